From an optimization exercise on the open Yosys and OpenROAD flow, aimed at small area, a short achievable clock period and few clock cycles; shortcuts taken in it are not production practice. At most, simulation tests tie the RTL to the original design; equivalence was not proved. The runs stand in the order in which they began. Some may have run side by side, so a run need not build on the results above it, and the first need not be the original design. The series may have gaps, and a smaller design here may also do less where the tests do not look. No functional check of the RTL was part of run 1.

### flow/config.mk
export PLATFORM = sky130hd
export DESIGN_NAME = trpx_terse_enc
export DESIGN_NICKNAME = trpx_terse_enc
export VERILOG_FILES = /design/flow/design.v
export SDC_FILE = /design/flow/constraint.sdc
export NUM_CORES = 4
export LEC_CHECK = 0
export CAP_MARGIN = 20
export CORE_MARGIN = 5
export CORE_UTILIZATION = 40
export PLACE_DENSITY = 0.6
export SLEW_MARGIN = 20
### flow/constraint.sdc
create_clock -name core_clock -period 8.0 [get_ports {clk}]
set_input_delay 1.6000 -clock core_clock [delete_from_list [all_inputs] [get_ports {clk}]]
set_output_delay 1.6000 -clock core_clock [all_outputs]
set_load 0.01 [all_outputs]
### flow/design.v
module trpx_terse_enc (
    input  wire        clk,
    input  wire        rst,
    input  wire        start,
    output wire        start_ready,
    input  wire [6:0]  cfg_block,     
    input  wire        cfg_signed,    
    input  wire [6:0]  cfg_pb,        
    input  wire [15:0] cfg_n,         
    input  wire        in_valid,
    output wire        in_ready,
    input  wire [31:0] in_data,
    output wire        out_valid,
    input  wire        out_ready,
    output wire [31:0] out_data,
    output wire        out_last,
    output reg         done,
    output reg  [1:0]  done_err,      
    output reg  [21:0] done_bits      
);
    localparam MAXB = 32;
    localparam S_IDLE    = 3'd0;
    localparam S_COLLECT = 3'd1;
    localparam S_EVAL    = 3'd2;
    localparam S_HDR     = 3'd3;
    localparam S_BODY    = 3'd4;
    localparam S_FLUSH   = 3'd5;
    localparam S_DONE    = 3'd6;
    reg [2:0]  state;
    reg [5:0]  blk;           
    reg        sgn;
    reg [5:0]  pb;            
    reg [16:0] rem;           
    reg [31:0] vals [0:MAXB-1];
    reg [5:0]  nblk;          
    reg [5:0]  idx;           
    reg [31:0] orbits;        
    reg        bad;           
    reg [5:0]  s;             
    reg [5:0]  prev_s;
    reg [21:0] bits;          
    reg [1:0]  err;
    reg [63:0] acc;
    reg [6:0]  acc_cnt;
    wire [31:0] pb_mask  = (pb == 6'd32) ? 32'hFFFF_FFFF : ((32'd1 << pb) - 32'd1);
    wire [5:0]  pb_m1    = pb - 6'd1;
    wire        in_sign  = in_data[pb_m1[4:0]];
    wire [31:0] in_sext  = in_sign ? (in_data | ~pb_mask) : (in_data & pb_mask);
    wire        in_legal = sgn ? (in_data == in_sext) : ((in_data & ~pb_mask) == 32'd0);
    wire [31:0] in_mag   = (sgn && in_data[31]) ? (32'd0 - in_data) : in_data;
    function [5:0] bitlen32;
        input [31:0] x;
        integer k;
        begin
            bitlen32 = 6'd0;
            for (k = 0; k < 32; k = k + 1)
                if (x[k]) bitlen32 = k[5:0] + 6'd1;
        end
    endfunction
    wire [5:0] or_len = bitlen32(orbits);
    wire [6:0] s_sgn  = {1'b0, or_len} + 7'd1;
    wire [5:0] s_calc = (orbits == 32'd0) ? 6'd0 :
                        !sgn              ? or_len :
                        (s_sgn > {1'b0, pb}) ? pb : s_sgn[5:0];
    reg [11:0] hdr;
    reg [3:0]  hdr_len;
    always @(*) begin
        if (s == prev_s) begin
            hdr = 12'd1;                              hdr_len = 4'd1;
        end else if (s < 6'd7) begin
            hdr = {5'd0, s, 1'b0};                    hdr_len = 4'd4;
        end else if (s < 6'd10) begin
            hdr = 12'd14 + {2'd0, s - 6'd7, 4'd0};    hdr_len = 4'd6;
        end else begin
            hdr = 12'd62 + {s - 6'd10, 6'd0};         hdr_len = 4'd12;
        end
    end
    wire flushing = (state == S_FLUSH);
    assign out_valid = (acc_cnt > 7'd32) || (flushing && acc_cnt != 7'd0);
    assign out_data  = acc[31:0];
    assign out_last  = flushing && acc_cnt <= 7'd32;
    wire   out_fire  = out_valid && out_ready;
    wire [63:0] acc_rest = out_fire ? {32'd0, acc[63:32]} : acc;
    wire [6:0]  cnt_rest = out_fire ? ((acc_cnt > 7'd32) ? acc_cnt - 7'd32 : 7'd0) : acc_cnt;
    wire        can_put  = cnt_rest <= 7'd32;
    wire [31:0] s_mask   = (s == 6'd32) ? 32'hFFFF_FFFF : ((32'd1 << s) - 32'd1);
    wire [31:0] body_fld = vals[idx[4:0]] & s_mask;
    reg        put;
    reg [31:0] put_data;
    reg [5:0]  put_len;
    always @(*) begin
        put      = 1'b0;
        put_data = 32'd0;
        put_len  = 6'd0;
        if (state == S_HDR && can_put) begin
            put = 1'b1; put_data = {20'd0, hdr}; put_len = {2'd0, hdr_len};
        end else if (state == S_BODY && can_put) begin
            put = 1'b1; put_data = body_fld;      put_len = s;
        end
    end
    wire [63:0] acc_next = acc_rest | ({32'd0, put_data} << cnt_rest);
    wire [6:0]  cnt_next = cnt_rest + (put ? {1'b0, put_len} : 7'd0);
    assign start_ready = (state == S_IDLE);
    assign in_ready    = (state == S_COLLECT);
    wire   in_fire     = in_valid && in_ready;
    wire [16:0] blk17 = {11'd0, blk};
    always @(posedge clk) begin
        if (in_fire)
            vals[idx[4:0]] <= in_data;
    end
    always @(posedge clk) begin
        if (rst) begin
            state     <= S_IDLE;
            blk       <= 6'd12;
            sgn       <= 1'b0;
            pb        <= 6'd16;
            rem       <= 17'd0;
            nblk      <= 6'd0;
            idx       <= 6'd0;
            orbits    <= 32'd0;
            bad       <= 1'b0;
            s         <= 6'd0;
            prev_s    <= 6'd0;
            bits      <= 22'd0;
            err       <= 2'd0;
            acc       <= 64'd0;
            acc_cnt   <= 7'd0;
            done      <= 1'b0;
            done_err  <= 2'd0;
            done_bits <= 22'd0;
        end else begin
            done    <= 1'b0;
            acc     <= acc_next;
            acc_cnt <= cnt_next;
            case (state)
                S_IDLE: begin
                    if (start) begin
                        blk    <= cfg_block[5:0];
                        sgn    <= cfg_signed;
                        pb     <= cfg_pb[5:0];
                        rem    <= {1'b0, cfg_n};
                        prev_s <= 6'd0;
                        bits   <= 22'd0;
                        if (cfg_block == 7'd0 || cfg_block > 7'd32) begin
                            err   <= 2'd1;
                            state <= S_DONE;
                        end else if (cfg_pb == 7'd0 || cfg_pb > 7'd32) begin
                            err   <= 2'd2;
                            state <= S_DONE;
                        end else begin
                            err    <= 2'd0;
                            idx    <= 6'd0;
                            orbits <= 32'd0;
                            bad    <= 1'b0;
                            nblk   <= (cfg_n < {10'd0, cfg_block[5:0]}) ? cfg_n[5:0] : cfg_block[5:0];
                            state  <= (cfg_n == 16'd0) ? S_FLUSH : S_COLLECT;
                        end
                    end
                end
                S_COLLECT: begin
                    if (in_fire) begin
                        orbits <= orbits | in_mag;
                        if (!in_legal) bad <= 1'b1;
                        if (idx + 6'd1 == nblk) begin
                            idx   <= 6'd0;
                            state <= S_EVAL;
                        end else begin
                            idx <= idx + 6'd1;
                        end
                    end
                end
                S_EVAL: begin
                    if (bad) begin
                        err   <= 2'd3;
                        state <= S_FLUSH;
                    end else begin
                        s     <= s_calc;
                        state <= S_HDR;
                    end
                end
                S_HDR: begin
                    if (put) begin
                        bits   <= bits + {18'd0, hdr_len};
                        prev_s <= s;
                        rem    <= rem - {11'd0, nblk};
                        state  <= S_BODY;
                    end
                end
                S_BODY: begin
                    if (s == 6'd0 || put) begin
                        if (s != 6'd0)
                            bits <= bits + {16'd0, s};
                        if (s == 6'd0 || idx + 6'd1 == nblk) begin
                            idx    <= 6'd0;
                            orbits <= 32'd0;
                            bad    <= 1'b0;
                            nblk   <= (rem < blk17) ? rem[5:0] : blk;
                            state  <= (rem == 17'd0) ? S_FLUSH : S_COLLECT;
                        end else begin
                            idx <= idx + 6'd1;
                        end
                    end
                end
                S_FLUSH: begin
                    if (cnt_next == 7'd0)
                        state <= S_DONE;
                end
                S_DONE: begin
                    done      <= 1'b1;
                    done_err  <= err;
                    done_bits <= bits;
                    state     <= S_IDLE;
                end
                default: state <= S_IDLE;
            endcase
        end
    end
endmodule
### flow/run.sh
#!/bin/bash
# synth_recipe.tcl (not shown) runs the flow's synth.tcl, then flattens the netlist and writes it again
# the make line also repeats each setting of config.mk as NAME=value (left out here)
make -C /OpenROAD-flow-scripts/flow DESIGN_CONFIG=/design/flow/config.mk WORK_HOME=/design/flow/orfs CLKGATE_MAP_FILE= SYNTH_SCRIPT=/design/flow/synth_recipe.tcl finish
==> flow_metrics.env, run 1 <==
export IMPL_share_of_final_layout_standard_cells_stronger_than_drive_strength_1=0.125
export IMPL_via_count=39600
export IMPL_post_synth_instance_area_mm2=0.0579
export IMPL_wl_met1_um=75500
export IMPL_number_of_flops_mapped_to_enable_cells_by_yosys=1024
export IMPL_die_area_mm2=0.152
export IMPL_worst_clock_skew_ns=0.0470
export IMPL_maximum_number_of_pins_on_one_net_before_global_route_repair=101
export IMPL_crit_arrival_ns=6.08
export IMPL_synthDistinctLibCells=114
export IMPL_netlist_instances=4453
export IMPL_critical_path_reg2reg_startpoint="orbits[1]"
export IMPL_yosysTopAreaCellShare=0.531
export IMPL_yosys_warnings=1
export IMPL_synth_nets=4580
export IMPL_timing_hold_violations_final=0
export IMPL_status="complete, no violations"
export IMPL_clock_root_buffer="sky130_fd_sc_hd__clkbuf_16"
export IMPL_cp_required_ns=8.69
export IMPL_final_core_util=0.456
export IMPL_placementRows=139
export IMPL_netlist_top_cells_area="sky130_fd_sc_hd__edfxtp_1 (53%), sky130_fd_sc_hd__dfxtp_1 (7.4%), sky130_fd_sc_hd__mux4_2 (5.3%)"
export IMPL_clock_tree_from_tritoncts="built"
export IMPL_placement_io_buffers=128
export IMPL_post_cts_resized_instances=0
export IMPL_synth_cells_most_frequent="sky130_fd_sc_hd__edfxtp_1 (1,024), sky130_fd_sc_hd__nand2_1 (391), sky130_fd_sc_hd__nor2_1 (313), sky130_fd_sc_hd__mux2i_1 (269), sky130_fd_sc_hd__a21oi_1 (258)"
export IMPL_cpPeakStageDelay_ns=0.58
export IMPL_cts_repair_timing_setup_buffer_count=0
export IMPL_path_common_cell="sky130_fd_sc_hd__a21oi_1"
export IMPL_finalCritPeriodShare=0.674
export IMPL_source_of_the_critical_timing_path="out_ready"
export IMPL_yosys_register_bits=1239
export IMPL_drc=0
export IMPL_worstHoldPathType="reg -> reg"
export IMPL_grt_total_usage=0.232
export IMPL_initial_core_util=0.403
export IMPL_max_slew_violations=0
export IMPL_placeableCoreArea_mm2=0.144
export IMPL_cts_buffers_inserted=133
export IMPL_hold_path_startpoint="acc[51]"
export IMPL_critical_path_cell_with_the_highest_stage_delay="sky130_fd_sc_hd__clkdlybuf4s50_1"
export IMPL_wl_per_cell_um=27.6
export IMPL_post_dp_hpwl_um=111000
export IMPL_post_synth_top_count_cell="sky130_fd_sc_hd__edfxtp_1"
export IMPL_worst_setup_path_type="in -> reg"
export IMPL_worst_pin_slew_ns=1.13
export IMPL_cp_end_kind="register"
export IMPL_die_w_um=390
export IMPL_tns_ns=0
export IMPL_ios=129
export IMPL_dr_wl_met3_um=14000
export IMPL_ys_flop_type="sky130_fd_sc_hd__edfxtp_1"
export IMPL_synth_area_per_cell_um2=13.0
export IMPL_syn_to_final_growth_pct=13.2
export IMPL_clock_tree_buffer_depth=3
export IMPL_grt_overflow=0
export IMPL_critical_path_startpoint_type="input pin"
export IMPL_post_route_min_period_ns=5.39
export IMPL_finalWeightedCongestion=0.937
export IMPL_grt_pass1_vias=38200
export IMPL_grt_setup_unrepaired="no"
export IMPL_synth_async_sr_flop_share=0
export IMPL_global_route_wire_length_before_repair_um=264000
export IMPL_synth_yosys_seq_area_share=0.606
export IMPL_crit_path_max_fanout=13
export IMPL_setup_viol=0
export IMPL_worstPathCellList="clkdlybuf4s50_1 -> nor2b_1 -> a2bb2oi_1 -> nor3_2 -> buf_4 -> o21ai_1 -> o22ai_1 -> fa_1 -> a21o_1 -> a21oi_1 -> o21bai_1 -> a21oi_1 -> xnor2_1 -> a31oi_1 -> nor2_1 -> o221ai_1 -> mux2_2 -> a21oi_1"
export IMPL_clkLatencyLatePin_ns=0.78
export IMPL_antenna_found_initial=5
export IMPL_antenna_violating_nets_post_route=0
export IMPL_chipHeight_um=390
export IMPL_clock_tree_htree_level_count=4
export IMPL_sinks_on_the_clock_net=1239
export IMPL_fin_nets=4671
export IMPL_timing_slew_headroom=0.235
export IMPL_cap_violations=0
export IMPL_wl_um=181000
export IMPL_initialDrtViolationCount=4275
export IMPL_cts_hold_fix_buffers=0
export IMPL_viasPerCell=6.05
export IMPL_route_met2_wl_um=84100
export IMPL_highest_signal_layer_in_the_routed_design="met5"
export IMPL_fmaxAchievable_mhz=186
export IMPL_synthDominantAreaCellType="sky130_fd_sc_hd__edfxtp_1"
export IMPL_dr_pass1_iters=6
export IMPL_clk_pin_slew_ns=0.06
flip-flops by register name, indices dropped and copies added, names as in the netlist, named ones only:
name       flops
vals        1024
acc           64
orbits        32
bits          22
done_bits     22
rem           17
acc_cnt        7
blk            6
idx            6
nblk           6
pb             6
prev_s         6
s              6
state          3
done_err       2
err            2
bad            1
done           1
sgn            1
layout by cell type, fill, tap and decap left out, types with 38 or more instances in the layout:
cell,n
sky130_fd_sc_hd__mux4_2,137
sky130_fd_sc_hd__dfxtp_1,210
sky130_fd_sc_hd__nand2_1,390
sky130_fd_sc_hd__nor2_1,279
sky130_fd_sc_hd__mux2i_1,269
sky130_fd_sc_hd__clkbuf_16,133
sky130_fd_sc_hd__edfxtp_1,1024
sky130_fd_sc_hd__nand2b_1,38
sky130_fd_sc_hd__a21oi_1,258
sky130_fd_sc_hd__a211oi_1,49
sky130_fd_sc_hd__nand3_1,115
sky130_fd_sc_hd__a22oi_1,124
sky130_fd_sc_hd__o22ai_1,66
sky130_fd_sc_hd__a31oi_1,51
sky130_fd_sc_hd__buf_4,126
sky130_fd_sc_hd__xnor2_1,59
sky130_fd_sc_hd__inv_1,82
sky130_fd_sc_hd__nor2b_1,52
sky130_fd_sc_hd__o21ai_0,113
sky130_fd_sc_hd__clkdlybuf4s50_1,127
sky130_fd_sc_hd__nor3_1,80
sky130_fd_sc_hd__ha_1,56
cell type report:
class	instances	area [um^2]
Inverter	86	323
Clock inverter	81	905
Timing Repair Buffer	257	2290
Antenna cell	2	5.00
Fill cell	12900	78200
Sequential cell	1239	35100
Tap cell	1903	2380
Clock buffer	160	3430
Multi-Input combinational cell	2827	21100
final timing paths:
path               to  depth (start not counted)  slack (ns)
max          state[2]                         18        2.61
max reg2reg      s[4]                         20        2.67
min reg2reg   acc[51]                          2        0.44
min           acc[51]                          2        0.44
critical path: cells and delay by family:
family | cells | cell delay (ns)
xor gates and xnor gates | 1 | 0.17
muxes | 1 | 0.30
buffers and inverters | 2 | 0.78
AOI/OAI and AO/OA | 10 | 2.17
and+or+nand+nor | 3 | 0.55
adders and majority gates | 1 | 0.49
metal layers:
metal | up-vias | track usage
met3 | 353 | 0.0461
met2 | 1780 | 0.372
met5 | - | 0
met1 | 20000 | 0.315
met4 | 2 | 0.0882
li1 | 17500 | -
logic make-up (layout without fill, tap and decap cells):
group / Yosys count / in the layout / share of synthesized area
adder cells (fa/ha/maj): 59 / 59 / 0.0131
other: 0 / 2 / 0
AO/OA/AOI/OAI: 998 / 998 / 0.117
AND/OR/NAND/NOR: 1251 / 1251 / 0.105
multiplexers: 436 / 436 / 0.110
XOR/XNOR: 83 / 83 / 0.0126
buffers and inverters: 387 / 584 / 0.0360
flip-flops: 1239 / 1239 / 0.606
stage by stage:
step | cell area (um^2) | cells | hold WS [ns] | setup WS (ns)
detailed placement | 61100 | 6312 | 0.432 | 1.99
global route | 65500 | 6553 | 0.467 | 2.22
global placement | 61100 | 6312 | 0.426 | 2.01
floorplan | 57900 | 4453 | 0.415 | 2.98
CTS | 65400 | 6553 | 0.440 | 2.75
finish | 65500 | 6555 | 0.435 | 2.61
Power of run 1 is not shown: the default activity estimate is doubtful for this run.
==> run 2, diff against run 1 <==
==> flow/design.v (replaced) <==
module trpx_terse_enc (
    input  wire        clk,
    input  wire        rst,
    input  wire        start,
    output wire        start_ready,
    input  wire [6:0]  cfg_block,     
    input  wire        cfg_signed,    
    input  wire [6:0]  cfg_pb,        
    input  wire [15:0] cfg_n,         
    input  wire        in_valid,
    output wire        in_ready,
    input  wire [31:0] in_data,
    output wire        out_valid,
    input  wire        out_ready,
    output wire [31:0] out_data,
    output wire        out_last,
    output reg         done,
    output reg  [1:0]  done_err,      
    output reg  [21:0] done_bits      
);
    function [5:0] bitlen32;
        input [31:0] x;
        integer k;
        begin
            bitlen32 = 6'd0;
            for (k = 0; k < 32; k = k + 1)
                if (x[k]) bitlen32 = k[5:0] + 6'd1;
        end
    endfunction
    function [31:0] lowmask;
        input [5:0] w;
        begin
            lowmask = (w[5]) ? 32'hFFFF_FFFF : ((32'd1 << w[4:0]) - 32'd1);
        end
    endfunction
    reg         start_rdy_r;
    reg         in_rdy_r;
    reg         i_act;           
    reg         i_sgn;
    reg  [5:0]  i_pb;
    reg  [5:0]  i_blk;
    reg  [15:0] i_frm_left;      
    reg  [5:0]  i_blk_left;      
    reg         i_bfirst;        
    reg         i_ffirst;        
    reg  [31:0] orbits;
    reg         i_bad;
    reg  [5:0]  wr_ptr;
    assign start_ready = start_rdy_r;
    assign in_ready    = in_rdy_r;
    wire start_fire = start && start_rdy_r;
    wire in_fire    = in_valid && in_rdy_r;
    wire [31:0] m_pb   = lowmask(i_pb);
    wire [31:0] m_pb1  = lowmask(i_pb - 6'd1);
    wire        lg_uns = ~|(in_data & ~m_pb);
    wire        lg_sgn = (~|(in_data & ~m_pb1)) | (&(in_data | m_pb1));
    wire        in_legal = i_sgn ? lg_sgn : lg_uns;
    wire [31:0] in_mag = (i_sgn && in_data[31]) ? (32'd0 - in_data) : in_data;
    wire        blk_end  = (i_blk_left == 6'd1);
    wire        frm_end  = (i_frm_left == 16'd1);
    wire        bad_now  = (i_bad & ~i_bfirst) | ~in_legal;      
    wire        close_fire = in_fire && blk_end;
    wire        frame_over = close_fire && (frm_end || bad_now);
    wire        cfg_bad_b  = (cfg_block == 7'd0) || (cfg_block > 7'd32);
    wire        cfg_bad_pb = (cfg_pb == 7'd0) || (cfg_pb > 7'd32);
    wire        cfg_empty  = cfg_bad_b || cfg_bad_pb || (cfg_n == 16'd0);
    wire [1:0]  cfg_err    = cfg_bad_b ? 2'd1 : cfg_bad_pb ? 2'd2 : 2'd0;
    wire [15:0] blk16      = {10'd0, cfg_block[5:0]};
    wire [5:0]  cfg_first_n = (cfg_n < blk16) ? cfg_n[5:0] : cfg_block[5:0];
    wire [15:0] frm_left_after = i_frm_left - 16'd1;
    wire [5:0]  next_blk_n = (frm_left_after < {10'd0, i_blk}) ? frm_left_after[5:0] : i_blk;
    reg         c_vld;
    reg         c_end;           
    reg  [1:0]  c_err;
    reg         c_bad;
    reg         c_last;
    reg         c_first;
    reg  [5:0]  c_n;
    reg  [5:0]  c_prev;
    wire [5:0]  or_len = bitlen32(orbits);
    wire [6:0]  s_sgn  = {1'b0, or_len} + 7'd1;
    wire [5:0]  c_s    = (orbits == 32'd0) ? 6'd0 :
                         !i_sgn ? or_len :
                         (s_sgn > {1'b0, i_pb}) ? i_pb : s_sgn[5:0];
    wire [5:0]  c_pv   = c_first ? 6'd0 : c_prev;
    wire [1:0]  c_ht   = (c_s == c_pv) ? 2'd0 :
                         (c_s < 6'd7)  ? 2'd1 :
                         (c_s < 6'd10) ? 2'd2 : 2'd3;
    reg  [1:0]  q_kind [0:1];
    reg  [5:0]  q_s    [0:1];
    reg  [1:0]  q_ht   [0:1];
    reg  [5:0]  q_n    [0:1];
    reg         q_last [0:1];
    reg  [1:0]  q_err  [0:1];
    reg         q_wp, q_rp;
    reg  [1:0]  q_cnt;
    wire        h_vld  = (q_cnt != 2'd0);
    wire [1:0]  h_kind = q_kind[q_rp];
    wire [5:0]  h_s    = q_s[q_rp];
    wire [1:0]  h_ht   = q_ht[q_rp];
    wire [5:0]  h_n    = q_n[q_rp];
    wire        h_last = q_last[q_rp];
    wire [1:0]  h_err  = q_err[q_rp];
    reg  [31:0] vbuf [0:31];
    reg  [5:0]  rd_ptr;
    always @(posedge clk) begin
        if (in_fire)
            vbuf[wr_ptr[4:0]] <= in_data;
    end
    reg  [4:0]  e_k;             
    reg         f_vld;
    reg  [43:0] f_data;
    reg  [5:0]  f_len;
    reg         f_end;
    reg  [1:0]  f_err;
    wire        f_acc;           
    wire        f_free = !f_vld || f_acc;
    wire        e_go   = h_vld && f_free;
    wire        e_hdr  = (e_k == 5'd0) && (h_kind == 2'd0);
    wire        e_lastv = ({1'b0, e_k} + 6'd1 == h_n);
    wire        e_skip = (h_kind != 2'd0) || (h_s == 6'd0);    
    wire        e_pop  = e_go && (e_skip || e_lastv);
    wire [31:0] e_v    = vbuf[rd_ptr[4:0]] & lowmask(h_s);
    reg  [11:0] e_h;
    reg  [3:0]  e_hl;
    always @(*) begin
        case (h_ht)
            2'd0: begin e_h = 12'd1;                               e_hl = 4'd1;  end
            2'd1: begin e_h = {8'd0, h_s[2:0], 1'b0};              e_hl = 4'd4;  end
            2'd2: begin e_h = {6'd0, h_s[1:0] - 2'd3, 4'b1110};    e_hl = 4'd6;  end
            default: begin e_h = {h_s - 6'd10, 6'b111110};         e_hl = 4'd12; end
        endcase
    end
    reg  [43:0] e_data;
    always @(*) begin
        if (!e_hdr)
            e_data = {12'd0, e_v};
        else case (h_ht)
            2'd0:    e_data = {11'd0, e_v, 1'b1};
            2'd1:    e_data = {8'd0, e_v, e_h[3:0]};
            2'd2:    e_data = {6'd0, e_v, e_h[5:0]};
            default: e_data = {e_v, e_h};
        endcase
    end
    wire        e_isblk = (h_kind == 2'd0);
    wire [5:0]  e_len   = !e_isblk ? 6'd0 : (h_s + (e_hdr ? {2'd0, e_hl} : 6'd0));
    wire        e_end   = !e_isblk || (h_last && (e_skip || e_lastv));
    wire [1:0]  e_err   = (h_kind == 2'd1) ? 2'd3 : (h_kind == 2'd2) ? h_err : 2'd0;
    reg  [74:0] acc;
    reg  [6:0]  cnt;
    reg         flushing;
    reg  [1:0]  p_err;
    reg  [21:0] p_bits;
    wire   f_bits    = f_vld && (f_len != 6'd0);
    wire   c_gt32    = cnt[6] || (cnt[5] && cnt[4:0] != 5'd0);
    wire   c_eq32    = !cnt[6] && cnt[5] && cnt[4:0] == 5'd0;
    assign out_valid = flushing ? (cnt != 7'd0) : (c_gt32 || (c_eq32 && f_bits));
    assign out_data  = acc[31:0];
    assign out_last  = flushing && (cnt <= 7'd32);
    wire   pop       = out_valid && out_ready;
    wire   fin       = flushing && (cnt == 7'd0 || (pop && cnt <= 7'd32));
    assign f_acc = f_vld && !flushing &&
                   (!f_bits || !(cnt[6] || cnt[5]) || (!cnt[6] && out_ready));
    wire [74:0] acc_sh  = pop ? {32'd0, acc[74:32]} : acc;
    wire [74:0] f_sh    = {31'd0, f_data} << cnt[4:0];
    wire [74:0] acc_nx  = acc_sh | (f_acc ? f_sh : 75'd0);
    wire [6:0]  cnt_sh  = pop ? (cnt - 7'd32) : cnt;
    wire [6:0]  cnt_nx  = cnt_sh + (f_acc ? {1'b0, f_len} : 7'd0);
    wire [5:0]  wr_ptr_nx = wr_ptr + (in_fire ? 6'd1 : 6'd0);
    wire [5:0]  occ_cons  = wr_ptr_nx - rd_ptr;             
    wire        c_vld_nx  = close_fire || (start_fire && cfg_empty);
    wire [2:0]  qo_cons   = {1'b0, q_cnt} + {2'd0, c_vld} + {2'd0, c_vld_nx};
    reg         i_act_nx;
    reg  [5:0]  i_blk_left_nx;
    always @(*) begin
        i_act_nx      = i_act;
        i_blk_left_nx = i_blk_left;
        if (start_fire) begin
            i_act_nx      = !cfg_empty;
            i_blk_left_nx = cfg_first_n;
        end else if (in_fire) begin
            if (frame_over)
                i_act_nx = 1'b0;
            if (blk_end)
                i_blk_left_nx = next_blk_n;
            else
                i_blk_left_nx = i_blk_left - 6'd1;
        end
    end
    always @(posedge clk) begin
        if (rst) begin
            start_rdy_r <= 1'b1;
            in_rdy_r    <= 1'b0;
            i_act       <= 1'b0;
            i_sgn       <= 1'b0;
            i_pb        <= 6'd16;
            i_blk       <= 6'd12;
            i_frm_left  <= 16'd0;
            i_blk_left  <= 6'd0;
            i_bfirst    <= 1'b1;
            i_ffirst    <= 1'b1;
            orbits      <= 32'd0;
            i_bad       <= 1'b0;
            wr_ptr      <= 6'd0;
            c_vld       <= 1'b0;
            c_end       <= 1'b0;
            c_err       <= 2'd0;
            c_bad       <= 1'b0;
            c_last      <= 1'b0;
            c_first     <= 1'b0;
            c_n         <= 6'd0;
            c_prev      <= 6'd0;
            q_wp        <= 1'b0;
            q_rp        <= 1'b0;
            q_cnt       <= 2'd0;
            rd_ptr      <= 6'd0;
            e_k         <= 5'd0;
            f_vld       <= 1'b0;
            f_data      <= 44'd0;
            f_len       <= 6'd0;
            f_end       <= 1'b0;
            f_err       <= 2'd0;
            acc         <= 75'd0;
            cnt         <= 7'd0;
            flushing    <= 1'b0;
            p_err       <= 2'd0;
            p_bits      <= 22'd0;
            done        <= 1'b0;
            done_err    <= 2'd0;
            done_bits   <= 22'd0;
        end else begin
            i_act      <= i_act_nx;
            i_blk_left <= i_blk_left_nx;
            in_rdy_r   <= i_act_nx && !occ_cons[5] &&
                          (i_blk_left_nx != 6'd1 || qo_cons < 3'd2);
            start_rdy_r <= !i_act_nx && qo_cons < 3'd2;
            if (start_fire) begin
                i_sgn      <= cfg_signed;
                i_pb       <= cfg_pb[5:0];
                i_blk      <= cfg_block[5:0];
                i_frm_left <= cfg_n;
                i_bfirst   <= 1'b1;
                i_ffirst   <= 1'b1;
            end else if (in_fire) begin
                i_frm_left <= i_frm_left - 16'd1;
                i_bfirst   <= blk_end;
                if (blk_end) i_ffirst <= 1'b0;
            end
            if (in_fire) begin
                wr_ptr <= wr_ptr + 6'd1;
                orbits <= (i_bfirst ? 32'd0 : orbits) | in_mag;
                i_bad  <= bad_now;
            end
            c_vld <= c_vld_nx;
            if (start_fire) begin
                c_end <= 1'b1;
                c_err <= cfg_err;
            end else if (in_fire) begin
                c_end   <= 1'b0;
                c_bad   <= bad_now;
                c_last  <= frm_end;
                c_first <= i_ffirst;
                c_n     <= (i_bfirst ? 6'd0 : c_n) + 6'd1;
            end
            if (c_vld && !c_end && !c_bad)
                c_prev <= c_s;
            if (c_vld) begin
                q_kind[q_wp] <= c_end ? 2'd2 : c_bad ? 2'd1 : 2'd0;
                q_s[q_wp]    <= (c_end || c_bad) ? 6'd0 : c_s;
                q_ht[q_wp]   <= c_ht;
                q_n[q_wp]    <= c_n;
                q_last[q_wp] <= c_last;
                q_err[q_wp]  <= c_err;
                q_wp         <= ~q_wp;
            end
            if (e_pop)
                q_rp <= ~q_rp;
            q_cnt <= q_cnt + (c_vld ? 2'd1 : 2'd0) - (e_pop ? 2'd1 : 2'd0);
            if (e_go) begin
                if (e_skip)
                    rd_ptr <= rd_ptr + (h_kind == 2'd2 ? 6'd0 : h_n);
                else
                    rd_ptr <= rd_ptr + 6'd1;
                e_k <= e_pop ? 5'd0 : e_k + 5'd1;
            end
            if (f_free) begin
                f_vld  <= e_go;
                f_data <= e_data;
                f_len  <= e_len;
                f_end  <= e_end;
                f_err  <= e_err;
            end
            done <= fin;
            if (fin) begin
                done_err  <= p_err;
                done_bits <= p_bits;
            end
            if (fin) begin
                acc      <= 75'd0;
                cnt      <= 7'd0;
                flushing <= 1'b0;
                p_bits   <= 22'd0;
            end else begin
                acc <= acc_nx;
                cnt <= cnt_nx;
                if (f_acc) begin
                    p_bits <= p_bits + {16'd0, f_len};
                    if (f_end) begin
                        flushing <= 1'b1;
                        p_err    <= f_err;
                    end
                end
            end
        end
    end
endmodule
==> run 2 against run 1 <==
  * Still clean on timing, DRC and antenna
  * Sequential cell count increased by 128
  * Setup slack got worse by 0.17 ns
  * Area after synthesis increased by 8.0%
  * Fmax decreased by 3.0%
  * Sequential share of layout area increased by 0.20 points
  * Register-to-register slack got worse by 0.23 ns
  * Via count increased by 0.75%
  * Largest cell class unchanged
==> flow_metrics.env, run 2 <==
export IMPL_fin_nets=4733
export IMPL_hold_path_startpoint="c_err[0]"
export IMPL_number_of_flops_mapped_to_enable_cells_by_yosys=1062
export IMPL_synth_cells_most_frequent="sky130_fd_sc_hd__edfxtp_1 (1,062), sky130_fd_sc_hd__nand2_1 (402), sky130_fd_sc_hd__nor2_1 (395), sky130_fd_sc_hd__mux4_2 (355), sky130_fd_sc_hd__dfxtp_1 (305)"
export IMPL_synth_nets=4662
export IMPL_setup_viol=0
export IMPL_critical_path_startpoint_type="register"
export IMPL_critical_path_reg2reg_endpoint="q_ht[1][0]"
export IMPL_post_cts_resized_instances=0
export IMPL_synthDominantAreaCellType="sky130_fd_sc_hd__edfxtp_1"
export IMPL_grt_overflow=0
export IMPL_wl_per_cell_um=26.0
export IMPL_post_synth_top_count_cell="sky130_fd_sc_hd__edfxtp_1"
export IMPL_synth_area_per_cell_um2=13.9
export IMPL_hold_path_sink="q_err[1][0]"
export IMPL_worst_setup_path_type="reg -> reg"
export IMPL_timing_reg2reg_worst_path_depth=20
export IMPL_initialDrtViolationCount=4532
export IMPL_yosys_register_bits=1367
export IMPL_critical_path_reg2reg_startpoint="orbits[11]"
export IMPL_clock_tree_from_tritoncts="built"
export IMPL_number_of_flip_flops_under_the_largest_register_name=1024
export IMPL_clock_tree_htree_level_count=4
export IMPL_synthDistinctLibCells=102
export IMPL_hold_depth=0
export IMPL_timing_hold_violations_final=0
export IMPL_ios=129
export IMPL_placementRows=145
export IMPL_regToRegSetupSlack_ns=2.44
export IMPL_ys_flop_type="sky130_fd_sc_hd__edfxtp_1"
export IMPL_placeableCoreArea_mm2=0.156
export IMPL_drc=0
export IMPL_crit_path_max_fanout=8
export IMPL_final_common_cell="sky130_fd_sc_hd__edfxtp_1"
export IMPL_initial_core_util=0.401
export IMPL_maximum_number_of_pins_on_one_net_before_global_route_repair=80
export IMPL_grt_setup_unrepaired="no"
export IMPL_chipHeight_um=405
export IMPL_numPlacedInstances=6490
export IMPL_global_route_wire_length_before_repair_um=260000
export IMPL_netlist_top_cells_area="sky130_fd_sc_hd__edfxtp_1 (51%), sky130_fd_sc_hd__mux4_2 (13%), sky130_fd_sc_hd__dfxtp_1 (9.8%)"
export IMPL_max_slew_violations=0
export IMPL_yosysTopAreaCellShare=0.510
export IMPL_final_cell_mix="sky130_fd_sc_hd__edfxtp_1 (1,062), sky130_fd_sc_hd__nand2_1 (399), sky130_fd_sc_hd__nor2_1 (362)"
export IMPL_share_of_final_layout_standard_cells_stronger_than_drive_strength_1=0.166
export IMPL_viasPerCell=5.92
export IMPL_post_layout_nonfiller_instances=6743
export IMPL_yosys_warnings=1
export IMPL_cap_violations=0
export IMPL_placement_io_buffers=128
export IMPL_clock_tree_buffer_depth=3
export IMPL_placement_setup_worst_slack_ns=2.50
export IMPL_via_count=39900
export IMPL_worstHoldPathType="reg -> reg"
export IMPL_netlist_instances=4506
export IMPL_worst_clock_skew_ns=0.0520
export IMPL_finalWeightedCongestion=0.902
export IMPL_dr_pass1_iters=6
export IMPL_antenna_found_initial=2
export IMPL_wl_um=176000
export IMPL_crit_arrival_ns=6.05
export IMPL_post_route_min_period_ns=5.56
export IMPL_die_w_um=405
export IMPL_cp_end_kind="register"
export IMPL_clock_root_buffer="sky130_fd_sc_hd__clkbuf_16"
export IMPL_synth_yosys_seq_area_share=0.608
export IMPL_clkLatencyLatePin_ns=0.77
export IMPL_post_dp_hpwl_um=111000
export IMPL_status="complete, no violations"
export IMPL_antenna_violating_nets_post_route=0
export IMPL_synth_async_sr_flop_share=0
export IMPL_finalWorstSetupSlack_ns=2.44
export IMPL_syn_to_final_growth_pct=13.2
export IMPL_finalCritPeriodShare=0.695
export IMPL_tns_ns=0
export IMPL_hold_worst_slack_ns=0.444
export IMPL_timing_slew_headroom=0.198
export IMPL_cts_buffers_inserted=143
export IMPL_worst_pin_slew_ns=1.20
export IMPL_sinks_on_the_clock_net=1367
export IMPL_grt_pass1_vias=38700
export IMPL_clk_pin_slew_ns=0.06
export IMPL_post_synth_instance_area_mm2=0.0625
export IMPL_cp_required_ns=8.49
export IMPL_fmaxAchievable_mhz=180
export IMPL_cts_repair_timing_setup_buffer_count=0
export IMPL_cts_hold_fix_buffers=0
export IMPL_grt_total_usage=0.210
export IMPL_die_area_mm2=0.164
-- run 2: cell types whose count changed in the layout (fill, tap and decap cells not counted), moves of 26 or more --
cell / previous run / this run
sky130_fd_sc_hd__nor2_1: 279 / 362
sky130_fd_sc_hd__dfxtp_1: 210 / 295
sky130_fd_sc_hd__a21oi_1: 258 / 205
sky130_fd_sc_hd__nor3_1: 80 / 54
sky130_fd_sc_hd__nand3_1: 115 / 76
sky130_fd_sc_hd__nor2b_1: 52 / 24
sky130_fd_sc_hd__o22ai_1: 66 / 30
sky130_fd_sc_hd__ha_1: 56 / 84
sky130_fd_sc_hd__edfxtp_1: 1024 / 1062
sky130_fd_sc_hd__a22oi_1: 124 / 89
sky130_fd_sc_hd__mux2i_1: 269 / 125
sky130_fd_sc_hd__mux4_2: 137 / 355
-- run 2: how the worst max path moves through the flow --
stage	start	end	slack, ns	cells after the start
6_report	orbits[11]	q_ht[1][0]	2.44	20
5_1_grt	orbits[11]	q_ht[1][0]	1.95	20
4_1_cts	orbits[11]	q_ht[0][1]	2.48	20
3_5_place_dp	orbits[11]	q_ht[0][1]	2.50	20
3_3_place_gp	in_data[9]	orbits[30]	2.06	11
2_1_floorplan	orbits[11]	q_ht[0][0]	3.10	20
-- run 2: routing by layer --
layer / routed length [um] / global-route usage
met5: 0 / 0
met1: 75800 / 0.296
met3: 11700 / 0.0344
met4: 3460 / 0.0517
met2: 84500 / 0.343
-- run 2: cell families (layout without fill, tap and decap cells) --
| family | count (synthesis) | after routing | share of synthesized area |
|---|---|---|---|
| multiplexers | 495 | 495 | 0.151 |
| flip-flops | 1367 | 1367 | 0.608 |
| other | 0 | 3 | 0 |
| AO/OA/AOI/OAI | 824 | 824 | 0.0893 |
| AND/OR/NAND/NOR | 1187 | 1187 | 0.0873 |
| buffers and inverters | 413 | 589 | 0.0282 |
| XOR/XNOR | 129 | 129 | 0.0181 |
| adder cells (fa/ha/maj) | 91 | 91 | 0.0186 |
-- run 2: critical path, cell delays in order, from the launching register on --
cell	delay, ns
sky130_fd_sc_hd__dfxtp_1	0.33
sky130_fd_sc_hd__or3_1	0.38
sky130_fd_sc_hd__a221o_1	0.26
sky130_fd_sc_hd__a21oi_1	0.26
sky130_fd_sc_hd__nor2_1	0.09
sky130_fd_sc_hd__nor3_1	0.28
sky130_fd_sc_hd__ha_1	0.28
sky130_fd_sc_hd__o21ai_0	0.20
sky130_fd_sc_hd__nor2_1	0.16
sky130_fd_sc_hd__xnor2_1	0.14
sky130_fd_sc_hd__nor2_1	0.06
sky130_fd_sc_hd__ha_1	0.30
sky130_fd_sc_hd__and3_1	0.20
sky130_fd_sc_hd__a21boi_0	0.18
sky130_fd_sc_hd__o21a_1	0.32
sky130_fd_sc_hd__a211o_1	0.30
sky130_fd_sc_hd__or4_1	0.47
sky130_fd_sc_hd__nand3_1	0.22
sky130_fd_sc_hd__or4b_2	0.61
sky130_fd_sc_hd__nand3_1	0.13
sky130_fd_sc_hd__a31oi_1	0.10
-- run 2: area by class of cell --
type	instances	area (um^2)
fill	13700	85100
sequential	1367	38000
multi-input combinational	2726	23000
clock buffer	186	3810
tap	2058	2570
timing repair buffer	247	2250
clock inverter	64	686
inverter	92	345
antenna	3	7.51
-- run 2: through the flow --
stage	utilization	area (um^2)
2_1_floorplan	-	62500
3_5_place_dp	0.425	66200
6_report	0.454	70700
5_1_grt	0.454	70700
3_3_place_gp	0.424	66200
4_1_cts	0.454	70700
Testbench counts for the RTL of run 2, summed over its fixed seeds: cycles 9,321.
Power of run 2 is not shown: the default activity estimate is doubtful for this run.
==> run 3, diff against run 2 <==
==> flow/design.v (replaced) <==
module trpx_terse_enc (
    input  wire        clk,
    input  wire        rst,
    input  wire        start,
    output wire        start_ready,
    input  wire [6:0]  cfg_block,     
    input  wire        cfg_signed,    
    input  wire [6:0]  cfg_pb,        
    input  wire [15:0] cfg_n,         
    input  wire        in_valid,
    output wire        in_ready,
    input  wire [31:0] in_data,
    output wire        out_valid,
    input  wire        out_ready,
    output wire [31:0] out_data,
    output wire        out_last,
    output reg         done,
    output reg  [1:0]  done_err,      
    output reg  [21:0] done_bits      
);
    localparam K_BLK = 2'd0;      
    localparam K_BAD = 2'd1;      
    localparam K_END = 2'd2;      
    function [31:0] lowmask;
        input [5:0] w;
        integer k;
        begin
            for (k = 0; k < 32; k = k + 1)
                lowmask[k] = (w > k);
        end
    endfunction
    reg         start_rdy_r;
    reg         in_rdy_r;
    reg         i_act;           
    reg         i_sgn;
    reg  [5:0]  i_pb;
    reg  [5:0]  i_blk;
    reg  [15:0] i_frm_left;      
    reg  [5:0]  i_blk_left;      
    reg  [5:0]  i_bn;            
    reg         i_bfirst;        
    reg         i_ffirst;        
    reg         i_bad;
    reg  [31:0] wr_oh;           
    reg  [5:0]  occ;             
    assign start_ready = start_rdy_r;
    assign in_ready    = in_rdy_r;
    wire start_fire = start && start_rdy_r;
    wire in_fire    = in_valid && in_rdy_r;
    reg  [31:0] i_hm;
    wire        lg_uns = ~|(in_data & {i_hm[30:0], 1'b0});
    wire        lg_sgn = (~|(in_data & i_hm)) | (&(in_data | ~i_hm));
    wire        in_legal = i_sgn ? lg_sgn : lg_uns;
    wire        blk_end  = (i_blk_left == 6'd1);
    wire        frm_end  = (i_frm_left == 16'd1);
    wire        bad_now  = (i_bad & ~i_bfirst) | ~in_legal;
    wire        close_fire = in_fire && blk_end;
    wire        frame_over = close_fire && (frm_end || bad_now);
    wire        cfg_bad_b  = (cfg_block == 7'd0) || (cfg_block > 7'd32);
    wire        cfg_bad_pb = (cfg_pb == 7'd0) || (cfg_pb > 7'd32);
    wire        cfg_empty  = cfg_bad_b || cfg_bad_pb || (cfg_n == 16'd0);
    wire [1:0]  cfg_err    = cfg_bad_b ? 2'd1 : cfg_bad_pb ? 2'd2 : 2'd0;
    wire [5:0]  cfg_first_n = (cfg_n < {10'd0, cfg_block[5:0]}) ? cfg_n[5:0] : cfg_block[5:0];
    wire        new_item   = close_fire || (start_fire && cfg_empty);
    wire [15:0] frm_left_after = i_frm_left - 16'd1;
    wire [5:0]  next_blk_n = (frm_left_after < {10'd0, i_blk}) ? frm_left_after[5:0] : i_blk;
    reg  [31:0] rd_oh;           
    reg  [31:0] e_raw;
    wire [1023:0] vflat;
    genvar gi;
    generate
        for (gi = 0; gi < 32; gi = gi + 1) begin : vb
            reg [31:0] v;
            always @(posedge clk)
                if (wr_oh[gi] && in_rdy_r)
                    v <= in_data;
            assign vflat[gi*32 +: 32] = v;
        end
    endgenerate
    integer j;
    always @(*) begin
        e_raw = 32'd0;
        for (j = 0; j < 32; j = j + 1)
            e_raw = e_raw | (vflat[j*32 +: 32] & {32{rd_oh[j]}});
    end
    reg  [31:0] r1;              
    reg         r1_neg;
    reg         r1_vld;          
    reg         r1_bfirst;
    reg         r1_item;         
    reg  [1:0]  r1_kind;
    reg  [1:0]  r1_err;
    reg         r1_last;
    reg         r1_first;
    reg  [5:0]  r1_n;
    reg  [31:0] therm;           
    wire [31:0] r1_x   = r1;
    reg  [31:0] sm_or;           
    reg  [31:0] sm_and;          
    always @(*) begin
        sm_or = r1_x;
        sm_or = sm_or | (sm_or >> 1);
        sm_or = sm_or | (sm_or >> 2);
        sm_or = sm_or | (sm_or >> 4);
        sm_or = sm_or | (sm_or >> 8);
        sm_or = sm_or | (sm_or >> 16);
        sm_and = {r1_x[30:0], 1'b1};
        sm_and = sm_and & {sm_and[30:0], 1'b1};
        sm_and = sm_and & {sm_and[29:0], 2'b11};
        sm_and = sm_and & {sm_and[27:0], 4'hF};
        sm_and = sm_and & {sm_and[23:0], 8'hFF};
        sm_and = sm_and & {sm_and[15:0], 16'hFFFF};
    end
    wire [31:0] r1_th = sm_or | (sm_and & {32{r1_neg}});
    reg         c1_vld;
    reg  [1:0]  c1_kind;
    reg  [1:0]  c1_err;
    reg         c1_last;
    reg         c1_first;
    reg  [5:0]  c1_n;
    reg         c1_sgn;
    reg  [5:0]  c1_pb;
    wire [31:0] s_th  = c1_sgn ? ({therm[30:0], therm[0]} & lowmask(c1_pb)) : therm;
    wire [32:0] s_edg = {1'b0, s_th} ^ {s_th, 1'b1};      
    reg  [5:0]  s_bin;
    integer k;
    always @(*) begin
        s_bin = 6'd0;
        for (k = 1; k <= 32; k = k + 1)
            if (s_edg[k]) s_bin = s_bin | k[5:0];
    end
    reg         c2_vld;
    reg  [1:0]  c2_kind;
    reg  [1:0]  c2_err;
    reg         c2_last;
    reg         c2_first;
    reg  [5:0]  c2_n;
    reg  [5:0]  c2_s;
    reg         c2_lt7;
    reg         c2_lt10;
    reg  [5:0]  prev_s;
    wire [5:0]  c2_pv = c2_first ? 6'd0 : prev_s;
    wire [1:0]  c2_ht = (c2_s == c2_pv) ? 2'd0 : c2_lt7 ? 2'd1 : c2_lt10 ? 2'd2 : 2'd3;
    localparam DW = 19;
    wire [DW-1:0] c2_desc = {c2_kind, c2_err, c2_last, c2_n, c2_ht,
                             (c2_kind == K_BLK) ? c2_s : 6'd0};
    reg  [DW-1:0] q [0:2];
    reg  [2:0]    qv;
    reg           h_hdr;         
    wire [1:0]  h_kind = q[0][18:17];
    wire [1:0]  h_err  = q[0][16:15];
    wire        h_last = q[0][14];
    wire [5:0]  h_n    = q[0][13:8];
    wire [1:0]  h_ht   = q[0][7:6];
    wire [5:0]  h_s    = q[0][5:0];
    wire        h_vld  = qv[0];
    reg  [1:0]  x_cnt;
    reg         f_vld;
    reg  [43:0] f_data;
    reg  [5:0]  f_len;
    reg         f_nz;            
    reg         f_end;
    reg  [1:0]  f_err;
    wire        f_acc;
    wire        f_free  = !f_vld || f_acc;
    wire        e_go    = h_vld && f_free;
    wire        e_isend = (h_kind == K_END);
    wire        e_lastv = (h_n == 6'd1);
    wire        e_pop   = e_go && (e_isend || e_lastv);
    wire        e_read  = e_go && !e_isend;
    wire        e_hdr   = h_hdr && (h_kind == K_BLK);
    wire [31:0] e_v = e_raw & lowmask(h_s);
    reg  [11:0] e_h;
    reg  [3:0]  e_hl;
    always @(*) begin
        case (h_ht)
            2'd0: begin e_h = 12'd1;                               e_hl = 4'd1;  end
            2'd1: begin e_h = {8'd0, h_s[2:0], 1'b0};              e_hl = 4'd4;  end
            2'd2: begin e_h = {6'd0, h_s[1:0] - 2'd3, 4'b1110};    e_hl = 4'd6;  end
            default: begin e_h = {h_s - 6'd10, 6'b111110};         e_hl = 4'd12; end
        endcase
    end
    reg  [43:0] e_data;
    always @(*) begin
        if (!e_hdr)
            e_data = {12'd0, e_v};
        else case (h_ht)
            2'd0:    e_data = {11'd0, e_v, 1'b1};
            2'd1:    e_data = {8'd0, e_v, e_h[3:0]};
            2'd2:    e_data = {6'd0, e_v, e_h[5:0]};
            default: e_data = {e_v, e_h};
        endcase
    end
    wire [5:0]  e_len = h_s + (e_hdr ? {2'd0, e_hl} : 6'd0);
    wire        e_nz  = e_hdr || (h_s != 6'd0);
    wire        e_end = e_isend || (e_lastv && (h_last || h_kind == K_BAD));
    wire [1:0]  e_err = (h_kind == K_BAD) ? 2'd3 : (h_kind == K_END) ? h_err : 2'd0;
    reg  [74:0] acc;
    reg  [6:0]  cnt;
    reg         flushing;
    reg  [1:0]  p_err;
    reg  [21:0] p_bits;
    reg  [31:0] w0, w1;
    reg         w0_v, w1_v, w0_l, w1_l;
    reg         pend;            
    assign out_valid = w0_v;
    assign out_data  = w0;
    assign out_last  = w0_l;
    wire   pop       = w0_v && out_ready;
    wire   f_bits    = f_vld && f_nz;
    wire   c_z5      = (cnt[4:0] == 5'd0);
    wire   c_lt32    = !cnt[6] && !cnt[5];
    wire   c_gt32    = cnt[6] || (cnt[5] && !c_z5);
    wire   c_eq32    = !cnt[6] && cnt[5] && c_z5;
    wire   c_le32    = c_lt32 || c_eq32;
    wire   c_zero    = c_lt32 && c_z5;
    wire   wrd_rdy   = flushing ? (!c_zero && (c_gt32 || !pend))
                                : (c_gt32 || (c_eq32 && f_bits));
    wire   prod      = wrd_rdy && !w1_v;                  
    wire   prod_l    = flushing && c_le32;                
    wire   fin0      = flushing && c_zero && !w0_v;       
    wire   fin       = (prod && prod_l) || fin0;
    assign f_acc = f_vld && !flushing &&
                   (!f_nz || c_lt32 || (!cnt[6] && prod));
    wire [74:0] acc_sh  = prod ? {32'd0, acc[74:32]} : acc;
    wire [74:0] f_sh    = {31'd0, f_data} << cnt[4:0];
    wire [74:0] acc_nx  = acc_sh | (f_acc ? f_sh : 75'd0);
    wire [6:0]  cnt_add = cnt + {1'b0, f_len};
    wire [6:0]  cnt_nx  = f_acc ? (prod ? cnt_add - 7'd32 : cnt_add)
                                : (prod ? cnt - 7'd32     : cnt);
    wire [21:0] p_add   = p_bits + {16'd0, f_len};
    reg         i_act_nx;
    reg  [5:0]  i_blk_left_nx;
    always @(*) begin
        i_act_nx      = i_act;
        i_blk_left_nx = i_blk_left;
        if (start_fire) begin
            i_act_nx      = !cfg_empty;
            i_blk_left_nx = cfg_first_n;
        end else if (in_fire) begin
            if (frame_over)
                i_act_nx = 1'b0;
            if (blk_end)
                i_blk_left_nx = next_blk_n;
            else
                i_blk_left_nx = i_blk_left - 6'd1;
        end
    end
    wire [2:0]  qv_sh = e_pop ? {1'b0, qv[2:1]} : qv;
    always @(posedge clk) begin
        r1     <= in_data ^ {32{i_sgn & in_data[31]}};
        r1_neg <= i_sgn & in_data[31];
        if (rst) begin
            start_rdy_r <= 1'b1;
            in_rdy_r    <= 1'b0;
            i_act       <= 1'b0;
            i_sgn       <= 1'b0;
            i_pb        <= 6'd16;
            i_blk       <= 6'd12;
            i_frm_left  <= 16'd0;
            i_blk_left  <= 6'd0;
            i_bn        <= 6'd0;
            i_bfirst    <= 1'b1;
            i_ffirst    <= 1'b1;
            i_bad       <= 1'b0;
            wr_oh       <= 32'd1;
            rd_oh       <= 32'd1;
            occ         <= 6'd0;
            r1_vld      <= 1'b0;
            r1_bfirst   <= 1'b0;
            r1_item     <= 1'b0;
            r1_kind     <= 2'd0;
            r1_err      <= 2'd0;
            r1_last     <= 1'b0;
            r1_first    <= 1'b0;
            r1_n        <= 6'd0;
            therm       <= 32'd0;
            c1_vld      <= 1'b0;
            c1_kind     <= 2'd0;
            c1_err      <= 2'd0;
            c1_last     <= 1'b0;
            c1_first    <= 1'b0;
            c1_n        <= 6'd0;
            c1_sgn      <= 1'b0;
            c1_pb       <= 6'd0;
            c2_vld      <= 1'b0;
            c2_kind     <= 2'd0;
            c2_err      <= 2'd0;
            c2_last     <= 1'b0;
            c2_first    <= 1'b0;
            c2_n        <= 6'd0;
            c2_s        <= 6'd0;
            c2_lt7      <= 1'b0;
            c2_lt10     <= 1'b0;
            prev_s      <= 6'd0;
            qv          <= 3'd0;
            h_hdr       <= 1'b1;
            f_vld       <= 1'b0;
            f_data      <= 44'd0;
            f_len       <= 6'd0;
            f_nz        <= 1'b0;
            f_end       <= 1'b0;
            f_err       <= 2'd0;
            acc         <= 75'd0;
            cnt         <= 7'd0;
            flushing    <= 1'b0;
            p_err       <= 2'd0;
            p_bits      <= 22'd0;
            w0_v        <= 1'b0;
            w1_v        <= 1'b0;
            w0_l        <= 1'b0;
            w1_l        <= 1'b0;
            pend        <= 1'b0;
            done        <= 1'b0;
            done_err    <= 2'd0;
            done_bits   <= 22'd0;
            x_cnt       <= 2'd0;
            i_hm        <= 32'd0;
        end else begin
            i_act      <= i_act_nx;
            i_blk_left <= i_blk_left_nx;
            in_rdy_r   <= i_act_nx && (occ <= 6'd30 || (occ == 6'd31 && !in_fire)) &&
                          (i_blk_left_nx != 6'd1 || !x_cnt[1] || (x_cnt == 2'd2 && !close_fire));
            start_rdy_r <= !i_act_nx && (!x_cnt[1] || (x_cnt == 2'd2 && !new_item));
            if (new_item && !e_pop)
                x_cnt <= x_cnt + 2'd1;
            else if (!new_item && e_pop)
                x_cnt <= x_cnt - 2'd1;
            if (start_fire) begin
                i_sgn      <= cfg_signed;
                i_pb       <= cfg_pb[5:0];
                i_hm       <= ~lowmask(cfg_pb[5:0] - 6'd1);
                i_blk      <= cfg_block[5:0];
                i_frm_left <= cfg_n;
                i_bn       <= cfg_first_n;
                i_bfirst   <= 1'b1;
                i_ffirst   <= 1'b1;
            end else if (in_fire) begin
                i_frm_left <= frm_left_after;
                i_bfirst   <= blk_end;
                if (blk_end) begin
                    i_ffirst <= 1'b0;
                    i_bn     <= next_blk_n;
                end
            end
            if (in_fire) begin
                wr_oh <= {wr_oh[30:0], wr_oh[31]};
                i_bad <= bad_now;
            end
            if (in_fire && !e_read)
                occ <= occ + 6'd1;
            else if (!in_fire && e_read)
                occ <= occ - 6'd1;
            r1_vld    <= in_fire;
            r1_bfirst <= i_bfirst;
            r1_item   <= new_item;
            if (start_fire) begin
                r1_kind <= K_END;
                r1_err  <= cfg_err;
            end else begin
                r1_kind <= bad_now ? K_BAD : K_BLK;
                r1_err  <= 2'd3;
            end
            r1_last  <= frm_end;
            r1_first <= i_ffirst;
            r1_n     <= i_bn;
            if (r1_vld)
                therm <= (r1_bfirst ? 32'd0 : therm) | r1_th;
            c1_vld <= r1_item;
            if (r1_item) begin
                c1_kind  <= r1_kind;
                c1_err   <= r1_err;
                c1_last  <= r1_last;
                c1_first <= r1_first;
                c1_n     <= r1_n;
                c1_sgn   <= i_sgn;
                c1_pb    <= i_pb;
            end
            c2_vld <= c1_vld;
            if (c1_vld) begin
                c2_kind  <= c1_kind;
                c2_err   <= c1_err;
                c2_last  <= c1_last;
                c2_first <= c1_first;
                c2_n     <= c1_n;
                c2_s     <= s_bin;
                c2_lt7   <= !s_th[6];
                c2_lt10  <= !s_th[9];
            end
            if (c2_vld && c2_kind == K_BLK)
                prev_s <= c2_s;
            if (e_pop) begin
                q[0] <= q[1];
                q[1] <= q[2];
            end else if (e_go) begin
                q[0][13:8] <= h_n - 6'd1;
            end
            if (c2_vld) begin
                if (!qv_sh[0])      q[0] <= c2_desc;
                else if (!qv_sh[1]) q[1] <= c2_desc;
                else                q[2] <= c2_desc;
            end
            qv <= c2_vld ? {qv_sh[1], qv_sh[0], 1'b1} : qv_sh;
            if (e_pop)
                h_hdr <= 1'b1;
            else if (e_go)
                h_hdr <= 1'b0;
            if (e_read)
                rd_oh <= {rd_oh[30:0], rd_oh[31]};
            if (f_free) begin
                f_vld  <= e_go;
                f_data <= e_data;
                f_len  <= e_len;
                f_nz   <= e_nz;
                f_end  <= e_end;
                f_err  <= e_err;
            end
            if (fin) begin
                acc      <= 75'd0;
                cnt      <= 7'd0;
                flushing <= 1'b0;
                p_bits   <= 22'd0;
                done_err  <= p_err;
                done_bits <= p_bits;
            end else begin
                acc <= acc_nx;
                cnt <= cnt_nx;
                if (f_acc) begin
                    p_bits <= p_add;
                    if (f_end) begin
                        flushing <= 1'b1;
                        p_err    <= f_err;
                    end
                end
            end
            if (!w0_v || pop) begin
                if (w1_v) begin
                    w0   <= w1;
                    w0_l <= w1_l;
                end else begin
                    w0   <= acc[31:0];
                    w0_l <= prod_l;
                end
                w0_v <= w1_v || prod;
                w1_v <= 1'b0;
            end else if (prod) begin
                w1   <= acc[31:0];
                w1_l <= prod_l;
                w1_v <= 1'b1;
            end
            if (prod && prod_l)
                pend <= 1'b1;
            else if (pop && w0_l)
                pend <= 1'b0;
            done <= (pop && w0_l) || fin0;
        end
    end
endmodule
--- a/flow/config.mk
+++ b/flow/config.mk
@@ -9,4 +9,5 @@
 export CORE_MARGIN = 5
 export CORE_UTILIZATION = 40
 export PLACE_DENSITY = 0.6
+export SETUP_SLACK_MARGIN = 4
 export SLEW_MARGIN = 20
==> run 3 against run 2 <==
  * Hold slack gained 0.0047 ns
  * Utilization is 0.73 points higher
  * Die area increased by 6.5%
  * Clock skew is 0.00081 ns lower
  * Largest cell class unchanged
  * Sequential cell count up 252
  * Routed wire length rose by 26%
==> flow_metrics.env, run 3 <==
export IMPL_synth_yosys_seq_area_share=0.658
export IMPL_grt_setup_unrepaired="yes"
export IMPL_drc=0
export IMPL_cp_required_ns=8.70
export IMPL_worstPathBufferInverterCount=1
export IMPL_die_area_mm2=0.175
export IMPL_critical_path_startpoint_type="register"
export IMPL_netlist_top_cells_area="sky130_fd_sc_hd__edfxtp_1 (52%), sky130_fd_sc_hd__dfxtp_1 (14%), sky130_fd_sc_hd__a22oi_1 (3.7%)"
export IMPL_timing_slew_headroom=0.172
export IMPL_grt_overflow=0
export IMPL_source_of_the_critical_timing_path="rd_oh[24]"
export IMPL_synthDominantAreaCellType="sky130_fd_sc_hd__edfxtp_1"
export IMPL_grt_total_usage=0.245
export IMPL_worstHoldPathType="reg -> reg"
export IMPL_crit_arrival_ns=4.74
export IMPL_critical_path_cell_with_the_highest_stage_delay="sky130_fd_sc_hd__a2bb2oi_1"
export IMPL_setup_viol=0
export IMPL_sinks_on_the_clock_net=1619
export IMPL_path_common_cell="sky130_fd_sc_hd__o211ai_1"
export IMPL_finalWorstSetupSlack_ns=3.96
export IMPL_synth_nets=5394
export IMPL_status="complete, no violations"
export IMPL_worst_setup_path_type="reg -> reg"
export IMPL_synth_async_sr_flop_share=0
export IMPL_initialDrtViolationCount=6412
export IMPL_cp_end_kind="register"
export IMPL_wl_um=222000
export IMPL_final_common_cell="sky130_fd_sc_hd__edfxtp_1"
export IMPL_chipHeight_um=418
export IMPL_yosys_register_bits=1619
export IMPL_finalCritPeriodShare=0.505
export IMPL_fill_cells=14600
export IMPL_ios=129
export IMPL_viasPerCell=6.09
export IMPL_cap_violations=0
export IMPL_placement_setup_worst_slack_ns=3.17
export IMPL_clock_tree_htree_level_count=4
export IMPL_placementRows=149
export IMPL_antenna_found_initial=8
export IMPL_placement_io_buffers=128
export IMPL_worst_pin_slew_ns=1.24
export IMPL_synthDistinctLibCells=87
export IMPL_antenna_violating_nets_post_route=0
export IMPL_clkLatencyLatePin_ns=0.83
export IMPL_synth_area_per_cell_um2=12.7
export IMPL_tns_ns=0
export IMPL_share_of_final_layout_standard_cells_stronger_than_drive_strength_1=0.114
export IMPL_synth_cells_most_frequent="sky130_fd_sc_hd__edfxtp_1 (1,145), sky130_fd_sc_hd__nand2_1 (518), sky130_fd_sc_hd__dfxtp_1 (474), sky130_fd_sc_hd__nor2_1 (375), sky130_fd_sc_hd__a22oi_1 (331)"
export IMPL_cts_buffers_inserted=168
export IMPL_worst_clock_skew_ns=0.0512
export IMPL_number_of_flip_flops_under_the_largest_register_name=1024
export IMPL_placeableCoreArea_mm2=0.165
export IMPL_post_route_min_period_ns=4.04
export IMPL_post_synth_instance_area_mm2=0.0667
export IMPL_clock_tree_buffer_depth=3
export IMPL_global_route_wire_length_before_repair_um=315000
export IMPL_maximum_number_of_pins_on_one_net_before_global_route_repair=105
export IMPL_crit_path_max_fanout=18
export IMPL_clock_tree_from_tritoncts="built"
export IMPL_clock_root_buffer="sky130_fd_sc_hd__clkbuf_16"
export IMPL_number_of_flops_mapped_to_enable_cells_by_yosys=1145
export IMPL_post_synth_top_count_cell="sky130_fd_sc_hd__edfxtp_1"
export IMPL_path_delay_family="compound AO/OA/AOI/OAI gates"
export IMPL_post_dp_hpwl_um=127000
export IMPL_cts_hold_fix_buffers=0
export IMPL_dr_pass1_iters=13
export IMPL_max_slew_violations=0
export IMPL_ys_flop_type="sky130_fd_sc_hd__edfxtp_1"
export IMPL_fmaxAchievable_mhz=248
export IMPL_finalWeightedCongestion=0.889
export IMPL_yosysTopAreaCellShare=0.516
export IMPL_initial_core_util=0.403
export IMPL_netlist_instances=5265
export IMPL_yosys_warnings=2
export IMPL_hold_path_startpoint="done_bits[0]"
export IMPL_final_cell_mix="sky130_fd_sc_hd__edfxtp_1 (1,145), sky130_fd_sc_hd__nand2_1 (513), sky130_fd_sc_hd__dfxtp_1 (436)"
export IMPL_critical_path_reg2reg_startpoint="rd_oh[24]"
export IMPL_syn_to_final_growth_pct=14.4
export IMPL_wl_per_cell_um=28.9
export IMPL_via_count=46700
export IMPL_worstPathCellList="buf_4 -> a22o_1 -> a221oi_1 -> nand4_1 -> a2bb2oi_1 -> a222oi_1 -> o211ai_1 -> o211ai_1 -> a21oi_1"
export IMPL_cpPeakStageDelay_ns=1.02
export IMPL_grt_pass1_vias=43900
export IMPL_die_w_um=418
export IMPL_timing_hold_violations_final=0
export IMPL_fin_nets=5469
export IMPL_clk_pin_slew_ns=0.06
run 3: kinds of logic (layout without fill, tap and decap cells):
group,count (synthesis),in the layout,share of synthesized area
xor gates and xnor gates,115,115,0.0151
adders and majority gates,61,61,0.0119
other,0,8,0
DFF,1619,1619,0.658
muxes,266,266,0.0473
buffers and inverters,454,667,0.0262
AOI/OAI and AO/OA,1393,1393,0.148
and+or+nand+nor,1357,1357,0.0937
run 3: worst reg2reg max path, delay by kind of cell (launching register included):
family / cells / cell delay, ns
AOI/OAI and AO/OA: 7 / 2.17
and+or+nand+nor: 1 / 0.32
DFF: 1 / 0.87
buffers and inverters: 1 / 0.57
run 3: routing by layer:
metal,GRT usage,vias to the layer above,share of wire
met5,0.00410,-,0.00037
li1,-,20400,-
met1,0.333,23300,0.40
met2,0.390,2629,0.46
met4,0.0814,2,0.037
met3,0.0554,463,0.11
run 3: final timing paths:
kind / to / slack, ns / cells past startpoint
worst max register to register: f_data[23] / 3.96 / 9
worst max-delay path: f_data[23] / 3.96 / 9
worst min-delay path: done_bits[0] / 0.45 / 2
worst min register to register: done_bits[0] / 0.45 / 2
run 3: repair_timing:
action / CTS / global route
pin swaps: 3 / 2
setup endpoints to repair: 7 / 5
gates cloned: 1 / 0
setup buffers: 6 / 3
resized for setup: 13 / 6
endpoints found under the hold margin: 0 / 0
run 3: metrics by stage:
step	hold slack, ns	util	std cells	area (um^2)
2_1_floorplan	0.416	-	5265	66700
3_3_place_gp	0.439	0.426	7349	70500
3_5_place_dp	0.444	0.427	7349	70500
4_1_cts	0.454	0.461	7664	76200
5_1_grt	0.469	0.461	7670	76300
6_report	0.449	0.461	7675	76300
run 3: final cells by class:
class                           count  area [um^2]  area share
Tap cell                         2189         2740      0.0359
Timing Repair Buffer              265         2350      0.0308
Clock buffer                      220         4580      0.0601
Sequential cell                  1619        43900       0.576
Inverter                           94          353     0.00463
Multi-Input combinational cell   3192        21300       0.280
Antenna cell                        8         20.0    0.000262
Clock inverter                     88          965      0.0126
Testbench counts for the RTL of run 3, summed over its fixed seeds: cycles 9,308.
Power of run 3 is not shown: the default activity estimate is doubtful for this run.
==> run 4, diff against run 3 <==
==> flow/design.v (replaced) <==
module trpx_terse_enc (
    input  wire        clk,
    input  wire        rst,
    input  wire        start,
    output wire        start_ready,
    input  wire [6:0]  cfg_block,     
    input  wire        cfg_signed,    
    input  wire [6:0]  cfg_pb,        
    input  wire [15:0] cfg_n,         
    input  wire        in_valid,
    output wire        in_ready,
    input  wire [31:0] in_data,
    output wire        out_valid,
    input  wire        out_ready,
    output wire [31:0] out_data,
    output wire        out_last,
    output reg         done,
    output reg  [1:0]  done_err,      
    output reg  [21:0] done_bits      
);
    localparam K_BLK = 2'd0;      
    localparam K_BAD = 2'd1;      
    localparam K_END = 2'd2;      
    localparam QD = 3;            
    function [31:0] lowmask;
        input [5:0] w;
        integer k;
        begin
            for (k = 0; k < 32; k = k + 1)
                lowmask[k] = (w > k);
        end
    endfunction
    reg         start_rdy_r;
    reg         in_rdy_r;
    reg         i_act;           
    reg         i_sgn;
    reg  [5:0]  i_pb;
    reg  [5:0]  i_blk;
    reg  [15:0] i_frm_left;      
    reg  [5:0]  i_blk_left;      
    reg  [5:0]  i_bn;            
    reg         i_bfirst;        
    reg         i_ffirst;        
    reg         i_bad;
    reg  [4:0]  wr_ptr;          
    reg  [5:0]  occ;             
    reg         e_read_d;
    reg  [31:0] therm;           
    assign start_ready = start_rdy_r;
    assign in_ready    = in_rdy_r;
    wire start_fire = start && start_rdy_r;
    wire in_fire    = in_valid && in_rdy_r;
    reg  [31:0] i_hm;
    integer     m;
    always @(*)
        for (m = 0; m < 32; m = m + 1)
            i_hm[m] = (i_pb <= m + 1);
    wire        lg_uns = ~|(in_data & {i_hm[30:0], 1'b0});
    wire        lg_sgn = (~|(in_data & i_hm)) | (&(in_data | ~i_hm));
    wire        in_legal = i_sgn ? lg_sgn : lg_uns;
    wire        in_neg = i_sgn & in_data[31];
    wire [31:0] in_x   = in_data ^ {32{in_neg}};
    reg  [31:0] sm_or;           
    reg  [31:0] sm_and;          
    always @(*) begin
        sm_or = in_x;
        sm_or = sm_or | (sm_or >> 1);
        sm_or = sm_or | (sm_or >> 2);
        sm_or = sm_or | (sm_or >> 4);
        sm_or = sm_or | (sm_or >> 8);
        sm_or = sm_or | (sm_or >> 16);
        sm_and = {in_x[30:0], 1'b1};
        sm_and = sm_and & {sm_and[30:0], 1'b1};
        sm_and = sm_and & {sm_and[29:0], 2'b11};
        sm_and = sm_and & {sm_and[27:0], 4'hF};
        sm_and = sm_and & {sm_and[23:0], 8'hFF};
        sm_and = sm_and & {sm_and[15:0], 16'hFFFF};
    end
    wire [31:0] in_th = sm_or | (sm_and & {32{in_neg}});
    wire        blk_end  = (i_blk_left == 6'd1);
    wire        frm_end  = (i_frm_left == 16'd1);
    wire        bad_now  = (i_bad & ~i_bfirst) | ~in_legal;
    wire        close_fire = in_fire && blk_end;
    wire        frame_over = close_fire && (frm_end || bad_now);
    wire        cfg_bad_b  = (cfg_block == 7'd0) || (cfg_block > 7'd32);
    wire        cfg_bad_pb = (cfg_pb == 7'd0) || (cfg_pb > 7'd32);
    wire        cfg_empty  = cfg_bad_b || cfg_bad_pb || (cfg_n == 16'd0);
    wire [1:0]  cfg_err    = cfg_bad_b ? 2'd1 : cfg_bad_pb ? 2'd2 : 2'd0;
    wire        cfg_n_lt   = (cfg_n[15:6] == 10'd0) && (cfg_n[5:0] < cfg_block[5:0]);
    wire [5:0]  cfg_first_n = cfg_n_lt ? cfg_n[5:0] : cfg_block[5:0];
    wire        cfg_first1 = (cfg_n == 16'd1) || (cfg_block[5:0] == 6'd1);
    wire        new_item   = close_fire || (start_fire && cfg_empty);
    wire [15:0] frm_left_after = i_frm_left - 16'd1;
    wire        frm_le_blk = (i_frm_left[15:6] == 10'd0) && (i_frm_left[5:0] <= i_blk);
    wire [5:0]  next_blk_n = frm_le_blk ? (i_frm_left[5:0] - 6'd1) : i_blk;
    wire        next_blk1  = (i_frm_left == 16'd2) || (i_blk == 6'd1);
    reg  [31:0] rd_oh;           
    reg  [31:0] e_raw;
    wire [1023:0] vflat;
    genvar gi;
    generate
        for (gi = 0; gi < 32; gi = gi + 1) begin : vb
            reg [31:0] v;
            always @(posedge clk)
                if (wr_ptr == gi && in_rdy_r)
                    v <= in_data;
            assign vflat[gi*32 +: 32] = v;
        end
    endgenerate
    integer j;
    always @(*) begin
        e_raw = 32'd0;
        for (j = 0; j < 32; j = j + 1)
            e_raw = e_raw | (vflat[j*32 +: 32] & {32{rd_oh[j]}});
    end
    reg         c_vld;
    reg  [1:0]  c_kind;
    reg  [1:0]  c_err;
    reg         c_last;
    reg         c_first;
    reg  [5:0]  c_n;
    wire [31:0] s_th  = i_sgn ? ({therm[30:0], therm[0]} & lowmask(i_pb)) : therm;
    wire [32:0] s_edg = {1'b0, s_th} ^ {s_th, 1'b1};      
    reg  [5:0]  s_bin;
    integer k;
    always @(*) begin
        s_bin = 6'd0;
        for (k = 1; k <= 32; k = k + 1)
            if (s_edg[k]) s_bin = s_bin | k[5:0];
    end
    localparam DW = 18;
    wire [DW-1:0] c_desc = {c_kind, c_err, c_last, c_first, c_n,
                            (c_kind == K_BLK) ? s_bin : 6'd0};
    reg  [DW-1:0] q [0:QD-1];
    reg  [QD-1:0] qv;
    reg           h_hdr;         
    reg  [1:0]    x_cnt;         
    wire [1:0]  h_kind  = q[0][17:16];
    wire [1:0]  h_err   = q[0][15:14];
    wire        h_last  = q[0][13];
    wire        h_first = q[0][12];
    wire [5:0]  h_n     = q[0][11:6];
    wire [5:0]  h_s     = q[0][5:0];
    wire        h_vld   = qv[0];
    reg  [5:0]  prev_s;          
    reg         f_vld;
    reg  [43:0] f_data;
    reg  [5:0]  f_len;
    reg         f_nz;            
    reg         f_end;
    reg  [1:0]  f_err;
    wire        f_acc;
    wire        f_free  = !f_vld || f_acc;
    wire        e_go    = h_vld && f_free;
    wire        e_isend = (h_kind == K_END);
    wire        e_lastv = (h_n == 6'd1);
    wire        e_pop   = e_go && (e_isend || e_lastv);
    wire        e_read  = e_go && !e_isend;
    wire        e_hdr   = h_hdr && (h_kind == K_BLK);
    wire [5:0]  e_pv = h_first ? 6'd0 : prev_s;
    wire [1:0]  h_ht = (h_s == e_pv) ? 2'd0 : (h_s < 6'd7) ? 2'd1 : (h_s < 6'd10) ? 2'd2 : 2'd3;
    wire [31:0] e_v = e_raw & lowmask(h_s);
    reg  [11:0] e_h;
    reg  [3:0]  e_hl;
    always @(*) begin
        case (h_ht)
            2'd0: begin e_h = 12'd1;                               e_hl = 4'd1;  end
            2'd1: begin e_h = {8'd0, h_s[2:0], 1'b0};              e_hl = 4'd4;  end
            2'd2: begin e_h = {6'd0, h_s[1:0] - 2'd3, 4'b1110};    e_hl = 4'd6;  end
            default: begin e_h = {h_s - 6'd10, 6'b111110};         e_hl = 4'd12; end
        endcase
    end
    reg  [43:0] e_data;
    always @(*) begin
        if (!e_hdr)
            e_data = {12'd0, e_v};
        else case (h_ht)
            2'd0:    e_data = {11'd0, e_v, 1'b1};
            2'd1:    e_data = {8'd0, e_v, e_h[3:0]};
            2'd2:    e_data = {6'd0, e_v, e_h[5:0]};
            default: e_data = {e_v, e_h};
        endcase
    end
    wire [5:0]  e_len = h_s + (e_hdr ? {2'd0, e_hl} : 6'd0);
    wire        e_nz  = e_hdr || (h_s != 6'd0);
    wire        e_end = e_isend || (e_lastv && (h_last || h_kind == K_BAD));
    wire [1:0]  e_err = (h_kind == K_BAD) ? 2'd3 : (h_kind == K_END) ? h_err : 2'd0;
    reg  [74:0] acc;
    reg  [6:0]  cnt;
    reg         flushing;
    reg  [1:0]  p_err;
    reg  [21:0] p_bits;
    reg  [31:0] w0, w1;
    reg         w0_v, w1_v, w0_l, w1_l;
    reg         pend;            
    assign out_valid = w0_v;
    assign out_data  = w0;
    assign out_last  = w0_l;
    wire   pop       = w0_v && out_ready;
    wire   f_bits    = f_vld && f_nz;
    wire   c_z5      = (cnt[4:0] == 5'd0);
    wire   c_lt32    = !cnt[6] && !cnt[5];
    wire   c_gt32    = cnt[6] || (cnt[5] && !c_z5);
    wire   c_eq32    = !cnt[6] && cnt[5] && c_z5;
    wire   c_le32    = c_lt32 || c_eq32;
    wire   c_zero    = c_lt32 && c_z5;
    wire   wrd_rdy   = flushing ? (!c_zero && (c_gt32 || !pend))
                                : (c_gt32 || (c_eq32 && f_bits));
    wire   prod      = wrd_rdy && !w1_v;                  
    wire   prod_l    = flushing && c_le32;                
    wire   fin0      = flushing && c_zero && !w0_v;       
    wire   fin       = (prod && prod_l) || fin0;
    assign f_acc = f_vld && !flushing &&
                   (!f_nz || c_lt32 || (!cnt[6] && prod));
    wire [74:0] acc_sh  = prod ? {32'd0, acc[74:32]} : acc;
    wire [74:0] f_sh    = {31'd0, f_data} << cnt[4:0];
    wire [74:0] acc_nx  = acc_sh | (f_acc ? f_sh : 75'd0);
    wire [6:0]  cnt_add = cnt + {1'b0, f_len};
    wire [6:0]  cnt_nx  = f_acc ? (prod ? cnt_add - 7'd32 : cnt_add)
                                : (prod ? cnt - 7'd32     : cnt);
    wire [21:0] p_add   = p_bits + {16'd0, f_len};
    reg         i_act_nx;
    reg  [5:0]  i_blk_left_nx;
    reg         i_bl1_nx;        
    always @(*) begin
        i_act_nx      = i_act;
        i_blk_left_nx = i_blk_left;
        i_bl1_nx      = blk_end;
        if (start_fire) begin
            i_act_nx      = !cfg_empty;
            i_blk_left_nx = cfg_first_n;
            i_bl1_nx      = cfg_first1;
        end else if (in_fire) begin
            if (frame_over)
                i_act_nx = 1'b0;
            if (blk_end) begin
                i_blk_left_nx = next_blk_n;
                i_bl1_nx      = next_blk1;
            end else begin
                i_blk_left_nx = i_blk_left - 6'd1;
                i_bl1_nx      = (i_blk_left == 6'd2);
            end
        end
    end
    wire [QD-1:0] qv_sh  = e_pop ? (qv >> 1) : qv;
    wire [QD-1:0] qv_in  = {qv_sh[QD-2:0], 1'b1};     
    wire [5:0]    occ_nx = (in_fire && !e_read_d) ? occ + 6'd1 :
                           (!in_fire && e_read_d) ? occ - 6'd1 : occ;
    wire [1:0]    x_nx   = (c_vld && !e_pop) ? x_cnt + 2'd1 :
                           (!c_vld && e_pop) ? x_cnt - 2'd1 : x_cnt;
    wire          x_room = ({1'b0, x_nx} + {2'd0, close_fire}) < QD;
    integer qi;
    always @(posedge clk) begin
        if (rst) begin
            start_rdy_r <= 1'b1;
            in_rdy_r    <= 1'b0;
            i_act       <= 1'b0;
            wr_ptr      <= 5'd0;
            rd_oh       <= 32'd1;
            occ         <= 6'd0;
            e_read_d    <= 1'b0;
            c_vld       <= 1'b0;
            qv          <= {QD{1'b0}};
            x_cnt       <= 2'd0;
            h_hdr       <= 1'b1;
            f_vld       <= 1'b0;
            acc         <= 75'd0;
            cnt         <= 7'd0;
            flushing    <= 1'b0;
            p_bits      <= 22'd0;
            w0_v        <= 1'b0;
            w1_v        <= 1'b0;
            pend        <= 1'b0;
            done        <= 1'b0;
        end else begin
            i_act      <= i_act_nx;
            i_blk_left <= i_blk_left_nx;
            in_rdy_r   <= i_act_nx && !occ_nx[5] && (!i_bl1_nx || x_room);
            start_rdy_r <= !i_act_nx && !start_fire && x_room;
            occ        <= occ_nx;
            e_read_d   <= e_read;
            if (start_fire) begin
                i_sgn      <= cfg_signed;
                i_pb       <= cfg_pb[5:0];
                i_blk      <= cfg_block[5:0];
                i_frm_left <= cfg_n;
                i_bn       <= cfg_first_n;
                i_bfirst   <= 1'b1;
                i_ffirst   <= 1'b1;
            end else if (in_fire) begin
                i_frm_left <= frm_left_after;
                i_bfirst   <= blk_end;
                if (blk_end) begin
                    i_ffirst <= 1'b0;
                    i_bn     <= next_blk_n;
                end
            end
            if (in_fire) begin
                wr_ptr <= wr_ptr + 5'd1;
                i_bad  <= bad_now;
                therm  <= (i_bfirst ? 32'd0 : therm) | in_th;
            end
            c_vld <= new_item;
            if (start_fire) begin
                c_kind <= K_END;
                c_err  <= cfg_err;
            end else begin
                c_kind <= bad_now ? K_BAD : K_BLK;
                c_err  <= 2'd3;
            end
            c_last  <= frm_end;
            c_first <= i_ffirst;
            c_n     <= i_bn;
            if (e_pop) begin
                for (qi = 0; qi < QD - 1; qi = qi + 1)
                    q[qi] <= q[qi + 1];
            end else if (e_go) begin
                q[0][11:6] <= h_n - 6'd1;
            end
            if (c_vld) begin
                for (qi = QD - 1; qi >= 0; qi = qi - 1)
                    if (!qv_sh[qi] && qv_in[qi])
                        q[qi] <= c_desc;
            end
            qv    <= c_vld ? {qv_sh[QD-2:0], 1'b1} : qv_sh;
            x_cnt <= x_nx;
            if (e_pop)
                h_hdr <= 1'b1;
            else if (e_go)
                h_hdr <= 1'b0;
            if (e_read)
                rd_oh <= {rd_oh[30:0], rd_oh[31]};
            if (e_pop && h_kind == K_BLK)
                prev_s <= h_s;
            if (f_free) begin
                f_vld  <= e_go;
                f_data <= e_data;
                f_len  <= e_len;
                f_nz   <= e_nz;
                f_end  <= e_end;
                f_err  <= e_err;
            end
            if (fin) begin
                acc       <= 75'd0;
                cnt       <= 7'd0;
                flushing  <= 1'b0;
                p_bits    <= 22'd0;
                done_err  <= p_err;
                done_bits <= p_bits;
            end else begin
                acc <= acc_nx;
                cnt <= cnt_nx;
                if (f_acc) begin
                    p_bits <= p_add;
                    if (f_end) begin
                        flushing <= 1'b1;
                        p_err    <= f_err;
                    end
                end
            end
            if (!w0_v || pop) begin
                if (w1_v) begin
                    w0   <= w1;
                    w0_l <= w1_l;
                end else begin
                    w0   <= acc[31:0];
                    w0_l <= prod_l;
                end
                w0_v <= w1_v || prod;
                w1_v <= 1'b0;
            end else if (prod) begin
                w1   <= acc[31:0];
                w1_l <= prod_l;
                w1_v <= 1'b1;
            end
            if (prod && prod_l)
                pend <= 1'b1;
            else if (pop && w0_l)
                pend <= 1'b0;
            done <= (pop && w0_l) || fin0;
        end
    end
endmodule
--- a/flow/config.mk
+++ b/flow/config.mk
@@ -9,5 +9,5 @@
 export CORE_MARGIN = 5
 export CORE_UTILIZATION = 40
 export PLACE_DENSITY = 0.6
-export SETUP_SLACK_MARGIN = 4
+export SETUP_SLACK_MARGIN = 5
 export SLEW_MARGIN = 20
==> run 4 against run 3 <==
  * Global-route usage up 1.7 points
  * Setup slack better by 0.73 ns
  * Fmax up 22%
  * Non-clock buffer count up 226
  * Highest routed layer unchanged
  * Still clean on timing, DRC and antenna
  * Cell area up 1.5%
  * Via count down 1.3%
  * Cell count down 5.3%
  * Utilization up 2.9 points
  * Clock skew up 0.017 ns
  * Area after synthesis down 5.0%
  * Routed wire length up 3.8%
==> flow_metrics.env, run 4 <==
export IMPL_antenna_found_initial=5
export IMPL_grt_pass1_vias=43200
export IMPL_die_w_um=408
export IMPL_sequential_cell_area_mm2=0.0430
export IMPL_clock_tree_htree_level_count=4
export IMPL_crit_path_max_fanout=4
export IMPL_fmaxAchievable_mhz=302
export IMPL_chipHeight_um=408
export IMPL_status="complete, no violations"
export IMPL_post_synth_top_count_cell="sky130_fd_sc_hd__edfxtp_1"
export IMPL_wl_um=231000
export IMPL_final_cell_mix="sky130_fd_sc_hd__edfxtp_1 (1,318), sky130_fd_sc_hd__nand2_1 (408), sky130_fd_sc_hd__a22oi_1 (375)"
export IMPL_fin_nets=5198
export IMPL_cts_hold_fix_buffers=0
export IMPL_worstPathBufferInverterCount=2
export IMPL_grt_overflow=0
export IMPL_path_delay_family="compound AO/OA/AOI/OAI gates"
export IMPL_drc=0
export IMPL_cap_violations=0
export IMPL_cp_end_kind="register"
export IMPL_crit_arrival_ns=3.83
export IMPL_finalWeightedCongestion=0.876
export IMPL_fill_cells=13500
export IMPL_timing_reg2reg_worst_path_depth=10
export IMPL_netlist_instances=4744
export IMPL_worst_pin_slew_ns=1.16
export IMPL_placementRows=146
export IMPL_synth_cells_most_frequent="sky130_fd_sc_hd__edfxtp_1 (1,318), sky130_fd_sc_hd__nand2_1 (416), sky130_fd_sc_hd__nor2_1 (402), sky130_fd_sc_hd__a22oi_1 (377), sky130_fd_sc_hd__clkbuf_1 (255)"
export IMPL_setup_viol=0
export IMPL_path_common_cell="sky130_fd_sc_hd__a21boi_4"
export IMPL_crit_cells=10
export IMPL_synthDominantAreaCellType="sky130_fd_sc_hd__edfxtp_1"
export IMPL_hold_depth=0
export IMPL_die_area_mm2=0.166
export IMPL_wl_per_cell_um=31.7
export IMPL_worst_setup_path_type="in -> reg"
export IMPL_via_count=46100
export IMPL_dr_pass1_iters=7
export IMPL_netlist_top_cells_area="sky130_fd_sc_hd__edfxtp_1 (62%), sky130_fd_sc_hd__dfxtp_1 (5.2%), sky130_fd_sc_hd__a22oi_1 (4.5%)"
export IMPL_synth_yosys_seq_area_share=0.677
export IMPL_critical_path_startpoint_type="input pin"
export IMPL_placeableCoreArea_mm2=0.158
export IMPL_yosys_register_bits=1482
export IMPL_worstPathCellList="buf_12 -> buf_12 -> or4_4 -> o22ai_4 -> o2111ai_4 -> nor4_4 -> a21boi_4 -> a21boi_4 -> a21boi_4 -> o2111ai_1"
export IMPL_maximum_number_of_pins_on_one_net_before_global_route_repair=97
export IMPL_syn_to_final_growth_pct=22.2
export IMPL_yosys_warnings=2
export IMPL_global_route_wire_length_before_repair_um=319000
export IMPL_clock_tree_from_tritoncts="built"
export IMPL_final_common_cell="sky130_fd_sc_hd__edfxtp_1"
export IMPL_post_route_min_period_ns=3.31
export IMPL_worstHoldPathType="reg -> reg"
export IMPL_post_synth_instance_area_mm2=0.0633
export IMPL_antenna_violating_nets_post_route=0
export IMPL_cpPeakStageDelay_ns=0.55
export IMPL_cp_required_ns=8.52
export IMPL_sinks_on_the_clock_net=1482
export IMPL_clkLatencyLatePin_ns=0.83
export IMPL_number_of_flops_mapped_to_enable_cells_by_yosys=1318
export IMPL_ios=129
export IMPL_synth_nets=4878
export IMPL_share_of_final_layout_standard_cells_stronger_than_drive_strength_1=0.208
export IMPL_clock_root_buffer="sky130_fd_sc_hd__clkbuf_16"
export IMPL_synthDistinctLibCells=91
export IMPL_critical_path_cell_with_the_highest_stage_delay="sky130_fd_sc_hd__or4_4"
export IMPL_synth_async_sr_flop_share=0
export IMPL_synth_area_per_cell_um2=13.4
export IMPL_timing_hold_violations_final=0
export IMPL_max_slew_violations=0
export IMPL_ys_flop_type="sky130_fd_sc_hd__edfxtp_1"
export IMPL_grt_total_usage=0.262
export IMPL_post_dp_hpwl_um=125000
export IMPL_yosysTopAreaCellShare=0.625
export IMPL_clk_pin_slew_ns=0.06
export IMPL_clock_tree_buffer_depth=3
export IMPL_timing_slew_headroom=0.222
export IMPL_grt_setup_unrepaired="yes"
export IMPL_viasPerCell=6.35
export IMPL_worst_clock_skew_ns=0.0686
export IMPL_tns_ns=0
export IMPL_initial_core_util=0.401
export IMPL_finalCritPeriodShare=0.413
export IMPL_cts_buffers_inserted=155
export IMPL_placement_io_buffers=128
export IMPL_number_of_flip_flops_under_the_largest_register_name=1024
export IMPL_total_area_of_multi_input_combinational_cells_mm2=0.0205
export IMPL_initialDrtViolationCount=6866
run 4: cell type report:
cell class,instances,area share
inverters,95,0.00521
clock buffers,194,0.0533
multi-input cells,2836,0.265
diodes,10,0.000323
well taps,2072,0.0335
clock inverters,86,0.0129
repair inverters,3,0.000291
flip-flops and latches,1482,0.555
repair buffers,491,0.0747
run 4: routing by layer:
| metal | vias up | wire length, um | part of all wire | GRT usage |
|---|---|---|---|---|
| met3 | 595 | 28400 | 0.12 | 0.0655 |
| met1 | 23200 | 86400 | 0.37 | 0.352 |
| li1 | 19300 | - | - | - |
| met5 | - | 13 | 0.000056 | 0 |
| met4 | 2 | 12100 | 0.052 | 0.109 |
| met2 | 3016 | 104000 | 0.45 | 0.409 |
run 4: timing repair:
action	CTS	global route
pin swaps	46	75
gates resized for setup	668	183
endpoints found under the setup margin	486	357
gates cloned	34	14
setup buffers	75	105
run 4: cell families after synthesis:
group / Yosys count / synth area share
and+or+nand+nor: 1244 / 0.0895
adders and majority gates: 66 / 0.0134
AOI/OAI and AO/OA: 1231 / 0.141
muxes: 196 / 0.0396
DFF: 1482 / 0.677
buffers and inverters: 429 / 0.0267
xor gates and xnor gates: 96 / 0.0133
run 4: per-stage QoR:
step	hold WS, ns	cells	instance area, um^2	utilization	setup slack, ns
floorplan	0.400	4744	63800	-	4.10
global placement	0.404	6751	67500	0.428	2.90
detailed placement	0.406	6751	67500	0.428	2.87
CTS	0.405	7140	75300	0.477	4.68
global route	0.414	7259	77400	0.490	4.60
finish	0.407	7269	77400	0.490	4.69
run 4: path summary, 6_finish.rpt:
kind,from,to,slack (ns)
worst min register to register,f_err[1],p_err[1],0.41
worst max register to register,i_pb[5],q[0][4],4.96
worst min-delay path,f_err[1],p_err[1],0.41
worst max-delay path,in_data[30],therm[3],4.69
Testbench counts for the RTL of run 4, summed over its fixed seeds: cycles 9,255.
Power of run 4 is not shown: the default activity estimate is doubtful for this run.
==> run 5, diff against run 4 <==
--- a/flow/design.v
+++ b/flow/design.v
@@ -44,7 +44,6 @@
     reg         i_bad;
     reg  [4:0]  wr_ptr;          
     reg  [5:0]  occ;             
-    reg         e_read_d;
     reg  [31:0] therm;           
     assign start_ready = start_rdy_r;
     assign in_ready    = in_rdy_r;
@@ -52,31 +51,34 @@
     wire in_fire    = in_valid && in_rdy_r;
     reg  [31:0] i_hm;
     integer     m;
-    always @(*)
-        for (m = 0; m < 32; m = m + 1)
-            i_hm[m] = (i_pb <= m + 1);
     wire        lg_uns = ~|(in_data & {i_hm[30:0], 1'b0});
     wire        lg_sgn = (~|(in_data & i_hm)) | (&(in_data | ~i_hm));
     wire        in_legal = i_sgn ? lg_sgn : lg_uns;
     wire        in_neg = i_sgn & in_data[31];
-    wire [31:0] in_x   = in_data ^ {32{in_neg}};
-    reg  [31:0] sm_or;           
-    reg  [31:0] sm_and;          
+    reg  [31:0] pt_or;           
+    reg  [31:0] pt_and;          
+    reg  [31:0] pb_or;           
     always @(*) begin
-        sm_or = in_x;
-        sm_or = sm_or | (sm_or >> 1);
-        sm_or = sm_or | (sm_or >> 2);
-        sm_or = sm_or | (sm_or >> 4);
-        sm_or = sm_or | (sm_or >> 8);
-        sm_or = sm_or | (sm_or >> 16);
-        sm_and = {in_x[30:0], 1'b1};
-        sm_and = sm_and & {sm_and[30:0], 1'b1};
-        sm_and = sm_and & {sm_and[29:0], 2'b11};
-        sm_and = sm_and & {sm_and[27:0], 4'hF};
-        sm_and = sm_and & {sm_and[23:0], 8'hFF};
-        sm_and = sm_and & {sm_and[15:0], 16'hFFFF};
+        pt_or  = in_data;
+        pt_or  = pt_or | (pt_or >> 1);
+        pt_or  = pt_or | (pt_or >> 2);
+        pt_or  = pt_or | (pt_or >> 4);
+        pt_or  = pt_or | (pt_or >> 8);
+        pt_or  = pt_or | (pt_or >> 16);
+        pt_and = in_data;
+        pt_and = pt_and & {1'b1, pt_and[31:1]};
+        pt_and = pt_and & {2'b11, pt_and[31:2]};
+        pt_and = pt_and & {4'hF, pt_and[31:4]};
+        pt_and = pt_and & {8'hFF, pt_and[31:8]};
+        pt_and = pt_and & {16'hFFFF, pt_and[31:16]};
+        pb_or  = {in_data[30:0], 1'b0};
+        pb_or  = pb_or | (pb_or << 1);
+        pb_or  = pb_or | (pb_or << 2);
+        pb_or  = pb_or | (pb_or << 4);
+        pb_or  = pb_or | (pb_or << 8);
+        pb_or  = pb_or | (pb_or << 16);
     end
-    wire [31:0] in_th = sm_or | (sm_and & {32{in_neg}});
+    wire [31:0] in_th = in_neg ? ~(pt_and & pb_or) : pt_or;
     wire        blk_end  = (i_blk_left == 6'd1);
     wire        frm_end  = (i_frm_left == 16'd1);
     wire        bad_now  = (i_bad & ~i_bfirst) | ~in_legal;
@@ -198,7 +200,7 @@
     assign out_last  = w0_l;
     wire   pop       = w0_v && out_ready;
     wire   f_bits    = f_vld && f_nz;
-    wire   c_z5      = (cnt[4:0] == 5'd0);
+    reg    c_z5;                                       
     wire   c_lt32    = !cnt[6] && !cnt[5];
     wire   c_gt32    = cnt[6] || (cnt[5] && !c_z5);
     wire   c_eq32    = !cnt[6] && cnt[5] && c_z5;
@@ -216,6 +218,7 @@
     wire [74:0] f_sh    = {31'd0, f_data} << cnt[4:0];
     wire [74:0] acc_nx  = acc_sh | (f_acc ? f_sh : 75'd0);
     wire [6:0]  cnt_add = cnt + {1'b0, f_len};
+    wire        z5_nx   = f_acc ? (cnt_add[4:0] == 5'd0) : c_z5;
     wire [6:0]  cnt_nx  = f_acc ? (prod ? cnt_add - 7'd32 : cnt_add)
                                 : (prod ? cnt - 7'd32     : cnt);
     wire [21:0] p_add   = p_bits + {16'd0, f_len};
@@ -244,10 +247,16 @@
     end
     wire [QD-1:0] qv_sh  = e_pop ? (qv >> 1) : qv;
     wire [QD-1:0] qv_in  = {qv_sh[QD-2:0], 1'b1};     
-    wire [5:0]    occ_nx = (in_fire && !e_read_d) ? occ + 6'd1 :
-                           (!in_fire && e_read_d) ? occ - 6'd1 : occ;
-    wire [1:0]    x_nx   = (c_vld && !e_pop) ? x_cnt + 2'd1 :
-                           (!c_vld && e_pop) ? x_cnt - 2'd1 : x_cnt;
+    wire [5:0]    occ_nx = (in_fire && !e_read) ? occ + 6'd1 :
+                           (!in_fire && e_read) ? occ - 6'd1 : occ;
+    wire          occ_lt31 = !occ[5] && occ[4:0] != 5'd31;
+    wire          occ_eq31 = !occ[5] && occ[4:0] == 5'd31;
+    wire          occ_room = occ_lt31 || (occ_eq31 && (e_read || !in_fire)) ||
+                             (occ[5] && e_read && !in_fire);
+    wire          c_push = c_vld && !qv_sh[QD-1];
+    wire          c_hold = c_vld && qv_sh[QD-1];
+    wire [1:0]    x_nx   = (c_push && !e_pop) ? x_cnt + 2'd1 :
+                           (!c_push && e_pop) ? x_cnt - 2'd1 : x_cnt;
     wire          x_room = ({1'b0, x_nx} + {2'd0, close_fire}) < QD;
     integer qi;
     always @(posedge clk) begin
@@ -258,7 +267,6 @@
             wr_ptr      <= 5'd0;
             rd_oh       <= 32'd1;
             occ         <= 6'd0;
-            e_read_d    <= 1'b0;
             c_vld       <= 1'b0;
             qv          <= {QD{1'b0}};
             x_cnt       <= 2'd0;
@@ -266,6 +274,7 @@
             f_vld       <= 1'b0;
             acc         <= 75'd0;
             cnt         <= 7'd0;
+            c_z5        <= 1'b1;
             flushing    <= 1'b0;
             p_bits      <= 22'd0;
             w0_v        <= 1'b0;
@@ -275,13 +284,14 @@
         end else begin
             i_act      <= i_act_nx;
             i_blk_left <= i_blk_left_nx;
-            in_rdy_r   <= i_act_nx && !occ_nx[5] && (!i_bl1_nx || x_room);
-            start_rdy_r <= !i_act_nx && !start_fire && x_room;
+            in_rdy_r   <= i_act_nx && occ_room && (!i_bl1_nx || x_room);
+            start_rdy_r <= !i_act_nx && !start_fire && !c_hold;
             occ        <= occ_nx;
-            e_read_d   <= e_read;
             if (start_fire) begin
                 i_sgn      <= cfg_signed;
                 i_pb       <= cfg_pb[5:0];
+                for (m = 0; m < 32; m = m + 1)
+                    i_hm[m] <= (cfg_pb[5:0] <= m + 1);
                 i_blk      <= cfg_block[5:0];
                 i_frm_left <= cfg_n;
                 i_bn       <= cfg_first_n;
@@ -300,29 +310,31 @@
                 i_bad  <= bad_now;
                 therm  <= (i_bfirst ? 32'd0 : therm) | in_th;
             end
-            c_vld <= new_item;
-            if (start_fire) begin
-                c_kind <= K_END;
-                c_err  <= cfg_err;
-            end else begin
-                c_kind <= bad_now ? K_BAD : K_BLK;
-                c_err  <= 2'd3;
+            c_vld <= new_item || c_hold;
+            if (!c_hold) begin
+                if (start_fire) begin
+                    c_kind <= K_END;
+                    c_err  <= cfg_err;
+                end else begin
+                    c_kind <= bad_now ? K_BAD : K_BLK;
+                    c_err  <= 2'd3;
+                end
+                c_last  <= frm_end;
+                c_first <= i_ffirst;
+                c_n     <= i_bn;
             end
-            c_last  <= frm_end;
-            c_first <= i_ffirst;
-            c_n     <= i_bn;
             if (e_pop) begin
                 for (qi = 0; qi < QD - 1; qi = qi + 1)
                     q[qi] <= q[qi + 1];
             end else if (e_go) begin
                 q[0][11:6] <= h_n - 6'd1;
             end
-            if (c_vld) begin
+            if (c_push) begin
                 for (qi = QD - 1; qi >= 0; qi = qi - 1)
                     if (!qv_sh[qi] && qv_in[qi])
                         q[qi] <= c_desc;
             end
-            qv    <= c_vld ? {qv_sh[QD-2:0], 1'b1} : qv_sh;
+            qv    <= c_push ? {qv_sh[QD-2:0], 1'b1} : qv_sh;
             x_cnt <= x_nx;
             if (e_pop)
                 h_hdr <= 1'b1;
@@ -343,6 +355,7 @@
             if (fin) begin
                 acc       <= 75'd0;
                 cnt       <= 7'd0;
+                c_z5      <= 1'b1;
                 flushing  <= 1'b0;
                 p_bits    <= 22'd0;
                 done_err  <= p_err;
@@ -350,6 +363,7 @@
             end else begin
                 acc <= acc_nx;
                 cnt <= cnt_nx;
+                c_z5 <= z5_nx;
                 if (f_acc) begin
                     p_bits <= p_add;
                     if (f_end) begin
==> run 5 against run 4 <==
  * Via count shrank 0.43%
  * Cell count grew 0.54%
  * Area after synthesis grew 1.9%
  * Setup slack gained 0.20 ns
  * Sequential share of layout area grew 0.89 points
  * Die area grew 1.9%
  * Fmax grew 6.5%
  * Non-clock buffer count shrank 44
  * Global-route usage shrank 0.45 points
  * Hold slack gained 0.0099 ns
  * Critical path depth shrank 2
  * Critical path type is now reg -> reg
  * Largest cell class unchanged
==> flow_metrics.env, run 5 <==
export IMPL_post_route_min_period_ns=3.10
export IMPL_ios=129
export IMPL_worst_setup_path_type="reg -> reg"
export IMPL_crit_path_max_fanout=24
export IMPL_crit_arrival_ns=3.62
export IMPL_synth_area_per_cell_um2=13.6
export IMPL_placement_io_buffers=128
export IMPL_finalCritPeriodShare=0.388
export IMPL_hold_worst_slack_ns=0.417
export IMPL_post_dp_hpwl_um=124000
export IMPL_number_of_flip_flops_under_the_largest_register_name=1024
export IMPL_yosysTopAreaCellShare=0.628
export IMPL_antenna_found_initial=4
export IMPL_die_w_um=412
export IMPL_initial_core_util=0.402
export IMPL_clock_root_buffer="sky130_fd_sc_hd__clkbuf_16"
export IMPL_fill_cells=13800
export IMPL_synth_yosys_seq_area_share=0.679
export IMPL_wl_um=226000
export IMPL_placement_setup_worst_slack_ns=3.23
export IMPL_fmaxAchievable_mhz=322
export IMPL_final_common_cell="sky130_fd_sc_hd__edfxtp_1"
export IMPL_number_of_flops_mapped_to_enable_cells_by_yosys=1350
export IMPL_global_route_wire_length_before_repair_um=317000
export IMPL_critical_path_startpoint_type="register"
export IMPL_syn_to_final_growth_pct=20.7
export IMPL_clock_tree_buffer_depth=3
export IMPL_yosys_register_bits=1514
export IMPL_status="complete, no violations"
export IMPL_die_area_mm2=0.170
export IMPL_layout_cell_area_non_filler_mm2=0.0779
export IMPL_via_count=45900
export IMPL_grt_overflow=0
export IMPL_clock_tree_htree_level_count=4
export IMPL_synth_cells_most_frequent="sky130_fd_sc_hd__edfxtp_1 (1,350), sky130_fd_sc_hd__nand2_1 (396), sky130_fd_sc_hd__a22oi_1 (351), sky130_fd_sc_hd__nor2_1 (300), sky130_fd_sc_hd__clkbuf_1 (260)"
export IMPL_fin_nets=5157
export IMPL_clk_pin_slew_ns=0.06
export IMPL_dpl_cell_area_mm2=0.0689
export IMPL_setup_viol=0
export IMPL_finalWeightedCongestion=0.893
export IMPL_dr_pass1_iters=10
export IMPL_placeableCoreArea_mm2=0.161
export IMPL_synth_async_sr_flop_share=0
export IMPL_initialDrtViolationCount=7535
export IMPL_critical_path_reg2reg_startpoint="rd_oh[7]"
export IMPL_post_synth_instance_area_mm2=0.0646
export IMPL_ys_flop_type="sky130_fd_sc_hd__edfxtp_1"
export IMPL_chipHeight_um=412
export IMPL_share_of_final_layout_standard_cells_stronger_than_drive_strength_1=0.205
export IMPL_hold_depth=0
export IMPL_timing_slew_headroom=0.310
export IMPL_cts_buffers_inserted=156
export IMPL_timing_reg2reg_worst_path_depth=8
export IMPL_worst_pin_slew_ns=1.03
export IMPL_viasPerCell=6.29
export IMPL_synthDistinctLibCells=103
export IMPL_maximum_number_of_pins_on_one_net_before_global_route_repair=97
export IMPL_placementRows=147
export IMPL_source_of_the_critical_timing_path="rd_oh[7]"
export IMPL_clkLatencyLatePin_ns=0.84
export IMPL_cp_end_kind="register"
export IMPL_cap_violations=0
export IMPL_antenna_violating_nets_post_route=0
export IMPL_timing_hold_violations_final=0
export IMPL_cp_required_ns=8.52
export IMPL_final_cell_mix="sky130_fd_sc_hd__edfxtp_1 (1,350), sky130_fd_sc_hd__nand2_1 (387), sky130_fd_sc_hd__a22oi_1 (351)"
export IMPL_wl_per_cell_um=30.9
export IMPL_netlist_instances=4755
export IMPL_grt_setup_unrepaired="yes"
export IMPL_finalWorstSetupSlack_ns=4.90
export IMPL_yosys_warnings=2
export IMPL_grt_total_usage=0.258
export IMPL_synth_nets=4890
export IMPL_netlist_top_cells_area="sky130_fd_sc_hd__edfxtp_1 (63%), sky130_fd_sc_hd__dfxtp_1 (5.1%), sky130_fd_sc_hd__a22oi_1 (4.1%)"
export IMPL_grt_pass1_vias=43200
export IMPL_post_synth_top_count_cell="sky130_fd_sc_hd__edfxtp_1"
export IMPL_synthDominantAreaCellType="sky130_fd_sc_hd__edfxtp_1"
export IMPL_worst_clock_skew_ns=0.0694
export IMPL_max_slew_violations=0
export IMPL_tns_ns=0
export IMPL_clock_tree_from_tritoncts="built"
export IMPL_worstHoldPathType="reg -> reg"
export IMPL_drc=0
export IMPL_hold_path_startpoint="i_bn[1]"
export IMPL_sinks_on_the_clock_net=1514
==> run 5: changes by cell type in the layout (fill, tap and decap cells not counted), sizes merged, moves of 15 or more <==
cell	previous run	this run
a221oi	101	118
a22o	92	116
a22oi	377	351
a31oi	74	95
and3	31	14
buf	393	361
edfxtp	1318	1350
mux2	58	81
mux2i	100	59
nand2	417	396
nand2b	19	39
nor2	405	300
or3	14	29
==> run 5: cell type report <==
cell class,instances,area (um^2),area share
Sequential cell,1514,43900,0.564
Multi-Input combinational cell,2805,20500,0.263
Timing Repair Buffer,447,5140,0.0659
Clock buffer,200,4200,0.0539
Tap cell,2160,2700,0.0347
Clock inverter,82,1000,0.0129
Inverter,92,402,0.00516
Timing Repair inverter,6,41.3,0.000530
Antenna cell,2,5.00,0.0000642
==> run 5: kinds of logic (layout without fill, tap and decap cells) <==
kind of cell    after synthesis  count (layout)  share of synthesized area
compound gates             1286            1287                      0.144
flops                      1514            1514                      0.679
fa+ha+maj                    67              67                     0.0134
mux                         179             179                     0.0369
buf+inv                     437             827                     0.0271
xor+xnor                     86              86                     0.0117
other cells                   0               2                          0
simple gates               1186            1186                     0.0880
==> run 5: layer usage <==
| metal | vias to the layer above | GRT usage | part of all wire |
|---|---|---|---|
| met3 | 503 | 0.0560 | 0.11 |
| met1 | 23100 | 0.349 | 0.38 |
| met5 | - | 0 | 0.000049 |
| met4 | 2 | 0.117 | 0.051 |
| li1 | 19400 | - | - |
| met2 | 2996 | 0.399 | 0.45 |
==> run 5: stage by stage <==
step | std cells | util
after floorplan | 4755 | -
after global placement | 6839 | 0.429
after detailed placement | 6840 | 0.429
after CTS | 7257 | 0.479
after global routing | 7308 | 0.485
final | 7308 | 0.485
==> run 5: worst paths after layout <==
check / to / slack [ns]
setup / recovery: f_data[19] / 4.90
hold / removal: c_n[1] / 0.42
hold reg to reg: c_n[1] / 0.42
setup reg to reg: f_data[19] / 4.90
==> run 5: repair_timing <==
action | CTS | global route
setup buffers | 91 | 45
pin swaps | 44 | 61
hold buffers | 0 | 0
endpoints found under the setup margin | 251 | 152
gates cloned | 44 | 4
resized for setup | 633 | 142
==> run 5: critical path, cell delays in order, from the launching register on <==
cell and delay (ns):
sky130_fd_sc_hd__dfxtp_4 0.43, sky130_fd_sc_hd__buf_12 0.23, sky130_fd_sc_hd__a22o_1 0.23, sky130_fd_sc_hd__a221oi_1 0.21, sky130_fd_sc_hd__nand4_1 0.71, sky130_fd_sc_hd__a2bb2oi_4 0.43, sky130_fd_sc_hd__a222oi_1 0.32, sky130_fd_sc_hd__and2_1 0.17
sky130_fd_sc_hd__o21ai_1 0.07
Testbench counts for the RTL of run 5, summed over its fixed seeds: cycles 9,222.
Power of run 5 is not shown: the default activity estimate is doubtful for this run.
==> run 6, diff against run 5 <==
--- a/flow/config.mk
+++ b/flow/config.mk
@@ -7,7 +7,9 @@
 export LEC_CHECK = 0
 export CAP_MARGIN = 20
 export CORE_MARGIN = 5
-export CORE_UTILIZATION = 40
-export PLACE_DENSITY = 0.6
+export CORE_UTILIZATION = 60
+export CTS_CLUSTER_DIAMETER = 80
+export CTS_CLUSTER_SIZE = 24
+export PLACE_DENSITY = 0.72
 export SETUP_SLACK_MARGIN = 5
 export SLEW_MARGIN = 20
==> run 6 against run 5 <==
  * Synthesized cell count unchanged
  * Critical endpoint is now in_rdy_r
  * Cell count decreased by 13%
  * Utilization increased by 21 points
  * Routed wire length decreased by 5.2%
==> flow_metrics.env, run 6 <==
export IMPL_status="complete, no violations"
export IMPL_synth_nets=4890
export IMPL_synth_area_per_cell_um2=13.6
export IMPL_synth_async_sr_flop_share=0
export IMPL_post_synth_instance_area_mm2=0.0646
export IMPL_netlist_top_cells_area="sky130_fd_sc_hd__edfxtp_1 (63%), sky130_fd_sc_hd__dfxtp_1 (5.1%), sky130_fd_sc_hd__a22oi_1 (4.1%)"
export IMPL_clkLatencyLatePin_ns=0.69
export IMPL_netlist_instances=4755
export IMPL_wl_um=214000
export IMPL_worstHoldPathType="reg -> reg"
export IMPL_synth_cells_most_frequent="sky130_fd_sc_hd__edfxtp_1 (1,350), sky130_fd_sc_hd__nand2_1 (396), sky130_fd_sc_hd__a22oi_1 (351), sky130_fd_sc_hd__nor2_1 (300), sky130_fd_sc_hd__clkbuf_1 (260)"
export IMPL_ys_flop_type="sky130_fd_sc_hd__edfxtp_1"
export IMPL_number_of_flip_flops_under_the_largest_register_name=1024
export IMPL_synthDominantAreaCellType="sky130_fd_sc_hd__edfxtp_1"
export IMPL_initial_core_util=0.603
export IMPL_path_delay_family="simple AND/OR/NAND/NOR gates"
export IMPL_grt_pass1_vias=43400
export IMPL_crit_arrival_ns=3.70
export IMPL_worst_pin_slew_ns=1.09
export IMPL_dr_pass1_iters=10
export IMPL_maximum_number_of_pins_on_one_net_before_global_route_repair=79
export IMPL_ios=129
export IMPL_cts_hold_fix_buffers=0
export IMPL_clock_root_buffer="sky130_fd_sc_hd__clkbuf_16"
export IMPL_cp_required_ns=8.60
export IMPL_antenna_found_initial=7
export IMPL_syn_to_final_growth_pct=14.6
export IMPL_placeableCoreArea_mm2=0.107
export IMPL_placementRows=120
export IMPL_regToRegSetupSlack_ns=4.90
export IMPL_finalCritPeriodShare=0.387
export IMPL_tns_ns=0
export IMPL_grt_total_usage=0.367
export IMPL_clock_tree_from_tritoncts="built"
export IMPL_clock_tree_htree_level_count=3
export IMPL_yosys_register_bits=1514
export IMPL_cts_buffers_inserted=77
export IMPL_viasPerCell=7.24
export IMPL_die_area_mm2=0.114
export IMPL_synthDistinctLibCells=103
export IMPL_cap_violations=0
export IMPL_placement_io_buffers=128
export IMPL_fill_cells=7265
export IMPL_max_slew_violations=0
export IMPL_critical_path_cell_with_the_highest_stage_delay="sky130_fd_sc_hd__dfxtp_2"
export IMPL_finalWeightedCongestion=0.906
export IMPL_yosysTopAreaCellShare=0.628
export IMPL_worst_clock_skew_ns=0.0216
export IMPL_die_w_um=338
export IMPL_grt_overflow=0
export IMPL_fin_nets=5065
export IMPL_synth_yosys_seq_area_share=0.679
export IMPL_final_cell_mix="sky130_fd_sc_hd__edfxtp_1 (1,350), sky130_fd_sc_hd__nand2_1 (386), sky130_fd_sc_hd__a22oi_1 (348)"
export IMPL_grt_setup_unrepaired="yes"
export IMPL_critical_path_startpoint_type="register"
export IMPL_antenna_violating_nets_post_route=0
export IMPL_final_core_util=0.691
export IMPL_yosys_warnings=2
export IMPL_crit_path_max_fanout=4
export IMPL_share_of_final_layout_standard_cells_stronger_than_drive_strength_1=0.172
export IMPL_number_of_flops_mapped_to_enable_cells_by_yosys=1350
export IMPL_worst_setup_path_type="reg -> reg"
export IMPL_post_synth_top_count_cell="sky130_fd_sc_hd__edfxtp_1"
export IMPL_global_route_wire_length_before_repair_um=303000
export IMPL_wl_per_cell_um=33.7
export IMPL_drc=0
export IMPL_timing_hold_violations_final=0
export IMPL_post_dp_hpwl_um=116000
export IMPL_via_count=46100
export IMPL_sinks_on_the_clock_net=1514
export IMPL_clock_tree_buffer_depth=3
export IMPL_setup_viol=0
export IMPL_fmaxAchievable_mhz=323
export IMPL_worstPathBufferInverterCount=3
export IMPL_clk_pin_slew_ns=0.10
export IMPL_post_route_min_period_ns=3.10
export IMPL_cpPeakStageDelay_ns=0.37
export IMPL_cp_end_kind="register"
export IMPL_timing_slew_headroom=0.270
export IMPL_initialDrtViolationCount=7793
export IMPL_worstPathCellList="inv_4 -> ha_4 -> and3_4 -> nor3_4 -> a21boi_4 -> buf_6 -> o211ai_4 -> buf_12 -> or3_4 -> and3b_1 -> nor2_2 -> ha_1 -> a21oi_2 -> nor2_1 -> a31o_2 -> a211oi_2"
export IMPL_final_common_cell="sky130_fd_sc_hd__edfxtp_1"
export IMPL_chipHeight_um=338
[run 6: cell count changes in the layout (fill, tap and decap cells not counted), sizes merged]
cell / delta
clkdlybuf4s15: +27
bufbuf: +7
diode: +3
nand2: +1
clkdlybuf4s18: -1
buf: -81
clkbuf: -96
bufinv: -12
dlygate4sd2: +34
clkdlybuf4s50: -14
clkinvlp: -1
clkinv: -58
inv: +6
dlymetal6s2s: +5
[run 6: per-layer routing]
metal / track usage / wire, um / vias up
met5: 0 / 8 / -
met4: 0.168 / 12600 / 2
met3: 0.106 / 31400 / 702
met2: 0.553 / 94600 / 3743
met1: 0.502 / 75800 / 22600
li1: - / - / 19100
[run 6: logic make-up (layout without fill, tap and decap cells)]
| family | count (synthesis) | in the layout | synth area share |
|---|---|---|---|
| other | 0 | 5 | 0 |
| buffers and inverters | 437 | 643 | 0.0271 |
| multiplexers | 179 | 179 | 0.0369 |
| adder cells (fa/ha/maj) | 67 | 67 | 0.0134 |
| AO/OA/AOI/OAI | 1286 | 1287 | 0.144 |
| AND/OR/NAND/NOR | 1186 | 1187 | 0.0880 |
| flip-flops | 1514 | 1514 | 0.679 |
| XOR/XNOR | 86 | 86 | 0.0117 |
[run 6: final timing paths]
| kind | from | end | cells past startpoint |
|---|---|---|---|
| worst max-delay path | cnt[6] | in_rdy_r | 16 |
| worst min-delay path | f_err[1] | p_err[1] | 0 |
| worst max register to register | cnt[6] | in_rdy_r | 16 |
| worst min register to register | f_err[1] | p_err[1] | 0 |
[run 6: worst reg2reg max path: stages (launching register included)]
cell and delay, ns:
sky130_fd_sc_hd__dfxtp_2 0.37, sky130_fd_sc_hd__inv_4 0.05, sky130_fd_sc_hd__ha_4 0.16, sky130_fd_sc_hd__and3_4 0.19, sky130_fd_sc_hd__nor3_4 0.14, sky130_fd_sc_hd__a21boi_4 0.24, sky130_fd_sc_hd__buf_6 0.14, sky130_fd_sc_hd__o211ai_4 0.09
sky130_fd_sc_hd__buf_12 0.15, sky130_fd_sc_hd__or3_4 0.35, sky130_fd_sc_hd__and3b_1 0.20, sky130_fd_sc_hd__nor2_2 0.12, sky130_fd_sc_hd__ha_1 0.26, sky130_fd_sc_hd__a21oi_2 0.13, sky130_fd_sc_hd__nor2_1 0.06, sky130_fd_sc_hd__a31o_2 0.24
sky130_fd_sc_hd__a211oi_2 0.13
[run 6: area by class of cell]
cell class                      count  area, um^2  share of cell area
Multi-Input combinational cell   2806       20400               0.275
Sequential cell                  1514       43900               0.593
Inverter                           92         405             0.00548
Timing Repair inverter              8        48.8            0.000659
Clock buffer                       97        2070              0.0279
Tap cell                         1403        1760              0.0237
Clock inverter                     15         193             0.00260
Timing Repair Buffer              431        5270              0.0711
Antenna cell                        5        12.5            0.000169
[run 6: what timing repair did]
item	CTS	global route
endpoints found under the hold margin	0	0
setup endpoints to repair	332	141
gates cloned	52	4
setup buffers	95	32
resized for setup	446	168
pin swaps	46	60
[run 6: metrics by stage]
step | area (um^2) | std cells | setup slack, ns | hold slack (ns)
after floorplan | 65300 | 4755 | 4.56 | 0.400
after global placement | 67900 | 6069 | 3.01 | 0.406
after detailed placement | 67900 | 6070 | 3.03 | 0.405
after CTS | 73100 | 6329 | 4.88 | 0.431
after global routing | 74000 | 6366 | 4.78 | 0.445
final | 74000 | 6371 | 4.90 | 0.426
Power of run 6 is not shown: the default activity estimate is doubtful for this run.
==> run 7, diff against run 6 <==
--- a/flow/design.v
+++ b/flow/design.v
@@ -15,13 +15,13 @@
     output wire [31:0] out_data,
     output wire        out_last,
     output reg         done,
-    output reg  [1:0]  done_err,      
-    output reg  [21:0] done_bits      
+    output wire [1:0]  done_err,      
+    output wire [21:0] done_bits      
 );
     localparam K_BLK = 2'd0;      
     localparam K_BAD = 2'd1;      
     localparam K_END = 2'd2;      
-    localparam QD = 3;            
+    localparam QD = 2;            
     function [31:0] lowmask;
         input [5:0] w;
         integer k;
@@ -34,7 +34,6 @@
     reg         in_rdy_r;
     reg         i_act;           
     reg         i_sgn;
-    reg  [5:0]  i_pb;
     reg  [5:0]  i_blk;
     reg  [15:0] i_frm_left;      
     reg  [5:0]  i_blk_left;      
@@ -44,6 +43,7 @@
     reg         i_bad;
     reg  [4:0]  wr_ptr;          
     reg  [5:0]  occ;             
+    reg         e_read_d;        
     reg  [31:0] therm;           
     assign start_ready = start_rdy_r;
     assign in_ready    = in_rdy_r;
@@ -121,7 +121,7 @@
     reg         c_last;
     reg         c_first;
     reg  [5:0]  c_n;
-    wire [31:0] s_th  = i_sgn ? ({therm[30:0], therm[0]} & lowmask(i_pb)) : therm;
+    wire [31:0] s_th  = i_sgn ? ({therm[30:0], therm[0]} & ~{i_hm[30:0], 1'b0}) : therm;
     wire [32:0] s_edg = {1'b0, s_th} ^ {s_th, 1'b1};      
     reg  [5:0]  s_bin;
     integer k;
@@ -130,21 +130,23 @@
         for (k = 1; k <= 32; k = k + 1)
             if (s_edg[k]) s_bin = s_bin | k[5:0];
     end
-    localparam DW = 18;
-    wire [DW-1:0] c_desc = {c_kind, c_err, c_last, c_first, c_n,
+    reg  [5:0]  c_prev_s;
+    wire        c_eq  = s_edg[c_first ? 6'd0 : c_prev_s];
+    wire [1:0]  c_ht  = c_eq ? 2'd0 : !s_th[6] ? 2'd1 : !s_th[9] ? 2'd2 : 2'd3;
+    localparam DW = 19;
+    wire [DW-1:0] c_desc = {c_kind, c_err, c_last, c_n, c_ht,
                             (c_kind == K_BLK) ? s_bin : 6'd0};
     reg  [DW-1:0] q [0:QD-1];
     reg  [QD-1:0] qv;
     reg           h_hdr;         
     reg  [1:0]    x_cnt;         
-    wire [1:0]  h_kind  = q[0][17:16];
-    wire [1:0]  h_err   = q[0][15:14];
-    wire        h_last  = q[0][13];
-    wire        h_first = q[0][12];
-    wire [5:0]  h_n     = q[0][11:6];
+    wire [1:0]  h_kind  = q[0][18:17];
+    wire [1:0]  h_err   = q[0][16:15];
+    wire        h_last  = q[0][14];
+    wire [5:0]  h_n     = q[0][13:8];
+    wire [1:0]  h_ht    = q[0][7:6];
     wire [5:0]  h_s     = q[0][5:0];
     wire        h_vld   = qv[0];
-    reg  [5:0]  prev_s;          
     reg         f_vld;
     reg  [43:0] f_data;
     reg  [5:0]  f_len;
@@ -159,8 +161,6 @@
     wire        e_pop   = e_go && (e_isend || e_lastv);
     wire        e_read  = e_go && !e_isend;
     wire        e_hdr   = h_hdr && (h_kind == K_BLK);
-    wire [5:0]  e_pv = h_first ? 6'd0 : prev_s;
-    wire [1:0]  h_ht = (h_s == e_pv) ? 2'd0 : (h_s < 6'd7) ? 2'd1 : (h_s < 6'd10) ? 2'd2 : 2'd3;
     wire [31:0] e_v = e_raw & lowmask(h_s);
     reg  [11:0] e_h;
     reg  [3:0]  e_hl;
@@ -212,8 +212,10 @@
     wire   prod_l    = flushing && c_le32;                
     wire   fin0      = flushing && c_zero && !w0_v;       
     wire   fin       = (prod && prod_l) || fin0;
-    assign f_acc = f_vld && !flushing &&
+    assign f_acc = f_vld && !flushing && !pend &&
                    (!f_nz || c_lt32 || (!cnt[6] && prod));
+    assign done_err  = p_err;
+    assign done_bits = p_bits;
     wire [74:0] acc_sh  = prod ? {32'd0, acc[74:32]} : acc;
     wire [74:0] f_sh    = {31'd0, f_data} << cnt[4:0];
     wire [74:0] acc_nx  = acc_sh | (f_acc ? f_sh : 75'd0);
@@ -221,7 +223,8 @@
     wire        z5_nx   = f_acc ? (cnt_add[4:0] == 5'd0) : c_z5;
     wire [6:0]  cnt_nx  = f_acc ? (prod ? cnt_add - 7'd32 : cnt_add)
                                 : (prod ? cnt - 7'd32     : cnt);
-    wire [21:0] p_add   = p_bits + {16'd0, f_len};
+    wire [21:0] p_base  = done ? 22'd0 : p_bits;
+    wire [21:0] p_add   = p_base + {16'd0, f_len};
     reg         i_act_nx;
     reg  [5:0]  i_blk_left_nx;
     reg         i_bl1_nx;        
@@ -247,12 +250,12 @@
     end
     wire [QD-1:0] qv_sh  = e_pop ? (qv >> 1) : qv;
     wire [QD-1:0] qv_in  = {qv_sh[QD-2:0], 1'b1};     
-    wire [5:0]    occ_nx = (in_fire && !e_read) ? occ + 6'd1 :
-                           (!in_fire && e_read) ? occ - 6'd1 : occ;
-    wire          occ_lt31 = !occ[5] && occ[4:0] != 5'd31;
-    wire          occ_eq31 = !occ[5] && occ[4:0] == 5'd31;
-    wire          occ_room = occ_lt31 || (occ_eq31 && (e_read || !in_fire)) ||
-                             (occ[5] && e_read && !in_fire);
+    wire [5:0]    occ_nx = (in_fire && !e_read_d) ? occ + 6'd1 :
+                           (!in_fire && e_read_d) ? occ - 6'd1 : occ;
+    wire [6:0]    occ_lim  = 7'd31 + {6'd0, e_read_d} - {6'd0, in_fire};
+    wire          occ_room0 = {1'b0, occ} <= occ_lim;
+    wire          occ_room1 = {1'b0, occ} <= occ_lim + 7'd1;
+    wire          occ_room  = e_read ? occ_room1 : occ_room0;
     wire          c_push = c_vld && !qv_sh[QD-1];
     wire          c_hold = c_vld && qv_sh[QD-1];
     wire [1:0]    x_nx   = (c_push && !e_pop) ? x_cnt + 2'd1 :
@@ -267,6 +270,7 @@
             wr_ptr      <= 5'd0;
             rd_oh       <= 32'd1;
             occ         <= 6'd0;
+            e_read_d    <= 1'b0;
             c_vld       <= 1'b0;
             qv          <= {QD{1'b0}};
             x_cnt       <= 2'd0;
@@ -287,9 +291,9 @@
             in_rdy_r   <= i_act_nx && occ_room && (!i_bl1_nx || x_room);
             start_rdy_r <= !i_act_nx && !start_fire && !c_hold;
             occ        <= occ_nx;
+            e_read_d   <= e_read;
             if (start_fire) begin
                 i_sgn      <= cfg_signed;
-                i_pb       <= cfg_pb[5:0];
                 for (m = 0; m < 32; m = m + 1)
                     i_hm[m] <= (cfg_pb[5:0] <= m + 1);
                 i_blk      <= cfg_block[5:0];
@@ -327,8 +331,10 @@
                 for (qi = 0; qi < QD - 1; qi = qi + 1)
                     q[qi] <= q[qi + 1];
             end else if (e_go) begin
-                q[0][11:6] <= h_n - 6'd1;
+                q[0][13:8] <= h_n - 6'd1;
             end
+            if (c_push && c_kind == K_BLK)
+                c_prev_s <= s_bin;
             if (c_push) begin
                 for (qi = QD - 1; qi >= 0; qi = qi - 1)
                     if (!qv_sh[qi] && qv_in[qi])
@@ -342,8 +348,6 @@
                 h_hdr <= 1'b0;
             if (e_read)
                 rd_oh <= {rd_oh[30:0], rd_oh[31]};
-            if (e_pop && h_kind == K_BLK)
-                prev_s <= h_s;
             if (f_free) begin
                 f_vld  <= e_go;
                 f_data <= e_data;
@@ -357,15 +361,11 @@
                 cnt       <= 7'd0;
                 c_z5      <= 1'b1;
                 flushing  <= 1'b0;
-                p_bits    <= 22'd0;
-                done_err  <= p_err;
-                done_bits <= p_bits;
             end else begin
                 acc <= acc_nx;
                 cnt <= cnt_nx;
                 c_z5 <= z5_nx;
                 if (f_acc) begin
-                    p_bits <= p_add;
                     if (f_end) begin
                         flushing <= 1'b1;
                         p_err    <= f_err;
@@ -387,6 +387,7 @@
                 w1_l <= prod_l;
                 w1_v <= 1'b1;
             end
+            p_bits <= f_acc ? p_add : p_base;
             if (prod && prod_l)
                 pend <= 1'b1;
             else if (pop && w0_l)
==> run 7 against run 6 <==
  * Sequential share of layout area shrank 0.73 points
  * Synthesized cell count shrank 1.9%
  * Sequential cell count decreased by 46
  * Fmax shrank 3.7%
  * Hold slack better by 0.0030 ns
  * Cell area shrank 1.9%
  * Global-route usage fell by 0.098 points
  * Register-to-register slack better by 0.095 ns
  * Die area fell by 2.4%
  * Clock-buffer cell count fell by 1
  * First-iteration DRC count decreased by 1.8%
  * Non-clock buffer count is 15 lower
  * Largest cell class unchanged
  * Highest routed layer unchanged
==> flow_metrics.env, run 7 <==
export IMPL_via_count=44800
export IMPL_synth_area_per_cell_um2=13.5
export IMPL_timing_hold_violations_final=0
export IMPL_dr_pass1_iters=10
export IMPL_clkLatencyLatePin_ns=0.71
export IMPL_critical_path_startpoint_type="input pin"
export IMPL_synthDominantAreaCellType="sky130_fd_sc_hd__edfxtp_1"
export IMPL_source_of_the_critical_timing_path="in_data[26]"
export IMPL_worst_clock_skew_ns=0.0340
export IMPL_status="complete, no violations"
export IMPL_setup_viol=0
export IMPL_chipHeight_um=334
export IMPL_grt_pass1_vias=41800
export IMPL_sinks_on_the_clock_net=1468
export IMPL_crit_cells=8
export IMPL_wl_um=211000
export IMPL_max_slew_violations=0
export IMPL_final_core_util=0.699
export IMPL_finalWorstSetupSlack_ns=4.78
export IMPL_share_of_final_layout_standard_cells_stronger_than_drive_strength_1=0.170
export IMPL_die_area_mm2=0.112
export IMPL_placement_setup_worst_slack_ns=2.81
export IMPL_post_route_min_period_ns=3.22
export IMPL_crit_end="therm[5]"
export IMPL_timing_slew_headroom=0.244
export IMPL_fmaxAchievable_mhz=311
export IMPL_clk_pin_slew_ns=0.10
export IMPL_grt_total_usage=0.366
export IMPL_cp_required_ns=8.46
export IMPL_path_delay_family="simple AND/OR/NAND/NOR gates"
export IMPL_crit_arrival_ns=3.67
export IMPL_crit_path_max_fanout=10
export IMPL_netlist_top_cells_area="sky130_fd_sc_hd__edfxtp_1 (62%), sky130_fd_sc_hd__dfxtp_1 (5.2%), sky130_fd_sc_hd__a22oi_1 (3.8%)"
export IMPL_finalCritPeriodShare=0.402
export IMPL_netlist_instances=4663
export IMPL_regToRegSetupSlack_ns=5.00
export IMPL_grt_overflow=0
export IMPL_worstPathBufferInverterCount=1
export IMPL_final_cell_mix="sky130_fd_sc_hd__edfxtp_1 (1,304), sky130_fd_sc_hd__nand2_1 (352), sky130_fd_sc_hd__a22oi_1 (313)"
export IMPL_critical_path_reg2reg_endpoint="f_data[26]"
export IMPL_synthDistinctLibCells=98
export IMPL_initial_core_util=0.606
export IMPL_worstPathCellList="buf_4 -> or4_4 -> or3_4 -> nor3_4 -> and3_4 -> nand2_4 -> nor4b_4 -> o21ai_1"
export IMPL_placeableCoreArea_mm2=0.104
export IMPL_number_of_flip_flops_under_the_largest_register_name=1024
export IMPL_post_dp_hpwl_um=120000
export IMPL_timing_reg2reg_worst_path_depth=9
export IMPL_syn_to_final_growth_pct=15.3
export IMPL_ios=129
export IMPL_placementRows=118
export IMPL_cpPeakStageDelay_ns=0.53
export IMPL_critical_path_cell_with_the_highest_stage_delay="sky130_fd_sc_hd__or4_4"
export IMPL_dpl_cell_area_mm2=0.0665
export IMPL_synth_xor_xnor_area_share=0.0163
export IMPL_cts_buffers_inserted=74
export IMPL_placement_io_buffers=128
export IMPL_synth_cells_most_frequent="sky130_fd_sc_hd__edfxtp_1 (1,304), sky130_fd_sc_hd__nand2_1 (365), sky130_fd_sc_hd__nor2_1 (346), sky130_fd_sc_hd__a22oi_1 (323), sky130_fd_sc_hd__clkbuf_1 (252)"
export IMPL_synth_yosys_seq_area_share=0.674
export IMPL_cap_violations=0
export IMPL_synth_comb_area_leader="compound AO/OA/AOI/OAI gates"
export IMPL_final_common_cell="sky130_fd_sc_hd__edfxtp_1"
export IMPL_fraction_of_the_mapped_netlist_area_in_adder_cells=0.0162
export IMPL_clock_tree_from_tritoncts="built"
export IMPL_yosys_register_bits=1468
export IMPL_antenna_found_initial=5
export IMPL_ys_flop_type="sky130_fd_sc_hd__edfxtp_1"
export IMPL_synthSimpleGateAreaFrac=0.0876
export IMPL_cp_end_kind="register"
export IMPL_worst_setup_path_type="in -> reg"
export IMPL_worst_pin_slew_ns=1.13
export IMPL_drc=0
export IMPL_finalWeightedCongestion=0.924
export IMPL_yosysTopAreaCellShare=0.622
export IMPL_grt_setup_unrepaired="yes"
export IMPL_post_synth_instance_area_mm2=0.0630
export IMPL_synth_compound_area_share=0.137
export IMPL_antenna_violating_nets_post_route=0
export IMPL_synth_nets=4810
export IMPL_die_w_um=334
export IMPL_post_synth_mux_area_share=0.0426
export IMPL_layout_cell_area_non_filler_mm2=0.0726
export IMPL_synth_async_sr_flop_share=0
export IMPL_critical_path_reg2reg_startpoint="rd_oh[28]"
export IMPL_wl_per_cell_um=33.7
export IMPL_initialDrtViolationCount=7650
export IMPL_fin_nets=4988
export IMPL_tns_ns=0
export IMPL_maximum_number_of_pins_on_one_net_before_global_route_repair=85
export IMPL_clock_tree_buffer_depth=3
export IMPL_post_synth_top_count_cell="sky130_fd_sc_hd__edfxtp_1"
export IMPL_global_route_wire_length_before_repair_um=297000
export IMPL_number_of_flops_mapped_to_enable_cells_by_yosys=1304
export IMPL_clock_root_buffer="sky130_fd_sc_hd__clkbuf_16"
export IMPL_worstHoldPathType="reg -> reg"
export IMPL_viasPerCell=7.15
export IMPL_cts_hold_fix_buffers=0
export IMPL_clock_tree_htree_level_count=3
export IMPL_yosys_warnings=2
## run 7: cell types whose count changed after synthesis, moves of 28 or more
| cell | previous run | this run |
|---|---|---|
| sky130_fd_sc_hd__a31oi_1 | 94 | 63 |
| sky130_fd_sc_hd__mux2i_1 | 59 | 107 |
| sky130_fd_sc_hd__edfxtp_1 | 1350 | 1304 |
| sky130_fd_sc_hd__a22oi_1 | 351 | 323 |
| sky130_fd_sc_hd__nor2_1 | 300 | 346 |
| sky130_fd_sc_hd__nand2_1 | 396 | 365 |
## run 7: metal layers
metal / part of all wire / wire, um / global-route usage
met1: 0.36 / 74900 / 0.501
met2: 0.44 / 92300 / 0.551
met3: 0.15 / 31900 / 0.109
met4: 0.056 / 11700 / 0.165
met5: 0.00028 / 59 / 0
## run 7: logic make-up after synthesis
group / Yosys count
multiplexers: 208
buffers and inverters: 431
AND/OR/NAND/NOR: 1165
AO/OA/AOI/OAI: 1195
XOR/XNOR: 117
flip-flops: 1468
adder cells (fa/ha/maj): 79
## run 7: worst min path at each step
stage	from	endpoint	slack, ns	depth (start not counted)
after detailed placement	i_bn[1]	c_n[1]	0.41	0
after global routing	i_bn[3]	c_n[3]	0.43	0
final	i_bn[3]	c_n[3]	0.43	0
after global placement	i_bn[0]	c_n[0]	0.40	0
after CTS	i_bn[1]	c_n[1]	0.43	0
after floorplan	i_ffirst	c_first	0.40	0
## run 7: timing repair
| item | in CTS | in global routing |
|---|---|---|
| resized for setup | 457 | 233 |
| pin swaps | 37 | 75 |
| setup buffers | 51 | 52 |
| gates cloned | 40 | 11 |
| setup endpoints to repair | 245 | 244 |
## run 7: through the flow
step                      cells  hold slack, ns
after floorplan            4663           0.400
after global placement     5989           0.401
after detailed placement   5990           0.408
after CTS                  6196           0.430
after global routing       6260           0.433
final                      6263           0.429
## run 7: layout make-up
cell class	count	area, um^2
antenna	3	7.51
clock buffer	96	1980
clock inverter	19	307
fill	7020	31300
inverter	114	463
multi-input combinational	2766	20400
sequential	1468	42600
tap	1380	1730
timing repair buffer	416	5180
timing repair inverter	1	5.00
Testbench counts for the RTL of run 7, summed over its fixed seeds: cycles 9,255.
Power of run 7 is not shown: the default activity estimate is doubtful for this run.
==> run 8, diff against run 7 <==
--- a/flow/design.v
+++ b/flow/design.v
@@ -148,7 +148,7 @@
     wire [5:0]  h_s     = q[0][5:0];
     wire        h_vld   = qv[0];
     reg         f_vld;
-    reg  [43:0] f_data;
+    reg  [31:0] f_data;
     reg  [5:0]  f_len;
     reg         f_nz;            
     reg         f_end;
@@ -158,9 +158,11 @@
     wire        e_go    = h_vld && f_free;
     wire        e_isend = (h_kind == K_END);
     wire        e_lastv = (h_n == 6'd1);
-    wire        e_pop   = e_go && (e_isend || e_lastv);
-    wire        e_read  = e_go && !e_isend;
     wire        e_hdr   = h_hdr && (h_kind == K_BLK);
+    wire        e_split = e_hdr && ((h_ht == 2'd0 && h_s[5]) ||
+                                    (h_ht == 2'd3 && h_s > 6'd20));
+    wire        e_pop   = e_go && !e_split && (e_isend || e_lastv);
+    wire        e_read  = e_go && !e_split && !e_isend;
     wire [31:0] e_v = e_raw & lowmask(h_s);
     reg  [11:0] e_h;
     reg  [3:0]  e_hl;
@@ -172,23 +174,25 @@
             default: begin e_h = {h_s - 6'd10, 6'b111110};         e_hl = 4'd12; end
         endcase
     end
-    reg  [43:0] e_data;
+    reg  [31:0] e_data;
     always @(*) begin
-        if (!e_hdr)
-            e_data = {12'd0, e_v};
+        if (e_split)
+            e_data = {20'd0, e_h};
+        else if (!e_hdr)
+            e_data = e_v;
         else case (h_ht)
-            2'd0:    e_data = {11'd0, e_v, 1'b1};
-            2'd1:    e_data = {8'd0, e_v, e_h[3:0]};
-            2'd2:    e_data = {6'd0, e_v, e_h[5:0]};
-            default: e_data = {e_v, e_h};
+            2'd0:    e_data = {e_v[30:0], 1'b1};
+            2'd1:    e_data = {e_v[27:0], e_h[3:0]};
+            2'd2:    e_data = {e_v[25:0], e_h[5:0]};
+            default: e_data = {e_v[19:0], e_h};
         endcase
     end
-    wire [5:0]  e_len = h_s + (e_hdr ? {2'd0, e_hl} : 6'd0);
+    wire [5:0]  e_len = e_split ? {2'd0, e_hl} : h_s + (e_hdr ? {2'd0, e_hl} : 6'd0);
     wire        e_nz  = e_hdr || (h_s != 6'd0);
-    wire        e_end = e_isend || (e_lastv && (h_last || h_kind == K_BAD));
+    wire        e_end = !e_split && (e_isend || (e_lastv && (h_last || h_kind == K_BAD)));
     wire [1:0]  e_err = (h_kind == K_BAD) ? 2'd3 : (h_kind == K_END) ? h_err : 2'd0;
-    reg  [74:0] acc;
-    reg  [6:0]  cnt;
+    reg  [62:0] acc;
+    reg  [5:0]  cnt;             
     reg         flushing;
     reg  [1:0]  p_err;
     reg  [21:0] p_bits;
@@ -201,9 +205,9 @@
     wire   pop       = w0_v && out_ready;
     wire   f_bits    = f_vld && f_nz;
     reg    c_z5;                                       
-    wire   c_lt32    = !cnt[6] && !cnt[5];
-    wire   c_gt32    = cnt[6] || (cnt[5] && !c_z5);
-    wire   c_eq32    = !cnt[6] && cnt[5] && c_z5;
+    wire   c_lt32    = !cnt[5];
+    wire   c_gt32    = cnt[5] && !c_z5;
+    wire   c_eq32    = cnt[5] && c_z5;
     wire   c_le32    = c_lt32 || c_eq32;
     wire   c_zero    = c_lt32 && c_z5;
     wire   wrd_rdy   = flushing ? (!c_zero && (c_gt32 || !pend))
@@ -213,16 +217,16 @@
     wire   fin0      = flushing && c_zero && !w0_v;       
     wire   fin       = (prod && prod_l) || fin0;
     assign f_acc = f_vld && !flushing && !pend &&
-                   (!f_nz || c_lt32 || (!cnt[6] && prod));
+                   (!f_nz || c_lt32 || prod);
     assign done_err  = p_err;
     assign done_bits = p_bits;
-    wire [74:0] acc_sh  = prod ? {32'd0, acc[74:32]} : acc;
-    wire [74:0] f_sh    = {31'd0, f_data} << cnt[4:0];
-    wire [74:0] acc_nx  = acc_sh | (f_acc ? f_sh : 75'd0);
-    wire [6:0]  cnt_add = cnt + {1'b0, f_len};
+    wire [62:0] acc_sh  = prod ? {32'd0, acc[62:32]} : acc;
+    wire [62:0] f_sh    = {31'd0, f_data} << cnt[4:0];
+    wire [62:0] acc_nx  = acc_sh | (f_acc ? f_sh : 63'd0);
+    wire [5:0]  cnt_add = cnt + f_len;
     wire        z5_nx   = f_acc ? (cnt_add[4:0] == 5'd0) : c_z5;
-    wire [6:0]  cnt_nx  = f_acc ? (prod ? cnt_add - 7'd32 : cnt_add)
-                                : (prod ? cnt - 7'd32     : cnt);
+    wire [5:0]  cnt_nx  = f_acc ? (prod ? cnt_add - 6'd32 : cnt_add)
+                                : (prod ? cnt - 6'd32     : cnt);
     wire [21:0] p_base  = done ? 22'd0 : p_bits;
     wire [21:0] p_add   = p_base + {16'd0, f_len};
     reg         i_act_nx;
@@ -276,8 +280,8 @@
             x_cnt       <= 2'd0;
             h_hdr       <= 1'b1;
             f_vld       <= 1'b0;
-            acc         <= 75'd0;
-            cnt         <= 7'd0;
+            acc         <= 63'd0;
+            cnt         <= 6'd0;
             c_z5        <= 1'b1;
             flushing    <= 1'b0;
             p_bits      <= 22'd0;
@@ -315,7 +319,7 @@
                 therm  <= (i_bfirst ? 32'd0 : therm) | in_th;
             end
             c_vld <= new_item || c_hold;
-            if (!c_hold) begin
+            if (!(c_vld && c_kind == K_END)) begin
                 if (start_fire) begin
                     c_kind <= K_END;
                     c_err  <= cfg_err;
@@ -330,7 +334,7 @@
             if (e_pop) begin
                 for (qi = 0; qi < QD - 1; qi = qi + 1)
                     q[qi] <= q[qi + 1];
-            end else if (e_go) begin
+            end else if (e_read) begin
                 q[0][13:8] <= h_n - 6'd1;
             end
             if (c_push && c_kind == K_BLK)
@@ -357,8 +361,8 @@
                 f_err  <= e_err;
             end
             if (fin) begin
-                acc       <= 75'd0;
-                cnt       <= 7'd0;
+                acc       <= 63'd0;
+                cnt       <= 6'd0;
                 c_z5      <= 1'b1;
                 flushing  <= 1'b0;
             end else begin
==> run 8 against run 7 <==
  * Critical endpoint is now f_data[9]
  * Register-to-register slack got worse by 0.19 ns
  * Hold slack got worse by 0.0077 ns
  * Die area down 2.9%
  * Sequential cell count decreased by 25
==> flow_metrics.env, run 8 <==
export IMPL_drc=0
export IMPL_synth_async_sr_flop_share=0
export IMPL_wl_per_cell_um=33.7
export IMPL_antenna_violating_nets_post_route=0
export IMPL_synth_area_per_cell_um2=13.6
export IMPL_grt_overflow=0
export IMPL_worstPathCellList="buf_12 -> a22o_1 -> a221oi_1 -> nand4_1 -> o32a_1 -> and2_1 -> a21oi_1 -> a21oi_1 -> a221o_1"
export IMPL_ys_flop_type="sky130_fd_sc_hd__edfxtp_1"
export IMPL_final_common_cell="sky130_fd_sc_hd__edfxtp_1"
export IMPL_finalWeightedCongestion=0.925
export IMPL_timing_hold_violations_final=0
export IMPL_status="complete, no violations"
export IMPL_initialDrtViolationCount=7847
export IMPL_chipHeight_um=329
export IMPL_via_count=43700
export IMPL_setup_viol=0
export IMPL_syn_to_final_growth_pct=15.6
export IMPL_cp_end_kind="register"
export IMPL_post_synth_mux_area_share=0.0315
export IMPL_worst_pin_slew_ns=1.05
export IMPL_viasPerCell=7.13
export IMPL_fmaxAchievable_mhz=313
export IMPL_number_of_flops_mapped_to_enable_cells_by_yosys=1292
export IMPL_yosys_register_bits=1443
export IMPL_sinks_on_the_clock_net=1443
export IMPL_post_dp_hpwl_um=117000
export IMPL_die_w_um=329
export IMPL_global_route_wire_length_before_repair_um=288000
export IMPL_synth_compound_area_share=0.136
export IMPL_path_common_cell="sky130_fd_sc_hd__a21oi_1"
export IMPL_clkLatencyLatePin_ns=0.70
export IMPL_clock_tree_buffer_depth=3
export IMPL_placeableCoreArea_mm2=0.101
export IMPL_post_synth_instance_area_mm2=0.0611
export IMPL_synthDominantAreaCellType="sky130_fd_sc_hd__edfxtp_1"
export IMPL_yosysTopAreaCellShare=0.635
export IMPL_fin_nets=4843
export IMPL_placement_io_buffers=128
export IMPL_crit_path_max_fanout=24
export IMPL_synth_xor_xnor_area_share=0.0163
export IMPL_cts_buffers_inserted=73
export IMPL_worst_setup_path_type="reg -> reg"
export IMPL_fill_cells=6877
export IMPL_synth_cells_most_frequent="sky130_fd_sc_hd__edfxtp_1 (1,292), sky130_fd_sc_hd__nand2_1 (373), sky130_fd_sc_hd__a22oi_1 (331), sky130_fd_sc_hd__nor2_1 (283), sky130_fd_sc_hd__clkbuf_1 (240)"
export IMPL_clock_root_buffer="sky130_fd_sc_hd__clkbuf_16"
export IMPL_ios=129
export IMPL_finalCritPeriodShare=0.399
export IMPL_fraction_of_the_mapped_netlist_area_in_adder_cells=0.0150
export IMPL_worstHoldPathType="reg -> reg"
export IMPL_cp_required_ns=8.44
export IMPL_synth_comb_area_leader="compound AO/OA/AOI/OAI gates"
export IMPL_cap_violations=0
export IMPL_grt_pass1_vias=40500
export IMPL_clock_tree_htree_level_count=3
export IMPL_maximum_number_of_pins_on_one_net_before_global_route_repair=73
export IMPL_grt_total_usage=0.368
export IMPL_post_synth_top_count_cell="sky130_fd_sc_hd__edfxtp_1"
export IMPL_wl_um=206000
export IMPL_synthDistinctLibCells=92
export IMPL_antenna_found_initial=7
export IMPL_placementRows=117
export IMPL_post_route_min_period_ns=3.19
export IMPL_netlist_top_cells_area="sky130_fd_sc_hd__edfxtp_1 (63%), sky130_fd_sc_hd__dfxtp_1 (4.9%), sky130_fd_sc_hd__a22oi_1 (4.1%)"
export IMPL_cpPeakStageDelay_ns=0.52
export IMPL_critical_path_startpoint_type="register"
export IMPL_clk_pin_slew_ns=0.10
export IMPL_timing_slew_headroom=0.299
export IMPL_netlist_instances=4494
export IMPL_initial_core_util=0.602
export IMPL_share_of_final_layout_standard_cells_stronger_than_drive_strength_1=0.166
export IMPL_max_slew_violations=0
export IMPL_yosys_warnings=2
export IMPL_synth_nets=4633
export IMPL_die_area_mm2=0.108
export IMPL_worst_clock_skew_ns=0.0340
export IMPL_final_cell_mix="sky130_fd_sc_hd__edfxtp_1 (1,292), sky130_fd_sc_hd__nand2_1 (363), sky130_fd_sc_hd__a22oi_1 (321)"
export IMPL_critical_path_cell_with_the_highest_stage_delay="sky130_fd_sc_hd__o32a_1"
export IMPL_crit_arrival_ns=3.63
export IMPL_clock_tree_from_tritoncts="built"
export IMPL_synthSimpleGateAreaFrac=0.0924
export IMPL_number_of_flip_flops_under_the_largest_register_name=1024
export IMPL_tns_ns=0
export IMPL_grt_setup_unrepaired="yes"
export IMPL_synth_yosys_seq_area_share=0.684
export IMPL_dr_pass1_iters=8
## run 8: cell types whose count changed after synthesis, moves of 12 or more
cell	before	now
sky130_fd_sc_hd__a222oi_1	27	1
sky130_fd_sc_hd__nand3_1	45	73
sky130_fd_sc_hd__clkbuf_1	252	240
sky130_fd_sc_hd__a21oi_1	152	176
sky130_fd_sc_hd__inv_1	109	83
sky130_fd_sc_hd__o22ai_1	33	14
sky130_fd_sc_hd__nor2b_1	56	68
sky130_fd_sc_hd__nor2_1	346	283
sky130_fd_sc_hd__a22o_1	129	141
sky130_fd_sc_hd__dfxtp_1	164	151
sky130_fd_sc_hd__mux4_2	42	17
sky130_fd_sc_hd__edfxtp_1	1304	1292
sky130_fd_sc_hd__o21ai_0	138	125
## run 8: final cells by class
cell class	instances	area, um^2	share of cell area
diodes	7	17.5	0.000248
flip-flops and latches	1443	41900	0.594
repair buffers	427	5290	0.0749
repair inverters	2	10.0	0.000142
clock buffers	103	1940	0.0274
inverters	89	379	0.00537
multi-input cells	2668	19100	0.270
well taps	1368	1710	0.0242
clock inverters	18	280	0.00397
## run 8: critical path, delay by kind of cell (launching register included)
kind | cells | cell delay [ns]
DFF | 1 | 0.46
AOI/OAI and AO/OA | 6 | 1.68
buffers and inverters | 1 | 0.25
and+or+nand+nor | 2 | 0.55
## run 8: final timing paths
check / from / to / slack, ns / cells past startpoint
max: rd_oh[10] / f_data[9] / 4.81 / 9
min: i_bn[3] / c_n[3] / 0.42 / 0
max reg2reg: rd_oh[10] / f_data[9] / 4.81 / 9
min reg2reg: i_bn[3] / c_n[3] / 0.42 / 0
## run 8: per-layer routing
layer  track usage  part of all wire  up-vias
met2         0.542              0.43     3778
li1              -                 -    18000
met4         0.170             0.056        0
met1         0.517              0.36    21200
met5             0                 0        -
met3         0.103              0.15      707
## run 8: cells by family after synthesis
family,Yosys count
AOI/OAI and AO/OA,1152
xor gates and xnor gates,114
adders and majority gates,71
buffers and inverters,387
DFF,1443
muxes,165
and+or+nand+nor,1162
## run 8: what timing repair did
item	in CTS	in global routing
gates resized for setup	505	237
hold buffers	0	0
endpoints found under the setup margin	434	145
pin swaps	43	60
gates cloned	46	8
setup buffers	53	71
hold endpoints to repair	0	0
## run 8: per-stage QoR
step	instance area [um^2]	util	hold WS [ns]	setup slack, ns	cells
2_1_floorplan	61500	-	0.400	4.53	4494
3_5_place_dp	64400	0.635	0.405	2.78	5818
6_report	70700	0.697	0.421	4.81	6125
5_1_grt	70600	0.696	0.437	4.84	6118
4_1_cts	69300	0.683	0.427	4.96	6038
3_3_place_gp	64400	0.635	0.406	2.87	5818
Testbench counts for the RTL of run 8, summed over its fixed seeds: cycles 9,271.
Power of run 8 is not shown: the default activity estimate is doubtful for this run.
==> run 9, diff against run 8 <==
--- a/flow/design.v
+++ b/flow/design.v
@@ -32,6 +32,7 @@
     endfunction
     reg         start_rdy_r;
     reg         in_rdy_r;
+    reg         i_stop;          
     reg         i_act;           
     reg         i_sgn;
     reg  [5:0]  i_blk;
@@ -46,44 +47,48 @@
     reg         e_read_d;        
     reg  [31:0] therm;           
     assign start_ready = start_rdy_r;
-    assign in_ready    = in_rdy_r;
+    assign in_ready    = in_rdy_r && !i_stop;
     wire start_fire = start && start_rdy_r;
-    wire in_fire    = in_valid && in_rdy_r;
+    wire in_fire    = in_valid && in_ready;
     reg  [31:0] i_hm;
     integer     m;
     wire        lg_uns = ~|(in_data & {i_hm[30:0], 1'b0});
     wire        lg_sgn = (~|(in_data & i_hm)) | (&(in_data | ~i_hm));
     wire        in_legal = i_sgn ? lg_sgn : lg_uns;
-    wire        in_neg = i_sgn & in_data[31];
+    reg  [31:0] r1;
+    reg         r1_vld;
+    reg         r1_bfirst;
+    wire        r1_neg = i_sgn & r1[31];
     reg  [31:0] pt_or;           
     reg  [31:0] pt_and;          
     reg  [31:0] pb_or;           
     always @(*) begin
-        pt_or  = in_data;
+        pt_or  = r1;
         pt_or  = pt_or | (pt_or >> 1);
         pt_or  = pt_or | (pt_or >> 2);
         pt_or  = pt_or | (pt_or >> 4);
         pt_or  = pt_or | (pt_or >> 8);
         pt_or  = pt_or | (pt_or >> 16);
-        pt_and = in_data;
+        pt_and = r1;
         pt_and = pt_and & {1'b1, pt_and[31:1]};
         pt_and = pt_and & {2'b11, pt_and[31:2]};
         pt_and = pt_and & {4'hF, pt_and[31:4]};
         pt_and = pt_and & {8'hFF, pt_and[31:8]};
         pt_and = pt_and & {16'hFFFF, pt_and[31:16]};
-        pb_or  = {in_data[30:0], 1'b0};
+        pb_or  = {r1[30:0], 1'b0};
         pb_or  = pb_or | (pb_or << 1);
         pb_or  = pb_or | (pb_or << 2);
         pb_or  = pb_or | (pb_or << 4);
         pb_or  = pb_or | (pb_or << 8);
         pb_or  = pb_or | (pb_or << 16);
     end
-    wire [31:0] in_th = in_neg ? ~(pt_and & pb_or) : pt_or;
+    wire [31:0] r1_th = r1_neg ? ~(pt_and & pb_or) : pt_or;
+    wire [31:0] r1_st = i_sgn ? ({r1_th[30:0], r1_th[0]} & ~{i_hm[30:0], 1'b0}) : r1_th;
     wire        blk_end  = (i_blk_left == 6'd1);
     wire        frm_end  = (i_frm_left == 16'd1);
     wire        bad_now  = (i_bad & ~i_bfirst) | ~in_legal;
     wire        close_fire = in_fire && blk_end;
-    wire        frame_over = close_fire && (frm_end || bad_now);
+    wire        frame_over = close_fire && frm_end;
     wire        cfg_bad_b  = (cfg_block == 7'd0) || (cfg_block > 7'd32);
     wire        cfg_bad_pb = (cfg_pb == 7'd0) || (cfg_pb > 7'd32);
     wire        cfg_empty  = cfg_bad_b || cfg_bad_pb || (cfg_n == 16'd0);
@@ -115,13 +120,19 @@
         for (j = 0; j < 32; j = j + 1)
             e_raw = e_raw | (vflat[j*32 +: 32] & {32{rd_oh[j]}});
     end
+    reg         p1_item;         
+    reg  [1:0]  p1_kind;
+    reg  [1:0]  p1_err;
+    reg         p1_last;
+    reg         p1_first;
+    reg  [5:0]  p1_n;
     reg         c_vld;
     reg  [1:0]  c_kind;
     reg  [1:0]  c_err;
     reg         c_last;
     reg         c_first;
     reg  [5:0]  c_n;
-    wire [31:0] s_th  = i_sgn ? ({therm[30:0], therm[0]} & ~{i_hm[30:0], 1'b0}) : therm;
+    wire [31:0] s_th  = therm;
     wire [32:0] s_edg = {1'b0, s_th} ^ {s_th, 1'b1};      
     reg  [5:0]  s_bin;
     integer k;
@@ -191,8 +202,8 @@
     wire        e_nz  = e_hdr || (h_s != 6'd0);
     wire        e_end = !e_split && (e_isend || (e_lastv && (h_last || h_kind == K_BAD)));
     wire [1:0]  e_err = (h_kind == K_BAD) ? 2'd3 : (h_kind == K_END) ? h_err : 2'd0;
-    reg  [62:0] acc;
-    reg  [5:0]  cnt;             
+    reg  [31:0] acc;             
+    reg  [5:0]  cnt;
     reg         flushing;
     reg  [1:0]  p_err;
     reg  [21:0] p_bits;
@@ -203,30 +214,21 @@
     assign out_data  = w0;
     assign out_last  = w0_l;
     wire   pop       = w0_v && out_ready;
-    wire   f_bits    = f_vld && f_nz;
-    reg    c_z5;                                       
-    wire   c_lt32    = !cnt[5];
-    wire   c_gt32    = cnt[5] && !c_z5;
-    wire   c_eq32    = cnt[5] && c_z5;
-    wire   c_le32    = c_lt32 || c_eq32;
-    wire   c_zero    = c_lt32 && c_z5;
-    wire   wrd_rdy   = flushing ? (!c_zero && (c_gt32 || !pend))
-                                : (c_gt32 || (c_eq32 && f_bits));
-    wire   prod      = wrd_rdy && !w1_v;                  
-    wire   prod_l    = flushing && c_le32;                
+    wire   room      = !w1_v;
+    wire   c_zero    = (cnt == 6'd0);
+    assign f_acc     = f_vld && !flushing && !pend && (!f_nz || room);
+    wire   f_put     = f_acc && f_nz;
+    wire [6:0]  cnt_add = {1'b0, cnt} + {1'b0, f_len};
+    wire   gt32      = cnt_add[6] || (cnt_add[5] && cnt_add[4:0] != 5'd0);
+    wire   fl_prod   = flushing && !c_zero && room && !pend;
+    wire   prod      = (f_put && gt32) || fl_prod;        
+    wire   prod_l    = flushing;                          
     wire   fin0      = flushing && c_zero && !w0_v;       
-    wire   fin       = (prod && prod_l) || fin0;
-    assign f_acc = f_vld && !flushing && !pend &&
-                   (!f_nz || c_lt32 || prod);
+    wire   fin       = fl_prod || fin0;
     assign done_err  = p_err;
     assign done_bits = p_bits;
-    wire [62:0] acc_sh  = prod ? {32'd0, acc[62:32]} : acc;
-    wire [62:0] f_sh    = {31'd0, f_data} << cnt[4:0];
-    wire [62:0] acc_nx  = acc_sh | (f_acc ? f_sh : 63'd0);
-    wire [5:0]  cnt_add = cnt + f_len;
-    wire        z5_nx   = f_acc ? (cnt_add[4:0] == 5'd0) : c_z5;
-    wire [5:0]  cnt_nx  = f_acc ? (prod ? cnt_add - 6'd32 : cnt_add)
-                                : (prod ? cnt - 6'd32     : cnt);
+    wire [63:0] f_sh    = {32'd0, f_data} << cnt;
+    wire [63:0] comb    = {32'd0, acc} | (f_put ? f_sh : 64'd0);
     wire [21:0] p_base  = done ? 22'd0 : p_bits;
     wire [21:0] p_add   = p_base + {16'd0, f_len};
     reg         i_act_nx;
@@ -240,6 +242,8 @@
             i_act_nx      = !cfg_empty;
             i_blk_left_nx = cfg_first_n;
             i_bl1_nx      = cfg_first1;
+        end else if (i_stop) begin
+            i_act_nx      = 1'b0;
         end else if (in_fire) begin
             if (frame_over)
                 i_act_nx = 1'b0;
@@ -264,25 +268,33 @@
     wire          c_hold = c_vld && qv_sh[QD-1];
     wire [1:0]    x_nx   = (c_push && !e_pop) ? x_cnt + 2'd1 :
                            (!c_push && e_pop) ? x_cnt - 2'd1 : x_cnt;
-    wire          x_room = ({1'b0, x_nx} + {2'd0, close_fire}) < QD;
+    wire [2:0]    x_s    = {1'b0, x_cnt} + {2'd0, c_vld} + {2'd0, p1_item};
+    wire          x_le0  = (x_s == 3'd0);
+    wire          x_le1  = (x_s <= 3'd1);
+    wire          x_le2  = (x_s <= 3'd2);
+    wire          x_room = e_pop ? (close_fire ? x_le1 : x_le2)
+                                 : (close_fire ? x_le0 : x_le1);
     integer qi;
     always @(posedge clk) begin
+        r1 <= in_data;
         if (rst) begin
             start_rdy_r <= 1'b1;
             in_rdy_r    <= 1'b0;
+            i_stop      <= 1'b0;
             i_act       <= 1'b0;
             wr_ptr      <= 5'd0;
             rd_oh       <= 32'd1;
             occ         <= 6'd0;
             e_read_d    <= 1'b0;
             c_vld       <= 1'b0;
+            r1_vld      <= 1'b0;
+            p1_item     <= 1'b0;
             qv          <= {QD{1'b0}};
             x_cnt       <= 2'd0;
             h_hdr       <= 1'b1;
             f_vld       <= 1'b0;
-            acc         <= 63'd0;
+            acc         <= 32'd0;
             cnt         <= 6'd0;
-            c_z5        <= 1'b1;
             flushing    <= 1'b0;
             p_bits      <= 22'd0;
             w0_v        <= 1'b0;
@@ -291,9 +303,10 @@
             done        <= 1'b0;
         end else begin
             i_act      <= i_act_nx;
+            i_stop     <= close_fire && bad_now;
             i_blk_left <= i_blk_left_nx;
             in_rdy_r   <= i_act_nx && occ_room && (!i_bl1_nx || x_room);
-            start_rdy_r <= !i_act_nx && !start_fire && !c_hold;
+            start_rdy_r <= !i_act_nx && !start_fire && !p1_item && !(c_vld && c_kind == K_END);
             occ        <= occ_nx;
             e_read_d   <= e_read;
             if (start_fire) begin
@@ -316,20 +329,29 @@
             if (in_fire) begin
                 wr_ptr <= wr_ptr + 5'd1;
                 i_bad  <= bad_now;
-                therm  <= (i_bfirst ? 32'd0 : therm) | in_th;
             end
-            c_vld <= new_item || c_hold;
+            r1_vld    <= in_fire;
+            r1_bfirst <= i_bfirst;
+            if (r1_vld)
+                therm <= (r1_bfirst ? 32'd0 : therm) | r1_st;
+            p1_item <= new_item;
+            if (start_fire) begin
+                p1_kind <= K_END;
+                p1_err  <= cfg_err;
+            end else begin
+                p1_kind <= bad_now ? K_BAD : K_BLK;
+                p1_err  <= 2'd3;
+            end
+            p1_last  <= frm_end;
+            p1_first <= i_ffirst;
+            p1_n     <= i_bn;
+            c_vld <= p1_item || c_hold;
             if (!(c_vld && c_kind == K_END)) begin
-                if (start_fire) begin
-                    c_kind <= K_END;
-                    c_err  <= cfg_err;
-                end else begin
-                    c_kind <= bad_now ? K_BAD : K_BLK;
-                    c_err  <= 2'd3;
-                end
-                c_last  <= frm_end;
-                c_first <= i_ffirst;
-                c_n     <= i_bn;
+                c_kind  <= p1_kind;
+                c_err   <= p1_err;
+                c_last  <= p1_last;
+                c_first <= p1_first;
+                c_n     <= p1_n;
             end
             if (e_pop) begin
                 for (qi = 0; qi < QD - 1; qi = qi + 1)
@@ -361,33 +383,29 @@
                 f_err  <= e_err;
             end
             if (fin) begin
-                acc       <= 63'd0;
-                cnt       <= 6'd0;
-                c_z5      <= 1'b1;
-                flushing  <= 1'b0;
-            end else begin
-                acc <= acc_nx;
-                cnt <= cnt_nx;
-                c_z5 <= z5_nx;
-                if (f_acc) begin
-                    if (f_end) begin
-                        flushing <= 1'b1;
-                        p_err    <= f_err;
-                    end
-                end
+                acc      <= 32'd0;
+                cnt      <= 6'd0;
+                flushing <= 1'b0;
+            end else if (f_put) begin
+                acc <= gt32 ? comb[63:32] : comb[31:0];
+                cnt <= gt32 ? cnt_add[5:0] - 6'd32 : cnt_add[5:0];
+            end
+            if (f_acc && f_end) begin
+                flushing <= 1'b1;
+                p_err    <= f_err;
             end
             if (!w0_v || pop) begin
                 if (w1_v) begin
                     w0   <= w1;
                     w0_l <= w1_l;
                 end else begin
-                    w0   <= acc[31:0];
+                    w0   <= comb[31:0];
                     w0_l <= prod_l;
                 end
                 w0_v <= w1_v || prod;
                 w1_v <= 1'b0;
             end else if (prod) begin
-                w1   <= acc[31:0];
+                w1   <= comb[31:0];
                 w1_l <= prod_l;
                 w1_v <= 1'b1;
             end
==> run 9 against run 8 <==
  * Still clean on timing, DRC and antenna
  * Hold slack worse by 0.0078 ns
  * Clock skew up 0.00087 ns
  * Clock-buffer cell count fell by 2
  * Sequential share of layout area up 1.5 points
  * Via count is 0.18% higher
  * Setup slack gained 0.12 ns
  * First-iteration DRC count grew 5.3%
  * Cell area is 1.4% lower
==> flow_metrics.env, run 9 <==
export IMPL_clock_tree_from_tritoncts="built"
export IMPL_post_layout_nonfiller_instances=5981
export IMPL_synth_cells_most_frequent="sky130_fd_sc_hd__edfxtp_1 (1,305), sky130_fd_sc_hd__nand2_1 (289), sky130_fd_sc_hd__a22oi_1 (277), sky130_fd_sc_hd__nor2_1 (249), sky130_fd_sc_hd__clkbuf_1 (236)"
export IMPL_post_synth_mux_area_share=0.0346
export IMPL_ios=129
export IMPL_synth_yosys_seq_area_share=0.685
export IMPL_synthDistinctLibCells=87
export IMPL_syn_to_final_growth_pct=12.9
export IMPL_netlist_instances=4431
export IMPL_fill_cells=7038
export IMPL_clock_root_buffer="sky130_fd_sc_hd__clkbuf_16"
export IMPL_global_route_wire_length_before_repair_um=290000
export IMPL_worst_setup_path_type="reg -> reg"
export IMPL_dr_pass1_iters=7
export IMPL_antenna_violating_nets_post_route=0
export IMPL_finalWeightedCongestion=0.954
export IMPL_timing_slew_headroom=0.302
export IMPL_clkLatencyLatePin_ns=0.70
export IMPL_synth_async_sr_flop_share=0
export IMPL_placeableCoreArea_mm2=0.102
export IMPL_max_slew_violations=0
export IMPL_synth_xor_xnor_area_share=0.0129
export IMPL_tns_ns=0
export IMPL_via_count=43800
export IMPL_clock_tree_htree_level_count=3
export IMPL_synth_nets=4576
export IMPL_post_dp_hpwl_um=113000
export IMPL_numPlacedInstances=5767
export IMPL_dpl_cell_area_mm2=0.0650
export IMPL_die_area_mm2=0.109
export IMPL_yosys_register_bits=1459
export IMPL_cap_violations=0
export IMPL_cp_end_kind="register"
export IMPL_clock_tree_buffer_depth=3
export IMPL_fin_nets=4712
export IMPL_final_cell_mix="sky130_fd_sc_hd__edfxtp_1 (1,305), sky130_fd_sc_hd__nand2_1 (285), sky130_fd_sc_hd__a22oi_1 (275)"
export IMPL_number_of_flops_mapped_to_enable_cells_by_yosys=1305
export IMPL_maximum_number_of_pins_on_one_net_before_global_route_repair=57
export IMPL_die_w_um=331
export IMPL_synth_comb_area_leader="compound AO/OA/AOI/OAI gates"
export IMPL_setup_viol=0
export IMPL_synthDominantAreaCellType="sky130_fd_sc_hd__edfxtp_1"
export IMPL_yosysTopAreaCellShare=0.635
export IMPL_initialDrtViolationCount=8262
export IMPL_post_synth_top_count_cell="sky130_fd_sc_hd__edfxtp_1"
export IMPL_antenna_found_initial=23
export IMPL_cts_buffers_inserted=74
export IMPL_wl_per_cell_um=35.0
export IMPL_netlist_top_cells_area="sky130_fd_sc_hd__edfxtp_1 (64%), sky130_fd_sc_hd__dfxtp_1 (5.0%), sky130_fd_sc_hd__a22oi_1 (3.4%)"
export IMPL_placementRows=117
export IMPL_synthSimpleGateAreaFrac=0.0783
export IMPL_fmaxAchievable_mhz=326
export IMPL_grt_setup_unrepaired="yes"
export IMPL_drc=0
export IMPL_grt_total_usage=0.372
export IMPL_sinks_on_the_clock_net=1459
export IMPL_critical_path_startpoint_type="register"
export IMPL_wl_um=209000
export IMPL_crit_path_max_fanout=27
export IMPL_crit_arrival_ns=3.50
export IMPL_worst_clock_skew_ns=0.0348
export IMPL_final_common_cell="sky130_fd_sc_hd__edfxtp_1"
export IMPL_number_of_flip_flops_under_the_largest_register_name=1024
export IMPL_timing_hold_violations_final=0
export IMPL_cts_hold_fix_buffers=0
export IMPL_post_route_min_period_ns=3.07
export IMPL_grt_overflow=0
export IMPL_placement_io_buffers=128
export IMPL_fraction_of_the_mapped_netlist_area_in_adder_cells=0.0162
export IMPL_chipHeight_um=331
export IMPL_share_of_final_layout_standard_cells_stronger_than_drive_strength_1=0.145
export IMPL_ys_flop_type="sky130_fd_sc_hd__edfxtp_1"
export IMPL_viasPerCell=7.32
export IMPL_synth_compound_area_share=0.147
export IMPL_worst_pin_slew_ns=1.04
export IMPL_post_synth_instance_area_mm2=0.0617
export IMPL_cp_required_ns=8.43
export IMPL_yosys_warnings=2
export IMPL_synth_area_per_cell_um2=13.9
export IMPL_layout_cell_area_non_filler_mm2=0.0697
export IMPL_worstHoldPathType="reg -> reg"
export IMPL_initial_core_util=0.605
export IMPL_finalCritPeriodShare=0.384
export IMPL_status="complete, no violations"
export IMPL_grt_pass1_vias=40500
export IMPL_clk_pin_slew_ns=0.10
[run 9: per-layer routing]
layer  GRT usage  vias to the layer above  share of wire
li1            -                    17800              -
met1       0.518                    21400           0.35
met2       0.564                     3756           0.44
met3      0.0923                      733           0.16
met4       0.166                        0          0.059
met5           0                        -              0
[run 9: kinds of logic (layout without fill, tap and decap cells)]
group,after synthesis,count (layout)
DFF,1459,1459
other,0,2
and+or+nand+nor,996,996
muxes,167,167
buffers and inverters,412,592
xor gates and xnor gates,91,91
adders and majority gates,77,77
AOI/OAI and AO/OA,1229,1229
[run 9: final timing paths]
path                  from    endpoint  slack, ns  cells past startpoint
setup / recovery  rd_oh[3]  f_data[26]       4.93                      8
hold / removal     p1_n[5]      c_n[5]       0.41                      0
setup reg to reg  rd_oh[3]  f_data[26]       4.93                      8
hold reg to reg    p1_n[5]      c_n[5]       0.41                      0
[run 9: through the flow]
stage	worst slack, ns	hold slack [ns]	utilization
finish	4.93	0.413	0.684
global placement	3.16	0.402	0.638
CTS	4.96	0.422	0.677
global route	4.97	0.428	0.684
detailed placement	2.99	0.405	0.638
floorplan	4.69	0.400	-
[run 9: area by class of cell]
| type | instances | area [um^2] | share of cell area |
|---|---|---|---|
| sequential | 1459 | 42400 | 0.608 |
| multi-input combinational | 2560 | 18800 | 0.270 |
| timing repair buffer | 340 | 4060 | 0.0583 |
| clock buffer | 101 | 1970 | 0.0283 |
| tap | 1368 | 1710 | 0.0246 |
| inverter | 130 | 538 | 0.00772 |
| clock inverter | 19 | 204 | 0.00293 |
| timing repair inverter | 2 | 12.5 | 0.000180 |
| antenna | 2 | 5.00 | 0.0000719 |
[run 9: what timing repair did]
action                     4_1_cts  5_1_grt
setup buffers                   29       25
setup endpoints to repair      303      165
pin swaps                       20       25
cloned                          28       10
gates resized for setup        358      132
[run 9: worst max-delay path, stage by stage, from the launching register on]
cell                       delay, ns
sky130_fd_sc_hd__dfxtp_2        0.45
sky130_fd_sc_hd__buf_6          0.31
sky130_fd_sc_hd__a22o_1         0.27
sky130_fd_sc_hd__a221oi_1       0.44
sky130_fd_sc_hd__nand4_1        0.25
sky130_fd_sc_hd__o32a_2         0.56
sky130_fd_sc_hd__a22oi_1        0.17
sky130_fd_sc_hd__nand2_1        0.07
sky130_fd_sc_hd__a22o_1         0.25
Testbench counts for the RTL of run 9, summed over its fixed seeds: cycles 9,290.
Power of run 9 is not shown: the default activity estimate is doubtful for this run.
==> run 10, diff against run 9 <==
--- a/flow/design.v
+++ b/flow/design.v
@@ -174,7 +174,7 @@
                                     (h_ht == 2'd3 && h_s > 6'd20));
     wire        e_pop   = e_go && !e_split && (e_isend || e_lastv);
     wire        e_read  = e_go && !e_split && !e_isend;
-    wire [31:0] e_v = e_raw & lowmask(h_s);
+    wire [31:0] e_m = lowmask(h_s);
     reg  [11:0] e_h;
     reg  [3:0]  e_hl;
     always @(*) begin
@@ -185,19 +185,23 @@
             default: begin e_h = {h_s - 6'd10, 6'b111110};         e_hl = 4'd12; end
         endcase
     end
-    reg  [31:0] e_data;
-    always @(*) begin
-        if (e_split)
-            e_data = {20'd0, e_h};
-        else if (!e_hdr)
-            e_data = e_v;
-        else case (h_ht)
-            2'd0:    e_data = {e_v[30:0], 1'b1};
-            2'd1:    e_data = {e_v[27:0], e_h[3:0]};
-            2'd2:    e_data = {e_v[25:0], e_h[5:0]};
-            default: e_data = {e_v[19:0], e_h};
-        endcase
-    end
+    wire        p_v0  = !e_hdr;                           
+    wire        p_v1  = e_hdr && !e_split && h_ht == 2'd0;
+    wire        p_v4  = e_hdr && !e_split && h_ht == 2'd1;
+    wire        p_v6  = e_hdr && !e_split && h_ht == 2'd2;
+    wire        p_v12 = e_hdr && !e_split && h_ht == 2'd3;
+    wire [31:0] g0    = e_m & {32{p_v0}};
+    wire [31:0] g1    = {e_m[30:0], 1'b0}  & {32{p_v1}};
+    wire [31:0] g4    = {e_m[27:0], 4'd0}  & {32{p_v4}};
+    wire [31:0] g6    = {e_m[25:0], 6'd0}  & {32{p_v6}};
+    wire [31:0] g12   = {e_m[19:0], 12'd0} & {32{p_v12}};
+    wire [11:0] e_hb  = e_hdr ? e_h : 12'd0;
+    wire [31:0] e_data = (g0  & e_raw) |
+                         (g1  & {e_raw[30:0], 1'b0}) |
+                         (g4  & {e_raw[27:0], 4'd0}) |
+                         (g6  & {e_raw[25:0], 6'd0}) |
+                         (g12 & {e_raw[19:0], 12'd0}) |
+                         {20'd0, e_hb};
     wire [5:0]  e_len = e_split ? {2'd0, e_hl} : h_s + (e_hdr ? {2'd0, e_hl} : 6'd0);
     wire        e_nz  = e_hdr || (h_s != 6'd0);
     wire        e_end = !e_split && (e_isend || (e_lastv && (h_last || h_kind == K_BAD)));
==> run 10 against run 9 <==
  * Via count is 0.68% lower
  * Utilization down 0.064 points
  * Fmax about the same
  * Setup slack improved by 0.0027 ns
  * First-iteration DRC count decreased by 3.7%
  * Area after synthesis fell by 0.50%
  * Die area decreased by 0.49%
  * Critical path depth stayed put
  * Global-route usage decreased by 0.50 points
  * Sequential share of layout area rose by 0.11 points
  * Routed wire length fell by 1.7%
==> flow_metrics.env, run 10 <==
export IMPL_viasPerCell=7.28
export IMPL_maximum_number_of_pins_on_one_net_before_global_route_repair=54
export IMPL_placement_io_buffers=128
export IMPL_max_slew_violations=0
export IMPL_crit_path_max_fanout=25
export IMPL_grt_overflow=0
export IMPL_synthDominantAreaCellType="sky130_fd_sc_hd__edfxtp_1"
export IMPL_cpPeakStageDelay_ns=0.49
export IMPL_timing_reg2reg_worst_path_depth=8
export IMPL_hold_depth=0
export IMPL_yosys_register_bits=1459
export IMPL_sequential_cell_area_mm2=0.0423
export IMPL_final_common_cell="sky130_fd_sc_hd__edfxtp_1"
export IMPL_clock_tree_from_tritoncts="built"
export IMPL_yosys_warnings=2
export IMPL_clock_tree_htree_level_count=3
export IMPL_numPlacedInstances=5748
export IMPL_clkLatencyLatePin_ns=0.68
export IMPL_clock_tree_buffer_depth=3
export IMPL_initialDrtViolationCount=7954
export IMPL_clock_root_buffer="sky130_fd_sc_hd__clkbuf_16"
export IMPL_critical_path_startpoint_type="register"
export IMPL_final_cell_mix="sky130_fd_sc_hd__edfxtp_1 (1,305), sky130_fd_sc_hd__a22oi_1 (291), sky130_fd_sc_hd__nand2_1 (247)"
export IMPL_post_route_min_period_ns=3.07
export IMPL_wl_per_cell_um=34.5
export IMPL_via_count=43500
export IMPL_tns_ns=0
export IMPL_timing_hold_violations_final=0
export IMPL_cap_violations=0
export IMPL_placementRows=117
export IMPL_share_of_final_layout_standard_cells_stronger_than_drive_strength_1=0.142
export IMPL_netlist_instances=4399
export IMPL_synth_async_sr_flop_share=0
export IMPL_ys_flop_type="sky130_fd_sc_hd__edfxtp_1"
export IMPL_worstPathCellList="buf_4 -> a22o_1 -> a221oi_1 -> nand4_1 -> nor3_4 -> nor2_1 -> a22oi_1 -> nand3_1"
export IMPL_groute_layer_met3_usage=0.106
export IMPL_drc=0
export IMPL_ios=129
export IMPL_dr_pass1_iters=10
export IMPL_grt_pass1_vias=40000
export IMPL_synth_area_per_cell_um2=14.0
export IMPL_die_w_um=330
export IMPL_groute_layer_met2_usage=0.554
export IMPL_syn_to_final_growth_pct=13.2
export IMPL_antenna_violating_nets_post_route=0
export IMPL_final_core_util=0.683
export IMPL_finalCritPeriodShare=0.383
export IMPL_sinks_on_the_clock_net=1459
export IMPL_cp_required_ns=8.39
export IMPL_cp_end_kind="register"
export IMPL_die_area_mm2=0.109
export IMPL_post_synth_instance_area_mm2=0.0614
export IMPL_worst_setup_path_type="reg -> reg"
export IMPL_status="complete, no violations"
export IMPL_hold_worst_slack_ns=0.423
export IMPL_synth_yosys_seq_area_share=0.689
export IMPL_synth_cells_most_frequent="sky130_fd_sc_hd__edfxtp_1 (1,305), sky130_fd_sc_hd__a22oi_1 (291), sky130_fd_sc_hd__nand2_1 (255), sky130_fd_sc_hd__nor2_1 (245), sky130_fd_sc_hd__clkbuf_1 (243)"
export IMPL_post_layout_nonfiller_instances=5971
export IMPL_grt_busiest_layer="met2"
export IMPL_global_route_wire_length_before_repair_um=287000
export IMPL_worst_clock_skew_ns=0.0240
export IMPL_synth_nets=4543
export IMPL_setup_viol=0
export IMPL_total_area_of_multi_input_combinational_cells_mm2=0.0186
export IMPL_fmaxAchievable_mhz=326
export IMPL_post_synth_top_count_cell="sky130_fd_sc_hd__edfxtp_1"
export IMPL_clk_pin_slew_ns=0.10
export IMPL_netlist_top_cells_area="sky130_fd_sc_hd__edfxtp_1 (64%), sky130_fd_sc_hd__dfxtp_1 (5.0%), sky130_fd_sc_hd__a22oi_1 (3.6%)"
export IMPL_crit_arrival_ns=3.45
export IMPL_finalWeightedCongestion=0.941
export IMPL_grt_setup_unrepaired="yes"
export IMPL_chipHeight_um=330
export IMPL_cts_hold_fix_buffers=0
export IMPL_critical_path_cell_with_the_highest_stage_delay="sky130_fd_sc_hd__dfxtp_2"
export IMPL_worst_pin_slew_ns=0.997
export IMPL_yosysTopAreaCellShare=0.639
export IMPL_cts_buffers_inserted=73
export IMPL_grt_use_met1=0.502
export IMPL_initial_core_util=0.603
export IMPL_post_dp_hpwl_um=110000
export IMPL_fin_nets=4696
export IMPL_number_of_flip_flops_under_the_largest_register_name=1024
export IMPL_antenna_found_initial=9
export IMPL_fill_cells=6972
export IMPL_wl_um=206000
export IMPL_placeableCoreArea_mm2=0.102
export IMPL_timing_slew_headroom=0.335
export IMPL_number_of_flops_mapped_to_enable_cells_by_yosys=1305
export IMPL_worstHoldPathType="reg -> reg"
export IMPL_synthDistinctLibCells=78
export IMPL_grt_total_usage=0.367
[run 10: metrics by stage]
step / cell area (um^2) / setup slack (ns)
3_5_place_dp: 64900 / 3.45
5_1_grt: 69500 / 4.97
2_1_floorplan: 61800 / 4.66
4_1_cts: 68800 / 4.96
3_3_place_gp: 64900 / 3.49
6_report: 69500 / 4.93
[run 10: cell type report]
cell class                 count  share of cell area
antenna                        8            0.000288
clock buffer                 107              0.0292
clock inverter                11             0.00180
inverter                     117             0.00682
multi-input combinational   2540               0.268
sequential                  1459               0.609
tap                         1368              0.0246
timing repair buffer         360              0.0600
timing repair inverter         1            0.000108
[run 10: what timing repair did]
| action | in CTS | in global routing |
|---|---|---|
| setup endpoints to repair | 338 | 195 |
| pin swaps | 15 | 26 |
| resized for setup | 329 | 127 |
| hold endpoints to repair | 0 | 0 |
| setup buffers | 28 | 33 |
| cloned | 29 | 6 |
[run 10: cell families (layout without fill, tap and decap cells)]
| family | after synthesis | after routing | synth area share |
|---|---|---|---|
| AO/OA/AOI/OAI | 1181 | 1181 | 0.142 |
| AND/OR/NAND/NOR | 1020 | 1021 | 0.0819 |
| multiplexers | 167 | 167 | 0.0330 |
| flip-flops | 1459 | 1459 | 0.689 |
| XOR/XNOR | 95 | 95 | 0.0136 |
| buffers and inverters | 401 | 596 | 0.0248 |
| adder cells (fa/ha/maj) | 76 | 76 | 0.0161 |
| other | 0 | 8 | 0 |
[run 10: worst paths after layout]
kind	slack, ns	from	endpoint
max	4.93	rd_oh[12]	f_data[26]
min	0.42	p1_err[1]	c_err[1]
max reg2reg	4.93	rd_oh[12]	f_data[26]
min reg2reg	0.42	p1_err[1]	c_err[1]
[run 10: layer usage]
metal	vias to the layer above	wire length, um
met5	-	57
met4	8	12500
met3	767	31100
met2	3675	90500
met1	21200	71700
li1	17800	-
[run 10: critical path, delay by kind of cell (launching register included)]
kind	cells	cell delay, ns
DFF	1	0.49
and+or+nand+nor	4	1.06
AOI/OAI and AO/OA	3	0.82
buffers and inverters	1	0.37
Testbench counts for the RTL of run 10, summed over its fixed seeds: cycles 9,290.
Power of run 10 is not shown: the default activity estimate is doubtful for this run.
==> run 11, diff against run 10 <==
--- a/flow/config.mk
+++ b/flow/config.mk
@@ -7,9 +7,9 @@
 export LEC_CHECK = 0
 export CAP_MARGIN = 20
 export CORE_MARGIN = 5
-export CORE_UTILIZATION = 60
+export CORE_UTILIZATION = 65
 export CTS_CLUSTER_DIAMETER = 80
 export CTS_CLUSTER_SIZE = 24
-export PLACE_DENSITY = 0.72
+export PLACE_DENSITY = 0.76
 export SETUP_SLACK_MARGIN = 5
 export SLEW_MARGIN = 20
==> run 11 against run 10 <==
  * Cell count shrank 1.6%
  * Sequential share of layout area is essentially flat
  * Hold slack gained 0.0023 ns
  * Clock skew grew 0.0082 ns
  * Via count grew 1.2%
  * First-iteration DRC count grew 9.2%
  * Clock-buffer cell count shrank 4
  * Critical path depth is the same
  * Global-route usage grew 3.0 points
  * Routed wire length shrank 0.40%
  * Critical path type unchanged
  * Critical endpoint is now f_data[9]
  * Largest cell class unchanged
  * Highest routed layer unchanged
==> flow_metrics.env, run 11 <==
export IMPL_yosys_warnings=2
export IMPL_post_dp_hpwl_um=109000
export IMPL_number_of_flops_mapped_to_enable_cells_by_yosys=1305
export IMPL_synth_area_per_cell_um2=14.0
export IMPL_final_core_util=0.744
export IMPL_cp_end_kind="register"
export IMPL_initial_core_util=0.657
export IMPL_fmaxAchievable_mhz=322
export IMPL_setup_viol=0
export IMPL_placementRows=112
export IMPL_source_of_the_critical_timing_path="rd_oh[3]"
export IMPL_status="complete, no violations"
export IMPL_netlist_top_cells_area="sky130_fd_sc_hd__edfxtp_1 (64%), sky130_fd_sc_hd__dfxtp_1 (5.0%), sky130_fd_sc_hd__a22oi_1 (3.6%)"
export IMPL_critical_path_reg2reg_startpoint="rd_oh[3]"
export IMPL_post_synth_top_count_cell="sky130_fd_sc_hd__edfxtp_1"
export IMPL_wl_um=205000
export IMPL_maximum_number_of_pins_on_one_net_before_global_route_repair=54
export IMPL_yosys_register_bits=1459
export IMPL_sinks_on_the_clock_net=1459
export IMPL_post_layout_nonfiller_instances=5876
export IMPL_critical_path_startpoint_type="register"
export IMPL_clock_tree_buffer_depth=3
export IMPL_yosysTopAreaCellShare=0.639
export IMPL_timing_hold_violations_final=0
export IMPL_synthDominantAreaCellType="sky130_fd_sc_hd__edfxtp_1"
export IMPL_die_w_um=317
export IMPL_cts_buffers_inserted=72
export IMPL_max_slew_violations=0
export IMPL_final_common_cell="sky130_fd_sc_hd__edfxtp_1"
export IMPL_synth_yosys_seq_area_share=0.689
export IMPL_antenna_found_initial=16
export IMPL_synth_async_sr_flop_share=0
export IMPL_cp_required_ns=8.53
export IMPL_grt_total_usage=0.397
export IMPL_timing_slew_headroom=0.275
export IMPL_synth_cells_most_frequent="sky130_fd_sc_hd__edfxtp_1 (1,305), sky130_fd_sc_hd__a22oi_1 (291), sky130_fd_sc_hd__nand2_1 (255), sky130_fd_sc_hd__nor2_1 (245), sky130_fd_sc_hd__clkbuf_1 (243)"
export IMPL_grt_pass1_vias=40900
export IMPL_netlist_instances=4399
export IMPL_timing_reg2reg_worst_path_depth=8
export IMPL_grt_setup_unrepaired="yes"
export IMPL_viasPerCell=7.49
export IMPL_cap_violations=0
export IMPL_via_count=44000
export IMPL_clkLatencyLatePin_ns=0.69
export IMPL_initialDrtViolationCount=8689
export IMPL_wl_per_cell_um=34.9
export IMPL_synthDistinctLibCells=78
export IMPL_placement_io_buffers=128
export IMPL_finalCritPeriodShare=0.388
export IMPL_number_of_flip_flops_under_the_largest_register_name=1024
export IMPL_share_of_final_layout_standard_cells_stronger_than_drive_strength_1=0.147
export IMPL_crit_path_max_fanout=18
export IMPL_post_synth_instance_area_mm2=0.0614
export IMPL_crit_arrival_ns=3.63
export IMPL_final_cell_mix="sky130_fd_sc_hd__edfxtp_1 (1,305), sky130_fd_sc_hd__a22oi_1 (289), sky130_fd_sc_hd__nand2_1 (246)"
export IMPL_synth_nets=4543
export IMPL_dr_pass1_iters=7
export IMPL_global_route_wire_length_before_repair_um=286000
export IMPL_drc=0
export IMPL_ios=129
export IMPL_syn_to_final_growth_pct=13.3
export IMPL_hold_worst_slack_ns=0.426
export IMPL_regToRegSetupSlack_ns=4.89
export IMPL_worst_pin_slew_ns=1.08
export IMPL_antenna_violating_nets_post_route=0
export IMPL_clock_tree_from_tritoncts="built"
export IMPL_tns_ns=0
export IMPL_worstHoldPathType="reg -> reg"
export IMPL_post_route_min_period_ns=3.11
export IMPL_numPlacedInstances=5637
export IMPL_critical_path_reg2reg_endpoint="f_data[9]"
export IMPL_clk_pin_slew_ns=0.09
export IMPL_ys_flop_type="sky130_fd_sc_hd__edfxtp_1"
export IMPL_worst_clock_skew_ns=0.0322
export IMPL_fin_nets=4707
export IMPL_die_area_mm2=0.101
export IMPL_finalWeightedCongestion=0.984
export IMPL_placeableCoreArea_mm2=0.0935
export IMPL_clock_tree_htree_level_count=3
export IMPL_grt_overflow=0
export IMPL_clock_root_buffer="sky130_fd_sc_hd__clkbuf_16"
export IMPL_worst_setup_path_type="reg -> reg"
export IMPL_chipHeight_um=317
export IMPL_crit_end="f_data[9]"
## run 11: layout make-up
cell class / instances / area (um^2)
sequential: 1459 / 42400
fill: 5833 / 24000
antenna: 15 / 37.5
timing repair inverter: 1 / 7.51
timing repair buffer: 371 / 4330
tap: 1254 / 1570
inverter: 117 / 477
multi-input combinational: 2541 / 18600
clock buffer: 103 / 1960
clock inverter: 15 / 155
## run 11: cell families after synthesis
group	Yosys count	share of synthesized area
fa+ha+maj	76	0.0161
mux	167	0.0330
flops	1459	0.689
buf+inv	401	0.0248
compound gates	1181	0.142
simple gates	1020	0.0819
xor+xnor	95	0.0136
## run 11: metrics by stage
stage                     worst slack, ns  instance area, um^2
after floorplan                      4.66                61800
after global placement               3.49                64700
after detailed placement             3.41                64700
after CTS                            4.95                68600
after global routing                 4.95                69500
final                                4.89                69500
## run 11: how the worst min path moves through the flow
stage                    end      start  cells past startpoint  slack (ns)
floorplan           c_err[0]  p1_err[0]                      0        0.40
global placement    p_err[0]   f_err[0]                      0        0.40
detailed placement    c_last    p1_last                      0        0.40
CTS                   c_last    p1_last                      0        0.43
global route          c_last    p1_last                      0        0.44
finish              c_err[0]  p1_err[0]                      0        0.43
## run 11: critical path, stage by stage (launching register included)
cell and delay [ns]:
sky130_fd_sc_hd__dfxtp_2 0.90, sky130_fd_sc_hd__buf_4 0.47, sky130_fd_sc_hd__a22o_1 0.21, sky130_fd_sc_hd__a221oi_1 0.06, sky130_fd_sc_hd__nand4_1 0.27, sky130_fd_sc_hd__a2bb2oi_1 0.56
sky130_fd_sc_hd__a221oi_1 0.21, sky130_fd_sc_hd__a21oi_1 0.16, sky130_fd_sc_hd__a211o_1 0.13
## run 11: repair_timing
action                     in CTS  in global routing
hold endpoints to repair        0                  0
resized for setup             336                165
pin swaps                      16                 30
gates cloned                   30                  7
setup buffers                  34                 34
hold buffers                    0                  0
setup endpoints to repair     323                171
## run 11: metal layers
metal / global-route usage / vias to the layer above / wire length (um)
met3: 0.132 / 936 / 33800
met2: 0.590 / 4114 / 88600
met5: 0.00193 / - / 136
met4: 0.190 / 9 / 14100
li1: - / 17800 / -
met1: 0.535 / 21100 / 68500
Power of run 11 is not shown: the default activity estimate is doubtful for this run.
==> run 12, diff against run 11 <==
--- a/flow/config.mk
+++ b/flow/config.mk
@@ -7,9 +7,9 @@
 export LEC_CHECK = 0
 export CAP_MARGIN = 20
 export CORE_MARGIN = 5
-export CORE_UTILIZATION = 65
+export CORE_UTILIZATION = 55
 export CTS_CLUSTER_DIAMETER = 80
 export CTS_CLUSTER_SIZE = 24
-export PLACE_DENSITY = 0.76
+export PLACE_DENSITY = 0.68
 export SETUP_SLACK_MARGIN = 5
 export SLEW_MARGIN = 20
==> run 12 against run 11 <==
  * Cell area increased by 0.23%
  * Routed wire length increased by 2.1%
  * Via count decreased by 2.1%
  * Largest cell class unchanged
==> flow_metrics.env, run 12 <==
export IMPL_status="complete, no violations"
export IMPL_clkLatencyLatePin_ns=0.70
export IMPL_final_cell_mix="sky130_fd_sc_hd__edfxtp_1 (1,305), sky130_fd_sc_hd__a22oi_1 (290), sky130_fd_sc_hd__nand2_1 (248)"
export IMPL_number_of_flops_mapped_to_enable_cells_by_yosys=1305
export IMPL_regToRegSetupSlack_ns=4.93
export IMPL_crit_path_max_fanout=22
export IMPL_timing_slew_headroom=0.276
export IMPL_timing_hold_violations_final=0
export IMPL_hold_depth=0
export IMPL_worst_clock_skew_ns=0.0306
export IMPL_hold_path_sink="c_first"
export IMPL_initial_core_util=0.554
export IMPL_initialDrtViolationCount=7507
export IMPL_critical_path_startpoint_type="register"
export IMPL_clock_tree_buffer_depth=3
export IMPL_viasPerCell=7.07
export IMPL_yosys_warnings=2
export IMPL_critical_path_reg2reg_endpoint="f_data[9]"
export IMPL_finalCritPeriodShare=0.384
export IMPL_placement_io_buffers=128
export IMPL_synthDistinctLibCells=78
export IMPL_worstHoldPathType="reg -> reg"
export IMPL_wl_um=209000
export IMPL_cpPeakStageDelay_ns=0.59
export IMPL_cts_hold_fix_buffers=0
export IMPL_ys_flop_type="sky130_fd_sc_hd__edfxtp_1"
export IMPL_sinks_on_the_clock_net=1459
export IMPL_cp_end_kind="register"
export IMPL_synth_cells_most_frequent="sky130_fd_sc_hd__edfxtp_1 (1,305), sky130_fd_sc_hd__a22oi_1 (291), sky130_fd_sc_hd__nand2_1 (255), sky130_fd_sc_hd__nor2_1 (245), sky130_fd_sc_hd__clkbuf_1 (243)"
export IMPL_post_synth_mux_area_share=0.0330
export IMPL_worst_pin_slew_ns=1.08
export IMPL_global_route_wire_length_before_repair_um=293000
export IMPL_dr_wl_met3_um=29400
export IMPL_drc=0
export IMPL_worstPathCellList="buf_6 -> a22o_1 -> a221oi_1 -> nand4_1 -> nor3_4 -> nor2_2 -> a211o_1"
export IMPL_fraction_of_the_mapped_netlist_area_in_adder_cells=0.0161
export IMPL_cp_required_ns=8.42
export IMPL_clock_root_buffer="sky130_fd_sc_hd__clkbuf_16"
export IMPL_crit_arrival_ns=3.49
export IMPL_via_count=43100
export IMPL_yosysTopAreaCellShare=0.639
export IMPL_hold_path_startpoint="p1_first"
export IMPL_fill_cells=8316
export IMPL_synth_comb_area_leader="compound AO/OA/AOI/OAI gates"
export IMPL_netlist_instances=4399
export IMPL_synth_async_sr_flop_share=0
export IMPL_syn_to_final_growth_pct=13.5
export IMPL_grt_total_usage=0.345
export IMPL_die_w_um=344
export IMPL_tns_ns=0
export IMPL_sequential_cell_area_mm2=0.0424
export IMPL_maximum_number_of_pins_on_one_net_before_global_route_repair=55
export IMPL_ios=129
export IMPL_synth_nets=4543
export IMPL_timing_reg2reg_worst_path_depth=7
export IMPL_wl_per_cell_um=34.4
export IMPL_antenna_found_initial=13
export IMPL_fmaxAchievable_mhz=326
export IMPL_synthDominantAreaCellType="sky130_fd_sc_hd__edfxtp_1"
export IMPL_critical_path_cell_with_the_highest_stage_delay="sky130_fd_sc_hd__nor3_4"
export IMPL_post_route_min_period_ns=3.07
export IMPL_worst_setup_path_type="reg -> reg"
export IMPL_clk_pin_slew_ns=0.11
export IMPL_fin_nets=4688
export IMPL_post_synth_instance_area_mm2=0.0614
export IMPL_placeableCoreArea_mm2=0.111
export IMPL_chipHeight_um=344
export IMPL_placement_setup_worst_slack_ns=3.48
export IMPL_clock_tree_from_tritoncts="built"
export IMPL_synth_yosys_seq_area_share=0.689
export IMPL_highest_signal_layer_in_the_routed_design="met5"
export IMPL_placementRows=122
export IMPL_grt_pass1_vias=40400
export IMPL_clock_tree_htree_level_count=3
export IMPL_critical_path_reg2reg_startpoint="rd_oh[3]"
export IMPL_netlist_top_cells_area="sky130_fd_sc_hd__edfxtp_1 (64%), sky130_fd_sc_hd__dfxtp_1 (5.0%), sky130_fd_sc_hd__a22oi_1 (3.6%)"
export IMPL_die_area_mm2=0.118
export IMPL_setup_viol=0
export IMPL_cap_violations=0
export IMPL_number_of_flip_flops_under_the_largest_register_name=1024
export IMPL_dr_pass1_iters=7
export IMPL_grt_overflow=0
export IMPL_synth_compound_area_share=0.142
export IMPL_wl_met1_um=75600
export IMPL_synth_xor_xnor_area_share=0.0136
export IMPL_cts_buffers_inserted=73
export IMPL_final_common_cell="sky130_fd_sc_hd__edfxtp_1"
export IMPL_grt_setup_unrepaired="yes"
export IMPL_share_of_final_layout_standard_cells_stronger_than_drive_strength_1=0.141
export IMPL_post_synth_top_count_cell="sky130_fd_sc_hd__edfxtp_1"
export IMPL_finalWeightedCongestion=0.939
export IMPL_synthSimpleGateAreaFrac=0.0819
export IMPL_antenna_violating_nets_post_route=0
export IMPL_yosys_register_bits=1459
export IMPL_synth_area_per_cell_um2=14.0
export IMPL_finalWorstSetupSlack_ns=4.93
export IMPL_route_met2_wl_um=92200
export IMPL_hold_worst_slack_ns=0.425
export IMPL_post_dp_hpwl_um=113000
export IMPL_total_area_of_multi_input_combinational_cells_mm2=0.0185
export IMPL_max_slew_violations=0
==> run 12: cell count changes in the layout (fill, tap and decap cells not counted), moves of 4 or more <==
| cell | change |
|---|---|
| sky130_fd_sc_hd__dlygate4sd2_1 | -7 |
| sky130_fd_sc_hd__dfxtp_2 | +6 |
| sky130_fd_sc_hd__buf_6 | -5 |
| sky130_fd_sc_hd__buf_4 | -14 |
| sky130_fd_sc_hd__clkbuf_1 | +4 |
| sky130_fd_sc_hd__diode_2 | -6 |
| sky130_fd_sc_hd__dlymetal6s2s_1 | -4 |
| sky130_fd_sc_hd__clkdlybuf4s15_1 | +15 |
| sky130_fd_sc_hd__nor3_2 | -4 |
| sky130_fd_sc_hd__bufinv_16 | +4 |
==> run 12: logic make-up (layout without fill, tap and decap cells) <==
family                     after synthesis  count (layout)
muxes                                  167             167
adders and majority gates               76              76
and+or+nand+nor                       1020            1021
AOI/OAI and AO/OA                     1181            1181
other                                    0               9
buffers and inverters                  401             597
xor gates and xnor gates                95              95
DFF                                   1459            1459
==> run 12: critical path: cells and delay by family (launching register included) <==
family                 cells  cell delay, ns
AND/OR/NAND/NOR            3            1.04
AO/OA/AOI/OAI              3            0.87
flip-flops                 1            0.53
buffers and inverters      1            0.33
==> run 12: layout make-up <==
cell class | instances | share of cell area
multi-input combinational | 2540 | 0.266
antenna | 9 | 0.000323
inverter | 117 | 0.00677
timing repair buffer | 352 | 0.0596
clock inverter | 19 | 0.00390
clock buffer | 108 | 0.0287
sequential | 1459 | 0.608
timing repair inverter | 1 | 0.000108
tap | 1488 | 0.0267
==> run 12: stage by stage <==
| step | utilization | area [um^2] | std cells |
|---|---|---|---|
| final | 0.629 | 69700 | 6093 |
| after global routing | 0.628 | 69600 | 6084 |
| after CTS | 0.623 | 69000 | 6052 |
| after detailed placement | 0.587 | 65000 | 5867 |
| after global placement | 0.586 | 65000 | 5866 |
| after floorplan | - | 61800 | 4399 |
==> run 12: worst max path at each step <==
stage	slack, ns	startpoint	end
floorplan	4.66	cnt[1]	w1[0]
global placement	3.54	in_data[30]	p1_kind[0]
detailed placement	3.48	in_data[30]	p1_kind[0]
CTS	4.97	done	p_bits[14]
global route	4.94	w1_v	acc[19]
finish	4.93	rd_oh[3]	f_data[9]
==> run 12: metal layers <==
| metal | GRT usage | up-vias |
|---|---|---|
| met3 | 0.0858 | 721 |
| met2 | 0.522 | 3360 |
| met4 | 0.155 | 2 |
| li1 | - | 17800 |
| met5 | 0 | - |
| met1 | 0.477 | 21200 |
==> run 12: timing repair <==
action / in CTS / in global routing
setup endpoints to repair: 349 / 150
endpoints found under the hold margin: 0 / 0
gates cloned: 29 / 5
pin swaps: 13 / 28
setup buffers: 29 / 26
resized for setup: 329 / 139
Power of run 12 is not shown: the default activity estimate is doubtful for this run.
==> run 13, diff against run 12 <==
--- a/flow/design.v
+++ b/flow/design.v
@@ -121,7 +121,7 @@
             e_raw = e_raw | (vflat[j*32 +: 32] & {32{rd_oh[j]}});
     end
     reg         p1_item;         
-    reg  [1:0]  p1_kind;
+    reg         p1_end;          
     reg  [1:0]  p1_err;
     reg         p1_last;
     reg         p1_first;
@@ -340,10 +340,10 @@
                 therm <= (r1_bfirst ? 32'd0 : therm) | r1_st;
             p1_item <= new_item;
             if (start_fire) begin
-                p1_kind <= K_END;
+                p1_end  <= 1'b1;
                 p1_err  <= cfg_err;
             end else begin
-                p1_kind <= bad_now ? K_BAD : K_BLK;
+                p1_end  <= 1'b0;
                 p1_err  <= 2'd3;
             end
             p1_last  <= frm_end;
@@ -351,7 +351,7 @@
             p1_n     <= i_bn;
             c_vld <= p1_item || c_hold;
             if (!(c_vld && c_kind == K_END)) begin
-                c_kind  <= p1_kind;
+                c_kind  <= p1_end ? K_END : i_bad ? K_BAD : K_BLK;
                 c_err   <= p1_err;
                 c_last  <= p1_last;
                 c_first <= p1_first;
--- a/flow/config.mk
+++ b/flow/config.mk
@@ -7,9 +7,9 @@
 export LEC_CHECK = 0
 export CAP_MARGIN = 20
 export CORE_MARGIN = 5
-export CORE_UTILIZATION = 55
+export CORE_UTILIZATION = 60
 export CTS_CLUSTER_DIAMETER = 80
 export CTS_CLUSTER_SIZE = 24
-export PLACE_DENSITY = 0.68
+export PLACE_DENSITY = 0.72
 export SETUP_SLACK_MARGIN = 5
 export SLEW_MARGIN = 20
==> run 13 against run 12 <==
  * Still clean on timing, DRC and antenna
  * Clock skew barely moved
  * Cell area fell by 0.36%
  * Hold slack got worse by 0.00070 ns
  * Cell count fell by 1.7%
  * Sequential cell count fell by 1
  * Routed wire length fell by 1.6%
  * Non-clock buffer count fell by 28
==> flow_metrics.env, run 13 <==
export IMPL_finalCritPeriodShare=0.391
export IMPL_cts_hold_fix_buffers=0
export IMPL_grt_setup_unrepaired="yes"
export IMPL_post_synth_top_count_cell="sky130_fd_sc_hd__edfxtp_1"
export IMPL_initial_core_util=0.606
export IMPL_clock_root_buffer="sky130_fd_sc_hd__clkbuf_16"
export IMPL_critical_path_startpoint_type="register"
export IMPL_synth_cells_most_frequent="sky130_fd_sc_hd__edfxtp_1 (1,304), sky130_fd_sc_hd__a22oi_1 (290), sky130_fd_sc_hd__nand2_1 (267), sky130_fd_sc_hd__nor2_1 (234), sky130_fd_sc_hd__clkbuf_1 (233)"
export IMPL_ios=129
export IMPL_crit_cells=7
export IMPL_maximum_number_of_pins_on_one_net_before_global_route_repair=51
export IMPL_worstHoldPathType="reg -> reg"
export IMPL_path_delay_family="compound AO/OA/AOI/OAI gates"
export IMPL_finalWeightedCongestion=0.945
export IMPL_final_cell_mix="sky130_fd_sc_hd__edfxtp_1 (1,304), sky130_fd_sc_hd__a22oi_1 (285), sky130_fd_sc_hd__nand2_1 (260)"
export IMPL_die_area_mm2=0.110
export IMPL_drc=0
export IMPL_share_of_final_layout_standard_cells_stronger_than_drive_strength_1=0.137
export IMPL_status="complete, no violations"
export IMPL_synth_async_sr_flop_share=0
export IMPL_critical_path_reg2reg_startpoint="rd_oh[5]"
export IMPL_fill_cells=7115
export IMPL_ys_flop_type="sky130_fd_sc_hd__edfxtp_1"
export IMPL_cp_end_kind="register"
export IMPL_synthDistinctLibCells=83
export IMPL_layout_cell_area_non_filler_mm2=0.0694
export IMPL_viasPerCell=7.28
export IMPL_fin_nets=4711
export IMPL_max_slew_violations=0
export IMPL_netlist_top_cells_area="sky130_fd_sc_hd__edfxtp_1 (63%), sky130_fd_sc_hd__dfxtp_1 (5.0%), sky130_fd_sc_hd__a22oi_1 (3.5%)"
export IMPL_clock_tree_htree_level_count=3
export IMPL_critical_path_cell_with_the_highest_stage_delay="sky130_fd_sc_hd__dfxtp_2"
export IMPL_worstPathBufferInverterCount=1
export IMPL_placeableCoreArea_mm2=0.102
export IMPL_final_common_cell="sky130_fd_sc_hd__edfxtp_1"
export IMPL_chipHeight_um=331
export IMPL_synthDominantAreaCellType="sky130_fd_sc_hd__edfxtp_1"
export IMPL_antenna_violating_nets_post_route=0
export IMPL_global_route_wire_length_before_repair_um=288000
export IMPL_grt_overflow=0
export IMPL_groute_layer_met3_usage=0.0877
export IMPL_yosys_register_bits=1458
export IMPL_yosysTopAreaCellShare=0.633
export IMPL_groute_layer_met2_usage=0.561
export IMPL_synth_nets=4598
export IMPL_critical_path_reg2reg_endpoint="f_data[9]"
export IMPL_clock_tree_from_tritoncts="built"
export IMPL_grt_pass1_vias=40700
export IMPL_setup_viol=0
export IMPL_post_dp_hpwl_um=116000
export IMPL_wl_um=206000
export IMPL_cts_buffers_inserted=74
export IMPL_hold_path_startpoint="f_err[1]"
export IMPL_worst_setup_path_type="reg -> reg"
export IMPL_number_of_flops_mapped_to_enable_cells_by_yosys=1304
export IMPL_grt_use_met1=0.498
export IMPL_cpPeakStageDelay_ns=0.77
export IMPL_synth_yosys_seq_area_share=0.683
export IMPL_path_common_cell="sky130_fd_sc_hd__a221oi_1"
export IMPL_wl_per_cell_um=34.4
export IMPL_placementRows=117
export IMPL_number_of_flip_flops_under_the_largest_register_name=1024
export IMPL_post_route_min_period_ns=3.13
export IMPL_source_of_the_critical_timing_path="rd_oh[5]"
export IMPL_antenna_found_initial=7
export IMPL_grt_busiest_layer="met2"
export IMPL_dpl_cell_area_mm2=0.0652
export IMPL_clk_pin_slew_ns=0.10
export IMPL_die_w_um=331
export IMPL_fmaxAchievable_mhz=320
export IMPL_clkLatencyLatePin_ns=0.70
export IMPL_synth_area_per_cell_um2=13.9
export IMPL_sinks_on_the_clock_net=1458
export IMPL_initialDrtViolationCount=7313
export IMPL_crit_path_max_fanout=21
export IMPL_yosys_warnings=2
export IMPL_crit_arrival_ns=3.68
export IMPL_crit_end="f_data[9]"
export IMPL_placement_io_buffers=128
export IMPL_hold_worst_slack_ns=0.424
export IMPL_worst_clock_skew_ns=0.0302
export IMPL_via_count=43600
export IMPL_worstPathCellList="buf_4 -> a221oi_1 -> nand4_1 -> a2bb2oi_1 -> a221oi_1 -> a21oi_1 -> a211o_1"
export IMPL_netlist_instances=4453
export IMPL_tns_ns=0
export IMPL_regToRegSetupSlack_ns=4.87
export IMPL_grt_total_usage=0.365
export IMPL_post_synth_instance_area_mm2=0.0618
export IMPL_dr_pass1_iters=9
export IMPL_syn_to_final_growth_pct=12.2
export IMPL_timing_reg2reg_worst_path_depth=7
export IMPL_cap_violations=0
export IMPL_worst_pin_slew_ns=1.07
export IMPL_timing_hold_violations_final=0
export IMPL_cp_required_ns=8.55
export IMPL_clock_tree_buffer_depth=3
export IMPL_timing_slew_headroom=0.282
-- run 13: logic make-up after synthesis --
group | count (synthesis) | synth area share
AOI/OAI and AO/OA | 1238 | 0.147
xor gates and xnor gates | 88 | 0.0125
adders and majority gates | 77 | 0.0162
buffers and inverters | 417 | 0.0258
DFF | 1458 | 0.683
muxes | 175 | 0.0363
and+or+nand+nor | 1000 | 0.0794
-- run 13: metrics by stage --
stage          utilization  setup WS [ns]  cells
2_1_floorplan            -           4.52   4453
3_3_place_gp         0.639           3.76   5787
6_report             0.680           4.87   5989
4_1_cts              0.670           4.95   5957
5_1_grt              0.680           4.92   5988
3_5_place_dp         0.639           3.71   5788
-- run 13: final cells by class --
cell class                 count  area [um^2]  area share
tap                         1368         1710      0.0247
multi-input combinational   2579        19000       0.274
inverter                     128          508     0.00732
timing repair buffer         324         3560      0.0513
antenna                        1         2.50   0.0000361
sequential                  1458        42300       0.610
clock inverter                19          221     0.00319
clock buffer                 111         2020      0.0291
timing repair inverter         1         7.51    0.000108
-- run 13: worst min path at each step --
| stage | slack [ns] | to | cells past startpoint |
|---|---|---|---|
| floorplan | 0.40 | c_err[0] | 0 |
| finish | 0.42 | p_err[1] | 0 |
| detailed placement | 0.41 | p_err[1] | 0 |
| CTS | 0.43 | p_err[1] | 0 |
| global placement | 0.40 | p1_n[5] | 0 |
| global route | 0.44 | p1_first | 0 |
-- run 13: repair_timing --
item                                    CTS  global route
setup buffers                            29            22
pin swaps                                20            27
resized for setup                       229           198
endpoints found under the setup margin  388           165
cloned                                   10             8
-- run 13: metal layers --
layer,up-vias,routed length (um),share of wire
met2,3561,91400,0.44
met4,2,13000,0.063
li1,17900,-,-
met1,21400,71300,0.35
met3,704,30100,0.15
met5,-,189,0.00092
Testbench counts for the RTL of run 13, summed over its fixed seeds: cycles 9,290.
Power of run 13 is not shown: the default activity estimate is doubtful for this run.

static timing again, ports no longer ideal:
The results above use ideal ports. As a check the final layouts listed here were re-extracted and re-timed, cells and wires unchanged. Step 1 assumes that a clkbuf_16 drives the clock port and a buf_2 every other input. Step 2 moves the port delays by t, midway between the first and last clock arrival at a register: inputs arrive t later, outputs are due t later. That takes back most of the time a late clock gives input paths. a / b / c = ideal ports / drivers / drivers and shift; a / b = the first two.
run | t (ns) | slack for setup (ns) | worst register clock-pin slew, ns | worst slew at a driven data input, ns
run 1 | 0.834 | 2.610 / 2.663 / 1.830 | 0.08 / 0.08 | 0.06
run 2 | 0.836 | 2.443 / 2.443 / 2.443 | 0.07 / 0.07 | 0.05
run 3 | 0.881 | 3.960 / 3.960 / 3.446 | 0.07 / 0.07 | 0.11
run 4 | 0.873 | 4.694 / 4.699 / 3.825 | 0.07 / 0.07 | 0.09
run 5 | 0.873 | 4.896 / 4.896 / 4.133 | 0.07 / 0.07 | 0.22
run 6 | 0.750 | 4.905 / 4.905 / 4.283 | 0.10 / 0.10 | 0.06
run 7 | 0.758 | 4.784 / 4.816 / 4.058 | 0.10 / 0.10 | 0.13
run 8 | 0.756 | 4.807 / 4.807 / 4.137 | 0.10 / 0.10 | 0.18
run 9 | 0.752 | 4.932 / 4.932 / 4.308 | 0.10 / 0.10 | 0.06
run 10 | 0.745 | 4.935 / 4.935 / 4.245 | 0.10 / 0.10 | 0.05
run 11 | 0.741 | 4.894 / 4.894 / 4.277 | 0.11 / 0.11 | 0.05
run 12 | 0.766 | 4.930 / 4.930 / 4.277 | 0.11 / 0.11 | 0.06
run 13 | 0.760 | 4.873 / 4.873 / 4.298 | 0.10 / 0.10 | 0.05
After both steps setup and hold are still met in every run listed. For run 4, which loses most, drivers alone change the setup slack by +0.005 ns; drivers and shift together by -0.869 ns.
